Source: an optimization exercise on an open RTL-to-GDS flow (aim: small area, a short achievable clock period and few clock cycles per item). Production flows keep margins and buffers that such runs may drop.
In this exercise RTL edits were held to simulation tests only and were not proved equivalent to the original.
Order is by start time. A run may have started before the one above it ended, and the first run may already hold edits.
Not every run is shown, and edits may drop behaviour that the tests do not exercise.
Power figures rest on the tool's default switching activity, not on a simulated workload.

[design/flow/design.v]
module dtg_wpe (
    input  wire        clk,
    input  wire        rst,           
    input  wire        start,
    input  wire        op,
    input  wire [31:0] freq_hz,
    input  wire [31:0] duty_raw,      
    input  wire [31:0] dt_raw,        
    input  wire [11:0] div16_in,
    input  wire [15:0] top_in,
    output wire        ready,
    output reg         done,
    output reg         err,
    output reg  [11:0] div16,
    output reg  [15:0] top,
    output reg  [31:0] cc,
    output reg  [15:0] eff_ticks,
    output reg  [31:0] achieved_dt_ns,
    output reg  [31:0] achieved_freq
);
    localparam integer DW = 48;                        
    localparam [DW-1:0] CLK16     = 48'd2000000000;
    localparam [DW-1:0] CLK16_RED = 48'd1953125;
    localparam [3:0] S_IDLE    = 4'd0,
                     S_DIVPLAN = 4'd1,    
                     S_CHKPLAN = 4'd2,
                     S_LDCNT   = 4'd3,
                     S_DIVCNT  = 4'd4,    
                     S_CHKCNT  = 4'd5,
                     S_DUTY    = 4'd6,    
                     S_DIVDT   = 4'd7,    
                     S_COMPOSE = 4'd8,
                     S_DIVFRQ  = 4'd9,    
                     S_FINISH  = 4'd10;
    reg [3:0]  state;
    reg [31:0] f_q;
    reg [16:0] duty_q;
    reg [30:0] dt_q;
    reg [15:0] a_q;
    reg [DW-1:0] dv_quo;
    reg [DW:0]   dv_rem;
    reg [DW-1:0] dv_den;
    reg [5:0]    dv_cnt;
    wire [DW:0]  dv_shift = {dv_rem[DW-1:0], dv_quo[DW-1]};
    wire         dv_ge    = dv_shift >= {1'b0, dv_den};
    wire         dv_last  = (dv_cnt == 6'd1);
    wire [16:0] duty_clamped = duty_raw[31]               ? 17'd0 :
                               (duty_raw > 32'h0001_0000) ? 17'h1_0000 :
                                                            duty_raw[16:0];
    wire [30:0] dt_clamped   = dt_raw[31] ? 31'd0 : dt_raw[30:0];
    wire [43:0] df      = div16 * f_q;                     
    wire [32:0] duty_x  = duty_q * top;                    
    wire [28:0] d_top1  = div16 * ({13'd0, top} + 29'd1);   
    wire [27:0] eff_d   = eff_ticks * div16;               
    wire [DW-1:0] a_plus_t = {32'd0, a_q} + dv_quo;
    wire [15:0]   b_val    = (a_plus_t > {32'd0, top}) ? top : a_plus_t[15:0];
    assign ready = (state == S_IDLE);
    task automatic dv_load(input [DW-1:0] num, input [DW-1:0] den);
        begin
            dv_quo <= num;
            dv_den <= den;
            dv_rem <= {(DW+1){1'b0}};
            dv_cnt <= DW[5:0];
        end
    endtask
    always @(posedge clk) begin
        if (rst) begin
            state  <= S_IDLE;
            done   <= 1'b0;
            dv_cnt <= 6'd0;
        end else begin
            done <= 1'b0;
            if (dv_cnt != 6'd0) begin
                dv_rem <= dv_ge ? dv_shift - {1'b0, dv_den} : dv_shift;
                dv_quo <= {dv_quo[DW-2:0], dv_ge};
                dv_cnt <= dv_cnt - 6'd1;
            end
            case (state)
            S_IDLE: begin
                if (start) begin
                    f_q    <= freq_hz;
                    duty_q <= duty_clamped;
                    dt_q   <= dt_clamped;
                    err    <= 1'b0;
                    if (op) begin
                        div16 <= div16_in;
                        top   <= top_in;
                        state <= S_DUTY;
                    end else if (freq_hz == 32'd0) begin
                        err   <= 1'b1;
                        state <= S_FINISH;
                    end else begin
                        dv_load(CLK16_RED + {9'd0, freq_hz, 7'd0} - 48'd1,
                                {9'd0, freq_hz, 7'd0});
                        state <= S_DIVPLAN;
                    end
                end
            end
            S_DIVPLAN: if (dv_last) state <= S_CHKPLAN;
            S_CHKPLAN: begin
                if (dv_quo > 48'd4095) begin
                    err   <= 1'b1;
                    state <= S_FINISH;
                end else begin
                    div16 <= (dv_quo < 48'd16) ? 12'd16 : dv_quo[11:0];
                    state <= S_LDCNT;
                end
            end
            S_LDCNT: begin
                dv_load(48'd2 * CLK16 + {3'd0, df, 1'b0}, {2'd0, df, 2'd0});
                state <= S_DIVCNT;
            end
            S_DIVCNT: if (dv_last) state <= S_CHKCNT;
            S_CHKCNT: begin
                if (dv_quo < 48'd2) begin
                    err   <= 1'b1;
                    state <= S_FINISH;
                end else begin
                    top   <= dv_quo[15:0] - 16'd1;
                    state <= S_DUTY;
                end
            end
            S_DUTY: begin
                a_q <= duty_x[31:16];
                dv_load({16'd0, dt_q, 1'b0} + {36'd0, div16} - 48'd1, {36'd0, div16});
                state <= S_DIVDT;
            end
            S_DIVDT: if (dv_last) state <= S_COMPOSE;
            S_COMPOSE: begin
                cc        <= {b_val, a_q};
                eff_ticks <= b_val - a_q;
                dv_load(48'd2 * CLK16 + {18'd0, d_top1, 1'b0}, {17'd0, d_top1, 2'd0});
                state <= S_DIVFRQ;
            end
            S_DIVFRQ: if (dv_last) state <= S_FINISH;
            S_FINISH: begin
                if (!err) begin
                    achieved_freq  <= dv_quo[31:0];
                    achieved_dt_ns <= ({4'd0, eff_d} + 32'd1) >> 1;
                end
                done  <= 1'b1;
                state <= S_IDLE;
            end
            default: state <= S_IDLE;
            endcase
        end
    end
endmodule
[design/flow/run.sh]
#!/bin/bash
# synth_recipe.tcl (not shown) runs the flow's synth.tcl, then flattens the netlist and writes it again
# the make line also repeats each setting of config.mk as NAME=value (left out here)
make -C /OpenROAD-flow-scripts/flow DESIGN_CONFIG=/design/flow/config.mk WORK_HOME=/design/flow/orfs CLKGATE_MAP_FILE= SYNTH_SCRIPT=/design/flow/synth_recipe.tcl finish
[design/flow/config.mk]
export PLATFORM = sky130hd
export DESIGN_NAME = dtg_wpe
export DESIGN_NICKNAME = dtg_wpe
export VERILOG_FILES = /design/flow/design.v
export SDC_FILE = /design/flow/constraint.sdc
export NUM_CORES = 4
export LEC_CHECK = 0
export CAP_MARGIN = 20
export CORE_MARGIN = 2
export CORE_UTILIZATION = 40
export PLACE_DENSITY = 0.6
export SLEW_MARGIN = 20
[design/flow/constraint.sdc]
create_clock -name core_clock -period 10.0 [get_ports {clk}]
set_input_delay 2.0000 -clock core_clock [delete_from_list [all_inputs] [get_ports {clk}]]
set_output_delay 2.0000 -clock core_clock [all_outputs]
set_load 0.01 [all_outputs]
==> impl_metrics.ini, run 1 <==
[status]
status = complete, no violations

[die]
dieArea_mm2 = 0.149
design.core.area_mm2 = 0.145
die_x_um = 386
die_h_um = 386
ios = 271
rows = 140
start_util_pct = 40.2

[logic_synthesis]
synth-compound-area-share_pct = 11.6
synth_fa_ha_area_share_pct = 37.3
synth_xor_area_share_pct = 4.37
synth_top_area_share_pct = 27.4
syn_inst = 6552
synth.avg_cell_area_um2 = 8.92
synth_comb_area_leader = adder cells
ys_seq_elements = 386
synth_ff_type = edfxtp_1
yosysWarnings = 1
synthArstFlopShare_pct = 0
synth-edff-count = 375
synth_cell_type_count = 103
muxShareOfSynthArea_pct = 0.844
yosysTopAreaCell = fa_1
synthTopCellsByArea = fa_1 27%, edfxtp_1 19%, ha_1 9.9%, nand2_1 7.0%, inv_1 7.0%
yosysSeqAreaShare_pct = 19.7
synth_area_mm2 = 0.0584
synthSimpleGateAreaFrac_pct = 17.0

[grt]
grt_pass1_vias = 48700
grt-ovfl-total = 0
track_usage_pct = 25.9
grt_pass1_wl_um = 295000
antenna_found_initial = 18
grt_max_degree = 70

[sta]
fin_ws_ns = 0.992
clock-skew-final_ns = 0.0723
fin_crit_ns = 9.01
slew_headroom_pct = 24.8
worstMarginPinSlew_ns = 1.13
totalNegativeSetupSlack_ns = 0
slew_violations = 0
rsz0062_at_grt = no
clock.fmax_mhz = 111
finalSetupViolCount = 0
fin_crit_sh_pct = 90.1
hold_viol_final = 0

[clock_tree]
cts_max_level = 2
clockBufferDepth = 3
post-cts-setup-buffers = 0
ctsResizeCount = 0
cts_tree = built
root_buffer = clkbuf_16
numClockSinks = 386
clk_pin_slew_ns = 0.07
ctsHoldBuffers = 0
cts_made_buffers = 50
clk-insertion-delay-late_ns = 0.68

[cells_and_area]
area_growth_pct = 11.2
fin_area_mm2 = 0.0650
final_net_count = 8037
drive_gt1_share_pct = 4.02
final_cells = 8609

[place]
dp.cells = 8508
dp_hpwl_um = 148000
place_area_mm2 = 0.0631
numPortBuffers = 266
gp_congestion = 0.951
dp_slack_ns = 1.21

[detailed_routing]
drc_errors = 0
drtAntennaViolNets = 0
drt_iter0_markers = 3981
vias = 47600
firstDrtPassIters = 6
wl_per_cell_um = 22.2
viasPerCell = 5.53
drt_wl_total_um = 191000

[setup_path]
worstPathCellList = ha_1 -> xor2_1 -> nand2_1 -> fa_1 -> fa_1 -> inv_1 -> fa_1 -> fa_1 -> inv_1 -> fa_1 -> inv_1 -> ha_1 -> a21oi_1 -> nand2_1 -> o31a_1 -> a211oi_1 -> o31ai_1 -> xor2_1 -> a211oi_1 -> a22o_1 -> a21bo_2 -> mux2i_1 -> o21ai_0 -> a21oi_1
cpMostUsedCell = fa_1
cp_slowest_cell = edfxtp_1
critical_path.max_stage_delay_ns = 1.00
reg2reg_depth = 24
r2r_slack_ns = 0.99
critPathLaunchType = register
crit_arrival_ns = 9.42
required_ns = 10.41
r2r_start = top[1]
setup.worst_path.end_class = register
crit_type = reg -> reg
path_max_fanout = 22
rr_endpoint = dv_quo[29]

[worst_hold_path]
hold_path.class = reg -> reg
hp-start = dv_cnt[4]
min_to = dv_cnt[4]
whs_path_depth = 2

[run]
cap_violations = 0
per-layer routing:
layer	GRT usage (%)	vias to the layer above	routed length [um]
li1	-	21400	-
met1	36.5	24000	83700
met2	39.8	1862	84500
met3	4.72	307	16000
met4	9.25	12	7210
met5	0	-	80
stage by stage:
stage | util (%) | hold slack, ns
final | 44.7 | 0.523
after global routing | 44.7 | 0.517
after detailed placement | 43.4 | 0.508
after CTS | 44.6 | 0.516
after floorplan | - | 0.421
after global placement | 43.4 | 0.502
cell type report:
cell class | count | area, um2
Clock buffer | 61 | 1290
Multi-Input combinational cell | 4747 | 41700
Inverter | 1084 | 4070
Antenna cell | 6 | 15.0
Clock inverter | 31 | 465
Timing Repair Buffer | 377 | 3560
Tap cell | 1917 | 2400
Fill cell | 14200 | 80400
Sequential cell | 386 | 11500
cells by family (layout without fill, tap and decap cells):
kind of cell / after synthesis / in the layout
buf+inv: 1422 / 1553
flops: 386 / 386
fa+ha+maj: 1263 / 1263
xor+xnor: 289 / 289
mux: 48 / 48
compound gates: 1014 / 1014
other cells: 1 / 10
simple gates: 2129 / 2129
placed cells by master, fill, tap and decap left out, drive strengths merged, types with 68 or more instances in the layout:
cell,n
nand2,1094
inv,1089
fa,800
ha,463
edfxtp,375
and2,360
a21oi,268
clkdlybuf4s50,266
nor2,241
o21ai,218
xnor2,181
buf,111
xor2,107
a21o,105
nor3,76
nand3,68
synth_stat cells, types with 41 or more instances:
| cell | instances |
|---|---|
| inv_1 | 1084 |
| nand2_1 | 1094 |
| xnor2_1 | 180 |
| nor4_1 | 45 |
| a21o_1 | 105 |
| nand3_1 | 67 |
| and2_1 | 359 |
| mux2i_1 | 41 |
| ha_1 | 463 |
| a21oi_1 | 265 |
| clkbuf_1 | 303 |
| o21ai_0 | 206 |
| nor2b_1 | 61 |
| nor3_1 | 71 |
| fa_1 | 800 |
| xor2_1 | 107 |
| edfxtp_1 | 375 |
| nor2_1 | 241 |
worst max path at each step:
| stage | start | to | slack, ns |
|---|---|---|---|
| after floorplan | rst | achieved_dt_ns[0] | 1.40 |
| after global placement | top[8] | dv_quo[29] | 1.37 |
| after detailed placement | top[8] | dv_quo[29] | 1.21 |
| after CTS | top[8] | dv_quo[29] | 1.20 |
| after global routing | top[1] | dv_quo[24] | 0.55 |
| final | top[1] | dv_quo[29] | 0.99 |
worst max-delay path, delay by kind of cell, from the launching register on:
| kind | cells | cell delay [ns] |
|---|---|---|
| AO/OA/AOI/OAI | 9 | 2.73 |
| flip-flops | 1 | 1.00 |
| AND/OR/NAND/NOR | 2 | 0.31 |
| adder cells (fa/ha/maj) | 7 | 3.42 |
| multiplexers | 1 | 0.11 |
| XOR/XNOR | 2 | 1.00 |
| buffers and inverters | 3 | 0.16 |
registers in the layout, indices dropped and copies added, names as in the netlist:
signal,flops
dv_quo,48
dv_rem,48
dv_den,46
achieved_freq,32
cc,32
f_q,32
dt_q,31
achieved_dt_ns,28
duty_q,17
a_q,16
eff_ticks,16
top,16
div16,12
dv_cnt,6
state,4
done,1
err,1
Testbench counts, summed over its fixed seeds: cycles 360,095, items 2,400.
Power of run 1 is left out: the tool's default activity adds up to more than one toggle a clock period on the data nets, which glitch-free logic cannot reach.
==> run 2: changes to the inputs <==
==> design/flow/design.v (replaced) <==
module dtg_wpe (
    input  wire        clk,
    input  wire        rst,           
    input  wire        start,
    input  wire        op,
    input  wire [31:0] freq_hz,
    input  wire [31:0] duty_raw,      
    input  wire [31:0] dt_raw,        
    input  wire [11:0] div16_in,
    input  wire [15:0] top_in,
    output wire        ready,
    output reg         done,
    output reg         err,
    output reg  [11:0] div16,
    output reg  [15:0] top,
    output wire [31:0] cc,
    output wire [15:0] eff_ticks,
    output wire [31:0] achieved_dt_ns,
    output wire [31:0] achieved_freq
);
    localparam [30:0] K0 = 31'd2000000000;    
    localparam [13:0] K1 = 14'd15258;         
    localparam [3:0] A_IDLE  = 4'd0,
                     A_SETUP = 4'd1,
                     A_DIV   = 4'd2,
                     A_DINC  = 4'd3,
                     A_D1    = 4'd4,
                     A_D2    = 4'd5,
                     A_C     = 4'd6,
                     A_TOP   = 4'd7,
                     A_WAITM = 4'd8,
                     A_FIN   = 4'd9,
                     A_DONE  = 4'd10;
    localparam [1:0] PH_Q = 2'd0, PH_C = 2'd1, PH_F = 2'd2;
    localparam [3:0] M_IDLE = 4'd0,
                     M_WTOP = 4'd1,
                     M_D2   = 4'd2,
                     M_A    = 4'd3,
                     M_WT   = 4'd4,
                     M_E2   = 4'd5,
                     M_E3   = 4'd6,
                     M_ADT  = 4'd7,
                     M_DONE = 4'd8;
    localparam [1:0] T_WD = 2'd0, T_SAT = 2'd1, T_DIV = 2'd2, T_DONE = 2'd3;
    reg        busy;
    reg  [3:0] sa;
    reg  [1:0] aph;
    reg        ksel;         
    reg        d16;          
    reg        needd2;       
    reg        topv;         
    reg        d2v;          
    reg        dv;           
    reg [30:0] ra;           
    reg [29:0] ya;           
    reg [25:0] qa;           
    reg  [4:0] cnta;
    reg  [3:0] sm;
    reg [18:0] acc;          
    reg  [3:0] cntm;
    reg [16:0] duty_q;       
    reg        dprev;
    reg  [1:0] st;
    reg [12:0] rt;           
    reg [15:0] nq;           
    reg  [4:0] cntt;
    reg        sat;
    reg [15:0] a_r;
    reg [15:0] b_r;
    reg [26:0] adt;
    assign ready          = ~busy;
    assign cc             = {b_r, a_r};
    assign eff_ticks      = nq;
    assign achieved_dt_ns = {5'd0, adt};
    assign achieved_freq  = {6'd0, qa};
    wire        f_err   = (freq_hz < 32'd4) | (freq_hz > 32'd41666666);
    wire        f_big   = (freq_hz > 32'd953);
    wire [16:0] duty_c  = duty_raw[31]               ? 17'd0 :
                          (duty_raw > 32'h0001_0000) ? 17'h1_0000 :
                                                       duty_raw[16:0];
    wire [27:0] dt_c    = dt_raw[31]          ? 28'd0 :
                          (|dt_raw[30:27])    ? 28'h800_0000 :
                                                {1'b0, dt_raw[26:0]};
    function [4:0] msb30(input [29:0] v);
        integer i;
        begin
            msb30 = 5'd0;
            for (i = 0; i < 30; i = i + 1)
                if (v[i]) msb30 = i[4:0];
        end
    endfunction
    wire [4:0]  ym      = msb30(ya);
    wire [4:0]  s0      = 5'd31 - ym;
    wire [4:0]  s1      = 5'd14 - ym;
    wire [4:0]  s_init  = ksel ? s1 : s0;
    wire [30:0] r_init  = ksel ? ({17'd0, K1} >> s1) : (K0 >> s0);
    wire [4:0]  kidx    = cnta - 5'd1;
    wire        kbit    = ksel ? K1[kidx[3:0]] : K0[kidx];
    wire [30:0] sh      = {ra[29:0], kbit};
    reg  [31:0] ax, ay;
    always @* begin
        ax = {1'b0, sh};
        ay = {2'b0, ya};
        case (sa)
            A_DINC, A_C, A_FIN: begin ax = {6'd0, qa}; ay = 32'hFFFF_FFFF; end
            A_TOP:              begin ax = {6'd0, qa}; ay = 32'd1; end
            A_D1:               begin ax = {1'b0, ra}; end
            A_D2:               begin ax = {18'd0, K1}; end
            default: ;
        endcase
    end
    wire [31:0] az  = ax - ay;
    wire        age = ~az[31];
    wire [14:0] dx   = {3'b000, div16, 1'b0};
    wire [2:0]  dwin = dx >> {cntm[2:0], 1'b0};
    wire [2:0]  mwin = (sm == M_A) ? {duty_q[1:0], dprev} : dwin;
    wire        bneg = mwin[2] & ~(mwin[1] & mwin[0]);
    wire        btwo = (mwin == 3'b011) | (mwin == 3'b100);
    wire        bone = mwin[1] ^ mwin[0];
    wire [15:0] mx   = (sm == M_ADT) ? nq : top;
    wire [18:0] bmag = btwo ? {2'b0, mx, 1'b0} : bone ? {3'b0, mx} : 19'd0;
    reg  [18:0] mxo, myo;
    reg         mcin;
    always @* begin
        mxo  = acc;
        myo  = bneg ? ~bmag : bmag;
        mcin = bneg;
        case (sm)
            M_WT: begin mxo = {3'b0, a_r}; myo = {3'b0, nq}; mcin = |rt; end
            M_E2: begin myo = ~{3'b0, top}; mcin = 1'b1; end
            M_E3: begin mxo = {3'b0, b_r}; myo = ~{3'b0, a_r}; mcin = 1'b1; end
            default: ;
        endcase
    end
    wire [18:0] msum = mxo + myo + {18'd0, mcin};
    wire [18:0] mshr = {{2{msum[18]}}, msum[18:2]};
    wire [12:0] tsh  = (st == T_SAT) ? rt : {rt[11:0], nq[15]};
    wire [13:0] tz   = {1'b0, tsh} - {2'b0, div16};
    wire        tge  = ~tz[13];
    wire a_fin = (sa == A_FIN) | (sa == A_DONE);
    wire m_fin = (sm == M_DONE) | ((sm == M_ADT) & (cntm == 4'd6));
    always @(posedge clk) begin
        if (rst) begin
            busy <= 1'b0;
            done <= 1'b0;
            sa   <= A_IDLE;
            sm   <= M_IDLE;
            st   <= T_DONE;
        end else begin
            done <= 1'b0;
            if (!busy) begin
                if (start) begin
                    busy   <= 1'b1;
                    err    <= 1'b0;
                    topv   <= 1'b0;
                    d2v    <= 1'b0;
                    dv     <= 1'b0;
                    sat    <= 1'b0;
                    duty_q <= duty_c;
                    dprev  <= 1'b0;
                    rt     <= dt_c[27:15];
                    nq     <= {dt_c[14:0], 1'b0};
                    ksel   <= 1'b0;
                    cntm   <= 4'd0;
                    if (op) begin
                        div16  <= div16_in;
                        top    <= top_in;
                        d16    <= 1'b0;
                        needd2 <= 1'b1;
                        acc    <= {7'd0, div16_in};
                        sm     <= M_D2;
                        aph    <= PH_F;
                        sa     <= A_WAITM;
                        st     <= T_SAT;
                    end else if (f_err) begin
                        err    <= 1'b1;
                        sa     <= A_DONE;
                        sm     <= M_DONE;
                        st     <= T_DONE;
                    end else if (f_big) begin
                        div16  <= 12'd16;
                        d16    <= 1'b1;
                        needd2 <= 1'b0;
                        ya     <= {freq_hz[25:0], 4'd0};
                        aph    <= PH_C;
                        sa     <= A_SETUP;
                        sm     <= M_WTOP;
                        st     <= T_SAT;
                    end else begin
                        d16    <= 1'b0;
                        needd2 <= 1'b1;
                        ya     <= {20'd0, freq_hz[9:0]};
                        ksel   <= 1'b1;
                        aph    <= PH_Q;
                        sa     <= A_SETUP;
                        sm     <= M_WTOP;
                        st     <= T_WD;
                    end
                end
            end else begin
                case (sa)
                A_SETUP: begin
                    ra   <= r_init;
                    cnta <= s_init;
                    qa   <= 26'd0;
                    sa   <= A_DIV;
                end
                A_DIV: begin
                    ra   <= age ? az[30:0] : sh;
                    qa   <= {qa[24:0], age};
                    cnta <= cnta - 5'd1;
                    if (cnta == 5'd1)
                        sa <= (aph == PH_Q) ? A_DINC : (aph == PH_C) ? A_C : A_FIN;
                end
                A_DINC: begin
                    div16 <= az[11:0];
                    dv    <= 1'b1;
                    sa    <= A_D1;
                end
                A_D1: begin
                    ya <= az[29:0];
                    sa <= A_D2;
                end
                A_D2: begin
                    ya   <= az[29:0];
                    ksel <= 1'b0;
                    aph  <= PH_C;
                    sa   <= A_SETUP;
                end
                A_C: begin
                    qa <= az[26:1];
                    if (d16) ya <= {9'd0, az[17:1], 4'd0};
                    sa <= A_TOP;
                end
                A_TOP: begin
                    top  <= az[15:0];
                    topv <= 1'b1;
                    aph  <= PH_F;
                    if (d16) begin
                        ra   <= r_init;
                        cnta <= s_init;
                        qa   <= 26'd0;
                        sa   <= A_DIV;
                    end else begin
                        sa   <= A_WAITM;
                    end
                end
                A_WAITM: if (d2v) sa <= A_SETUP;
                A_FIN: begin
                    qa <= az[26:1];
                    sa <= A_DONE;
                end
                default: ;
                endcase
                case (sm)
                M_WTOP: if (topv) begin
                    cntm <= 4'd0;
                    if (needd2) begin
                        acc <= {7'd0, div16};
                        sm  <= M_D2;
                    end else begin
                        acc <= 19'd0;
                        sm  <= M_A;
                    end
                end
                M_D2: begin
                    ya[13:0] <= {msum[1:0], ya[13:2]};
                    acc  <= mshr;
                    cntm <= cntm + 4'd1;
                    if (cntm == 4'd6) begin
                        ya[29:14] <= mshr[15:0];
                        d2v  <= 1'b1;
                        acc  <= 19'd0;
                        cntm <= 4'd0;
                        sm   <= M_A;
                    end
                end
                M_A: begin
                    acc    <= mshr;
                    duty_q <= {2'b00, duty_q[16:2]};
                    dprev  <= duty_q[1];
                    cntm   <= cntm + 4'd1;
                    if (cntm == 4'd8) begin
                        a_r <= msum[15:0];
                        sm  <= M_WT;
                    end
                end
                M_WT: if (st == T_DONE) begin
                    if (sat) begin
                        b_r <= top;
                        sm  <= M_E3;
                    end else begin
                        acc <= msum;
                        sm  <= M_E2;
                    end
                end
                M_E2: begin
                    b_r <= msum[18] ? acc[15:0] : top;
                    sm  <= M_E3;
                end
                M_E3: begin
                    nq   <= msum[15:0];
                    acc  <= 19'd1;
                    cntm <= 4'd0;
                    sm   <= M_ADT;
                end
                M_ADT: begin
                    adt[12:0] <= {msum[1:0], adt[12:2]};
                    acc  <= mshr;
                    cntm <= cntm + 4'd1;
                    if (cntm == 4'd6) begin
                        adt[26:13] <= mshr[13:0];
                        sm <= M_DONE;
                    end
                end
                default: ;
                endcase
                case (st)
                T_WD: if (dv) st <= T_SAT;
                T_SAT: begin
                    if (tge) begin
                        sat <= 1'b1;
                        st  <= T_DONE;
                    end else begin
                        cntt <= 5'd16;
                        st   <= T_DIV;
                    end
                end
                T_DIV: begin
                    rt   <= tge ? tz[12:0] : tsh;
                    nq   <= {nq[14:0], tge};
                    cntt <= cntt - 5'd1;
                    if (cntt == 5'd1) st <= T_DONE;
                end
                default: ;
                endcase
                if (a_fin && m_fin) begin
                    done <= 1'b1;
                    busy <= 1'b0;
                    sa   <= A_IDLE;
                    sm   <= M_IDLE;
                end
            end
        end
    end
endmodule
==> impl_metrics.ini, run 2 <==
[status]
status = complete, no violations

[logic_synthesis]
yosysSeqAreaShare_pct = 39.1
synth_fa_ha_area_share_pct = 5.42
ys_seq_elements = 276
synth_top_area_share_pct = 38.0
synth_ff_type = edfxtp_1
synth-edff-count = 264
synth-compound-area-share_pct = 23.9
synth.avg_cell_area_um2 = 9.21
synthSimpleGateAreaFrac_pct = 15.8
muxShareOfSynthArea_pct = 8.12
yosysWarnings = 1
synth_most_common_cell = edfxtp_1
yosysTopAreaCell = edfxtp_1
synth_area_mm2 = 0.0209
synth_cell_type_count = 104
synthArstFlopShare_pct = 0
synth_xor_area_share_pct = 2.51
yosys-top-cells-count = 264 x edfxtp_1, 212 x nand2_1, 189 x a21oi_1
syn_inst = 2265
synthTopCellsByArea = edfxtp_1 38%, ha_1 5.0%, mux2i_1 4.7%, a21oi_1 4.5%, o21ai_0 4.3%
synth_comb_area_leader = compound AO/OA/AOI/OAI gates

[run]
cap_violations = 0

[clock_tree]
clk-insertion-delay-late_ns = 0.58
post-cts-setup-buffers = 0
cts_made_buffers = 35
ctsHoldBuffers = 0
cts_tree = built
root_buffer = clkbuf_16
numClockSinks = 276
ctsResizeCount = 0
clk_pin_slew_ns = 0.06
clockBufferDepth = 3
cts_max_level = 2

[detailed_routing]
vias = 19700
drtAntennaViolNets = 0
drt_iter0_markers = 2522
top_layer = met4
wl_met3_um = 6680
m1WireLength_um = 34400
viasPerCell = 6.22
drc_errors = 0
wl_per_cell_um = 25.5
firstDrtPassIters = 8
drt_wl_total_um = 80700
wl_met2_um = 36800

[die]
dieArea_mm2 = 0.0540
rows = 83
start_util_pct = 40.6
die_h_um = 232
die_x_um = 232
design.core.area_mm2 = 0.0514
ios = 271

[cells_and_area]
largestRegisters = ra: 31 flops, ya: 30 flops, adt: 27 flops
fin_area_mm2 = 0.0252
area_growth_pct = 20.8
final_cells = 3166
drive_gt1_share_pct = 8.66
top_register = ra
largest_register_ffs = 31
final_net_count = 2679
final_common_cell = edfxtp_1
nFillCells = 4846
final_cell_mix = 264 x edfxtp_1, 259 x clkdlybuf4s50_1, 212 x nand2_1, 187 x a21oi_1, 177 x o21ai_0

[place]
gp_congestion = 0.994
numPortBuffers = 259
place_area_mm2 = 0.0241
dp.cells = 3106
dp_hpwl_um = 61000

[grt]
track_usage_pct = 29.0
antenna_found_initial = 1
grt_pass1_wl_um = 118000
grt_pass1_vias = 18500
grt_max_degree = 68
grt-ovfl-total = 0

[worst_hold_path]
hold_path.class = reg -> reg

[sta]
clock.fmax_mhz = 134
rsz0062_at_grt = no
totalNegativeSetupSlack_ns = 0
finalSetupViolCount = 0
worstMarginPinSlew_ns = 1.24
fin_crit_sh_pct = 74.7
fin_crit_ns = 7.47
hold_viol_final = 0
clock-skew-final_ns = 0.0350
slew_headroom_pct = 16.3
holdWs_ns = 0.450
slew_violations = 0

[setup_path]
setup.worst_path.end_class = register
crit_type = reg -> reg
critPathLaunchType = register
path_max_fanout = 36
required_ns = 10.30
path_delay_family = simple AND/OR/NAND/NOR gates
cp_slowest_cell = nor2_4
crit_arrival_ns = 7.77
path_buf_inv = 4
worstPathCellList = nand2b_1 -> nor2_2 -> a21oi_2 -> nand2_2 -> inv_1 -> nand2_1 -> buf_4 -> nor2_1 -> buf_4 -> a222oi_1 -> inv_1 -> ha_1 -> o21a_1 -> o31ai_2 -> a2111oi_2 -> o21ai_1 -> a31oi_4 -> mux2i_1 -> nor2_4 -> mux2_2 -> a221o_1
critical_path.max_stage_delay_ns = 0.89

[pwr]
powerDensity_mw_per_mm2 = 182
p_leak_nw = 9.29
ir_drop_uv = 120
-- run 2: changes by cell type in the layout (fill, tap and decap cells not counted), sizes merged, moves of 77 or more --
cell and change:
inv -987, nand2 -881, fa -796, ha -379, and2 -350, xnor2 -143
edfxtp -111, a21o -93, xor2 -86, a21oi -77
-- run 2: final cells by class --
type                    instances  area, um2  share of cell area, %
diodes                          2       5.00                 0.0199
clock buffers                  42        923                   3.66
clock inverters                16        121                  0.482
inverters                     102        385                   1.53
multi-input cells            1742      11800                   46.8
flip-flops and latches        276       8170                   32.4
well taps                     680        851                   3.38
repair buffers                306       2950                   11.7
-- run 2: cell families (layout without fill, tap and decap cells) --
group	Yosys count	in the layout
flops	276	276
compound gates	738	738
mux	157	157
buf+inv	257	466
fa+ha+maj	88	88
other cells	1	13
xor+xnor	59	59
simple gates	689	689
-- run 2: power breakdown --
group	switching (mW)	internal, mW	leakage, nW
logic	1.22	0.666	6.24
clock network	0.528	0.683	0.497
registers	0.0789	1.41	2.55
-- run 2: through the flow --
| stage | utilization (%) | power [mW] | setup WS (ns) |
|---|---|---|---|
| finish | 49.0 | 4.58 | 2.53 |
| global route | 49.0 | 4.77 | 2.10 |
| global placement | 46.9 | 3.32 | 2.89 |
| detailed placement | 46.9 | 3.35 | 2.74 |
| CTS | 49.0 | 4.56 | 2.71 |
| floorplan | - | 2.64 | 4.46 |
-- run 2: final timing paths --
kind                 end  slack, ns  cells after the start   start
setup / recovery   ra[5]       2.53                     21   sa[1]
hold reg to reg   adt[2]       0.45                      0  adt[4]
setup reg to reg   ra[5]       2.53                     21   sa[1]
hold / removal    adt[2]       0.45                      0  adt[4]
-- run 2: metal layers --
layer,global-route usage [%],vias to the layer above
met5,0,-
met4,10.6,0
met3,4.66,147
met2,45.9,988
met1,39.9,9600
li1,-,8957
Testbench counts for the RTL of run 2, summed over its fixed seeds: cycles 90,258, items 2,400.
==> run 3: changes to the inputs <==
--- a/design/flow/config.mk
+++ b/design/flow/config.mk
@@ -9,4 +9,5 @@
 export CORE_MARGIN = 2
 export CORE_UTILIZATION = 40
 export PLACE_DENSITY = 0.6
+export SETUP_SLACK_MARGIN = 5
 export SLEW_MARGIN = 20
==> impl_metrics.ini, run 3 <==
[grt]
grt_max_degree = 80
grt_pass1_wl_um = 121000
antenna_found_initial = 4
grt_pass1_vias = 19000
grt-ovfl-total = 0
track_usage_pct = 29.5

[logic_synthesis]
synth-edff-count = 264
yosysWarnings = 1
yosys-top-cells-count = 264 x edfxtp_1, 212 x nand2_1, 189 x a21oi_1
synthTopCellsByArea = edfxtp_1 38%, ha_1 5.0%, mux2i_1 4.7%, a21oi_1 4.5%, o21ai_0 4.3%
yosysTopAreaCell = edfxtp_1
synth_top_area_share_pct = 38.0
synth_most_common_cell = edfxtp_1
yosysSeqAreaShare_pct = 39.1
synthArstFlopShare_pct = 0
synth.avg_cell_area_um2 = 9.21
synth_cell_type_count = 104
synth_area_mm2 = 0.0209
ys_seq_elements = 276
synth_ff_type = edfxtp_1
syn_inst = 2265

[worst_hold_path]
whs_path_depth = 0
hp-start = adt[5]
min_to = adt[3]
hold_path.class = reg -> reg

[setup_path]
r2r_start = cntm[1]
path_max_fanout = 16
path_buf_inv = 3
crit_type = reg -> reg
r2r_slack_ns = 4.64
reg2reg_depth = 23
critical_path.max_stage_delay_ns = 0.54
cp_slowest_cell = mux4_2
cpMostUsedCell = o21ai_2
critPathLaunchType = register
crit_arrival_ns = 5.66
rr_endpoint = b_r[10]
path_delay_family = compound AO/OA/AOI/OAI gates
setup.worst_path.end_class = register
required_ns = 10.30
worstPathCellList = mux4_2 -> o221ai_2 -> o21ai_2 -> ha_4 -> mux2i_4 -> buf_6 -> and3b_1 -> xor2_1 -> nand2_1 -> o21ai_2 -> fa_2 -> inv_2 -> fa_2 -> a211oi_4 -> o21ai_2 -> a311oi_2 -> o21ai_2 -> o31ai_4 -> nor3_2 -> a31oi_2 -> a21oi_4 -> buf_12 -> mux2_4

[sta]
worstMarginPinSlew_ns = 1.21
fin_ws_ns = 4.64
hold_viol_final = 0
totalNegativeSetupSlack_ns = 0
holdWs_ns = 0.451
finalSetupViolCount = 0
fin_crit_sh_pct = 53.6
slew_headroom_pct = 18.5
fin_crit_ns = 5.36
clock-skew-final_ns = 0.0395
slew_violations = 0
clock.fmax_mhz = 187
rsz0062_at_grt = yes

[clock_tree]
numClockSinks = 276
clk_pin_slew_ns = 0.06
cts_made_buffers = 34
root_buffer = clkbuf_16
cts_tree = built
clk-insertion-delay-late_ns = 0.57
ctsHoldBuffers = 0
clockBufferDepth = 3
cts_max_level = 2

[die]
design.core.area_mm2 = 0.0514
start_util_pct = 40.6
dieArea_mm2 = 0.0540
die_x_um = 232
rows = 83
ios = 271
die_h_um = 232

[detailed_routing]
wl_per_cell_um = 25.5
drc_errors = 0
viasPerCell = 6.25
vias = 20200
drt_wl_total_um = 82100
firstDrtPassIters = 7
drtAntennaViolNets = 0
drt_iter0_markers = 2460

[place]
dp_hpwl_um = 59800
dp_slack_ns = 2.92
dp.cells = 3106
numPortBuffers = 259
gp_congestion = 1.00

[pwr]
p_int_mw = 2.92
p_total_mw = 4.87
p_leak_nw = 9.75
ir_drop_uv = 120
seqPwrFrac_pct = 30.5
swShare_pct = 40.0
pwr-share-clk_pct = 24.6
powerDensity_mw_per_mm2 = 184
p_switching_mw = 1.95
combPwrFrac_pct = 44.9

[cells_and_area]
final_common_cell = edfxtp_1
final_net_count = 2737
final_cell_mix = 264 x edfxtp_1, 259 x clkdlybuf4s50_1, 211 x nand2_1, 182 x a21oi_1, 171 x o21ai_0
largest_register_ffs = 31
largestRegisters = ra: 31 flops, ya: 30 flops, adt: 27 flops
final_cells = 3226
drive_gt1_share_pct = 14.3
top_register = ra
area_growth_pct = 26.5

[status]
status = complete, no violations

[run]
cap_violations = 0
-- run 3: cell count changes in the layout (fill, tap and decap cells not counted), sizes merged --
cell | before | now
nor2 | 182 | 183
clkinvlp | 3 | 2
buf | 47 | 101
o221ai | 12 | 13
diode | 2 | 3
nand2 | 213 | 214
clkbuf | 42 | 41
clkinv | 12 | 14
inv | 102 | 104
-- run 3: repair_timing --
item                                   4_1_cts  5_1_grt
endpoints found under the hold margin        0        0
setup buffers                               35       18
resized for setup                           71       56
pin swaps                                   17       13
setup endpoints to repair                  190      112
gates cloned                                 4        2
-- run 3: cells by family (layout without fill, tap and decap cells) --
kind of cell / after synthesis / in the layout / share of synthesized area [%]
DFF: 276 / 276 / 39.1
and+or+nand+nor: 689 / 691 / 15.8
adders and majority gates: 88 / 88 / 5.42
muxes: 157 / 157 / 8.12
buffers and inverters: 257 / 522 / 5.10
xor gates and xnor gates: 59 / 59 / 2.51
other: 1 / 14 / 0.0180
AOI/OAI and AO/OA: 738 / 739 / 23.9
-- run 3: metrics by stage --
stage | area, um2 | utilization, %
2_1_floorplan | 20900 | -
3_3_place_gp | 24100 | 46.9
3_5_place_dp | 24100 | 46.9
4_1_cts | 25900 | 50.3
5_1_grt | 26400 | 51.3
6_report | 26400 | 51.3
-- run 3: how the worst max path moves through the flow --
stage | start | to | slack, ns | cells after the start
6_report | cntm[1] | b_r[10] | 4.64 | 23
5_1_grt | cntm[1] | b_r[10] | 4.47 | 23
4_1_cts | cntm[1] | b_r[10] | 4.74 | 24
3_5_place_dp | sa[1] | ra[26] | 2.92 | 21
3_3_place_gp | sa[1] | ra[26] | 3.17 | 21
2_1_floorplan | cntm[1] | b_r[10] | 4.82 | 23
-- run 3: layout make-up --
cell class,count,area (um2)
fill,4780,25000
multi-input combinational,1745,12400
sequential,276,8190
timing repair buffer,362,3480
clock buffer,39,890
tap,680,851
inverter,102,385
clock inverter,19,144
antenna,3,7.51
-- run 3: power by group through the flow --
stage,combinational (mW),sequential (mW),clock (mW)
after detailed placement,1.83,1.50,0
after global routing,2.31,1.49,1.26
after CTS,1.98,1.48,1.22
after global placement,1.80,1.50,0
after floorplan,1.17,1.47,0
final,2.18,1.49,1.20
-- run 3: metal layers --
layer / part of all wire, % / wire length [um] / global-route usage (%)
met1: 41 / 33500 / 39.4
met5: 0.017 / 14 / 0
met4: 4.7 / 3830 / 14.4
met2: 45 / 37200 / 46.0
met3: 9.3 / 7620 / 5.04
==> run 4: changes to the inputs <==
==> design/flow/design.v (replaced) <==
module dtg_wpe (
    input  wire        clk,
    input  wire        rst,           
    input  wire        start,
    input  wire        op,
    input  wire [31:0] freq_hz,
    input  wire [31:0] duty_raw,      
    input  wire [31:0] dt_raw,        
    input  wire [11:0] div16_in,
    input  wire [15:0] top_in,
    output wire        ready,
    output reg         done,
    output reg         err,
    output reg  [11:0] div16,
    output reg  [15:0] top,
    output wire [31:0] cc,
    output wire [15:0] eff_ticks,
    output wire [31:0] achieved_dt_ns,
    output wire [31:0] achieved_freq
);
    localparam [31:0] K0 = 32'd2000000000;    
    localparam [17:0] K1 = 18'd244128;        
    reg        busy;
    reg aSET, aDIV, aDINC, aD1, aD2, aC, aTOP, aWM, aFIN, aDONE;
    reg phQ, phC;            
    reg ksel;                
    reg d16;                 
    reg topv;                
    reg d2v;                 
    reg dv;                  
    reg [30:0] ra;           
    reg [29:0] ya;           
    reg [25:0] qa;           
    reg  [4:0] cnta;
    reg        kb;           
    reg mWTOP, mD2, mA, mWT, mE2, mE3, mADT, mDONE;
    reg needd2;
    reg [18:0] acc;          
    reg  [3:0] cntm;
    reg [16:0] duty_q;       
    reg  [2:0] mwin;         
    reg tWD, tSAT, tDIV, tDONE;
    reg [12:0] rt;           
    reg [15:0] nq;           
    reg  [4:0] cntt;
    reg        sat;
    reg [15:0] a_r;
    reg [15:0] b_r;
    reg [26:0] adt;
    assign ready          = ~busy;
    assign cc             = {b_r, a_r};
    assign eff_ticks      = nq;
    assign achieved_dt_ns = {5'd0, adt};
    assign achieved_freq  = {6'd0, qa};
    wire        f_err   = (freq_hz < 32'd4) | (freq_hz > 32'd41666666);
    wire        f_big   = (freq_hz > 32'd953);
    wire [16:0] duty_c  = duty_raw[31]               ? 17'd0 :
                          (duty_raw > 32'h0001_0000) ? 17'h1_0000 :
                                                       duty_raw[16:0];
    wire [27:0] dt_c    = dt_raw[31]          ? 28'd0 :
                          (|dt_raw[30:27])    ? 28'h800_0000 :
                                                {1'b0, dt_raw[26:0]};
    function [4:0] msb30(input [29:0] v);
        integer i;
        begin
            msb30 = 5'd0;
            for (i = 0; i < 30; i = i + 1)
                if (v[i]) msb30 = i[4:0];
        end
    endfunction
    function kbit(input sel, input [4:0] idx);
        begin
            if (sel) kbit = (idx < 5'd18) & K1[idx];
            else     kbit = K0[idx];
        end
    endfunction
    wire [4:0]  ym      = msb30(ya);
    wire [4:0]  s0      = 5'd31 - ym;
    wire [4:0]  s1      = 5'd18 - ym;
    wire [4:0]  s_init  = ksel ? s1 : s0;
    wire [31:0] r_init  = ksel ? ({14'd0, K1} >> s1) : (K0 >> s0);
    wire        kb_init = kbit(ksel, s_init - 5'd1);
    wire        kb_next = kbit(ksel, cnta - 5'd2);
    wire [30:0] sh      = {ra[29:0], kb};
    wire        aQ   = aDINC | aC | aFIN | aTOP;    
    wire        aINC = aDINC | aC | aFIN;
    wire        aY   = aDIV | aD1 | aD2;
    wire [31:0] ax = ({32{aDIV}} & {1'b0, sh}) |
                     ({32{aQ}}   & {6'd0, qa}) |
                     ({32{aD1}}  & {1'b0, ra}) |
                     ({32{aD2}}  & {14'd0, K1});
    wire [31:0] ay = ({32{aY}}   & {2'b0, ya}) |
                     ({32{aTOP}} & 32'd1) |
                     ({32{aINC}} & 32'hFFFF_FFFF);
    wire [31:0] az  = ax - ay;
    wire        age = ~az[31];
    function [2:0] dwin(input [11:0] d, input [3:0] j);
        reg [14:0] dx;
        begin
            dx   = {2'b00, d, 1'b0};
            dwin = dx >> {j[2:0], 1'b0};
        end
    endfunction
    wire        bneg = mwin[2] & ~(mwin[1] & mwin[0]);
    wire        btwo = (mwin == 3'b011) | (mwin == 3'b100);
    wire        bone = mwin[1] ^ mwin[0];
    wire [15:0] mx   = mADT ? nq : top;
    wire [18:0] bmag = ({19{btwo}} & {2'b0, mx, 1'b0}) | ({19{bone}} & {3'b0, mx});
    wire        mB   = mD2 | mA | mADT;
    wire [18:0] mxo = ({19{mB | mE2}} & acc) |
                      ({19{mWT}}      & {3'b0, a_r}) |
                      ({19{mE3}}      & {3'b0, b_r});
    wire [18:0] myo = ({19{mB}}  & (bmag ^ {19{bneg}})) |
                      ({19{mWT}} & {3'b0, nq}) |
                      ({19{mE2}} & ~{3'b0, top}) |
                      ({19{mE3}} & ~{3'b0, a_r});
    wire        mcin = (mB & bneg) | (mWT & (|rt)) | mE2 | mE3;
    wire [18:0] msum = mxo + myo + {18'd0, mcin};
    wire [18:0] mshr = {{2{msum[18]}}, msum[18:2]};
    wire [3:0]  cntm1 = cntm + 4'd1;
    wire [12:0] tsh  = tSAT ? rt : {rt[11:0], nq[15]};
    wire [13:0] tz   = {1'b0, tsh} - {2'b0, div16};
    wire        tge  = ~tz[13];
    wire a_fin = aFIN | aDONE;
    wire m_fin = mDONE | (mADT & (cntm == 4'd6));
    wire fin   = a_fin & m_fin;
    always @(posedge clk) begin
        if (rst) begin
            busy  <= 1'b0;
            done  <= 1'b0;
            {aSET, aDIV, aDINC, aD1, aD2, aC, aTOP, aWM, aFIN, aDONE} <= 10'd0;
            {mWTOP, mD2, mA, mWT, mE2, mE3, mADT, mDONE} <= 8'd0;
            {tWD, tSAT, tDIV, tDONE} <= 4'd0;
        end else begin
            done <= 1'b0;
            if (!busy) begin
                if (start) begin
                    busy   <= 1'b1;
                    err    <= 1'b0;
                    topv   <= 1'b0;
                    d2v    <= 1'b0;
                    dv     <= 1'b0;
                    sat    <= 1'b0;
                    duty_q <= duty_c;
                    rt     <= dt_c[27:15];
                    nq     <= {dt_c[14:0], 1'b0};
                    ksel   <= 1'b0;
                    cntm   <= 4'd0;
                    phQ    <= 1'b0;
                    phC    <= 1'b0;
                    ya     <= {freq_hz[25:0], 4'd0};
                    div16  <= op ? div16_in : 12'd16;
                    top    <= top_in;
                    if (op) begin
                        d16    <= 1'b0;
                        needd2 <= 1'b1;
                        acc    <= {7'd0, div16_in};
                        mwin   <= {div16_in[1:0], 1'b0};
                        mD2    <= 1'b1;
                        aWM    <= 1'b1;
                        tSAT   <= 1'b1;
                    end else if (f_err) begin
                        err    <= 1'b1;
                        aDONE  <= 1'b1;
                        mDONE  <= 1'b1;
                        tDONE  <= 1'b1;
                    end else if (f_big) begin
                        d16    <= 1'b1;
                        needd2 <= 1'b0;
                        phC    <= 1'b1;
                        aSET   <= 1'b1;
                        mWTOP  <= 1'b1;
                        tSAT   <= 1'b1;
                    end else begin
                        d16    <= 1'b0;
                        needd2 <= 1'b1;
                        ksel   <= 1'b1;
                        phQ    <= 1'b1;
                        aSET   <= 1'b1;
                        mWTOP  <= 1'b1;
                        tWD    <= 1'b1;
                    end
                end
            end else begin
                if (aSET) begin
                    ra   <= r_init[30:0];
                    cnta <= s_init;
                    kb   <= kb_init;
                    qa   <= 26'd0;
                    aSET <= 1'b0;
                    aDIV <= 1'b1;
                end
                if (aDIV) begin
                    ra   <= age ? az[30:0] : sh;
                    qa   <= {qa[24:0], age};
                    cnta <= cnta - 5'd1;
                    kb   <= kb_next;
                    if (cnta == 5'd1) begin
                        aDIV  <= 1'b0;
                        aDINC <= phQ;
                        aC    <= phC;
                        aFIN  <= ~phQ & ~phC;
                    end
                end
                if (aDINC) begin
                    div16 <= az[11:0];
                    dv    <= 1'b1;
                    aDINC <= 1'b0;
                    aD1   <= 1'b1;
                end
                if (aD1) begin
                    ya  <= az[29:0];
                    aD1 <= 1'b0;
                    aD2 <= 1'b1;
                end
                if (aD2) begin
                    ya   <= {4'd0, az[29:4]};
                    ksel <= 1'b0;
                    phQ  <= 1'b0;
                    phC  <= 1'b1;
                    aD2  <= 1'b0;
                    aSET <= 1'b1;
                end
                if (aC) begin
                    qa <= az[26:1];
                    if (d16) ya <= {9'd0, az[17:1], 4'd0};
                    aC   <= 1'b0;
                    aTOP <= 1'b1;
                end
                if (aTOP) begin
                    top  <= az[15:0];
                    topv <= 1'b1;
                    phC  <= 1'b0;
                    aTOP <= 1'b0;
                    if (d16) begin
                        ra   <= r_init[30:0];
                        cnta <= s_init;
                        kb   <= kb_init;
                        qa   <= 26'd0;
                        aDIV <= 1'b1;
                    end else begin
                        aWM  <= 1'b1;
                    end
                end
                if (aWM && d2v) begin
                    aWM  <= 1'b0;
                    aSET <= 1'b1;
                end
                if (aFIN) begin
                    qa    <= az[26:1];
                    aFIN  <= 1'b0;
                    aDONE <= 1'b1;
                end
                if (mWTOP && topv) begin
                    cntm  <= 4'd0;
                    mWTOP <= 1'b0;
                    if (needd2) begin
                        acc  <= {7'd0, div16};
                        mwin <= {div16[1:0], 1'b0};
                        mD2  <= 1'b1;
                    end else begin
                        acc  <= 19'd0;
                        mwin <= {duty_q[1:0], 1'b0};
                        mA   <= 1'b1;
                    end
                end
                if (mD2) begin
                    ya[13:0] <= {msum[1:0], ya[13:2]};
                    acc  <= mshr;
                    cntm <= cntm1;
                    mwin <= dwin(div16, cntm1);
                    if (cntm == 4'd6) begin
                        ya[29:14] <= mshr[15:0];
                        d2v  <= 1'b1;
                        acc  <= 19'd0;
                        cntm <= 4'd0;
                        mwin <= {duty_q[1:0], 1'b0};
                        mD2  <= 1'b0;
                        mA   <= 1'b1;
                    end
                end
                if (mA) begin
                    acc    <= mshr;
                    duty_q <= {2'b00, duty_q[16:2]};
                    mwin   <= {duty_q[3:1]};
                    cntm   <= cntm1;
                    if (cntm == 4'd8) begin
                        a_r <= msum[15:0];
                        mA  <= 1'b0;
                        mWT <= 1'b1;
                    end
                end
                if (mWT && tDONE) begin
                    mWT <= 1'b0;
                    if (sat) begin
                        b_r <= top;
                        mE3 <= 1'b1;
                    end else begin
                        acc <= msum;
                        mE2 <= 1'b1;
                    end
                end
                if (mE2) begin
                    b_r <= msum[18] ? acc[15:0] : top;
                    mE2 <= 1'b0;
                    mE3 <= 1'b1;
                end
                if (mE3) begin
                    nq   <= msum[15:0];
                    acc  <= 19'd1;
                    cntm <= 4'd0;
                    mwin <= {div16[1:0], 1'b0};
                    mE3  <= 1'b0;
                    mADT <= 1'b1;
                end
                if (mADT) begin
                    adt[12:0] <= {msum[1:0], adt[12:2]};
                    acc  <= mshr;
                    cntm <= cntm1;
                    mwin <= dwin(div16, cntm1);
                    if (cntm == 4'd6) begin
                        adt[26:13] <= mshr[13:0];
                        mADT  <= 1'b0;
                        mDONE <= 1'b1;
                    end
                end
                if (tWD && dv) begin
                    tWD  <= 1'b0;
                    tSAT <= 1'b1;
                end
                if (tSAT) begin
                    tSAT <= 1'b0;
                    if (tge) begin
                        sat   <= 1'b1;
                        tDONE <= 1'b1;
                    end else begin
                        cntt <= 5'd16;
                        tDIV <= 1'b1;
                    end
                end
                if (tDIV) begin
                    rt   <= tge ? tz[12:0] : tsh;
                    nq   <= {nq[14:0], tge};
                    cntt <= cntt - 5'd1;
                    if (cntt == 5'd1) begin
                        tDIV  <= 1'b0;
                        tDONE <= 1'b1;
                    end
                end
                if (fin) begin
                    done  <= 1'b1;
                    busy  <= 1'b0;
                    {aSET, aDIV, aDINC, aD1, aD2, aC, aTOP, aWM, aFIN, aDONE} <= 10'd0;
                    {mWTOP, mD2, mA, mWT, mE2, mE3, mADT, mDONE} <= 8'd0;
                    {tWD, tSAT, tDIV, tDONE} <= 4'd0;
                end
            end
        end
    end
endmodule
==> impl_metrics.ini, run 4 <==
[sta]
clock.fmax_mhz = 205
totalNegativeSetupSlack_ns = 0
worstMarginPinSlew_ns = 1.23
fin_crit_ns = 4.88
slew_headroom_pct = 17.3
holdWs_ns = 0.441
slew_violations = 0
rsz0062_at_grt = no
clock-skew-final_ns = 0.0256
fin_crit_sh_pct = 48.8
hold_viol_final = 0
finalSetupViolCount = 0

[detailed_routing]
drt_wl_total_um = 96800
drt_iter0_markers = 3014
drc_errors = 0
vias = 22800
firstDrtPassIters = 7
wl_per_cell_um = 27.2
viasPerCell = 6.40
drtAntennaViolNets = 0

[logic_synthesis]
synth.avg_cell_area_um2 = 8.70
yosysTopAreaCell = edfxtp_1
synthArstFlopShare_pct = 0
synth_ff_type = edfxtp_1
synth-edff-count = 266
yosysSeqAreaShare_pct = 38.2
synth_cell_type_count = 96
ys_seq_elements = 290
synth_area_mm2 = 0.0222
syn_inst = 2551
yosysWarnings = 1
yosys-top-cells-count = 266 x edfxtp_1, 258 x nand2_1, 238 x a21oi_1
synth_top_area_share_pct = 36.0
synth_most_common_cell = edfxtp_1
synthTopCellsByArea = edfxtp_1 36%, a21oi_1 5.4%, o21ai_0 5.1%, ha_1 4.8%, nand2_1 4.4%

[run]
cap_violations = 0

[place]
dp_hpwl_um = 71000
dp.cells = 3442
gp_congestion = 0.963
numPortBuffers = 259

[clock_tree]
numClockSinks = 290
cts_tree = built
root_buffer = clkbuf_16
clockBufferDepth = 3
cts_made_buffers = 37
clk-insertion-delay-late_ns = 0.57
clk_pin_slew_ns = 0.06
ctsHoldBuffers = 0
cts_max_level = 2

[die]
die_h_um = 240
dieArea_mm2 = 0.0574
die_x_um = 240
rows = 86
design.core.area_mm2 = 0.0550
ios = 271
start_util_pct = 40.4

[setup_path]
r2r_slack_ns = 5.12
crit_type = reg -> reg
reg2reg_depth = 18
crit_arrival_ns = 5.20
critPathLaunchType = register
path_max_fanout = 8
r2r_start = rt[0]
rr_endpoint = b_r[11]
setup.worst_path.end_class = register
crit_start = rt[0]
endpoint = b_r[11]
required_ns = 10.31

[grt]
grt_pass1_vias = 21200
track_usage_pct = 32.4
antenna_found_initial = 10
grt-ovfl-total = 0
grt_pass1_wl_um = 139000
grt_max_degree = 72

[cells_and_area]
final_cell_mix = 266 x edfxtp_1, 259 x clkdlybuf4s50_1, 256 x nand2_1, 233 x a21oi_1, 226 x nor2_1
final_cells = 3556
final_common_cell = edfxtp_1
final_net_count = 2996
largestRegisters = ra: 31 flops, ya: 30 flops, adt: 27 flops
multi_input_area_mm2 = 0.0130
top_register = ra
nFillCells = 5211
area_growth_pct = 24.1
fin_util_pct = 50.1
drive_gt1_share_pct = 11.3
seqCellArea_mm2 = 0.00849
largest_register_ffs = 31

[status]
status = complete, no violations

[pwr]
ir_drop_uv = 102
p_leak_nw = 10.5
powerDensity_mw_per_mm2 = 148

[worst_hold_path]
hold_path.class = reg -> reg
whs_path_depth = 0
run 4: changes by cell type in the layout (fill, tap and decap cells not counted), moves of 18 or more:
cell,change
o21ai_0,+51
xnor2_1,+21
nor2_1,+56
a22oi_1,+43
mux2i_1,-39
nand2_1,+45
nand3_1,-19
a222oi_1,+18
a21oi_1,+51
a211oi_1,+23
o22ai_1,+21
inv_1,+42
run 4: stage by stage:
step / setup slack [ns] / area, um2 / total power [mW]
detailed placement: 3.07 / 25500 / 2.69
global placement: 3.40 / 25500 / 2.68
CTS: 5.00 / 27000 / 4.02
floorplan: 5.00 / 22300 / 2.19
global route: 4.94 / 27600 / 4.22
finish: 5.12 / 27600 / 4.09
run 4: what timing repair did:
action | CTS | global route
gates resized for setup | 48 | 66
setup endpoints to repair | 135 | 77
gates cloned | 1 | 2
pin swaps | 10 | 23
setup buffers | 15 | 28
run 4: power breakdown:
part	total, mW	switching [mW]	internal, mW
Clock	1.29	0.554	0.733
Combinational	1.30	0.798	0.498
Sequential	1.51	0.0939	1.41
run 4: worst min path at each step:
stage           start     end  slack [ns]
2_1_floorplan   mDONE   mDONE        0.44
3_3_place_gp   adt[8]  adt[6]        0.43
3_5_place_dp   adt[8]  adt[6]        0.43
4_1_cts        adt[8]  adt[6]        0.44
5_1_grt        adt[8]  adt[6]        0.46
6_report       adt[8]  adt[6]        0.44
run 4: layout make-up:
class,count,share of cell area [%]
Multi-Input combinational cell,1936,47.0
Clock inverter,19,0.522
Inverter,152,2.13
Tap cell,748,3.40
Clock buffer,47,3.50
Timing Repair Buffer,362,12.6
Sequential cell,290,30.8
Antenna cell,2,0.0182
run 4: cells by family (layout without fill, tap and decap cells):
| kind of cell | after synthesis | after routing | share of synthesized area (%) |
|---|---|---|---|
| xor gates and xnor gates | 79 | 79 | 3.27 |
| adders and majority gates | 89 | 89 | 5.15 |
| AOI/OAI and AO/OA | 920 | 920 | 27.3 |
| buffers and inverters | 336 | 580 | 6.03 |
| muxes | 107 | 107 | 5.28 |
| DFF | 290 | 290 | 38.2 |
| other | 1 | 13 | 0.0169 |
| and+or+nand+nor | 729 | 730 | 14.8 |
run 4: metal layers:
layer	global-route usage, %	vias to the layer above	wire length, um
li1	-	10000	-
met1	41.5	11000	37500
met2	51.8	1390	44400
met3	5.83	281	9290
met4	17.3	6	5580
met5	0	-	40
run 4: worst max-delay path, cell delays in order (launching register included):
cell and delay (ns):
edfxtp_1 0.43, nor4_2 0.37, nand4_1 0.35, a21o_1 0.30, fa_2 0.39, inv_2 0.07
fa_2 0.21, nor2b_1 0.06, o21ai_2 0.16, a21oi_2 0.10, o2111a_2 0.29, o311ai_4 0.39
a21boi_2 0.12, o21a_1 0.23, o41ai_4 0.34, xnor2_2 0.19, inv_4 0.12, nand2_8 0.16
mux2_2 0.35
Testbench counts for the RTL of run 4, summed over its fixed seeds: cycles 90,258, items 2,400.
==> run 5: changes to the inputs <==
--- a/design/flow/design.v
+++ b/design/flow/design.v
@@ -22,6 +22,7 @@
     localparam [17:0] K1 = 18'd244128;        
     reg        busy;
     reg aSET, aDIV, aDINC, aD1, aD2, aC, aTOP, aWM, aFIN, aDONE;
+    reg aQ;
     reg phQ, phC;            
     reg ksel;                
     reg d16;                 
@@ -54,6 +55,7 @@
     assign achieved_freq  = {6'd0, qa};
     wire        f_err   = (freq_hz < 32'd4) | (freq_hz > 32'd41666666);
     wire        f_big   = (freq_hz > 32'd953);
+    wire        d16_in  = (div16_in == 12'd16);
     wire [16:0] duty_c  = duty_raw[31]               ? 17'd0 :
                           (duty_raw > 32'h0001_0000) ? 17'h1_0000 :
                                                        duty_raw[16:0];
@@ -82,16 +84,13 @@
     wire        kb_init = kbit(ksel, s_init - 5'd1);
     wire        kb_next = kbit(ksel, cnta - 5'd2);
     wire [30:0] sh      = {ra[29:0], kb};
-    wire        aQ   = aDINC | aC | aFIN | aTOP;    
-    wire        aINC = aDINC | aC | aFIN;
-    wire        aY   = aDIV | aD1 | aD2;
     wire [31:0] ax = ({32{aDIV}} & {1'b0, sh}) |
                      ({32{aQ}}   & {6'd0, qa}) |
                      ({32{aD1}}  & {1'b0, ra}) |
                      ({32{aD2}}  & {14'd0, K1});
-    wire [31:0] ay = ({32{aY}}   & {2'b0, ya}) |
-                     ({32{aTOP}} & 32'd1) |
-                     ({32{aINC}} & 32'hFFFF_FFFF);
+    wire [31:0] ay = ({32{~aQ}}        & {2'b0, ya}) |
+                     ({32{aQ & ~aTOP}} & 32'hFFFF_FFFE) |
+                     {31'd0, aQ};
     wire [31:0] az  = ax - ay;
     wire        age = ~az[31];
     function [2:0] dwin(input [11:0] d, input [3:0] j);
@@ -107,28 +106,30 @@
     wire [15:0] mx   = mADT ? nq : top;
     wire [18:0] bmag = ({19{btwo}} & {2'b0, mx, 1'b0}) | ({19{bone}} & {3'b0, mx});
     wire        mB   = mD2 | mA | mADT;
-    wire [18:0] mxo = ({19{mB | mE2}} & acc) |
+    wire [18:0] mxo = ({19{mB}}       & acc) |
                       ({19{mWT}}      & {3'b0, a_r}) |
                       ({19{mE3}}      & {3'b0, b_r});
     wire [18:0] myo = ({19{mB}}  & (bmag ^ {19{bneg}})) |
                       ({19{mWT}} & {3'b0, nq}) |
-                      ({19{mE2}} & ~{3'b0, top}) |
                       ({19{mE3}} & ~{3'b0, a_r});
-    wire        mcin = (mB & bneg) | (mWT & (|rt)) | mE2 | mE3;
-    wire [18:0] msum = mxo + myo + {18'd0, mcin};
+    wire        mcin = (mB & bneg) | (mWT & (|rt)) | mE3;
+    wire [19:0] msum1 = {mxo, 1'b1} + {myo, mcin};    
+    wire [18:0] msum = msum1[19:1];
+    wire        s_lt = acc[16:0] < {1'b0, top};
     wire [18:0] mshr = {{2{msum[18]}}, msum[18:2]};
     wire [3:0]  cntm1 = cntm + 4'd1;
     wire [12:0] tsh  = tSAT ? rt : {rt[11:0], nq[15]};
     wire [13:0] tz   = {1'b0, tsh} - {2'b0, div16};
     wire        tge  = ~tz[13];
     wire a_fin = aFIN | aDONE;
-    wire m_fin = mDONE | (mADT & (cntm == 4'd6));
+    wire m_fin = mDONE | (mADT & (cntm == 4'd6)) | (mE3 & d16);
     wire fin   = a_fin & m_fin;
     always @(posedge clk) begin
         if (rst) begin
             busy  <= 1'b0;
             done  <= 1'b0;
             {aSET, aDIV, aDINC, aD1, aD2, aC, aTOP, aWM, aFIN, aDONE} <= 10'd0;
+            aQ    <= 1'b0;
             {mWTOP, mD2, mA, mWT, mE2, mE3, mADT, mDONE} <= 8'd0;
             {tWD, tSAT, tDIV, tDONE} <= 4'd0;
         end else begin
@@ -152,10 +153,10 @@
                     div16  <= op ? div16_in : 12'd16;
                     top    <= top_in;
                     if (op) begin
-                        d16    <= 1'b0;
+                        d16    <= d16_in;
                         needd2 <= 1'b1;
-                        acc    <= {7'd0, div16_in};
-                        mwin   <= {div16_in[1:0], 1'b0};
+                        acc    <= d16_in ? 19'd1 : {7'd0, div16_in};
+                        mwin   <= d16_in ? 3'b001 : {div16_in[1:0], 1'b0};
                         mD2    <= 1'b1;
                         aWM    <= 1'b1;
                         tSAT   <= 1'b1;
@@ -182,6 +183,7 @@
                     end
                 end
             end else begin
+                aQ <= (aDIV & (cnta == 5'd1)) | aC;
                 if (aSET) begin
                     ra   <= r_init[30:0];
                     cnta <= s_init;
@@ -269,6 +271,15 @@
                     acc  <= mshr;
                     cntm <= cntm1;
                     mwin <= dwin(div16, cntm1);
+                    if (d16) begin
+                        ya   <= {9'd0, msum[16:0], 4'd0};
+                        d2v  <= 1'b1;
+                        acc  <= 19'd0;
+                        cntm <= 4'd0;
+                        mwin <= {duty_q[1:0], 1'b0};
+                        mD2  <= 1'b0;
+                        mA   <= 1'b1;
+                    end
                     if (cntm == 4'd6) begin
                         ya[29:14] <= mshr[15:0];
                         d2v  <= 1'b1;
@@ -301,17 +312,19 @@
                     end
                 end
                 if (mE2) begin
-                    b_r <= msum[18] ? acc[15:0] : top;
+                    b_r <= s_lt ? acc[15:0] : top;
                     mE2 <= 1'b0;
                     mE3 <= 1'b1;
                 end
                 if (mE3) begin
                     nq   <= msum[15:0];
+                    adt  <= {8'd0, msum[15:0], 3'd0};
                     acc  <= 19'd1;
                     cntm <= 4'd0;
                     mwin <= {div16[1:0], 1'b0};
                     mE3  <= 1'b0;
-                    mADT <= 1'b1;
+                    mADT <= ~d16;
+                    mDONE <= d16;
                 end
                 if (mADT) begin
                     adt[12:0] <= {msum[1:0], adt[12:2]};
@@ -351,6 +364,7 @@
                     done  <= 1'b1;
                     busy  <= 1'b0;
                     {aSET, aDIV, aDINC, aD1, aD2, aC, aTOP, aWM, aFIN, aDONE} <= 10'd0;
+                    aQ    <= 1'b0;
                     {mWTOP, mD2, mA, mWT, mE2, mE3, mADT, mDONE} <= 8'd0;
                     {tWD, tSAT, tDIV, tDONE} <= 4'd0;
                 end
==> impl_metrics.ini, run 5 <==
[setup_path]
crit_type = reg -> reg
path_max_fanout = 16
required_ns = 10.33
critPathLaunchType = register
crit_arrival_ns = 5.20
setup.worst_path.end_class = register

[pwr]
combPwrFrac_pct = 27.0
ir_drop_uv = 124
p_leak_nw = 10.6
p_total_mw = 3.99
swShare_pct = 33.4
p_switching_mw = 1.33
pwr-share-clk_pct = 35.0
seqPwrFrac_pct = 38.0
p_int_mw = 2.66
powerDensity_mw_per_mm2 = 144

[clock_tree]
cts_tree = built
root_buffer = clkbuf_16
cts_max_level = 2
clk-insertion-delay-late_ns = 0.57
clockBufferDepth = 3
cts_made_buffers = 37
clk_pin_slew_ns = 0.06
ctsHoldBuffers = 0
numClockSinks = 291

[cells_and_area]
area_growth_pct = 20.9
largestRegisters = ra: 31 flops, ya: 30 flops, adt: 27 flops
fin_area_mm2 = 0.0278
final_net_count = 3077
final_common_cell = edfxtp_1
drive_gt1_share_pct = 9.40
largest_register_ffs = 31
nFillCells = 5413
top_register = ra
final_cell_mix = 266 x edfxtp_1, 259 x nand2_1, 259 x clkdlybuf4s50_1, 240 x nor2_1, 208 x a21oi_1

[sta]
worstMarginPinSlew_ns = 1.16
slew_violations = 0
clock-skew-final_ns = 0.0192
fin_crit_ns = 4.87
totalNegativeSetupSlack_ns = 0
hold_viol_final = 0
fin_crit_sh_pct = 48.7
rsz0062_at_grt = yes
clock.fmax_mhz = 205
finalSetupViolCount = 0
holdWs_ns = 0.501
slew_headroom_pct = 22.4

[logic_synthesis]
yosys-top-cells-count = 266 x edfxtp_1, 259 x nand2_1, 243 x nor2_1
synth_most_common_cell = edfxtp_1
yosysWarnings = 1
synth_cell_type_count = 98
synth_ff_type = edfxtp_1
syn_inst = 2650
synth.avg_cell_area_um2 = 8.67
synthTopCellsByArea = edfxtp_1 35%, ha_1 5.5%, a21oi_1 4.6%, nand2_1 4.2%, o21ai_0 4.2%
synth_top_area_share_pct = 34.8
ys_seq_elements = 291
yosysTopAreaCell = edfxtp_1
synthArstFlopShare_pct = 0
synth-edff-count = 266
yosysSeqAreaShare_pct = 36.9
synth_area_mm2 = 0.0230

[worst_hold_path]
hold_path.class = reg -> reg

[grt]
antenna_found_initial = 1
grt_pass1_wl_um = 143000
grt_pass1_vias = 21900
track_usage_pct = 31.3
grt_max_degree = 82
grt-ovfl-total = 0

[place]
dp_hpwl_um = 72000
numPortBuffers = 259
place_area_mm2 = 0.0263
gp_congestion = 0.978

[detailed_routing]
vias = 23500
drt_iter0_markers = 3043
viasPerCell = 6.47
wl_per_cell_um = 26.7
drc_errors = 0
drtAntennaViolNets = 0
firstDrtPassIters = 6
drt_wl_total_um = 96900

[die]
ios = 271
start_util_pct = 40.6
rows = 87
dieArea_mm2 = 0.0594
die_h_um = 244
die_x_um = 244
design.core.area_mm2 = 0.0566

[run]
cap_violations = 0

[status]
status = complete, no violations
run 5: cell count changes after synthesis, sizes merged, moves of 15 or more:
cell,delta
nor3,+15
a21oi,-25
a22oi,+19
o21ai,-32
nand3,+24
a221oi,-17
ha,+16
run 5: timing repair:
| action | CTS | global route |
|---|---|---|
| gates resized for setup | 12 | 27 |
| endpoints found under the hold margin | 0 | 0 |
| setup buffers | 1 | 7 |
| pin swaps | 1 | 3 |
| setup endpoints to repair | 43 | 60 |
run 5: layout make-up:
class	instances	area, um2	area share (%)
antenna	1	2.50	0.00900
clock buffer	49	1020	3.68
clock inverter	16	191	0.689
inverter	148	556	2.00
multi-input combinational	2032	13400	48.2
sequential	291	8500	30.6
tap	756	946	3.40
timing repair buffer	335	3190	11.5
run 5: worst paths after layout:
check | start | slack, ns | end | depth (start not counted)
max | ya[23] | 5.13 | kb | 15
min | aDINC | 0.50 | aDINC | 2
max reg2reg | ya[23] | 5.13 | kb | 15
min reg2reg | aDINC | 0.50 | aDINC | 2
run 5: cell families after synthesis:
kind of cell    count (synthesis)  synth area share (%)
fa+ha+maj                     104                  5.76
buf+inv                       337                  5.77
mux                           107                  5.11
simple gates                  814                  16.4
xor+xnor                       86                  3.37
compound gates                910                  26.6
other cells                     1                0.0163
flops                         291                  36.9
run 5: power groups by stage:
stage / logic [mW] / registers (mW) / clock network [mW]
6_report: 1.08 / 1.52 / 1.40
5_1_grt: 1.15 / 1.52 / 1.45
4_1_cts: 1.04 / 1.51 / 1.41
3_5_place_dp: 1.03 / 1.54 / 0
3_3_place_gp: 1.02 / 1.53 / 0
2_1_floorplan: 0.629 / 1.50 / 0
run 5: metal layers:
metal	GRT usage [%]	wire, um
met1	41.6	38900
met2	49.8	44200
met3	5.02	8930
met4	14.4	4870
met5	0	13
run 5: critical path, cell delays in order (launching register included):
cell and delay, ns:
edfxtp_1 0.57, nor4_1 0.43, o21ai_0 0.15, o311ai_0 0.18, nor2_2 0.20, o31a_1 0.47
ha_2 0.60, nand2_1 0.08, o21ai_0 0.26, ha_1 0.29, inv_1 0.08, or4_4 0.55
and2_4 0.18, o221ai_1 0.18, a32oi_1 0.12, a211o_1 0.27
run 5: through the flow:
step | instances | utilization (%) | worst slack [ns]
global placement | 3554 | 46.5 | 4.63
CTS | 3620 | 48.8 | 4.94
finish | 3628 | 49.1 | 5.13
floorplan | 2660 | - | 5.61
detailed placement | 3554 | 46.5 | 4.49
global route | 3627 | 49.1 | 4.91
Testbench counts for the RTL of run 5, summed over its fixed seeds: cycles 87,205, items 2,400.
==> run 6: changes to the inputs <==
--- a/design/flow/design.v
+++ b/design/flow/design.v
@@ -19,20 +19,19 @@
     output wire [31:0] achieved_freq
 );
     localparam [31:0] K0 = 32'd2000000000;    
-    localparam [17:0] K1 = 18'd244128;        
+    localparam [17:0] K1 = 18'd244140;        
     reg        busy;
-    reg aSET, aDIV, aDINC, aD1, aD2, aC, aTOP, aWM, aFIN, aDONE;
-    reg aQ;
+    reg aSET, aDIV, aDINC, aD1, aD2, aC, aWM, aFIN, aDONE;
     reg phQ, phC;            
     reg ksel;                
     reg d16;                 
     reg topv;                
     reg d2v;                 
     reg dv;                  
-    reg [30:0] ra;           
+    reg [29:0] ra;           
     reg [29:0] ya;           
     reg [25:0] qa;           
-    reg  [4:0] cnta;
+    reg  [4:0] cnta;         
     reg        kb;           
     reg mWTOP, mD2, mA, mWT, mE2, mE3, mADT, mDONE;
     reg needd2;
@@ -52,7 +51,7 @@
     assign cc             = {b_r, a_r};
     assign eff_ticks      = nq;
     assign achieved_dt_ns = {5'd0, adt};
-    assign achieved_freq  = {6'd0, qa};
+    assign achieved_freq  = {7'd0, qa[24:0]};
     wire        f_err   = (freq_hz < 32'd4) | (freq_hz > 32'd41666666);
     wire        f_big   = (freq_hz > 32'd953);
     wire        d16_in  = (div16_in == 12'd16);
@@ -70,27 +69,25 @@
                 if (v[i]) msb30 = i[4:0];
         end
     endfunction
-    function kbit(input sel, input [4:0] idx);
+    function kbit(input [4:0] idx);
         begin
-            if (sel) kbit = (idx < 5'd18) & K1[idx];
-            else     kbit = K0[idx];
+            kbit = (idx != 5'd31) & K0[idx];
         end
     endfunction
     wire [4:0]  ym      = msb30(ya);
     wire [4:0]  s0      = 5'd31 - ym;
-    wire [4:0]  s1      = 5'd18 - ym;
-    wire [4:0]  s_init  = ksel ? s1 : s0;
-    wire [31:0] r_init  = ksel ? ({14'd0, K1} >> s1) : (K0 >> s0);
-    wire        kb_init = kbit(ksel, s_init - 5'd1);
-    wire        kb_next = kbit(ksel, cnta - 5'd2);
-    wire [30:0] sh      = {ra[29:0], kb};
+    wire [4:0]  k_init  = 5'd30 - ym;
+    wire [31:0] r_init  = K0 >> s0;
+    wire        kb_init = kbit(k_init);
+    wire        kb_next = kbit(cnta - 5'd1);
+    wire        alast   = (cnta == {1'b0, ksel, ksel, 1'b0, ksel});    
+    wire [30:0] sh      = {ra, kb};
     wire [31:0] ax = ({32{aDIV}} & {1'b0, sh}) |
-                     ({32{aQ}}   & {6'd0, qa}) |
-                     ({32{aD1}}  & {1'b0, ra}) |
+                     ({32{aD1}}  & {2'b0, ra}) |
                      ({32{aD2}}  & {14'd0, K1});
-    wire [31:0] ay = ({32{~aQ}}        & {2'b0, ya}) |
-                     ({32{aQ & ~aTOP}} & 32'hFFFF_FFFE) |
-                     {31'd0, aQ};
+    wire [31:0] ay = {2'b0, ya};
+    wire [25:0] qinc = qa + 26'd1;
+    wire [16:0] qdec = qa[16:0] - 17'd1;
     wire [31:0] az  = ax - ay;
     wire        age = ~az[31];
     function [2:0] dwin(input [11:0] d, input [3:0] j);
@@ -125,14 +122,6 @@
     wire m_fin = mDONE | (mADT & (cntm == 4'd6)) | (mE3 & d16);
     wire fin   = a_fin & m_fin;
     always @(posedge clk) begin
-        if (rst) begin
-            busy  <= 1'b0;
-            done  <= 1'b0;
-            {aSET, aDIV, aDINC, aD1, aD2, aC, aTOP, aWM, aFIN, aDONE} <= 10'd0;
-            aQ    <= 1'b0;
-            {mWTOP, mD2, mA, mWT, mE2, mE3, mADT, mDONE} <= 8'd0;
-            {tWD, tSAT, tDIV, tDONE} <= 4'd0;
-        end else begin
             done <= 1'b0;
             if (!busy) begin
                 if (start) begin
@@ -183,21 +172,20 @@
                     end
                 end
             end else begin
-                aQ <= (aDIV & (cnta == 5'd1)) | aC;
                 if (aSET) begin
-                    ra   <= r_init[30:0];
-                    cnta <= s_init;
+                    ra   <= r_init[29:0];
+                    cnta <= k_init;
                     kb   <= kb_init;
                     qa   <= 26'd0;
                     aSET <= 1'b0;
                     aDIV <= 1'b1;
                 end
                 if (aDIV) begin
-                    ra   <= age ? az[30:0] : sh;
+                    ra   <= age ? az[29:0] : sh[29:0];
                     qa   <= {qa[24:0], age};
                     cnta <= cnta - 5'd1;
                     kb   <= kb_next;
-                    if (cnta == 5'd1) begin
+                    if (alast) begin
                         aDIV  <= 1'b0;
                         aDINC <= phQ;
                         aC    <= phC;
@@ -205,7 +193,7 @@
                     end
                 end
                 if (aDINC) begin
-                    div16 <= az[11:0];
+                    div16 <= qinc[11:0];
                     dv    <= 1'b1;
                     aDINC <= 1'b0;
                     aD1   <= 1'b1;
@@ -224,22 +212,14 @@
                     aSET <= 1'b1;
                 end
                 if (aC) begin
-                    qa <= az[26:1];
-                    if (d16) ya <= {9'd0, az[17:1], 4'd0};
-                    aC   <= 1'b0;
-                    aTOP <= 1'b1;
-                end
-                if (aTOP) begin
-                    top  <= az[15:0];
+                    qa   <= {1'b0, qinc[25:1]};
+                    top  <= qdec[16:1];
                     topv <= 1'b1;
                     phC  <= 1'b0;
-                    aTOP <= 1'b0;
+                    aC   <= 1'b0;
                     if (d16) begin
-                        ra   <= r_init[30:0];
-                        cnta <= s_init;
-                        kb   <= kb_init;
-                        qa   <= 26'd0;
-                        aDIV <= 1'b1;
+                        ya   <= {9'd0, qinc[17:1], 4'd0};
+                        aSET <= 1'b1;
                     end else begin
                         aWM  <= 1'b1;
                     end
@@ -249,7 +229,7 @@
                     aSET <= 1'b1;
                 end
                 if (aFIN) begin
-                    qa    <= az[26:1];
+                    qa    <= {1'b0, qinc[25:1]};
                     aFIN  <= 1'b0;
                     aDONE <= 1'b1;
                 end
@@ -363,12 +343,17 @@
                 if (fin) begin
                     done  <= 1'b1;
                     busy  <= 1'b0;
-                    {aSET, aDIV, aDINC, aD1, aD2, aC, aTOP, aWM, aFIN, aDONE} <= 10'd0;
-                    aQ    <= 1'b0;
+                    {aSET, aDIV, aDINC, aD1, aD2, aC, aWM, aFIN, aDONE} <= 9'd0;
                     {mWTOP, mD2, mA, mWT, mE2, mE3, mADT, mDONE} <= 8'd0;
                     {tWD, tSAT, tDIV, tDONE} <= 4'd0;
                 end
             end
+        if (rst) begin
+            busy  <= 1'b0;
+            done  <= 1'b0;
+            {aSET, aDIV, aDINC, aD1, aD2, aC, aWM, aFIN, aDONE} <= 9'd0;
+            {mWTOP, mD2, mA, mWT, mE2, mE3, mADT, mDONE} <= 8'd0;
+            {tWD, tSAT, tDIV, tDONE} <= 4'd0;
         end
     end
 endmodule
==> impl_metrics.ini, run 6 <==
[status]
status = complete, no violations

[setup_path]
critPathLaunchType = register
crit_type = reg -> reg
path_max_fanout = 56
crit_arrival_ns = 5.04
setup.worst_path.end_class = register
required_ns = 10.31

[grt]
track_usage_pct = 29.8
grt_pass1_wl_um = 130000
antenna_found_initial = 2
grt_max_degree = 79
grt-ovfl-total = 0
grt_pass1_vias = 20300

[place]
dp.cells = 3430
gp_congestion = 1.01
dp_slack_ns = 4.75
dp_hpwl_um = 67800
numPortBuffers = 258

[sta]
fin_crit_sh_pct = 47.2
worstMarginPinSlew_ns = 1.11
clock-skew-final_ns = 0.0360
hold_viol_final = 0
slew_violations = 0
totalNegativeSetupSlack_ns = 0
fin_ws_ns = 5.28
fin_crit_ns = 4.72
clock.fmax_mhz = 212
finalSetupViolCount = 0
slew_headroom_pct = 25.6
rsz0062_at_grt = no

[logic_synthesis]
synthTopCellsByArea = edfxtp_1 35%, ha_1 5.3%, a21oi_1 4.2%, o21ai_0 4.1%, nor2_1 3.9%
synth_top_area_share_pct = 35.4
synth_xor_area_share_pct = 3.85
synth-compound-area-share_pct = 24.4
yosysSeqAreaShare_pct = 37.4
synth_comb_area_leader = compound AO/OA/AOI/OAI gates
synth_cell_type_count = 99
muxShareOfSynthArea_pct = 5.11
synth-edff-count = 265
synthArstFlopShare_pct = 0
ys_seq_elements = 288
syn_inst = 2567
synth_fa_ha_area_share_pct = 5.55
yosysTopAreaCell = edfxtp_1
synth_most_common_cell = edfxtp_1
synth_area_mm2 = 0.0225
yosysWarnings = 1
synthSimpleGateAreaFrac_pct = 17.0
yosys-top-cells-count = 265 x edfxtp_1, 232 x nor2_1, 223 x nand2_1
synth_ff_type = edfxtp_1
synth.avg_cell_area_um2 = 8.76

[clock_tree]
clockBufferDepth = 3
clk-insertion-delay-late_ns = 0.58
root_buffer = clkbuf_16
numClockSinks = 288
post-cts-setup-buffers = 0
cts_max_level = 2
ctsHoldBuffers = 0
cts_made_buffers = 38
cts_tree = built
clk_pin_slew_ns = 0.06

[cells_and_area]
area_growth_pct = 19.4
fin_util_pct = 48.6
final_common_cell = edfxtp_1
drive_gt1_share_pct = 7.45
largestRegisters = ra: 30 flops, ya: 30 flops, adt: 27 flops
diodes = 0
final_cell_mix = 265 x edfxtp_1, 258 x clkdlybuf4s50_1, 227 x nor2_1, 222 x nand2_1, 190 x a21oi_1
final_net_count = 2948
final_cells = 3500
nFillCells = 5308

[pwr]
p_leak_nw = 10.1
powerDensity_mw_per_mm2 = 155
p_total_mw = 4.17
ir_drop_uv = 112

[die]
start_util_pct = 40.7
die_x_um = 241
die_h_um = 241
design.core.area_mm2 = 0.0553
rows = 86
dieArea_mm2 = 0.0582
ios = 271

[detailed_routing]
drt_wl_total_um = 88900
viasPerCell = 6.21
vias = 21700
drt_iter0_markers = 2656
drc_errors = 0
firstDrtPassIters = 6
drtAntennaViolNets = 0
wl_per_cell_um = 25.4

[worst_hold_path]
hold_path.class = reg -> reg

[run]
cap_violations = 0
[run 6: changes by cell type in the layout (fill, tap and decap cells not counted), moves of 14 or more]
cell / previous run / this run
nand3_1: 64 / 92
nand3b_1: 3 / 17
o221ai_1: 38 / 11
nand2_1: 259 / 222
and3_1: 14 / 28
a21oi_1: 208 / 190
o22ai_1: 34 / 19
mux2i_1: 51 / 65
a222oi_1: 33 / 16
xor2_1: 16 / 32
buf_4: 71 / 40
a22oi_1: 75 / 43
[run 6: layout make-up]
cell class / count / area (um2) / share of cell area [%]
Clock buffer: 52 / 1050 / 3.93
Clock inverter: 18 / 265 / 0.987
Inverter: 156 / 586 / 2.18
Multi-Input combinational cell: 1938 / 12700 / 47.2
Sequential cell: 288 / 8430 / 31.4
Tap cell: 748 / 936 / 3.48
Timing Repair Buffer: 300 / 2910 / 10.8
[run 6: cells by family after synthesis]
kind of cell	count (synthesis)
adders and majority gates	98
DFF	288
and+or+nand+nor	808
buffers and inverters	352
muxes	108
other	1
xor gates and xnor gates	95
AOI/OAI and AO/OA	817
[run 6: where the power goes]
part | switching [mW] | total [mW] | internal (mW)
Combinational | 0.703 | 1.15 | 0.444
Sequential | 0.121 | 1.55 | 1.43
Clock | 0.573 | 1.47 | 0.900
Total | 1.40 | 4.17 | 2.78
[run 6: path summary, 6_finish.rpt]
kind | from | end | slack, ns | cells after the start
setup / recovery | mADT | ya[17] | 5.28 | 16
hold / removal | aDONE | aDONE | 0.47 | 2
setup reg to reg | mADT | ya[17] | 5.28 | 16
hold reg to reg | aDONE | aDONE | 0.47 | 2
[run 6: repair_timing]
| action | in CTS | in global routing |
|---|---|---|
| gates resized for setup | 3 | 9 |
| endpoints found under the setup margin | 24 | 30 |
| cloned | 0 | 0 |
[run 6: layer usage]
layer / GRT usage, % / part of all wire [%] / up-vias
met4: 12.5 / 4.5 / 0
li1: - / - / 9871
met5: 0 / 0 / -
met3: 4.38 / 8.6 / 186
met1: 41.6 / 42 / 10500
met2: 46.2 / 45 / 1159
[run 6: per-stage QoR]
| step | area, um2 | hold WS (ns) |
|---|---|---|
| after floorplan | 22500 | 0.439 |
| after global placement | 25500 | 0.452 |
| after detailed placement | 25500 | 0.461 |
| after CTS | 26800 | 0.469 |
| after global routing | 26900 | 0.516 |
| final | 26900 | 0.473 |
[run 6: worst max-delay path: stages, from the launching register on]
cell	delay, ns
dfxtp_2	0.56
buf_8	0.35
mux2_2	0.39
nand2_1	0.08
xnor2_1	0.07
o21ai_0	0.26
inv_1	0.11
fa_1	0.44
nor2b_1	0.13
o21a_1	0.17
o21ai_1	0.18
a2111oi_4	0.52
o211ai_1	0.20
a21oi_1	0.37
nor2_4	0.14
a221oi_1	0.35
o22ai_1	0.13
Testbench counts for the RTL of run 6, summed over its fixed seeds: cycles 86,784, items 2,400.
==> run 7: changes to the inputs <==
--- a/design/flow/config.mk
+++ b/design/flow/config.mk
@@ -9,5 +9,4 @@
 export CORE_MARGIN = 2
 export CORE_UTILIZATION = 40
 export PLACE_DENSITY = 0.6
-export SETUP_SLACK_MARGIN = 5
 export SLEW_MARGIN = 20
==> impl_metrics.ini, run 7 <==
[status]
status = complete, no violations

[logic_synthesis]
synth_top_area_share_pct = 35.4
synth_area_mm2 = 0.0225
synth-edff-count = 265
synth_ff_type = edfxtp_1
yosysTopAreaCell = edfxtp_1
ys_seq_elements = 288
synth.avg_cell_area_um2 = 8.76
syn_inst = 2567
synthTopCellsByArea = edfxtp_1 35%, ha_1 5.3%, a21oi_1 4.2%, o21ai_0 4.1%, nor2_1 3.9%
yosysSeqAreaShare_pct = 37.4
yosysWarnings = 1
synth_most_common_cell = edfxtp_1
yosys-top-cells-count = 265 x edfxtp_1, 232 x nor2_1, 223 x nand2_1
synth_cell_type_count = 99
synthArstFlopShare_pct = 0

[setup_path]
worstPathCellList = nor2_1 -> nand2_1 -> a222oi_1 -> inv_1 -> ha_1 -> nor2b_1 -> o21a_1 -> o21ai_1 -> a2111oi_2 -> o211ai_1 -> and3_1 -> nor2_1 -> o21ai_0 -> a221oi_1
path_delay_family = simple AND/OR/NAND/NOR gates
cp_slowest_cell = a2111oi_2
path_buf_inv = 1
path_max_fanout = 19
setup.worst_path.end_class = register
critPathLaunchType = register
cpMostUsedCell = nor2_1
crit_arrival_ns = 5.78
crit_type = reg -> reg
critical_path.max_stage_delay_ns = 0.68
required_ns = 10.39

[pwr]
p_total_mw = 4.17
p_leak_nw = 10.1
powerDensity_mw_per_mm2 = 155
ir_drop_uv = 113

[grt]
grt_pass1_wl_um = 130000
grt_max_degree = 79
grt-ovfl-total = 0
grt_pass1_vias = 20300
track_usage_pct = 29.8
antenna_found_initial = 2

[worst_hold_path]
hold_path.class = reg -> reg

[sta]
fin_crit_ns = 5.39
fin_crit_sh_pct = 53.9
worstMarginPinSlew_ns = 1.12
hold_viol_final = 0
totalNegativeSetupSlack_ns = 0
clock-skew-final_ns = 0.0348
slew_headroom_pct = 25.0
slew_violations = 0
clock.fmax_mhz = 186
rsz0062_at_grt = no
finalSetupViolCount = 0

[die]
die_x_um = 241
ios = 271
dieArea_mm2 = 0.0582
rows = 86
design.core.area_mm2 = 0.0553
die_h_um = 241
start_util_pct = 40.7

[cells_and_area]
diodes = 0
drive_gt1_share_pct = 7.27
area_growth_pct = 19.2
final_cell_mix = 265 x edfxtp_1, 258 x clkdlybuf4s50_1, 230 x nor2_1, 223 x nand2_1, 190 x a21oi_1
final_common_cell = edfxtp_1
final_net_count = 2948
fin_area_mm2 = 0.0268
largestRegisters = ra: 30 flops, ya: 30 flops, adt: 27 flops

[detailed_routing]
firstDrtPassIters = 7
viasPerCell = 6.21
drt_wl_total_um = 88800
wl_per_cell_um = 25.4
drt_iter0_markers = 2727
drc_errors = 0
vias = 21700
drtAntennaViolNets = 0

[place]
dp_hpwl_um = 67800
gp_congestion = 1.01
numPortBuffers = 258
place_area_mm2 = 0.0255

[clock_tree]
cts_made_buffers = 38
ctsResizeCount = 0
cts_max_level = 2
cts_tree = built
root_buffer = clkbuf_16
numClockSinks = 288
clockBufferDepth = 3
post-cts-setup-buffers = 0
clk-insertion-delay-late_ns = 0.58
ctsHoldBuffers = 0
clk_pin_slew_ns = 0.06

[run]
cap_violations = 0
-- run 7: worst reg2reg max path: stages, from the launching register on --
cell       delay, ns
dfxtp_1         0.50
nor2_1          0.57
nand2_1         0.65
a222oi_1        0.43
inv_1           0.08
ha_1            0.33
nor2b_1         0.14
o21a_1          0.17
o21ai_1         0.16
a2111oi_2       0.68
o211ai_1        0.22
and3_1          0.25
nor2_1          0.54
o21ai_0         0.20
a221oi_1        0.29
-- run 7: per-stage QoR --
| stage | utilization (%) | cells | hold slack (ns) | setup slack (ns) |
|---|---|---|---|---|
| after floorplan | - | 2578 | 0.439 | 5.93 |
| after global placement | 46.1 | 3430 | 0.452 | 4.94 |
| after detailed placement | 46.1 | 3430 | 0.461 | 4.75 |
| after CTS | 48.5 | 3500 | 0.469 | 4.73 |
| after global routing | 48.5 | 3500 | 0.516 | 4.27 |
| final | 48.5 | 3500 | 0.474 | 4.61 |
-- run 7: cell families (layout without fill, tap and decap cells) --
family          count (synthesis)  in the layout  synth area share (%)
fa+ha+maj                      98             98                  5.55
xor+xnor                       95             95                  3.85
mux                           108            108                  5.11
compound gates                817            817                  24.4
simple gates                  808            808                  17.0
buf+inv                       352            526                  6.65
other cells                     1             12                0.0167
flops                         288            288                  37.4
-- run 7: cell type report --
type / count / area (um2)
sequential: 288 / 8430
clock inverter: 18 / 265
timing repair buffer: 300 / 2900
inverter: 156 / 586
clock buffer: 52 / 1050
tap: 748 / 936
fill: 5310 / 28500
multi-input combinational: 1938 / 12700
-- run 7: metal layers --
metal	track usage, %	vias up	share of wire, %
met5	0	-	0
met4	12.5	0	4.3
met3	4.45	182	8.6
met2	46.3	1185	45
met1	41.5	10500	42
li1	-	9881	-
-- run 7: worst paths after layout --
path / from / end / slack (ns) / depth (start not counted)
max: mA / acc[13] / 4.61 / 14
min: aDONE / aDONE / 0.47 / 2
max reg2reg: mA / acc[13] / 4.61 / 14
min reg2reg: aDONE / aDONE / 0.47 / 2
-- run 7: power by group --
group	total, mW	switching (mW)	internal, mW
Clock	1.47	0.572	0.900
Sequential	1.55	0.121	1.43
Combinational	1.14	0.702	0.443
==> run 8: changes to the inputs <==
--- a/design/flow/design.v
+++ b/design/flow/design.v
@@ -124,48 +124,40 @@
     always @(posedge clk) begin
             done <= 1'b0;
             if (!busy) begin
+                err    <= ~op & f_err;
+                topv   <= 1'b0;
+                d2v    <= 1'b0;
+                dv     <= 1'b0;
+                sat    <= 1'b0;
+                duty_q <= duty_c;
+                rt     <= dt_c[27:15];
+                nq     <= {dt_c[14:0], 1'b0};
+                cntm   <= 4'd0;
+                ya     <= {freq_hz[25:0], 4'd0};
+                div16  <= op ? div16_in : 12'd16;
+                top    <= top_in;
+                acc    <= d16_in ? 19'd1 : {7'd0, div16_in};
+                mwin   <= d16_in ? 3'b001 : {div16_in[1:0], 1'b0};
+                d16    <= op ? d16_in : f_big;
+                needd2 <= op | ~f_big;
+                ksel   <= ~op & ~f_big;
+                phQ    <= ~op & ~f_big;
+                phC    <= ~op & f_big;
                 if (start) begin
                     busy   <= 1'b1;
-                    err    <= 1'b0;
-                    topv   <= 1'b0;
-                    d2v    <= 1'b0;
-                    dv     <= 1'b0;
-                    sat    <= 1'b0;
-                    duty_q <= duty_c;
-                    rt     <= dt_c[27:15];
-                    nq     <= {dt_c[14:0], 1'b0};
-                    ksel   <= 1'b0;
-                    cntm   <= 4'd0;
-                    phQ    <= 1'b0;
-                    phC    <= 1'b0;
-                    ya     <= {freq_hz[25:0], 4'd0};
-                    div16  <= op ? div16_in : 12'd16;
-                    top    <= top_in;
                     if (op) begin
-                        d16    <= d16_in;
-                        needd2 <= 1'b1;
-                        acc    <= d16_in ? 19'd1 : {7'd0, div16_in};
-                        mwin   <= d16_in ? 3'b001 : {div16_in[1:0], 1'b0};
                         mD2    <= 1'b1;
                         aWM    <= 1'b1;
                         tSAT   <= 1'b1;
                     end else if (f_err) begin
-                        err    <= 1'b1;
                         aDONE  <= 1'b1;
                         mDONE  <= 1'b1;
                         tDONE  <= 1'b1;
                     end else if (f_big) begin
-                        d16    <= 1'b1;
-                        needd2 <= 1'b0;
-                        phC    <= 1'b1;
                         aSET   <= 1'b1;
                         mWTOP  <= 1'b1;
                         tSAT   <= 1'b1;
                     end else begin
-                        d16    <= 1'b0;
-                        needd2 <= 1'b1;
-                        ksel   <= 1'b1;
-                        phQ    <= 1'b1;
                         aSET   <= 1'b1;
                         mWTOP  <= 1'b1;
                         tWD    <= 1'b1;
==> design/flow/flow/run.sh (new file) <==
#!/bin/bash
set -euo pipefail
cd "$(dirname "$0")/.."
export SETUP_SLACK_MARGIN=6
bash standard.sh > standard.log 2>&1
==> design/flow/standard.sh (new file) <==
#!/bin/bash
# synth_recipe.tcl (not shown) runs the flow's synth.tcl, then flattens the netlist and writes it again
# the make line also repeats each setting of config.mk as NAME=value (left out here)
make -C /OpenROAD-flow-scripts/flow DESIGN_CONFIG=/design/flow/config.mk WORK_HOME=/design/flow/orfs CLKGATE_MAP_FILE= SYNTH_SCRIPT=/design/flow/synth_recipe.tcl "${@:-finish}"
removed: design/flow/run.sh
==> impl_metrics.ini, run 8 <==
[logic_synthesis]
yosys-top-cells-count = 256 x nand2_1, 233 x nor2_1, 207 x edfxtp_1
synth.avg_cell_area_um2 = 8.52
yosysSeqAreaShare_pct = 35.9
syn_inst = 2559
yosysTopAreaCell = edfxtp_1
synth_ff_type = edfxtp_1
synth_most_common_cell = nand2_1
synth_cell_type_count = 97
synth_top_area_share_pct = 28.5
ys_seq_elements = 288
synthTopCellsByArea = edfxtp_1 29%, dfxtp_1 7.4%, ha_1 5.5%, a21oi_1 4.6%, nand2_1 4.4%
yosysWarnings = 1
synth-edff-count = 207
synthArstFlopShare_pct = 0
synth_area_mm2 = 0.0218

[pwr]
swShare_pct = 35.2
p_switching_mw = 1.56
powerDensity_mw_per_mm2 = 164
pwr-share-clk_pct = 33.1
p_leak_nw = 10.2
combPwrFrac_pct = 32.0
seqPwrFrac_pct = 34.9
p_int_mw = 2.88
ir_drop_uv = 101

[sta]
worstMarginPinSlew_ns = 1.16
slew_violations = 0
fin_crit_ns = 3.97
clock.fmax_mhz = 252
hold_viol_final = 0
fin_crit_sh_pct = 39.7
rsz0062_at_grt = yes
totalNegativeSetupSlack_ns = 0
finalSetupViolCount = 0
clock-skew-final_ns = 0.0296
slew_headroom_pct = 22.9

[clock_tree]
clockBufferDepth = 3
clk_pin_slew_ns = 0.06
root_buffer = clkbuf_16
clk-insertion-delay-late_ns = 0.58
numClockSinks = 288
cts_made_buffers = 37
cts_tree = built
cts_max_level = 2
ctsHoldBuffers = 0

[detailed_routing]
drt_wl_total_um = 94100
viasPerCell = 6.40
drc_errors = 0
firstDrtPassIters = 7
drt_iter0_markers = 3035
drtAntennaViolNets = 0
vias = 22300
wl_per_cell_um = 27.0

[die]
rows = 85
dieArea_mm2 = 0.0564
design.core.area_mm2 = 0.0538
die_h_um = 238
start_util_pct = 40.5
ios = 271
die_x_um = 238

[place]
dp.cells = 3361
dp_hpwl_um = 70000
numPortBuffers = 258
gp_congestion = 0.971

[grt]
track_usage_pct = 32.4
grt_pass1_wl_um = 138000
grt_pass1_vias = 20700
grt-ovfl-total = 0
grt_max_degree = 122
antenna_found_initial = 2

[setup_path]
required_ns = 10.45
path_max_fanout = 4
cp_slowest_cell = clkdlybuf4s50_1
worstPathCellList = clkdlybuf4s50_1 -> or3_1 -> o31ai_1 -> a21oi_1 -> o21ai_0 -> o211ai_1 -> buf_4 -> a31oi_2 -> a31oi_1 -> o21a_1
critical_path.max_stage_delay_ns = 0.55
setup.worst_path.end_class = register
crit_arrival_ns = 4.42
crit_type = in -> reg
critPathLaunchType = input pin

[cells_and_area]
drive_gt1_share_pct = 11.8
final_cells = 3480
final_cell_mix = 258 x clkdlybuf4s50_1, 255 x nand2_1, 228 x nor2_1, 207 x edfxtp_1, 189 x a21oi_1
area_growth_pct = 24.5
largestRegisters = ra: 30 flops, ya: 30 flops, adt: 27 flops
final_net_count = 2979
final_common_cell = clkdlybuf4s50_1

[worst_hold_path]
hold_path.class = reg -> reg

[status]
status = complete, no violations

[run]
cap_violations = 0
[run 8: cell types whose count changed after synthesis, sizes merged, moves of 9 or more]
cell	previous run	this run
nand2	223	256
buf	66	78
dfxtp	23	81
inv	155	134
a221oi	10	19
nand3b	17	3
o221ai	11	34
edfxtp	265	207
a22oi	43	20
mux2i	65	56
[run 8: final cells by class]
cell class / count / area [um2]
Clock buffer: 47 / 1050
Antenna cell: 2 / 5.00
Multi-Input combinational cell: 1946 / 13200
Fill cell: 5110 / 26700
Clock inverter: 21 / 262
Timing Repair Buffer: 343 / 3420
Inverter: 136 / 533
Sequential cell: 288 / 7860
Timing Repair inverter: 1 / 5.00
Tap cell: 696 / 871
[run 8: logic make-up after synthesis]
group | Yosys count | share of synthesized area (%)
AO/OA/AOI/OAI | 825 | 25.7
XOR/XNOR | 103 | 4.17
adder cells (fa/ha/maj) | 98 | 5.73
buffers and inverters | 336 | 6.64
flip-flops | 288 | 35.9
multiplexers | 95 | 4.64
other | 1 | 0.0172
AND/OR/NAND/NOR | 813 | 17.2
[run 8: power by group through the flow]
stage / logic, mW / clock network (mW) / registers [mW]
detailed placement: 1.24 / 0 / 1.57
CTS: 1.33 / 1.48 / 1.54
global placement: 1.23 / 0 / 1.57
finish: 1.42 / 1.47 / 1.55
global route: 1.52 / 1.53 / 1.56
floorplan: 0.811 / 0 / 1.49
[run 8: routing by layer]
layer,vias to the layer above,share of wire (%),global-route usage [%]
li1,9938,-,-
met1,10900,42,45.6
met5,-,0,0
met4,0,3.9,11.6
met3,193,9.4,6.02
met2,1226,44,49.5
[run 8: through the flow]
step | hold slack, ns | util, % | power (mW) | setup slack (ns) | cell area [um2]
4_1_cts | 0.496 | 49.6 | 4.36 | 5.96 | 26700
2_1_floorplan | 0.441 | - | 2.31 | 6.12 | 21900
6_report | 0.496 | 50.5 | 4.44 | 6.03 | 27100
3_5_place_dp | 0.470 | 45.9 | 2.81 | 4.70 | 24700
3_3_place_gp | 0.469 | 45.9 | 2.80 | 4.71 | 24700
5_1_grt | 0.527 | 50.4 | 4.61 | 5.91 | 27100
[run 8: path summary, 6_finish.rpt]
path	start	end	slack (ns)	cells past startpoint
setup reg to reg	mwin[1]	acc[16]	6.03	16
hold / removal	dv	dv	0.50	2
hold reg to reg	dv	dv	0.50	2
setup / recovery	freq_hz[8]	tDONE	6.03	10
[run 8: worst max-delay path, delay by kind of cell]
kind            cells  cell delay [ns]
compound gates      7             1.21
simple gates        1             0.45
buf+inv             2             0.74
[run 8: what timing repair did]
item,CTS,global route
gates resized for setup,72,83
gates cloned,4,0
pin swaps,23,35
setup buffers,28,17
setup endpoints to repair,135,94
Testbench counts for the RTL of run 8, summed over its fixed seeds: cycles 86,784, items 2,400.
==> run 9: changes to the inputs <==
==> design/flow/design.v (replaced) <==
module dtg_wpe (
    input  wire        clk,
    input  wire        rst,           
    input  wire        start,
    input  wire        op,
    input  wire [31:0] freq_hz,
    input  wire [31:0] duty_raw,      
    input  wire [31:0] dt_raw,        
    input  wire [11:0] div16_in,
    input  wire [15:0] top_in,
    output wire        ready,
    output reg         done,
    output reg         err,
    output reg  [11:0] div16,
    output reg  [15:0] top,
    output wire [31:0] cc,
    output wire [15:0] eff_ticks,
    output wire [31:0] achieved_dt_ns,
    output wire [31:0] achieved_freq
);
    localparam [31:0] K0 = 32'd2000000000;    
    localparam [17:0] K1 = 18'd244140;        
    reg        busy;
    reg aSET, aDIV, aDINC, aD1, aD2, aC, aWM, aFIN, aDONE;
    reg phQ, phC;            
    reg ksel;                
    reg d16;                 
    reg topv;                
    reg d2v;                 
    reg dv;                  
    reg [29:0] ra;           
    reg [29:0] ya;           
    reg [31:0] y3;           
    reg [25:0] qa;           
    reg  [4:0] cnta;         
    reg  [1:0] kb;           
    reg mWTOP, mD2, mA, mWT, mE2, mE3, mADT, mDONE;
    reg needd2;
    reg [20:0] acc;          
    reg  [2:0] cntm;
    reg [16:0] duty_q;       
    reg  [4:0] mwin;         
    reg tWD, tSAT, tDIV, tDONE;
    reg [12:0] rt;           
    reg [15:0] nq;           
    reg  [4:0] cntt;
    reg        sat;
    reg [15:0] a_r;
    reg [15:0] b_r;
    reg [26:0] adt;
    assign ready          = ~busy;
    assign cc             = {b_r, a_r};
    assign eff_ticks      = nq;
    assign achieved_dt_ns = {5'd0, adt};
    assign achieved_freq  = {7'd0, qa[24:0]};
    wire        f_err   = (freq_hz < 32'd4) | (freq_hz > 32'd41666666);
    wire        f_big   = (freq_hz > 32'd953);
    wire        d16_in  = (div16_in == 12'd16);
    wire [16:0] duty_c  = duty_raw[31]               ? 17'd0 :
                          (duty_raw > 32'h0001_0000) ? 17'h1_0000 :
                                                       duty_raw[16:0];
    wire [27:0] dt_c    = dt_raw[31]          ? 28'd0 :
                          (|dt_raw[30:27])    ? 28'h800_0000 :
                                                {1'b0, dt_raw[26:0]};
    function [4:0] msb30(input [29:0] v);
        integer i;
        begin
            msb30 = 5'd0;
            for (i = 0; i < 30; i = i + 1)
                if (v[i]) msb30 = i[4:0];
        end
    endfunction
    function kbit(input [4:0] idx);
        begin
            kbit = (idx != 5'd31) & K0[idx];
        end
    endfunction
    wire [4:0]  ym      = msb30(ya);
    wire [4:0]  ridx    = 5'd31 - ym + {4'd0, ym[0] ^ ~ksel};
    wire [4:0]  k_init  = ridx - 5'd2;
    wire [31:0] r_init  = K0 >> ridx;
    wire [1:0]  kb_init = {kbit(ridx - 5'd1), kbit(k_init)};
    wire [1:0]  kb_next = {kbit(cnta - 5'd1), kbit(cnta - 5'd2)};
    wire        alast   = (cnta == {1'b0, ksel, ksel, 1'b0, ksel});    
    wire [31:0] sh      = {ra, kb};
    wire [31:0] ax = ({32{aDIV}} & sh) |
                     ({32{aSET}} & {ya, 2'b00}) |
                     ({32{aD1}}  & {2'b0, ra}) |
                     ({32{aD2}}  & {14'd0, K1});
    wire [32:0] az  = {1'b0, ax} - {3'b0, ya};
    wire [32:0] az2 = {1'b0, sh} - {2'b0, ya, 1'b0};
    wire [32:0] az3 = {1'b0, sh} - {1'b0, y3};
    wire        ge1 = ~az[32];
    wire        ge2 = ~az2[32];
    wire        ge3 = ~az3[32];
    wire [29:0] rnext = ge3 ? az3[29:0] : ge2 ? az2[29:0] : ge1 ? az[29:0] : sh[29:0];
    wire [1:0]  qd    = {ge2, ge3 | (ge1 & ~ge2)};
    wire [25:0] qinc = qa + 26'd1;
    wire [16:0] qdec = qa[16:0] - 17'd1;
    function [4:0] dwin(input [11:0] d, input [2:0] j);
        reg [16:0] dx;
        begin
            dx   = {4'd0, d, 1'b0};
            dwin = dx >> {j[1:0], 2'b00};
        end
    endfunction
    wire [2:0]  w0    = mwin[2:0];
    wire [2:0]  w1    = mwin[4:2];
    wire        bneg0 = w0[2] & ~(w0[1] & w0[0]);
    wire        btwo0 = (w0 == 3'b011) | (w0 == 3'b100);
    wire        bone0 = w0[1] ^ w0[0];
    wire        bneg1 = w1[2] & ~(w1[1] & w1[0]);
    wire        btwo1 = (w1 == 3'b011) | (w1 == 3'b100);
    wire        bone1 = w1[1] ^ w1[0];
    wire [15:0] mx    = mADT ? nq : top;
    wire [18:0] bmag0 = ({19{btwo0}} & {2'b0, mx, 1'b0}) | ({19{bone0}} & {3'b0, mx});
    wire [18:0] bmag1 = ({19{btwo1}} & {2'b0, mx, 1'b0}) | ({19{bone1}} & {3'b0, mx});
    wire [18:0] pp0   = bmag0 ^ {19{bneg0}};               
    wire [18:0] pp1   = bmag1 ^ {19{bneg1}};
    wire        mB    = mD2 | mA | mADT;
    wire [20:0] mo1 = ({21{mB}}  & acc) |
                      ({21{mWT}} & {5'b0, a_r}) |
                      ({21{mE3}} & {5'b0, b_r});
    wire [20:0] mo2 = ({21{mB}}  & {{2{pp0[18]}}, pp0}) |
                      ({21{mWT}} & {5'b0, nq}) |
                      ({21{mE3}} & ~{5'b0, a_r});
    wire [20:0] mo3 = {21{mB}} & {pp1, bneg1, bneg1};
    wire [20:0] cs_s = mo1 ^ mo2 ^ mo3;
    wire [20:0] cs_c = (mo1 & mo2) | (mo1 & mo3) | (mo2 & mo3);
    wire        mc0  = (mB & bneg0) | mE3;
    wire        mcin = (mB & bneg1) | (mWT & (|rt));
    wire [21:0] msum1 = {cs_s, 1'b1} + {cs_c[19:0], mc0, mcin};
    wire [20:0] msum = msum1[21:1];
    wire [20:0] mshr = {{4{msum[20]}}, msum[20:4]};
    wire        s_lt = acc[16:0] < {1'b0, top};
    wire [2:0]  cntm1 = cntm + 3'd1;
    wire [12:0] tsh  = tSAT ? rt : {rt[11:0], nq[15]};
    wire [13:0] tz   = {1'b0, tsh} - {2'b0, div16};
    wire        tge  = ~tz[13];
    wire        t8   = (rt == 13'd0) & ({4'd0, nq[15:8]} < div16);
    wire a_fin = aFIN | aDONE;
    wire m_fin = mDONE | (mADT & (cntm == 3'd3)) | (mE3 & d16);
    wire fin   = a_fin & m_fin;
    always @(posedge clk) begin
        done <= 1'b0;
        if (!busy) begin
            err    <= ~op & f_err;
            topv   <= 1'b0;
            d2v    <= 1'b0;
            dv     <= 1'b0;
            sat    <= 1'b0;
            duty_q <= duty_c;
            rt     <= dt_c[27:15];
            nq     <= {dt_c[14:0], 1'b0};
            cntm   <= 3'd0;
            ya     <= {freq_hz[25:0], 4'd0};
            div16  <= op ? div16_in : 12'd16;
            top    <= top_in;
            acc    <= d16_in ? 21'd1 : {9'd0, div16_in};
            mwin   <= d16_in ? 5'b00001 : {div16_in[3:0], 1'b0};
            d16    <= op ? d16_in : f_big;
            needd2 <= op | ~f_big;
            ksel   <= ~op & ~f_big;
            phQ    <= ~op & ~f_big;
            phC    <= ~op & f_big;
            if (start) begin
                busy <= 1'b1;
                if (op) begin
                    mD2   <= 1'b1;
                    aWM   <= 1'b1;
                    tSAT  <= 1'b1;
                end else if (f_err) begin
                    aDONE <= 1'b1;
                    mDONE <= 1'b1;
                    tDONE <= 1'b1;
                end else if (f_big) begin
                    aSET  <= 1'b1;
                    mWTOP <= 1'b1;
                    tSAT  <= 1'b1;
                end else begin
                    aSET  <= 1'b1;
                    mWTOP <= 1'b1;
                    tWD   <= 1'b1;
                end
            end
        end else begin
            if (aSET) begin
                ra   <= r_init[29:0];
                y3   <= az[31:0];
                cnta <= k_init;
                kb   <= kb_init;
                qa   <= 26'd0;
                aSET <= 1'b0;
                aDIV <= 1'b1;
            end
            if (aDIV) begin
                ra   <= rnext;
                qa   <= {qa[23:0], qd};
                cnta <= cnta - 5'd2;
                kb   <= kb_next;
                if (alast) begin
                    aDIV  <= 1'b0;
                    aDINC <= phQ;
                    aC    <= phC;
                    aFIN  <= ~phQ & ~phC;
                end
            end
            if (aDINC) begin
                div16 <= qinc[11:0];
                dv    <= 1'b1;
                aDINC <= 1'b0;
                aD1   <= 1'b1;
            end
            if (aD1) begin
                ya  <= az[29:0];
                aD1 <= 1'b0;
                aD2 <= 1'b1;
            end
            if (aD2) begin
                ya   <= {4'd0, az[29:4]};
                ksel <= 1'b0;
                phQ  <= 1'b0;
                phC  <= 1'b1;
                aD2  <= 1'b0;
                aSET <= 1'b1;
            end
            if (aC) begin
                qa   <= {1'b0, qinc[25:1]};
                top  <= qdec[16:1];
                topv <= 1'b1;
                phC  <= 1'b0;
                aC   <= 1'b0;
                if (d16) begin
                    ya   <= {9'd0, qinc[17:1], 4'd0};
                    aSET <= 1'b1;
                end else begin
                    aWM  <= 1'b1;
                end
            end
            if (aWM && d2v) begin
                aWM  <= 1'b0;
                aSET <= 1'b1;
            end
            if (aFIN) begin
                qa    <= {1'b0, qinc[25:1]};
                aFIN  <= 1'b0;
                aDONE <= 1'b1;
            end
            if (mWTOP && topv) begin
                cntm  <= 3'd0;
                mWTOP <= 1'b0;
                if (needd2) begin
                    acc  <= {9'd0, div16};
                    mwin <= {div16[3:0], 1'b0};
                    mD2  <= 1'b1;
                end else begin
                    acc  <= 21'd0;
                    mwin <= {duty_q[3:0], 1'b0};
                    mA   <= 1'b1;
                end
            end
            if (mD2) begin
                ya[15:0] <= {msum[3:0], ya[15:4]};
                acc  <= mshr;
                cntm <= cntm1;
                mwin <= dwin(div16, cntm1);
                if (d16 || cntm == 3'd3) begin
                    if (d16) ya <= {9'd0, msum[16:0], 4'd0};
                    else     ya[29:16] <= mshr[13:0];
                    d2v  <= 1'b1;
                    acc  <= 21'd0;
                    cntm <= 3'd0;
                    mwin <= {duty_q[3:0], 1'b0};
                    mD2  <= 1'b0;
                    mA   <= 1'b1;
                end
            end
            if (mA) begin
                acc    <= mshr;
                duty_q <= {4'd0, duty_q[16:4]};
                mwin   <= duty_q[7:3];
                cntm   <= cntm1;
                if (cntm == 3'd4) begin
                    a_r <= msum[15:0];
                    mA  <= 1'b0;
                    mWT <= 1'b1;
                end
            end
            if (mWT && tDONE) begin
                mWT <= 1'b0;
                if (sat) begin
                    b_r <= top;
                    mE3 <= 1'b1;
                end else begin
                    acc <= msum;
                    mE2 <= 1'b1;
                end
            end
            if (mE2) begin
                b_r <= s_lt ? acc[15:0] : top;
                mE2 <= 1'b0;
                mE3 <= 1'b1;
            end
            if (mE3) begin
                nq    <= msum[15:0];
                adt   <= {8'd0, msum[15:0], 3'd0};
                acc   <= 21'd1;
                cntm  <= 3'd0;
                mwin  <= {div16[3:0], 1'b0};
                mE3   <= 1'b0;
                mADT  <= ~d16;
                mDONE <= d16;
            end
            if (mADT) begin
                adt[14:0] <= {msum[3:0], adt[14:4]};
                acc  <= mshr;
                cntm <= cntm1;
                mwin <= dwin(div16, cntm1);
                if (cntm == 3'd3) begin
                    adt[26:15] <= mshr[11:0];
                    mADT  <= 1'b0;
                    mDONE <= 1'b1;
                end
            end
            if (tWD && dv) begin
                tWD  <= 1'b0;
                tSAT <= 1'b1;
            end
            if (tSAT) begin
                tSAT <= 1'b0;
                if (tge) begin
                    sat   <= 1'b1;
                    tDONE <= 1'b1;
                end else if (t8) begin
                    rt   <= {5'd0, nq[15:8]};
                    nq   <= {nq[7:0], 8'd0};
                    cntt <= 5'd8;
                    tDIV <= 1'b1;
                end else begin
                    cntt <= 5'd16;
                    tDIV <= 1'b1;
                end
            end
            if (tDIV) begin
                rt   <= tge ? tz[12:0] : tsh;
                nq   <= {nq[14:0], tge};
                cntt <= cntt - 5'd1;
                if (cntt == 5'd1) begin
                    tDIV  <= 1'b0;
                    tDONE <= 1'b1;
                end
            end
            if (fin) begin
                done <= 1'b1;
                busy <= 1'b0;
                {aSET, aDIV, aDINC, aD1, aD2, aC, aWM, aFIN, aDONE} <= 9'd0;
                {mWTOP, mD2, mA, mWT, mE2, mE3, mADT, mDONE} <= 8'd0;
                {tWD, tSAT, tDIV, tDONE} <= 4'd0;
            end
        end
        if (rst) begin
            busy <= 1'b0;
            done <= 1'b0;
            {aSET, aDIV, aDINC, aD1, aD2, aC, aWM, aFIN, aDONE} <= 9'd0;
            {mWTOP, mD2, mA, mWT, mE2, mE3, mADT, mDONE} <= 8'd0;
            {tWD, tSAT, tDIV, tDONE} <= 4'd0;
        end
    end
endmodule
==> design/flow/run.sh (new file) <==
#!/bin/bash
# synth_recipe.tcl (not shown) runs the flow's synth.tcl, then flattens the netlist and writes it again
# the make line also repeats each setting of config.mk as NAME=value (left out here)
make -C /OpenROAD-flow-scripts/flow DESIGN_CONFIG=/design/flow/config.mk WORK_HOME=/design/flow/orfs CLKGATE_MAP_FILE= SYNTH_SCRIPT=/design/flow/synth_recipe.tcl finish
--- a/design/flow/config.mk
+++ b/design/flow/config.mk
@@ -9,4 +9,5 @@
 export CORE_MARGIN = 2
 export CORE_UTILIZATION = 40
 export PLACE_DENSITY = 0.6
+export SETUP_SLACK_MARGIN = 5
 export SLEW_MARGIN = 20
removed: design/flow/flow/run.sh
removed: design/flow/standard.sh
==> impl_metrics.ini, run 9 <==
[logic_synthesis]
synth-edff-count = 227
synth.avg_cell_area_um2 = 8.39
synthTopCellsByArea = edfxtp_1 24%, ha_1 7.5%, dfxtp_1 6.9%, a21oi_1 4.4%, o21ai_0 4.2%
synth_most_common_cell = nor2_1
synth_ff_type = edfxtp_1
ys_seq_elements = 324
synth_area_mm2 = 0.0281
synth_top_area_share_pct = 24.3
yosys-top-cells-count = 300 x nor2_1, 275 x nand2_1, 245 x a21oi_1
syn_inst = 3346
synth_cell_type_count = 99
yosysSeqAreaShare_pct = 31.2
synthArstFlopShare_pct = 0
yosysTopAreaCell = edfxtp_1
yosysWarnings = 1

[sta]
clock-skew-final_ns = 0.0240
slew_violations = 0
clock.fmax_mhz = 207
holdWs_ns = 0.452
slew_headroom_pct = 25.6
rsz0062_at_grt = yes
worstMarginPinSlew_ns = 1.11
totalNegativeSetupSlack_ns = 0
fin_crit_sh_pct = 48.2
finalSetupViolCount = 0
fin_crit_ns = 4.82
hold_viol_final = 0

[setup_path]
critPathLaunchType = register
worstPathCellList = ha_1 -> mux2_4 -> a22oi_1 -> xnor2_1 -> a222oi_1 -> fa_1 -> inv_1 -> ha_1 -> and2_1 -> a221o_1 -> o211a_1 -> o21ai_2 -> buf_4 -> buf_4 -> o2111a_1 -> nor2_1 -> a211oi_2 -> or3_4 -> o21ai_0 -> o21a_1
crit_arrival_ns = 5.31
path_delay_family = compound AO/OA/AOI/OAI gates
setup.worst_path.end_class = register
crit_type = reg -> reg
path_max_fanout = 10
cp_slowest_cell = fa_1
required_ns = 10.49
critical_path.max_stage_delay_ns = 0.48
path_buf_inv = 3

[worst_hold_path]
hold_path.class = reg -> reg

[detailed_routing]
vias = 27400
drc_errors = 0
firstDrtPassIters = 9
drtAntennaViolNets = 0
drt_iter0_markers = 3165
drt_wl_total_um = 108000
wl_per_cell_um = 24.3
viasPerCell = 6.13

[pwr]
p_leak_nw = 12.8
swShare_pct = 39.2
p_switching_mw = 2.11
powerDensity_mw_per_mm2 = 164
pwr-share-clk_pct = 29.5
combPwrFrac_pct = 38.7
ir_drop_uv = 106
seqPwrFrac_pct = 31.8
p_int_mw = 3.28

[clock_tree]
cts_max_level = 2
cts_tree = built
cts_made_buffers = 41
clockBufferDepth = 3
numClockSinks = 324
clk_pin_slew_ns = 0.06
root_buffer = clkbuf_16
clk-insertion-delay-late_ns = 0.60

[place]
dp_hpwl_um = 81300
place_area_mm2 = 0.0313
gp_congestion = 0.952
numPortBuffers = 258

[grt]
grt-ovfl-total = 0
grt_pass1_vias = 25400
antenna_found_initial = 4
grt_pass1_wl_um = 160000
track_usage_pct = 29.1
grt_max_degree = 88

[status]
status = complete, no violations

[cells_and_area]
largestRegisters = y3: 32 flops, ra: 30 flops, ya: 30 flops
top_register = y3
largest_register_ffs = 32
final_cell_mix = 294 x nor2_1, 275 x nand2_1, 258 x clkdlybuf4s50_1, 243 x a21oi_1
area_growth_pct = 17.4
final_common_cell = nor2_1
fin_area_mm2 = 0.0330
final_net_count = 3813
drive_gt1_share_pct = 7.55

[die]
die_x_um = 269
rows = 97
start_util_pct = 40.2
ios = 271
design.core.area_mm2 = 0.0698
die_h_um = 269
dieArea_mm2 = 0.0723

[run]
cap_violations = 0
run 9: cell types whose count changed after synthesis, sizes merged, moves of 31 or more:
cell | previous run | this run
a21oi | 200 | 249
ha | 95 | 169
inv | 134 | 225
a222oi | 16 | 47
xnor2 | 70 | 111
nor2 | 237 | 303
o21ai | 186 | 242
xor2 | 33 | 71
a22oi | 20 | 82
run 9: cell type report:
class | count | area, um2
clock inverter | 25 | 302
antenna | 2 | 5.00
inverter | 227 | 852
tap | 940 | 1180
fill | 6830 | 36800
multi-input combinational | 2580 | 17700
timing repair buffer | 317 | 3080
clock buffer | 51 | 1100
sequential | 324 | 8780
run 9: routing by layer:
layer / global-route usage (%) / part of all wire, % / routed length, um / up-vias
met5: 0 / 0.031 / 34 / -
met4: 15.1 / 5.8 / 6340 / 6
met3: 4.11 / 9.0 / 9760 / 299
met2: 45.7 / 44 / 47900 / 1372
met1: 38.9 / 41 / 44400 / 13000
li1: - / - / - / 12700
run 9: power groups by stage:
stage               Sequential (mW)  Clock, mW  Combinational (mW)
detailed placement             1.73          0                1.99
floorplan                      1.66          0                1.36
CTS                            1.71       1.61                2.02
global route                   1.72       1.66                2.25
finish                         1.71       1.59                2.09
global placement               1.73          0                1.99
run 9: kinds of logic (layout without fill, tap and decap cells):
logic type      after synthesis  after routing  share of synthesized area [%]
flops                       324            324                           31.2
xor+xnor                    183            183                           5.84
other cells                   1             14                         0.0134
mux                         116            116                           4.37
compound gates             1074           1074                           25.9
fa+ha+maj                   194            194                           9.31
simple gates                999           1001                           16.7
buf+inv                     455            620                           6.65
run 9: final timing paths:
path | to | slack (ns) | cells past startpoint | startpoint
max | acc[16] | 5.18 | 20 | mwin[0]
min | tWD | 0.45 | 2 | tWD
max reg2reg | acc[16] | 5.18 | 20 | mwin[0]
min reg2reg | tWD | 0.45 | 2 | tWD
run 9: what timing repair did:
action | 4_1_cts | 5_1_grt
resized for setup | 13 | 33
hold buffers | 0 | 0
gates cloned | 1 | 1
setup endpoints to repair | 88 | 77
pin swaps | 3 | 7
setup buffers | 5 | 6
run 9: worst reg2reg max path, stage by stage (launching register included):
cell	delay, ns
edfxtp_1	0.41
ha_1	0.26
mux2_4	0.37
a22oi_1	0.24
xnor2_1	0.09
a222oi_1	0.35
fa_1	0.48
inv_1	0.07
ha_1	0.26
and2_1	0.17
a221o_1	0.38
o211a_1	0.25
o21ai_2	0.10
buf_4	0.15
buf_4	0.10
o2111a_1	0.21
nor2_1	0.08
a211oi_2	0.27
or3_4	0.18
o21ai_0	0.10
o21a_1	0.20
run 9: through the flow:
step                      util, %  total power, mW  instances  setup WS [ns]
final                        47.2             5.39       4466           5.18
after global routing         47.2             5.63       4465           4.97
after CTS                    47.0             5.33       4457           4.94
after detailed placement     44.8             3.73       4375           4.35
after global placement       44.8             3.72       4375           4.45
after floorplan                 -             3.02       3357           5.10
Testbench counts for the RTL of run 9, summed over its fixed seeds: cycles 53,482, items 2,400.
==> run 10: changes to the inputs <==
--- a/design/flow/design.v
+++ b/design/flow/design.v
@@ -21,7 +21,7 @@
     localparam [31:0] K0 = 32'd2000000000;    
     localparam [17:0] K1 = 18'd244140;        
     reg        busy;
-    reg aSET, aDIV, aDINC, aD1, aD2, aC, aWM, aFIN, aDONE;
+    reg aSET, aDIV, aDINC, aD1, aD2, aC, aWM, aDONE;
     reg phQ, phC;            
     reg ksel;                
     reg d16;                 
@@ -39,7 +39,7 @@
     reg [20:0] acc;          
     reg  [2:0] cntm;
     reg [16:0] duty_q;       
-    reg  [4:0] mwin;         
+    reg  [5:0] mbd;          
     reg tWD, tSAT, tDIV, tDONE;
     reg [12:0] rt;           
     reg [15:0] nq;           
@@ -48,11 +48,13 @@
     reg [15:0] a_r;
     reg [15:0] b_r;
     reg [26:0] adt;
+    wire [25:0] qinc = qa + 26'd1;
+    wire [16:0] qdec = qa[16:0] - 17'd1;
     assign ready          = ~busy;
     assign cc             = {b_r, a_r};
     assign eff_ticks      = nq;
     assign achieved_dt_ns = {5'd0, adt};
-    assign achieved_freq  = {7'd0, qa[24:0]};
+    assign achieved_freq  = {7'd0, qinc[25:1]};    
     wire        f_err   = (freq_hz < 32'd4) | (freq_hz > 32'd41666666);
     wire        f_big   = (freq_hz > 32'd953);
     wire        d16_in  = (div16_in == 12'd16);
@@ -95,8 +97,6 @@
     wire        ge3 = ~az3[32];
     wire [29:0] rnext = ge3 ? az3[29:0] : ge2 ? az2[29:0] : ge1 ? az[29:0] : sh[29:0];
     wire [1:0]  qd    = {ge2, ge3 | (ge1 & ~ge2)};
-    wire [25:0] qinc = qa + 26'd1;
-    wire [16:0] qdec = qa[16:0] - 17'd1;
     function [4:0] dwin(input [11:0] d, input [2:0] j);
         reg [16:0] dx;
         begin
@@ -104,14 +104,23 @@
             dwin = dx >> {j[1:0], 2'b00};
         end
     endfunction
-    wire [2:0]  w0    = mwin[2:0];
-    wire [2:0]  w1    = mwin[4:2];
-    wire        bneg0 = w0[2] & ~(w0[1] & w0[0]);
-    wire        btwo0 = (w0 == 3'b011) | (w0 == 3'b100);
-    wire        bone0 = w0[1] ^ w0[0];
-    wire        bneg1 = w1[2] & ~(w1[1] & w1[0]);
-    wire        btwo1 = (w1 == 3'b011) | (w1 == 3'b100);
-    wire        bone1 = w1[1] ^ w1[0];
+    wire [4:0]  nwin = ~busy ? (d16_in ? 5'b00001 : {div16_in[3:0], 1'b0}) :
+                       mA    ? duty_q[7:3] :
+                       ((mD2 & ~d16 & (cntm != 3'd3)) | mADT) ? dwin(div16, cntm1) :
+                       (mE3 | (mWTOP & needd2)) ? {div16[3:0], 1'b0} :
+                                                  {duty_q[3:0], 1'b0};
+    wire [5:0]  nbd  = {nwin[4] & ~(nwin[3] & nwin[2]),
+                        (nwin[4:2] == 3'b011) | (nwin[4:2] == 3'b100),
+                        nwin[3] ^ nwin[2],
+                        nwin[2] & ~(nwin[1] & nwin[0]),
+                        (nwin[2:0] == 3'b011) | (nwin[2:0] == 3'b100),
+                        nwin[1] ^ nwin[0]};
+    wire        bneg1 = mbd[5];
+    wire        btwo1 = mbd[4];
+    wire        bone1 = mbd[3];
+    wire        bneg0 = mbd[2];
+    wire        btwo0 = mbd[1];
+    wire        bone0 = mbd[0];
     wire [15:0] mx    = mADT ? nq : top;
     wire [18:0] bmag0 = ({19{btwo0}} & {2'b0, mx, 1'b0}) | ({19{bone0}} & {3'b0, mx});
     wire [18:0] bmag1 = ({19{btwo1}} & {2'b0, mx, 1'b0}) | ({19{bone1}} & {3'b0, mx});
@@ -138,11 +147,12 @@
     wire [13:0] tz   = {1'b0, tsh} - {2'b0, div16};
     wire        tge  = ~tz[13];
     wire        t8   = (rt == 13'd0) & ({4'd0, nq[15:8]} < div16);
-    wire a_fin = aFIN | aDONE;
+    wire a_fin = (aDIV & alast & ~phQ & ~phC) | aDONE;
     wire m_fin = mDONE | (mADT & (cntm == 3'd3)) | (mE3 & d16);
     wire fin   = a_fin & m_fin;
     always @(posedge clk) begin
         done <= 1'b0;
+        mbd  <= nbd;
         if (!busy) begin
             err    <= ~op & f_err;
             topv   <= 1'b0;
@@ -157,7 +167,6 @@
             div16  <= op ? div16_in : 12'd16;
             top    <= top_in;
             acc    <= d16_in ? 21'd1 : {9'd0, div16_in};
-            mwin   <= d16_in ? 5'b00001 : {div16_in[3:0], 1'b0};
             d16    <= op ? d16_in : f_big;
             needd2 <= op | ~f_big;
             ksel   <= ~op & ~f_big;
@@ -202,7 +211,7 @@
                     aDIV  <= 1'b0;
                     aDINC <= phQ;
                     aC    <= phC;
-                    aFIN  <= ~phQ & ~phC;
+                    aDONE <= ~phQ & ~phC;
                 end
             end
             if (aDINC) begin
@@ -241,21 +250,14 @@
                 aWM  <= 1'b0;
                 aSET <= 1'b1;
             end
-            if (aFIN) begin
-                qa    <= {1'b0, qinc[25:1]};
-                aFIN  <= 1'b0;
-                aDONE <= 1'b1;
-            end
             if (mWTOP && topv) begin
                 cntm  <= 3'd0;
                 mWTOP <= 1'b0;
                 if (needd2) begin
                     acc  <= {9'd0, div16};
-                    mwin <= {div16[3:0], 1'b0};
                     mD2  <= 1'b1;
                 end else begin
                     acc  <= 21'd0;
-                    mwin <= {duty_q[3:0], 1'b0};
                     mA   <= 1'b1;
                 end
             end
@@ -263,14 +265,12 @@
                 ya[15:0] <= {msum[3:0], ya[15:4]};
                 acc  <= mshr;
                 cntm <= cntm1;
-                mwin <= dwin(div16, cntm1);
                 if (d16 || cntm == 3'd3) begin
                     if (d16) ya <= {9'd0, msum[16:0], 4'd0};
                     else     ya[29:16] <= mshr[13:0];
                     d2v  <= 1'b1;
                     acc  <= 21'd0;
                     cntm <= 3'd0;
-                    mwin <= {duty_q[3:0], 1'b0};
                     mD2  <= 1'b0;
                     mA   <= 1'b1;
                 end
@@ -278,7 +278,6 @@
             if (mA) begin
                 acc    <= mshr;
                 duty_q <= {4'd0, duty_q[16:4]};
-                mwin   <= duty_q[7:3];
                 cntm   <= cntm1;
                 if (cntm == 3'd4) begin
                     a_r <= msum[15:0];
@@ -306,7 +305,6 @@
                 adt   <= {8'd0, msum[15:0], 3'd0};
                 acc   <= 21'd1;
                 cntm  <= 3'd0;
-                mwin  <= {div16[3:0], 1'b0};
                 mE3   <= 1'b0;
                 mADT  <= ~d16;
                 mDONE <= d16;
@@ -315,7 +313,6 @@
                 adt[14:0] <= {msum[3:0], adt[14:4]};
                 acc  <= mshr;
                 cntm <= cntm1;
-                mwin <= dwin(div16, cntm1);
                 if (cntm == 3'd3) begin
                     adt[26:15] <= mshr[11:0];
                     mADT  <= 1'b0;
@@ -353,7 +350,7 @@
             if (fin) begin
                 done <= 1'b1;
                 busy <= 1'b0;
-                {aSET, aDIV, aDINC, aD1, aD2, aC, aWM, aFIN, aDONE} <= 9'd0;
+                {aSET, aDIV, aDINC, aD1, aD2, aC, aWM, aDONE} <= 8'd0;
                 {mWTOP, mD2, mA, mWT, mE2, mE3, mADT, mDONE} <= 8'd0;
                 {tWD, tSAT, tDIV, tDONE} <= 4'd0;
             end
@@ -361,7 +358,7 @@
         if (rst) begin
             busy <= 1'b0;
             done <= 1'b0;
-            {aSET, aDIV, aDINC, aD1, aD2, aC, aWM, aFIN, aDONE} <= 9'd0;
+            {aSET, aDIV, aDINC, aD1, aD2, aC, aWM, aDONE} <= 8'd0;
             {mWTOP, mD2, mA, mWT, mE2, mE3, mADT, mDONE} <= 8'd0;
             {tWD, tSAT, tDIV, tDONE} <= 4'd0;
         end
==> design/flow/flow/run.sh (new file) <==
#!/bin/bash
set -euo pipefail
cd "$(dirname "$0")/.."
export SETUP_SLACK_MARGIN=6
bash standard.sh > standard.log 2>&1
==> design/flow/standard.sh (new file) <==
#!/bin/bash
# synth_recipe.tcl (not shown) runs the flow's synth.tcl, then flattens the netlist and writes it again
# the make line also repeats each setting of config.mk as NAME=value (left out here)
make -C /OpenROAD-flow-scripts/flow DESIGN_CONFIG=/design/flow/config.mk WORK_HOME=/design/flow/orfs CLKGATE_MAP_FILE= SYNTH_SCRIPT=/design/flow/synth_recipe.tcl "${@:-finish}"
--- a/design/flow/config.mk
+++ b/design/flow/config.mk
@@ -9,5 +9,4 @@
 export CORE_MARGIN = 2
 export CORE_UTILIZATION = 40
 export PLACE_DENSITY = 0.6
-export SETUP_SLACK_MARGIN = 5
 export SLEW_MARGIN = 20
removed: design/flow/run.sh
==> impl_metrics.ini, run 10 <==
[grt]
grt_max_degree = 167
grt-ovfl-total = 0
track_usage_pct = 31.5
grt_pass1_wl_um = 171000
antenna_found_initial = 5
grt_pass1_vias = 26500

[sta]
worstMarginPinSlew_ns = 1.18
totalNegativeSetupSlack_ns = 0
slew_violations = 0
rsz0062_at_grt = yes
finalSetupViolCount = 0
slew_headroom_pct = 21.0
fin_crit_ns = 4.74
clock.fmax_mhz = 211
clock-skew-final_ns = 0.0365
fin_crit_sh_pct = 47.4
hold_viol_final = 0
fin_ws_ns = 5.26
holdWs_ns = 0.491

[setup_path]
rr_endpoint = acc[17]
crit_arrival_ns = 5.23
path_max_fanout = 11
reg2reg_depth = 22
r2r_slack_ns = 5.26
crit_type = reg -> reg
required_ns = 10.49
crit_start = mADT
critPathLaunchType = register
r2r_start = mADT
setup.worst_path.end_class = register

[cells_and_area]
largestRegisters = y3: 32 flops, ra: 30 flops, ya: 30 flops
drive_gt1_share_pct = 20.5
largest_register_ffs = 32
nFillCells = 6209
final_cell_mix = 235 x nor2_1, 234 x nand2_1, 231 x clkdlybuf4s50_1, 228 x a21oi_1, 222 x edfxtp_1
top_register = y3
final_common_cell = nor2_1
area_growth_pct = 34.3
final_net_count = 3957

[worst_hold_path]
hp-start = dv
hold_path.class = reg -> reg
min_to = dv
whs_path_depth = 2

[die]
dieArea_mm2 = 0.0713
design.core.area_mm2 = 0.0686
start_util_pct = 40.3
ios = 271
rows = 96
die_x_um = 267
die_h_um = 267

[detailed_routing]
viasPerCell = 6.34
drtAntennaViolNets = 0
drc_errors = 0
firstDrtPassIters = 10
vias = 29200
wl_per_cell_um = 25.8
drt_wl_total_um = 119000
drt_iter0_markers = 4183

[clock_tree]
ctsHoldBuffers = 0
clk_pin_slew_ns = 0.06
clk-insertion-delay-late_ns = 0.60
numClockSinks = 324
cts_made_buffers = 40
root_buffer = clkbuf_16
cts_tree = built
cts_max_level = 2
clockBufferDepth = 3

[place]
gp_congestion = 0.970
dp_hpwl_um = 81500
numPortBuffers = 258
dp_slack_ns = 4.43

[logic_synthesis]
synth_xor_area_share_pct = 5.82
muxShareOfSynthArea_pct = 5.00
synth_fa_ha_area_share_pct = 9.45
yosysSeqAreaShare_pct = 31.5
ys_seq_elements = 324
synth_cell_type_count = 91
synth-edff-count = 222
synth_comb_area_leader = compound AO/OA/AOI/OAI gates
synth_area_mm2 = 0.0277
synth_ff_type = edfxtp_1
yosysWarnings = 1
synthArstFlopShare_pct = 0
synth.avg_cell_area_um2 = 8.51
yosys-top-cells-count = 258 x nand2_1, 255 x nor2_1, 252 x a21oi_1
yosysTopAreaCell = edfxtp_1
synth-compound-area-share_pct = 26.3
synth_most_common_cell = nand2_1
syn_inst = 3249
synthSimpleGateAreaFrac_pct = 15.7
synth_top_area_share_pct = 24.1
synthTopCellsByArea = edfxtp_1 24%, ha_1 7.6%, dfxtp_1 7.4%, a21oi_1 4.6%, xnor2_1 4.1%

[pwr]
combPwrFrac_pct = 44.7
seqPwrFrac_pct = 28.8
p_int_mw = 3.68
ir_drop_uv = 110
pwr-share-clk_pct = 26.4
powerDensity_mw_per_mm2 = 161
p_switching_mw = 2.30
swShare_pct = 38.4
p_leak_nw = 14.9

[run]
cap_violations = 0

[status]
status = complete, no violations
## run 10: changes by cell type after synthesis, sizes merged, moves of 17 or more
cell   previous run  this run
nor2            303       255
buf              77        39
o21ai           242       206
nand3            97        75
a22o             30        48
nand2           276       258
xnor2           111       128
## run 10: per-stage QoR
| stage | total power, mW | std cells | util (%) | instance area, um2 |
|---|---|---|---|---|
| after floorplan | 2.91 | 3260 | - | 27900 |
| after global placement | 3.61 | 4293 | 45.4 | 31200 |
| after detailed placement | 3.61 | 4293 | 45.4 | 31200 |
| after CTS | 5.61 | 4520 | 51.7 | 35500 |
| after global routing | 6.17 | 4596 | 54.2 | 37100 |
| final | 5.97 | 4597 | 54.2 | 37100 |
## run 10: worst max-delay path, stage by stage (launching register included)
cell and delay (ns):
dfxtp_4 0.37, buf_12 0.12, buf_12 0.16, nand2_1 0.11
o21ai_4 0.12, a22oi_2 0.11, xnor2_1 0.16, a222oi_1 0.45
fa_1 0.50, inv_1 0.11, ha_4 0.16, and3_4 0.20
o2111ai_2 0.16, a21o_1 0.22, a21oi_4 0.18, o31ai_4 0.11
o31a_4 0.37, o21ai_4 0.21, xor2_4 0.20, buf_6 0.14
buf_16 0.11, o22ai_1 0.08, o221a_2 0.26
## run 10: cells by family (layout without fill, tap and decap cells)
group / count (synthesis) / after routing
other: 1 / 13
muxes: 131 / 131
buffers and inverters: 439 / 843
DFF: 324 / 324
xor gates and xnor gates: 183 / 183
AOI/OAI and AO/OA: 1064 / 1064
adders and majority gates: 194 / 194
and+or+nand+nor: 913 / 914
## run 10: per-layer routing
layer | routed length, um | GRT usage [%] | up-vias
met4 | 5670 | 12.0 | 2
li1 | - | - | 12900
met2 | 51100 | 47.4 | 1784
met3 | 13100 | 6.44 | 364
met5 | 13 | 0 | -
met1 | 48800 | 44.2 | 14100
## run 10: final cells by class
cell class	count	area, um2	share of cell area [%]
inverter	234	916	2.47
sequential	324	8750	23.6
multi-input combinational	2498	19400	52.1
clock inverter	18	245	0.660
antenna	1	2.50	0.00674
tap	931	1160	3.14
clock buffer	54	1130	3.03
timing repair buffer	537	5580	15.0
## run 10: what timing repair did
| item | CTS | global route |
|---|---|---|
| setup endpoints to repair | 203 | 187 |
| pin swaps | 101 | 148 |
| setup buffers | 140 | 73 |
| resized for setup | 415 | 259 |
| cloned | 15 | 3 |
## run 10: worst max path at each step
| stage | slack (ns) | cells past startpoint | end |
|---|---|---|---|
| 2_1_floorplan | 5.68 | 18 | acc[19] |
| 3_3_place_gp | 4.52 | 16 | ya[18] |
| 3_5_place_dp | 4.43 | 16 | ya[18] |
| 4_1_cts | 5.39 | 20 | acc[19] |
| 5_1_grt | 5.08 | 22 | acc[17] |
| 6_report | 5.26 | 22 | acc[17] |
## run 10: power by group through the flow
stage | registers [mW] | logic [mW] | clock network [mW]
after detailed placement | 1.74 | 1.88 | 0
after floorplan | 1.65 | 1.27 | 0
after CTS | 1.71 | 2.32 | 1.58
after global placement | 1.74 | 1.87 | 0
after global routing | 1.72 | 2.81 | 1.63
final | 1.72 | 2.67 | 1.58
Testbench counts for the RTL of run 10, summed over its fixed seeds: cycles 52,640, items 2,400.
==> run 11: changes to the inputs <==
--- a/design/flow/design.v
+++ b/design/flow/design.v
@@ -19,22 +19,23 @@
     output wire [31:0] achieved_freq
 );
     localparam [31:0] K0 = 32'd2000000000;    
-    localparam [17:0] K1 = 18'd244140;        
+    localparam [13:0] K1 = 14'd15258;         
     reg        busy;
     reg aSET, aDIV, aDINC, aD1, aD2, aC, aWM, aDONE;
     reg phQ, phC;            
-    reg ksel;                
+    reg  [4:0] koff;         
     reg d16;                 
     reg topv;                
     reg d2v;                 
     reg dv;                  
-    reg [29:0] ra;           
-    reg [29:0] ya;           
-    reg [31:0] y3;           
+    reg [27:0] ra;           
+    reg [27:0] ya;           
+    reg [29:0] y3;           
     reg [25:0] qa;           
     reg  [4:0] cnta;         
     reg  [1:0] kb;           
     reg mWTOP, mD2, mA, mWT, mE2, mE3, mADT, mDONE;
+    reg mB;                  
     reg needd2;
     reg [20:0] acc;          
     reg  [2:0] cntm;
@@ -64,12 +65,12 @@
     wire [27:0] dt_c    = dt_raw[31]          ? 28'd0 :
                           (|dt_raw[30:27])    ? 28'h800_0000 :
                                                 {1'b0, dt_raw[26:0]};
-    function [4:0] msb30(input [29:0] v);
+    function [4:0] msb28(input [27:0] v);
         integer i;
         begin
-            msb30 = 5'd0;
-            for (i = 0; i < 30; i = i + 1)
-                if (v[i]) msb30 = i[4:0];
+            msb28 = 5'd0;
+            for (i = 0; i < 28; i = i + 1)
+                if (v[i]) msb28 = i[4:0];
         end
     endfunction
     function kbit(input [4:0] idx);
@@ -77,25 +78,25 @@
             kbit = (idx != 5'd31) & K0[idx];
         end
     endfunction
-    wire [4:0]  ym      = msb30(ya);
-    wire [4:0]  ridx    = 5'd31 - ym + {4'd0, ym[0] ^ ~ksel};
+    wire [4:0]  ym      = msb28(ya);
+    wire [4:0]  ridx    = 5'd31 - ym + {4'd0, ~(ym[0] ^ koff[0])};
     wire [4:0]  k_init  = ridx - 5'd2;
     wire [31:0] r_init  = K0 >> ridx;
     wire [1:0]  kb_init = {kbit(ridx - 5'd1), kbit(k_init)};
     wire [1:0]  kb_next = {kbit(cnta - 5'd1), kbit(cnta - 5'd2)};
-    wire        alast   = (cnta == {1'b0, ksel, ksel, 1'b0, ksel});    
-    wire [31:0] sh      = {ra, kb};
-    wire [31:0] ax = ({32{aDIV}} & sh) |
-                     ({32{aSET}} & {ya, 2'b00}) |
-                     ({32{aD1}}  & {2'b0, ra}) |
-                     ({32{aD2}}  & {14'd0, K1});
-    wire [32:0] az  = {1'b0, ax} - {3'b0, ya};
-    wire [32:0] az2 = {1'b0, sh} - {2'b0, ya, 1'b0};
-    wire [32:0] az3 = {1'b0, sh} - {1'b0, y3};
-    wire        ge1 = ~az[32];
-    wire        ge2 = ~az2[32];
-    wire        ge3 = ~az3[32];
-    wire [29:0] rnext = ge3 ? az3[29:0] : ge2 ? az2[29:0] : ge1 ? az[29:0] : sh[29:0];
+    wire        alast   = (cnta == koff);
+    wire [29:0] sh      = {ra, kb};
+    wire [29:0] ax = ({30{aDIV}} & sh) |
+                     ({30{aSET}} & {ya, 2'b00}) |
+                     ({30{aD1}}  & {2'b0, ra}) |
+                     ({30{aD2}}  & {16'd0, K1});
+    wire [30:0] az  = {1'b0, ax} - {3'b0, ya};
+    wire [30:0] az2 = {1'b0, sh} - {2'b0, ya, 1'b0};
+    wire [30:0] az3 = {1'b0, sh} - {1'b0, y3};
+    wire        ge1 = ~az[30];
+    wire        ge2 = ~az2[30];
+    wire        ge3 = ~az3[30];
+    wire [27:0] rnext = ge3 ? az3[27:0] : ge2 ? az2[27:0] : ge1 ? az[27:0] : sh[27:0];
     wire [1:0]  qd    = {ge2, ge3 | (ge1 & ~ge2)};
     function [4:0] dwin(input [11:0] d, input [2:0] j);
         reg [16:0] dx;
@@ -126,7 +127,6 @@
     wire [18:0] bmag1 = ({19{btwo1}} & {2'b0, mx, 1'b0}) | ({19{bone1}} & {3'b0, mx});
     wire [18:0] pp0   = bmag0 ^ {19{bneg0}};               
     wire [18:0] pp1   = bmag1 ^ {19{bneg1}};
-    wire        mB    = mD2 | mA | mADT;
     wire [20:0] mo1 = ({21{mB}}  & acc) |
                       ({21{mWT}} & {5'b0, a_r}) |
                       ({21{mE3}} & {5'b0, b_r});
@@ -163,19 +163,20 @@
             rt     <= dt_c[27:15];
             nq     <= {dt_c[14:0], 1'b0};
             cntm   <= 3'd0;
-            ya     <= {freq_hz[25:0], 4'd0};
+            ya     <= {2'b0, freq_hz[25:0]};
             div16  <= op ? div16_in : 12'd16;
             top    <= top_in;
             acc    <= d16_in ? 21'd1 : {9'd0, div16_in};
             d16    <= op ? d16_in : f_big;
             needd2 <= op | ~f_big;
-            ksel   <= ~op & ~f_big;
+            koff   <= (op ? d16_in : f_big) ? 5'd4 : op ? 5'd0 : 5'd17;
             phQ    <= ~op & ~f_big;
             phC    <= ~op & f_big;
             if (start) begin
                 busy <= 1'b1;
                 if (op) begin
                     mD2   <= 1'b1;
+                    mB    <= 1'b1;
                     aWM   <= 1'b1;
                     tSAT  <= 1'b1;
                 end else if (f_err) begin
@@ -194,8 +195,8 @@
             end
         end else begin
             if (aSET) begin
-                ra   <= r_init[29:0];
-                y3   <= az[31:0];
+                ra   <= r_init[27:0];
+                y3   <= az[29:0];
                 cnta <= k_init;
                 kb   <= kb_init;
                 qa   <= 26'd0;
@@ -221,13 +222,13 @@
                 aD1   <= 1'b1;
             end
             if (aD1) begin
-                ya  <= az[29:0];
+                ya  <= az[27:0];
                 aD1 <= 1'b0;
                 aD2 <= 1'b1;
             end
             if (aD2) begin
-                ya   <= {4'd0, az[29:4]};
-                ksel <= 1'b0;
+                ya   <= az[27:0];
+                koff <= 5'd0;
                 phQ  <= 1'b0;
                 phC  <= 1'b1;
                 aD2  <= 1'b0;
@@ -240,7 +241,7 @@
                 phC  <= 1'b0;
                 aC   <= 1'b0;
                 if (d16) begin
-                    ya   <= {9'd0, qinc[17:1], 4'd0};
+                    ya   <= {11'd0, qinc[17:1]};
                     aSET <= 1'b1;
                 end else begin
                     aWM  <= 1'b1;
@@ -256,9 +257,11 @@
                 if (needd2) begin
                     acc  <= {9'd0, div16};
                     mD2  <= 1'b1;
+                    mB   <= 1'b1;
                 end else begin
                     acc  <= 21'd0;
                     mA   <= 1'b1;
+                    mB   <= 1'b1;
                 end
             end
             if (mD2) begin
@@ -266,8 +269,8 @@
                 acc  <= mshr;
                 cntm <= cntm1;
                 if (d16 || cntm == 3'd3) begin
-                    if (d16) ya <= {9'd0, msum[16:0], 4'd0};
-                    else     ya[29:16] <= mshr[13:0];
+                    if (d16) ya <= {11'd0, msum[16:0]};
+                    else     ya[27:16] <= mshr[11:0];
                     d2v  <= 1'b1;
                     acc  <= 21'd0;
                     cntm <= 3'd0;
@@ -282,6 +285,7 @@
                 if (cntm == 3'd4) begin
                     a_r <= msum[15:0];
                     mA  <= 1'b0;
+                    mB  <= 1'b0;
                     mWT <= 1'b1;
                 end
             end
@@ -307,6 +311,7 @@
                 cntm  <= 3'd0;
                 mE3   <= 1'b0;
                 mADT  <= ~d16;
+                mB    <= ~d16;
                 mDONE <= d16;
             end
             if (mADT) begin
@@ -316,6 +321,7 @@
                 if (cntm == 3'd3) begin
                     adt[26:15] <= mshr[11:0];
                     mADT  <= 1'b0;
+                    mB    <= 1'b0;
                     mDONE <= 1'b1;
                 end
             end
@@ -351,7 +357,7 @@
                 done <= 1'b1;
                 busy <= 1'b0;
                 {aSET, aDIV, aDINC, aD1, aD2, aC, aWM, aDONE} <= 8'd0;
-                {mWTOP, mD2, mA, mWT, mE2, mE3, mADT, mDONE} <= 8'd0;
+                {mWTOP, mD2, mA, mWT, mE2, mE3, mADT, mDONE, mB} <= 9'd0;
                 {tWD, tSAT, tDIV, tDONE} <= 4'd0;
             end
         end
@@ -359,7 +365,7 @@
             busy <= 1'b0;
             done <= 1'b0;
             {aSET, aDIV, aDINC, aD1, aD2, aC, aWM, aDONE} <= 8'd0;
-            {mWTOP, mD2, mA, mWT, mE2, mE3, mADT, mDONE} <= 8'd0;
+            {mWTOP, mD2, mA, mWT, mE2, mE3, mADT, mDONE, mB} <= 9'd0;
             {tWD, tSAT, tDIV, tDONE} <= 4'd0;
         end
     end
==> design/flow/flow/run.sh (replaced) <==
#!/bin/bash
set -euo pipefail
cd "$(dirname "$0")/.."
export SETUP_SLACK_MARGIN=6.5
export BUFFER_PORTS_ARGS="-buffer_cell sky130_fd_sc_hd__buf_1"
bash standard.sh > standard.log 2>&1
--- a/design/flow/config.mk
+++ b/design/flow/config.mk
@@ -8,5 +8,6 @@
 export CAP_MARGIN = 20
 export CORE_MARGIN = 2
 export CORE_UTILIZATION = 40
+export CTS_BUF_LIST = sky130_fd_sc_hd__clkbuf_8
 export PLACE_DENSITY = 0.6
 export SLEW_MARGIN = 20
==> impl_metrics.ini, run 11 <==
[sta]
clock-skew-final_ns = 0.0697
slew_headroom_pct = 34.0
slew_violations = 0
hold_viol_final = 0
clock.fmax_mhz = 222
worstMarginPinSlew_ns = 0.989
rsz0062_at_grt = yes
fin_crit_ns = 4.50
finalSetupViolCount = 0
fin_crit_sh_pct = 45.0
totalNegativeSetupSlack_ns = 0

[setup_path]
path_max_fanout = 4
crit_arrival_ns = 2.50
worstPathCellList = nand3_4 -> nor3_4 -> buf_4 -> buf_6 -> nand4_1 -> xnor2_2 -> buf_1
reg2reg_depth = 18
path_buf_inv = 3
required_ns = 8.00
crit_type = reg -> out
path_delay_family = simple AND/OR/NAND/NOR gates
critPathLaunchType = register
setup.worst_path.end_class = output pin
r2r_slack_ns = 5.68
cp_slowest_cell = edfxtp_1
critical_path.max_stage_delay_ns = 0.45
cp.depth = 7

[pwr]
seqPwrFrac_pct = 27.6
pwr-share-clk_pct = 23.2
p_int_mw = 3.64
swShare_pct = 40.6
p_total_mw = 6.14
ir_drop_uv = 112
powerDensity_mw_per_mm2 = 165
p_switching_mw = 2.49
combPwrFrac_pct = 49.2
p_leak_nw = 14.8

[logic_synthesis]
synth_xor_area_share_pct = 5.90
synth_top_area_share_pct = 24.3
synth-compound-area-share_pct = 26.6
synth_fa_ha_area_share_pct = 9.35
synth_area_mm2 = 0.0272
yosysWarnings = 1
synth-edff-count = 220
synth_ff_type = edfxtp_1
synth_comb_area_leader = compound AO/OA/AOI/OAI gates
synth_cell_type_count = 94
synth.avg_cell_area_um2 = 8.48
ys_seq_elements = 321
synthSimpleGateAreaFrac_pct = 16.0
synthTopCellsByArea = edfxtp_1 24%, ha_1 7.5%, dfxtp_1 7.4%, a21oi_1 5.1%, xnor2_1 4.1%
syn_inst = 3203
yosysSeqAreaShare_pct = 31.8
synth_most_common_cell = a21oi_1
muxShareOfSynthArea_pct = 4.16
yosysTopAreaCell = edfxtp_1
yosys-top-cells-count = 278 x a21oi_1, 261 x nor2_1, 237 x nand2_1
synthArstFlopShare_pct = 0

[grt]
antenna_found_initial = 11
grtUsageMet2_pct = 51.0
grtUsageMet1_pct = 42.7
track_usage_pct = 32.2
met3_usage_pct = 7.12
busiest_layer = met2
grt_pass1_vias = 27100
grt_pass1_wl_um = 173000
grt-ovfl-total = 0
grt_max_degree = 76

[place]
dp_hpwl_um = 81200
numPortBuffers = 258
gp_congestion = 0.952

[die]
ios = 271
dieArea_mm2 = 0.0700
design.core.area_mm2 = 0.0672
start_util_pct = 40.4
rows = 95
die_x_um = 265
die_h_um = 265

[clock_tree]
clk_pin_slew_ns = 0.07
cts_made_buffers = 60
clk-insertion-delay-late_ns = 0.74
cts_max_level = 2
clockBufferDepth = 3
root_buffer = clkbuf_8
numClockSinks = 321
cts_tree = built

[cells_and_area]
top_register = y3
final_net_count = 4030
largestRegisters = y3: 30 flops, ra: 28 flops, ya: 28 flops
largest_register_ffs = 30
drive_gt1_share_pct = 28.6
final_cell_mix = 238 x nor2_1, 231 x buf_1, 230 x a21oi_1, 221 x buf_4, 220 x edfxtp_1
area_growth_pct = 37.0
final_common_cell = nor2_1

[worst_hold_path]
whs_path_depth = 2
hold_path.class = reg -> reg

[detailed_routing]
vias = 29400
drtAntennaViolNets = 0
wl_per_cell_um = 25.9
firstDrtPassIters = 9
viasPerCell = 6.33
drt_wl_total_um = 120000
drc_errors = 0
drt_iter0_markers = 3956

[run]
cap_violations = 0

[status]
status = complete, no violations
==> run 11: cell types whose count changed after synthesis, moves of 8 or more <==
cell | previous run | this run
or3_1 | 24 | 16
a221oi_1 | 18 | 10
o21a_1 | 38 | 27
a211oi_1 | 54 | 38
a21oi_1 | 252 | 278
nand2_1 | 258 | 237
mux2i_1 | 82 | 50
a221o_1 | 3 | 14
mux2_2 | 48 | 56
nor3_1 | 62 | 86
o22ai_1 | 22 | 14
inv_1 | 230 | 222
clkbuf_1 | 166 | 158
==> run 11: logic make-up after synthesis <==
family / after synthesis
mux: 106
buf+inv: 429
flops: 321
xor+xnor: 180
compound gates: 1064
fa+ha+maj: 188
simple gates: 914
other cells: 1
==> run 11: path summary, 6_finish.rpt <==
| kind | startpoint | to |
|---|---|---|
| hold / removal | aC | aC |
| hold reg to reg | aC | aC |
| setup / recovery | qa[2] | achieved_freq[12] |
| setup reg to reg | mADT | ya[15] |
==> run 11: worst reg2reg max path, cell delays in order, from the launching register on <==
cell and delay (ns):
dfxtp_4 0.44, buf_12 0.14, mux2_4 0.33, nand2_4 0.09, xnor2_2 0.06, a221o_1 0.34, fa_2 0.50, fa_2 0.45
a211oi_4 0.23, o21a_2 0.21, o211ai_1 0.11, buf_4 0.17, a31o_4 0.22, a21oi_4 0.25, buf_12 0.15, xnor2_4 0.11
buf_4 0.18, mux2i_4 0.18, o21ai_1 0.07
==> run 11: power by group through the flow <==
| stage | Clock (mW) | Sequential [mW] | Combinational, mW |
|---|---|---|---|
| 2_1_floorplan | 0 | 1.64 | 1.39 |
| 3_3_place_gp | 0 | 1.72 | 1.93 |
| 3_5_place_dp | 0 | 1.72 | 1.93 |
| 4_1_cts | 1.43 | 1.68 | 2.64 |
| 5_1_grt | 1.48 | 1.70 | 3.17 |
| 6_report | 1.42 | 1.69 | 3.02 |
==> run 11: what timing repair did <==
action	CTS	global route
hold buffers	0	0
resized for setup	515	252
pin swaps	216	164
hold endpoints to repair	0	0
setup buffers	236	84
endpoints found under the setup margin	230	192
gates cloned	14	3
==> run 11: layout make-up <==
| cell class | instances | area [um2] |
|---|---|---|
| Multi-Input combinational cell | 2471 | 20300 |
| Tap cell | 873 | 1090 |
| Timing Repair Buffer | 635 | 4950 |
| Antenna cell | 8 | 20.0 |
| Inverter | 224 | 878 |
| Clock inverter | 39 | 293 |
| Timing Repair inverter | 1 | 3.75 |
| Sequential cell | 321 | 8700 |
| Fill cell | 5916 | 29900 |
| Clock buffer | 74 | 1020 |
==> run 11: metrics by stage <==
stage / cell area [um2] / std cells / utilization [%] / worst slack, ns / hold WS [ns]
finish: 37200 / 4646 / 55.4 / 5.50 / 0.489
global route: 37200 / 4641 / 55.4 / 5.44 / 0.517
CTS: 35300 / 4551 / 52.6 / 5.51 / 0.487
detailed placement: 29400 / 4188 / 43.8 / 4.85 / 0.475
global placement: 29400 / 4188 / 43.8 / 4.89 / 0.470
floorplan: 28100 / 3214 / - / 6.22 / 0.455
==> run 11: layer usage <==
layer,share of wire (%),up-vias
met1,39,14200
li1,-,13000
met5,0.042,-
met3,11,391
met4,4.9,8
met2,45,1825
Testbench counts for the RTL of run 11, summed over its fixed seeds: cycles 52,640, items 2,400.
==> run 12: changes to the inputs <==
==> design/flow/flow/run.sh (replaced) <==
#!/bin/bash
set -euo pipefail
cd "$(dirname "$0")/.."
export BUFFER_PORTS_ARGS="-buffer_cell sky130_fd_sc_hd__buf_1"
bash standard.sh > standard.log 2>&1
--- a/design/flow/config.mk
+++ b/design/flow/config.mk
@@ -8,6 +8,6 @@
 export CAP_MARGIN = 20
 export CORE_MARGIN = 2
 export CORE_UTILIZATION = 40
-export CTS_BUF_LIST = sky130_fd_sc_hd__clkbuf_8
 export PLACE_DENSITY = 0.6
+export SETUP_SLACK_MARGIN = 5
 export SLEW_MARGIN = 20
==> impl_metrics.ini, run 12 <==
[logic_synthesis]
yosysWarnings = 1
synthArstFlopShare_pct = 0
syn_inst = 3203
muxShareOfSynthArea_pct = 4.16
synthSimpleGateAreaFrac_pct = 16.0
synth_ff_type = edfxtp_1
yosys-top-cells-count = 278 x a21oi_1, 261 x nor2_1, 237 x nand2_1
synth_fa_ha_area_share_pct = 9.35
synth_cell_type_count = 94
synth_most_common_cell = a21oi_1
synth_comb_area_leader = compound AO/OA/AOI/OAI gates
synth_area_mm2 = 0.0272
yosysTopAreaCell = edfxtp_1
synth-compound-area-share_pct = 26.6
ys_seq_elements = 321
yosysSeqAreaShare_pct = 31.8
synth_xor_area_share_pct = 5.90
synthTopCellsByArea = edfxtp_1 24%, ha_1 7.5%, dfxtp_1 7.4%, a21oi_1 5.1%, xnor2_1 4.1%
synth.avg_cell_area_um2 = 8.48
synth-edff-count = 220
synth_top_area_share_pct = 24.3

[grt]
grt_max_degree = 88
grt_pass1_vias = 24700
antenna_found_initial = 2
grt_pass1_wl_um = 157000
track_usage_pct = 29.1
grt-ovfl-total = 0

[cells_and_area]
area_growth_pct = 11.8
final_cell_mix = 277 x a21oi_1, 258 x nor2_1, 258 x buf_1, 237 x nand2_1, 220 x edfxtp_1
largest_register_ffs = 30
final_common_cell = a21oi_1
final_net_count = 3683
drive_gt1_share_pct = 7.47
top_register = y3
largestRegisters = y3: 30 flops, ra: 28 flops, ya: 28 flops
fin_area_mm2 = 0.0304

[clock_tree]
cts_made_buffers = 40
cts_tree = built
cts_max_level = 2
numClockSinks = 321
clk_pin_slew_ns = 0.06
clk-insertion-delay-late_ns = 0.58
root_buffer = clkbuf_16
clockBufferDepth = 3

[sta]
fin_crit_sh_pct = 48.6
clock.fmax_mhz = 206
clock-skew-final_ns = 0.0164
slew_headroom_pct = 22.2
fin_ws_ns = 5.14
rsz0062_at_grt = no
hold_viol_final = 0
totalNegativeSetupSlack_ns = 0
slew_violations = 0
finalSetupViolCount = 0
holdWs_ns = 0.496
fin_crit_ns = 4.86
worstMarginPinSlew_ns = 1.15

[die]
die_h_um = 265
ios = 271
design.core.area_mm2 = 0.0672
dieArea_mm2 = 0.0700
start_util_pct = 40.4
rows = 95
die_x_um = 265

[detailed_routing]
wl_per_cell_um = 24.7
firstDrtPassIters = 10
m1WireLength_um = 43700
vias = 26700
top_layer = met5
wl_met3_um = 8980
drc_errors = 0
drt_wl_total_um = 105000
wl_met2_um = 47800
drtAntennaViolNets = 0
drt_iter0_markers = 3453
viasPerCell = 6.25

[setup_path]
cp_slowest_cell = edfxtp_1
required_ns = 8.00
path_buf_inv = 1
path_max_fanout = 8
crit_type = reg -> out
critical_path.max_stage_delay_ns = 0.55
critPathLaunchType = register
worstPathCellList = and3_1 -> nand4_1 -> nor4_2 -> nor2b_1 -> nand2_1 -> xnor2_1 -> buf_1
r2r_slack_ns = 5.23
path_delay_family = simple AND/OR/NAND/NOR gates
crit_arrival_ns = 2.86
setup.worst_path.end_class = output pin

[place]
place_area_mm2 = 0.0289
dp_hpwl_um = 80000
dp_slack_ns = 4.66
gp_congestion = 0.952
numPortBuffers = 258

[pwr]
ir_drop_uv = 106
pwr-share-clk_pct = 29.2
powerDensity_mw_per_mm2 = 169
seqPwrFrac_pct = 33.2
p_int_mw = 3.15
p_leak_nw = 11.9
combPwrFrac_pct = 37.6
p_switching_mw = 2.00
swShare_pct = 38.8
p_total_mw = 5.14

[status]
status = complete, no violations

[worst_hold_path]
hold_path.class = reg -> reg

[run]
cap_violations = 0
## run 12: changes by cell type in the layout (fill, tap and decap cells not counted), moves of 29 or more
cell	before	now
clkbuf_16	2	42
buf_6	120	3
ha_1	134	163
nand2_1	198	237
a21oi_1	230	277
clkbuf_8	74	1
buf_12	30	0
a21oi_2	34	2
buf_4	221	53
o21ai_0	127	192
## run 12: worst min-delay path: stages, from the launching register on
cell     delay (ns)
dfxtp_1        0.32
nand3_1        0.07
a21oi_1        0.06
## run 12: final cells by class
class                           instances  area (um2)
Tap cell                              873        1090
Timing Repair Buffer                  315        1430
Inverter                              224         851
Clock inverter                         22         241
Fill cell                            6690       36800
Sequential cell                       321        8650
Clock buffer                           51        1070
Antenna cell                            2        5.00
Multi-Input combinational cell       2465       17000
## run 12: worst paths after layout
kind,start,to,depth (start not counted)
worst max-delay path,qa[7],achieved_freq[21],7
worst min-delay path,cntm[2],cntm[2],2
worst max register to register,ya[8],kb[0],15
worst min register to register,cntm[2],cntm[2],2
## run 12: power groups by stage
stage | logic (mW) | registers [mW] | clock network [mW]
2_1_floorplan | 1.31 | 1.64 | 0
3_3_place_gp | 1.86 | 1.73 | 0
3_5_place_dp | 1.86 | 1.73 | 0
4_1_cts | 1.87 | 1.70 | 1.52
5_1_grt | 2.08 | 1.72 | 1.57
6_report | 1.93 | 1.71 | 1.50
## run 12: what timing repair did
item                       4_1_cts  5_1_grt
setup endpoints to repair       46       62
gates resized for setup          4       29
gates cloned                     0        1
setup buffers                    0        5
pin swaps                        0        1
hold buffers                     0        0
## run 12: routing by layer
| layer | GRT usage, % | vias up |
|---|---|---|
| li1 | - | 12300 |
| met1 | 39.1 | 12800 |
| met2 | 46.3 | 1379 |
| met3 | 4.34 | 258 |
| met4 | 13.2 | 2 |
| met5 | 0 | - |
## run 12: metrics by stage
stage	std cells	utilization, %
finish	4273	45.2
global route	4271	45.2
CTS	4265	45.0
detailed placement	4192	43.0
global placement	4192	43.0
floorplan	3214	-
## run 12: cells by family (layout without fill, tap and decap cells)
family,Yosys count,after routing
AO/OA/AOI/OAI,1064,1064
XOR/XNOR,180,181
adder cells (fa/ha/maj),188,188
buffers and inverters,429,612
flip-flops,321,321
multiplexers,106,106
other,1,14
AND/OR/NAND/NOR,914,914
==> run 13: changes to the inputs <==
==> design/flow/flow/run.sh (replaced) <==
#!/bin/bash
set -euo pipefail
cd "$(dirname "$0")/.."
export SETUP_SLACK_MARGIN=5.5
export BUFFER_PORTS_ARGS="-buffer_cell sky130_fd_sc_hd__buf_1"
bash standard.sh > standard.log 2>&1
--- a/design/flow/config.mk
+++ b/design/flow/config.mk
@@ -9,5 +9,4 @@
 export CORE_MARGIN = 2
 export CORE_UTILIZATION = 40
 export PLACE_DENSITY = 0.6
-export SETUP_SLACK_MARGIN = 5
 export SLEW_MARGIN = 20
==> impl_metrics.ini, run 13 <==
[detailed_routing]
vias = 27300
drc_errors = 0
drt_wl_total_um = 108000
drtAntennaViolNets = 0
wl_per_cell_um = 24.9
firstDrtPassIters = 10
drt_iter0_markers = 3559
viasPerCell = 6.31

[clock_tree]
root_buffer = clkbuf_16
cts_max_level = 2
clockBufferDepth = 3
cts_made_buffers = 40
clk_pin_slew_ns = 0.06
numClockSinks = 321
ctsHoldBuffers = 0
cts_tree = built
clk-insertion-delay-late_ns = 0.58

[setup_path]
crit_arrival_ns = 2.50
cp_slowest_cell = xor2_1
worstPathCellList = ha_1 -> nand3_1 -> nor2_2 -> xor2_1 -> buf_1
setup.worst_path.end_class = output pin
critical_path.max_stage_delay_ns = 0.56
required_ns = 8.00
crit_type = reg -> out
critPathLaunchType = register
path_max_fanout = 4

[cells_and_area]
final_net_count = 3738
area_growth_pct = 15.1
largestRegisters = y3: 30 flops, ra: 28 flops, ya: 28 flops
top_register = y3
final_cells = 4327
fin_util_pct = 46.6
drive_gt1_share_pct = 11.3
largest_register_ffs = 30
fin_area_mm2 = 0.0313
final_common_cell = a21oi_1
diodes = 0
final_cell_mix = 271 x a21oi_1, 257 x buf_1, 255 x nor2_1, 235 x nand2_1, 220 x edfxtp_1

[sta]
slew_headroom_pct = 24.4
rsz0062_at_grt = yes
finalSetupViolCount = 0
fin_ws_ns = 5.50
worstMarginPinSlew_ns = 1.13
hold_viol_final = 0
fin_crit_ns = 4.50
slew_violations = 0
clock-skew-final_ns = 0.0271
fin_crit_sh_pct = 45.0
totalNegativeSetupSlack_ns = 0
clock.fmax_mhz = 222
holdWs_ns = 0.499

[place]
gp_congestion = 0.968
dp_hpwl_um = 80900
dp_slack_ns = 4.54
dp.cells = 4195
numPortBuffers = 258
place_area_mm2 = 0.0289

[pwr]
seqPwrFrac_pct = 32.6
p_total_mw = 5.23
swShare_pct = 39.1
pwr-share-clk_pct = 28.5
p_switching_mw = 2.05
p_leak_nw = 12.3
powerDensity_mw_per_mm2 = 167
p_int_mw = 3.19
combPwrFrac_pct = 38.9
ir_drop_uv = 101

[logic_synthesis]
synth_top_area_share_pct = 24.3
yosysWarnings = 1
yosys-top-cells-count = 278 x a21oi_1, 261 x nor2_1, 237 x nand2_1
synth_ff_type = edfxtp_1
yosysSeqAreaShare_pct = 31.8
synth_cell_type_count = 94
synth_area_mm2 = 0.0272
yosysTopAreaCell = edfxtp_1
synth_most_common_cell = a21oi_1
synth.avg_cell_area_um2 = 8.48
synthArstFlopShare_pct = 0
ys_seq_elements = 321
synthTopCellsByArea = edfxtp_1 24%, ha_1 7.5%, dfxtp_1 7.4%, a21oi_1 5.1%, xnor2_1 4.1%
syn_inst = 3203
synth-edff-count = 220

[worst_hold_path]
hold_path.class = reg -> reg

[run]
cap_violations = 0

[die]
design.core.area_mm2 = 0.0672
dieArea_mm2 = 0.0700
die_h_um = 265
die_x_um = 265
ios = 271
start_util_pct = 40.4
rows = 95

[grt]
grt_pass1_wl_um = 158000
antenna_found_initial = 4
grt-ovfl-total = 0
track_usage_pct = 29.4
grt_pass1_vias = 25100
grt_max_degree = 85

[status]
status = complete, no violations
## run 13: cell counts after synthesis
No cell type changed its count.
## run 13: worst paths after layout
check                           slack (ns)                to  cells past startpoint  startpoint
worst max-delay path                  5.50  achieved_freq[5]                      5       qa[0]
worst min-delay path                  0.50               tWD                      2         tWD
worst max register to register        5.59           acc[16]                     19        mADT
worst min register to register        0.50               tWD                      2         tWD
## run 13: worst max-delay path, delay by kind of cell, from the launching register on
| family | cells | cell delay [ns] |
|---|---|---|
| xor+xnor | 1 | 0.56 |
| simple gates | 2 | 0.53 |
| flops | 1 | 0.41 |
| buf+inv | 1 | 0.22 |
| fa+ha+maj | 1 | 0.20 |
## run 13: area by class of cell
cell class,count,area (um2)
clock buffer,53,1110
clock inverter,21,196
fill,6626,35900
inverter,224,847
multi-input combinational,2465,17500
sequential,321,8660
tap,873,1090
timing repair buffer,370,1880
## run 13: repair_timing
item / in CTS / in global routing
setup buffers: 24 / 31
setup endpoints to repair: 127 / 119
pin swaps: 6 / 33
endpoints found under the hold margin: 0 / 0
resized for setup: 49 / 101
cloned: 2 / 1
## run 13: cells by family after synthesis
| family | after synthesis | synth area share, % |
|---|---|---|
| compound gates | 1064 | 26.6 |
| simple gates | 914 | 16.0 |
| buf+inv | 429 | 6.19 |
| flops | 321 | 31.8 |
| fa+ha+maj | 188 | 9.35 |
| xor+xnor | 180 | 5.90 |
| mux | 106 | 4.16 |
| other cells | 1 | 0.0138 |
## run 13: power groups by stage
stage               Clock, mW  Sequential, mW  Combinational [mW]
finish                   1.49            1.71                2.04
global route             1.56            1.71                2.19
CTS                      1.51            1.70                1.92
detailed placement          0            1.73                1.86
global placement            0            1.73                1.87
floorplan                   0            1.64                1.31
## run 13: metal layers
metal  share of wire (%)  GRT usage (%)  wire (um)
met1                  41           39.3      44000
met2                  45           47.7      49100
met3                 9.1           4.37       9830
met4                 4.6           12.1       4970
met5               0.016              0         17
==> run 14: changes to the inputs <==
--- a/design/flow/design.v
+++ b/design/flow/design.v
@@ -21,7 +21,7 @@
     localparam [31:0] K0 = 32'd2000000000;    
     localparam [13:0] K1 = 14'd15258;         
     reg        busy;
-    reg aSET, aDIV, aDINC, aD1, aD2, aC, aWM, aDONE;
+    reg aSET, aDIV, aD1, aD2, aC, aWM, aDONE;
     reg phQ, phC;            
     reg  [4:0] koff;         
     reg d16;                 
@@ -153,6 +153,12 @@
     always @(posedge clk) begin
         done <= 1'b0;
         mbd  <= nbd;
+        ra   <= rnext;
+        cnta <= cnta - 5'd2;
+        kb   <= kb_next;
+        acc  <= mshr;
+        cntm <= cntm1;
+        cntt <= cntt - 5'd1;
         if (!busy) begin
             err    <= ~op & f_err;
             topv   <= 1'b0;
@@ -210,18 +216,14 @@
                 kb   <= kb_next;
                 if (alast) begin
                     aDIV  <= 1'b0;
-                    aDINC <= phQ;
+                    aD1   <= phQ;
                     aC    <= phC;
                     aDONE <= ~phQ & ~phC;
                 end
             end
-            if (aDINC) begin
+            if (aD1) begin
                 div16 <= qinc[11:0];
                 dv    <= 1'b1;
-                aDINC <= 1'b0;
-                aD1   <= 1'b1;
-            end
-            if (aD1) begin
                 ya  <= az[27:0];
                 aD1 <= 1'b0;
                 aD2 <= 1'b1;
@@ -356,7 +358,7 @@
             if (fin) begin
                 done <= 1'b1;
                 busy <= 1'b0;
-                {aSET, aDIV, aDINC, aD1, aD2, aC, aWM, aDONE} <= 8'd0;
+                {aSET, aDIV, aD1, aD2, aC, aWM, aDONE} <= 7'd0;
                 {mWTOP, mD2, mA, mWT, mE2, mE3, mADT, mDONE, mB} <= 9'd0;
                 {tWD, tSAT, tDIV, tDONE} <= 4'd0;
             end
@@ -364,7 +366,7 @@
         if (rst) begin
             busy <= 1'b0;
             done <= 1'b0;
-            {aSET, aDIV, aDINC, aD1, aD2, aC, aWM, aDONE} <= 8'd0;
+            {aSET, aDIV, aD1, aD2, aC, aWM, aDONE} <= 7'd0;
             {mWTOP, mD2, mA, mWT, mE2, mE3, mADT, mDONE, mB} <= 9'd0;
             {tWD, tSAT, tDIV, tDONE} <= 4'd0;
         end
==> design/flow/flow/run.sh (replaced) <==
#!/bin/bash
set -euo pipefail
cd "$(dirname "$0")/.."
export BUFFER_PORTS_ARGS="-buffer_cell sky130_fd_sc_hd__buf_1"
bash standard.sh > standard.log 2>&1
--- a/design/flow/config.mk
+++ b/design/flow/config.mk
@@ -9,4 +9,5 @@
 export CORE_MARGIN = 2
 export CORE_UTILIZATION = 40
 export PLACE_DENSITY = 0.6
+export SETUP_SLACK_MARGIN = 5
 export SLEW_MARGIN = 20
==> impl_metrics.ini, run 14 <==
[place]
numPortBuffers = 258
gp_congestion = 1.00
dp_hpwl_um = 81100

[detailed_routing]
firstDrtPassIters = 10
drc_errors = 0
drt_iter0_markers = 3245
wl_per_cell_um = 24.9
vias = 26500
viasPerCell = 6.22
drt_wl_total_um = 106000
drtAntennaViolNets = 0

[logic_synthesis]
synth_fa_ha_area_share_pct = 9.60
synth-compound-area-share_pct = 27.2
synth_most_common_cell = nand2_1
yosysWarnings = 1
synth_ff_type = edfxtp_1
synth.avg_cell_area_um2 = 8.30
synth_top_area_share_pct = 20.5
syn_inst = 3186
synthArstFlopShare_pct = 0
synthSimpleGateAreaFrac_pct = 16.3
synth_area_mm2 = 0.0265
muxShareOfSynthArea_pct = 3.83
yosysTopAreaCell = edfxtp_1
synth_cell_type_count = 89
synthTopCellsByArea = edfxtp_1 21%, dfxtp_1 11%, ha_1 7.7%, a21oi_1 4.5%, nand2_1 4.5%
yosysSeqAreaShare_pct = 31.1
ys_seq_elements = 320
yosys-top-cells-count = 314 x nand2_1, 265 x nor2_1, 239 x a21oi_1
synth_xor_area_share_pct = 5.72
synth_comb_area_leader = compound AO/OA/AOI/OAI gates
synth-edff-count = 181

[run]
cap_violations = 0

[cells_and_area]
final_common_cell = nand2_1
drive_gt1_share_pct = 7.04
final_net_count = 3680
diodes = 0
top_register = y3
final_cell_mix = 314 x nand2_1, 262 x nor2_1, 258 x buf_1, 239 x a21oi_1, 216 x inv_1
area_growth_pct = 12.1
largestRegisters = y3: 30 flops, ra: 28 flops, ya: 28 flops
largest_register_ffs = 30

[setup_path]
setup.worst_path.end_class = register
required_ns = 10.29
crit_type = reg -> reg
path_delay_family = compound AO/OA/AOI/OAI gates
crit_arrival_ns = 5.18
path_max_fanout = 36
worstPathCellList = buf_4 -> a22oi_1 -> ha_1 -> inv_1 -> fa_1 -> a211oi_1 -> o21ai_1 -> a21oi_1 -> o21bai_1 -> a21oi_1 -> o311a_1 -> buf_4 -> nor2_1 -> o21ai_0 -> o21ai_0
cp_slowest_cell = o21ai_0
path_buf_inv = 3
critPathLaunchType = register
critical_path.max_stage_delay_ns = 0.57

[die]
ios = 271
die_x_um = 261
dieArea_mm2 = 0.0682
rows = 94
design.core.area_mm2 = 0.0656
die_h_um = 261
start_util_pct = 40.3

[clock_tree]
cts_max_level = 2
cts_made_buffers = 39
clk_pin_slew_ns = 0.06
root_buffer = clkbuf_16
clk-insertion-delay-late_ns = 0.57
ctsHoldBuffers = 0
cts_tree = built
numClockSinks = 320
clockBufferDepth = 3

[grt]
grt-ovfl-total = 0
track_usage_pct = 30.0
grt_pass1_vias = 24300
grt_pass1_wl_um = 155000
antenna_found_initial = 5
grt_max_degree = 69

[pwr]
ir_drop_uv = 230
powerDensity_mw_per_mm2 = 223
p_leak_nw = 11.7

[sta]
finalSetupViolCount = 0
fin_crit_sh_pct = 48.9
fin_crit_ns = 4.89
slew_headroom_pct = 19.1
slew_violations = 0
holdWs_ns = 0.469
clock.fmax_mhz = 204
clock-skew-final_ns = 0.0245
rsz0062_at_grt = no
totalNegativeSetupSlack_ns = 0
hold_viol_final = 0
worstMarginPinSlew_ns = 1.19

[status]
status = complete, no violations

[worst_hold_path]
hold_path.class = reg -> reg
==> run 14: cell count changes in the layout (fill, tap and decap cells not counted), sizes merged, moves of 17 or more <==
cell | previous run | this run
nand2 | 237 | 314
buf | 367 | 324
o22ai | 14 | 31
edfxtp | 220 | 181
dfxtp | 101 | 139
nand3 | 79 | 58
a21oi | 279 | 239
==> run 14: through the flow <==
step	power, mW	cell area [um2]	util (%)	setup WS (ns)	cells
floorplan	4.05	26500	-	5.38	3197
global placement	5.03	28200	43.0	4.96	4182
detailed placement	5.03	28200	43.0	4.82	4182
CTS	6.55	29600	45.0	5.02	4256
global route	6.99	29600	45.2	5.00	4258
finish	6.62	29600	45.2	5.11	4258
==> run 14: kinds of logic after synthesis <==
family	after synthesis
adder cells (fa/ha/maj)	188
other	1
multiplexers	95
AND/OR/NAND/NOR	937
buffers and inverters	418
XOR/XNOR	171
flip-flops	320
AO/OA/AOI/OAI	1056
==> run 14: what timing repair did <==
item,4_1_cts,5_1_grt
gates resized for setup,2,17
setup buffers,3,2
setup endpoints to repair,8,52
pin swaps,1,2
==> run 14: final timing paths <==
path	start	end	slack, ns	cells past startpoint
setup / recovery	aDIV	qa[0]	5.11	15
hold / removal	cntt[0]	cntt[0]	0.47	1
setup reg to reg	aDIV	qa[0]	5.11	15
hold reg to reg	cntt[0]	cntt[0]	0.47	1
==> run 14: worst reg2reg max path: stages (launching register included) <==
cell and delay [ns]:
dfxtp_1 0.30, buf_4 0.26, a22oi_1 0.23, ha_1 0.20
inv_1 0.06, fa_1 0.42, a211oi_1 0.30, o21ai_1 0.21
a21oi_1 0.51, o21bai_1 0.27, a21oi_1 0.52, o311a_1 0.25
buf_4 0.23, nor2_1 0.14, o21ai_0 0.57, o21ai_0 0.15
==> run 14: layout make-up <==
| cell class | count | area, um2 |
|---|---|---|
| timing repair buffer | 324 | 1480 |
| multi-input combinational | 2459 | 16700 |
| inverter | 220 | 830 |
| clock inverter | 17 | 209 |
| tap | 864 | 1080 |
| fill | 6609 | 36000 |
| sequential | 320 | 8230 |
| clock buffer | 54 | 1090 |
==> run 14: power by group <==
part / internal, mW / switching [mW] / total [mW]
registers: 1.60 / 0.293 / 1.89
clock network: 0.875 / 0.627 / 1.50
logic: 1.25 / 1.98 / 3.23
==> run 14: layer usage <==
metal | track usage (%) | wire length [um]
met5 | 0 | 29
met2 | 47.1 | 47000
met4 | 14.3 | 5900
met3 | 4.98 | 9180
met1 | 40.1 | 43800
Testbench counts for the RTL of run 14, summed over its fixed seeds: cycles 52,219, items 2,400.
==> run 15: changes to the inputs <==
==> design/flow/flow/run.sh (replaced) <==
#!/bin/bash
set -euo pipefail
cd "$(dirname "$0")/.."
export SETUP_SLACK_MARGIN=5.5
export BUFFER_PORTS_ARGS="-buffer_cell sky130_fd_sc_hd__buf_1"
bash standard.sh > standard.log 2>&1
--- a/design/flow/config.mk
+++ b/design/flow/config.mk
@@ -9,5 +9,4 @@
 export CORE_MARGIN = 2
 export CORE_UTILIZATION = 40
 export PLACE_DENSITY = 0.6
-export SETUP_SLACK_MARGIN = 5
 export SLEW_MARGIN = 20
==> impl_metrics.ini, run 15 <==
[logic_synthesis]
synth.avg_cell_area_um2 = 8.30
yosysWarnings = 1
ys_seq_elements = 320
synthTopCellsByArea = edfxtp_1 21%, dfxtp_1 11%, ha_1 7.7%, a21oi_1 4.5%, nand2_1 4.5%
synthArstFlopShare_pct = 0
synth_area_mm2 = 0.0265
yosys-top-cells-count = 314 x nand2_1, 265 x nor2_1, 239 x a21oi_1
synth_cell_type_count = 89
synth_ff_type = edfxtp_1
yosysTopAreaCell = edfxtp_1
synth_most_common_cell = nand2_1
synth-edff-count = 181
yosysSeqAreaShare_pct = 31.1
synth_top_area_share_pct = 20.5
syn_inst = 3186

[clock_tree]
cts_max_level = 2
cts_tree = built
clockBufferDepth = 3
cts_made_buffers = 40
clk_pin_slew_ns = 0.06
clk-insertion-delay-late_ns = 0.57
root_buffer = clkbuf_16
numClockSinks = 320

[sta]
worstMarginPinSlew_ns = 1.12
fin_crit_ns = 4.41
clock.fmax_mhz = 227
clock-skew-final_ns = 0.0211
totalNegativeSetupSlack_ns = 0
hold_viol_final = 0
slew_headroom_pct = 23.2
finalSetupViolCount = 0
rsz0062_at_grt = yes
slew_violations = 0
fin_crit_sh_pct = 44.1

[grt]
track_usage_pct = 29.8
grt_max_degree = 85
grt-ovfl-total = 0
grt_pass1_wl_um = 155000
antenna_found_initial = 5
grt_pass1_vias = 24400

[cells_and_area]
multi_input_area_mm2 = 0.0171
final_net_count = 3711
drive_gt1_share_pct = 10.1
nFillCells = 6608
final_cells = 4291
top_register = y3
final_cell_mix = 313 x nand2_1, 257 x nor2_1, 255 x buf_1, 235 x a21oi_1, 215 x inv_1
largest_register_ffs = 30
diodes = 0
area_growth_pct = 14.6
final_common_cell = nand2_1
seqCellArea_mm2 = 0.00824
largestRegisters = y3: 30 flops, ra: 28 flops, ya: 28 flops

[detailed_routing]
viasPerCell = 6.22
drc_errors = 0
wl_per_cell_um = 24.7
firstDrtPassIters = 9
vias = 26700
drtAntennaViolNets = 0
drt_wl_total_um = 106000
drt_iter0_markers = 3548

[die]
ios = 271
design.core.area_mm2 = 0.0656
dieArea_mm2 = 0.0682
die_h_um = 261
start_util_pct = 40.3
die_x_um = 261
rows = 94

[pwr]
p_switching_mw = 2.89
seqPwrFrac_pct = 28.2
swShare_pct = 43.2
p_int_mw = 3.80
pwr-share-clk_pct = 23.0
ir_drop_uv = 193
powerDensity_mw_per_mm2 = 221
p_leak_nw = 12.0
combPwrFrac_pct = 48.9

[setup_path]
critPathLaunchType = register
critical_path.max_stage_delay_ns = 0.57
required_ns = 10.51
worstPathCellList = inv_1 -> o21ai_0 -> o2111ai_1 -> a21o_1 -> a21oi_1 -> ha_1 -> and2_1 -> a221oi_2 -> and3_2 -> nor2_2 -> inv_1 -> ha_1 -> mux2i_1 -> a221oi_1 -> or3_1
path_delay_family = compound AO/OA/AOI/OAI gates
cp_slowest_cell = a221oi_1
path_max_fanout = 8
path_buf_inv = 2
crit_type = reg -> reg
crit_arrival_ns = 4.92
setup.worst_path.end_class = register

[place]
dp.cells = 4184
gp_congestion = 1.02
numPortBuffers = 258
dp_hpwl_um = 80600

[run]
cap_violations = 0

[worst_hold_path]
hold_path.class = reg -> reg

[status]
status = complete, no violations
## run 15: cell count changes in the layout (fill, tap and decap cells not counted), moves of 7 or more
cell	previous run	this run
o21ai_2	1	8
xnor2_1	113	106
dfxtp_2	2	15
o21ai_0	197	180
buf_4	65	89
dfxtp_1	135	122
## run 15: layer usage
metal / up-vias / track usage [%] / share of wire, %
li1: 12200 / - / -
met1: 12800 / 39.7 / 41
met2: 1426 / 47.1 / 45
met3: 306 / 5.01 / 9.4
met4: 8 / 14.1 / 5.5
met5: - / 0 / 0.052
## run 15: layout make-up
cell class                 instances  share of cell area, %
multi-input combinational       2459                   56.4
inverter                         220                   2.72
timing repair buffer             354                   5.69
tap                              864                   3.56
sequential                       320                   27.2
clock buffer                      60                   3.85
clock inverter                    14                  0.602
## run 15: power groups by stage
stage | logic (mW) | clock network (mW) | registers [mW]
final | 3.27 | 1.54 | 1.88
after global routing | 3.57 | 1.60 | 1.89
after CTS | 3.17 | 1.55 | 1.87
after detailed placement | 3.12 | 0 | 1.90
after global placement | 3.11 | 0 | 1.90
after floorplan | 2.30 | 0 | 1.75
## run 15: timing repair
item,CTS,global route
setup buffers,14,18
hold buffers,0,0
endpoints found under the setup margin,86,102
pin swaps,5,15
resized for setup,35,89
## run 15: final timing paths
path,startpoint,to,slack (ns),cells after the start
worst min register to register,cntt[0],cntt[0],0.47,1
worst min-delay path,cntt[0],cntt[0],0.47,1
worst max-delay path,ya[4],ra[3],5.59,15
worst max register to register,ya[4],ra[3],5.59,15
## run 15: cells by family (layout without fill, tap and decap cells)
group           after synthesis  in the layout  synth area share (%)
compound gates             1056           1056                  27.2
xor+xnor                    171            171                  5.72
fa+ha+maj                   188            188                  9.60
buf+inv                     418            648                  6.25
flops                       320            320                  31.1
mux                          95             95                  3.83
other cells                   1             12                0.0142
simple gates                937            937                  16.3
## run 15: stage by stage
stage | cell area, um2 | hold WS [ns] | worst slack [ns] | total power [mW] | utilization (%)
final | 30300 | 0.467 | 5.59 | 6.70 | 46.2
after global routing | 30300 | 0.486 | 5.43 | 7.06 | 46.2
after CTS | 29800 | 0.474 | 5.50 | 6.58 | 45.4
after detailed placement | 28200 | 0.458 | 4.91 | 5.01 | 43.0
after global placement | 28200 | 0.449 | 4.95 | 5.01 | 43.0
after floorplan | 26500 | 0.429 | 5.54 | 4.05 | -
==> run 16: changes to the inputs <==
--- a/design/flow/design.v
+++ b/design/flow/design.v
@@ -26,7 +26,6 @@
     reg  [4:0] koff;         
     reg d16;                 
     reg topv;                
-    reg d2v;                 
     reg dv;                  
     reg [27:0] ra;           
     reg [27:0] ya;           
@@ -162,7 +161,6 @@
         if (!busy) begin
             err    <= ~op & f_err;
             topv   <= 1'b0;
-            d2v    <= 1'b0;
             dv     <= 1'b0;
             sat    <= 1'b0;
             duty_q <= duty_c;
@@ -210,10 +208,7 @@
                 aDIV <= 1'b1;
             end
             if (aDIV) begin
-                ra   <= rnext;
                 qa   <= {qa[23:0], qd};
-                cnta <= cnta - 5'd2;
-                kb   <= kb_next;
                 if (alast) begin
                     aDIV  <= 1'b0;
                     aD1   <= phQ;
@@ -224,9 +219,9 @@
             if (aD1) begin
                 div16 <= qinc[11:0];
                 dv    <= 1'b1;
-                ya  <= az[27:0];
-                aD1 <= 1'b0;
-                aD2 <= 1'b1;
+                ya    <= az[27:0];
+                aD1   <= 1'b0;
+                aD2   <= 1'b1;
             end
             if (aD2) begin
                 ya   <= az[27:0];
@@ -249,10 +244,6 @@
                     aWM  <= 1'b1;
                 end
             end
-            if (aWM && d2v) begin
-                aWM  <= 1'b0;
-                aSET <= 1'b1;
-            end
             if (mWTOP && topv) begin
                 cntm  <= 3'd0;
                 mWTOP <= 1'b0;
@@ -268,12 +259,11 @@
             end
             if (mD2) begin
                 ya[15:0] <= {msum[3:0], ya[15:4]};
-                acc  <= mshr;
-                cntm <= cntm1;
                 if (d16 || cntm == 3'd3) begin
                     if (d16) ya <= {11'd0, msum[16:0]};
                     else     ya[27:16] <= mshr[11:0];
-                    d2v  <= 1'b1;
+                    aWM  <= 1'b0;
+                    aSET <= 1'b1;
                     acc  <= 21'd0;
                     cntm <= 3'd0;
                     mD2  <= 1'b0;
@@ -281,9 +271,7 @@
                 end
             end
             if (mA) begin
-                acc    <= mshr;
                 duty_q <= {4'd0, duty_q[16:4]};
-                cntm   <= cntm1;
                 if (cntm == 3'd4) begin
                     a_r <= msum[15:0];
                     mA  <= 1'b0;
@@ -318,8 +306,6 @@
             end
             if (mADT) begin
                 adt[14:0] <= {msum[3:0], adt[14:4]};
-                acc  <= mshr;
-                cntm <= cntm1;
                 if (cntm == 3'd3) begin
                     adt[26:15] <= mshr[11:0];
                     mADT  <= 1'b0;
@@ -349,7 +335,6 @@
             if (tDIV) begin
                 rt   <= tge ? tz[12:0] : tsh;
                 nq   <= {nq[14:0], tge};
-                cntt <= cntt - 5'd1;
                 if (cntt == 5'd1) begin
                     tDIV  <= 1'b0;
                     tDONE <= 1'b1;
==> impl_metrics.ini, run 16 <==
[setup_path]
path_max_fanout = 8
path_buf_inv = 2
r2r_start = top[4]
path_delay_family = compound AO/OA/AOI/OAI gates
critPathLaunchType = register
cp_slowest_cell = edfxtp_1
rr_endpoint = adt[15]
required_ns = 10.31
crit_arrival_ns = 4.80
crit_type = reg -> reg
reg2reg_depth = 18
crit_start = top[4]
r2r_slack_ns = 5.51
setup.worst_path.end_class = register
critical_path.max_stage_delay_ns = 0.49
worstPathCellList = inv_1 -> o21ai_4 -> a22oi_2 -> xnor2_1 -> a222oi_1 -> fa_1 -> inv_2 -> ha_4 -> o21a_1 -> o21ba_4 -> a221o_1 -> a31oi_4 -> o221ai_2 -> a21o_1 -> a21oi_4 -> xnor2_4 -> mux2i_1 -> a21oi_1

[cells_and_area]
largestRegisters = y3: 30 flops, ra: 28 flops, ya: 28 flops
final_cell_mix = 255 x buf_1, 240 x nor2_1, 240 x a21oi_1, 233 x nand2_1, 209 x inv_1
area_growth_pct = 17.5
final_cells = 4165
largest_register_ffs = 30
final_net_count = 3592
fin_area_mm2 = 0.0303
drive_gt1_share_pct = 12.1
top_register = y3
final_common_cell = buf_1

[run]
cap_violations = 0

[clock_tree]
numClockSinks = 318
clk-insertion-delay-late_ns = 0.60
root_buffer = clkbuf_16
cts_max_level = 2
cts_tree = built
clk_pin_slew_ns = 0.06
ctsHoldBuffers = 0
cts_made_buffers = 41
clockBufferDepth = 3

[pwr]
powerDensity_mw_per_mm2 = 232
ir_drop_uv = 150
p_leak_nw = 12.1

[sta]
clock-skew-final_ns = 0.0311
hold_viol_final = 0
finalSetupViolCount = 0
clock.fmax_mhz = 223
totalNegativeSetupSlack_ns = 0
slew_headroom_pct = 23.0
worstMarginPinSlew_ns = 1.15
rsz0062_at_grt = yes
fin_crit_sh_pct = 44.9
fin_crit_ns = 4.49
slew_violations = 0

[logic_synthesis]
synth_most_common_cell = a21oi_1
synthTopCellsByArea = edfxtp_1 21%, dfxtp_1 11%, ha_1 7.9%, a21oi_1 4.9%, xnor2_1 4.4%
synth_top_area_share_pct = 21.1
synth_ff_type = edfxtp_1
synth-edff-count = 181
synth.avg_cell_area_um2 = 8.48
synthArstFlopShare_pct = 0
synth_cell_type_count = 92
yosysSeqAreaShare_pct = 31.7
yosysTopAreaCell = edfxtp_1
syn_inst = 3038
yosys-top-cells-count = 252 x a21oi_1, 247 x nor2_1, 240 x nand2_1
synth_area_mm2 = 0.0258
ys_seq_elements = 318
yosysWarnings = 1

[grt]
grt_pass1_vias = 23500
grt_max_degree = 72
grt-ovfl-total = 0
antenna_found_initial = 1
track_usage_pct = 29.6
grt_pass1_wl_um = 151000

[die]
ios = 271
dieArea_mm2 = 0.0664
rows = 93
die_h_um = 258
start_util_pct = 40.2
die_x_um = 258
design.core.area_mm2 = 0.0641

[detailed_routing]
viasPerCell = 6.24
wl_per_cell_um = 24.9
vias = 26000
drtAntennaViolNets = 0
firstDrtPassIters = 8
drt_wl_total_um = 104000
drt_iter0_markers = 3471
drc_errors = 0

[worst_hold_path]
min_to = cntt[0]
hold_path.class = reg -> reg
hp-start = cntt[0]
whs_path_depth = 1

[status]
status = complete, no violations

[place]
place_area_mm2 = 0.0275
dp.cells = 4022
gp_congestion = 0.991
numPortBuffers = 258
dp_hpwl_um = 76000
==> run 16: cell count changes after synthesis, sizes merged, moves of 14 or more <==
| cell | before | now |
|---|---|---|
| a21o | 60 | 42 |
| a21oi | 239 | 254 |
| a222oi | 34 | 48 |
| nand2 | 314 | 240 |
| nor2 | 265 | 249 |
| nor3 | 72 | 57 |
| o211ai | 35 | 50 |
| o21ai | 207 | 193 |
| o221ai | 21 | 6 |
| o22ai | 31 | 8 |
==> run 16: worst max path at each step <==
| stage | to | cells past startpoint |
|---|---|---|
| after floorplan | adt[18] | 17 |
| after global placement | adt[18] | 18 |
| after detailed placement | adt[18] | 18 |
| after CTS | adt[18] | 18 |
| after global routing | adt[15] | 20 |
| final | adt[15] | 18 |
==> run 16: per-layer routing <==
metal | track usage, % | up-vias | wire length, um
li1 | - | 11700 | -
met1 | 42.1 | 12600 | 44200
met2 | 44.8 | 1471 | 45200
met3 | 4.97 | 248 | 10000
met4 | 11.2 | 2 | 4230
met5 | 0 | - | 13
==> run 16: area by class of cell <==
| type | instances | area (um2) |
|---|---|---|
| Tap cell | 855 | 1070 |
| Timing Repair Buffer | 374 | 1980 |
| Multi-Input combinational cell | 2317 | 16700 |
| Clock inverter | 25 | 278 |
| Sequential cell | 318 | 8210 |
| Inverter | 224 | 843 |
| Clock buffer | 51 | 1160 |
| Fill cell | 6311 | 33800 |
| Antenna cell | 1 | 2.50 |
==> run 16: cells by family (layout without fill, tap and decap cells) <==
family / count (synthesis) / in the layout / share of synthesized area (%)
flip-flops: 318 / 318 / 31.7
other: 1 / 13 / 0.0146
XOR/XNOR: 181 / 181 / 6.15
AO/OA/AOI/OAI: 992 / 993 / 26.2
AND/OR/NAND/NOR: 838 / 838 / 15.4
adder cells (fa/ha/maj): 188 / 188 / 9.86
multiplexers: 105 / 105 / 4.30
buffers and inverters: 415 / 674 / 6.34
==> run 16: stage by stage <==
| stage | util (%) | setup slack (ns) | hold slack [ns] | power (mW) |
|---|---|---|---|---|
| 2_1_floorplan | - | 5.65 | 0.429 | 4.13 |
| 3_3_place_gp | 42.8 | 4.41 | 0.446 | 5.09 |
| 3_5_place_dp | 42.9 | 4.35 | 0.455 | 5.10 |
| 4_1_cts | 45.9 | 5.46 | 0.466 | 6.79 |
| 5_1_grt | 47.2 | 5.39 | 0.508 | 7.38 |
| 6_report | 47.2 | 5.51 | 0.467 | 7.02 |
==> run 16: power by group <==
part	total [mW]	leakage [nW]	internal (mW)	switching (mW)
sequential	1.89	2.89	1.60	0.297
combinational	3.53	8.51	1.42	2.11
clock	1.60	0.711	0.933	0.662
total	7.02	12.1	3.95	3.07
==> run 16: what timing repair did <==
item / 4_1_cts / 5_1_grt
setup endpoints to repair: 126 / 87
cloned: 2 / 2
resized for setup: 75 / 110
setup buffers: 26 / 35
pin swaps: 18 / 73
Testbench counts for the RTL of run 16, summed over its fixed seeds: cycles 51,944, items 2,400.
==> run 17: changes to the inputs <==
--- a/design/flow/config.mk
+++ b/design/flow/config.mk
@@ -7,6 +7,6 @@
 export LEC_CHECK = 0
 export CAP_MARGIN = 20
 export CORE_MARGIN = 2
-export CORE_UTILIZATION = 40
-export PLACE_DENSITY = 0.6
+export CORE_UTILIZATION = 55
+export PLACE_DENSITY = 0.7
 export SLEW_MARGIN = 20
==> impl_metrics.ini, run 17 <==
[grt]
grt_pass1_wl_um = 150000
met3_usage_pct = 8.33
grt_max_degree = 97
antenna_found_initial = 3
grtUsageMet1_pct = 52.0
grt_pass1_vias = 24200
grt-ovfl-total = 0
busiest_layer = met2
track_usage_pct = 41.0
grtUsageMet2_pct = 64.4

[setup_path]
required_ns = 8.00
setup.worst_path.end_class = output pin
cpMostUsedCell = nor2b_4
worstPathCellList = nand4_1 -> nor2_4 -> and3_4 -> nor2b_4 -> nor2b_4 -> nand2_2 -> xnor2_2 -> buf_2
crit_arrival_ns = 2.55
rr_endpoint = kb[1]
r2r_start = ya[2]
crit_type = reg -> out
critPathLaunchType = register
critical_path.max_stage_delay_ns = 0.37
cp_slowest_cell = edfxtp_1
path_max_fanout = 4
reg2reg_depth = 19
r2r_slack_ns = 5.48

[clock_tree]
cts_max_level = 2
clockBufferDepth = 3
cts_made_buffers = 40
clk-insertion-delay-late_ns = 0.60
numClockSinks = 318
cts_tree = built
root_buffer = clkbuf_16
ctsHoldBuffers = 0
clk_pin_slew_ns = 0.06

[sta]
hold_viol_final = 0
worstMarginPinSlew_ns = 1.12
slew_violations = 0
clock.fmax_mhz = 220
finalSetupViolCount = 0
fin_ws_ns = 5.45
fin_crit_sh_pct = 45.5
fin_crit_ns = 4.55
holdWs_ns = 0.485
rsz0062_at_grt = yes
totalNegativeSetupSlack_ns = 0
clock-skew-final_ns = 0.0487
slew_headroom_pct = 25.4

[cells_and_area]
fin_util_pct = 64.6
final_cells = 3914
nFillCells = 4045
drive_gt1_share_pct = 12.4
seqCellArea_mm2 = 0.00822
top_register = y3
largestRegisters = y3: 30 flops, ra: 28 flops, ya: 28 flops
final_cell_mix = 254 x buf_1, 240 x a21oi_1, 237 x nor2_1, 229 x nand2_1, 211 x inv_1
area_growth_pct = 16.2
multi_input_area_mm2 = 0.0169
final_common_cell = buf_1
final_net_count = 3588
fin_area_mm2 = 0.0299
largest_register_ffs = 30

[die]
ios = 271
die_x_um = 220
design.core.area_mm2 = 0.0464
die_h_um = 220
start_util_pct = 55.6
rows = 79
dieArea_mm2 = 0.0486

[detailed_routing]
vias = 26700
drc_errors = 0
drt_wl_total_um = 105000
viasPerCell = 6.83
wl_per_cell_um = 26.7
drt_iter0_markers = 3941
firstDrtPassIters = 13
drtAntennaViolNets = 0

[pwr]
ir_drop_uv = 208
powerDensity_mw_per_mm2 = 233
p_leak_nw = 12.0
p_total_mw = 6.99

[logic_synthesis]
synth_top_area_share_pct = 21.1
synthTopCellsByArea = edfxtp_1 21%, dfxtp_1 11%, ha_1 7.9%, a21oi_1 4.9%, xnor2_1 4.4%
syn_inst = 3038
synthArstFlopShare_pct = 0
synth_most_common_cell = a21oi_1
yosysTopAreaCell = edfxtp_1
synth_ff_type = edfxtp_1
ys_seq_elements = 318
synth.avg_cell_area_um2 = 8.48
yosys-top-cells-count = 252 x a21oi_1, 247 x nor2_1, 240 x nand2_1
synth_cell_type_count = 92
yosysWarnings = 1
yosysSeqAreaShare_pct = 31.7
synth-edff-count = 181
synth_area_mm2 = 0.0258

[worst_hold_path]
hp-start = cntt[0]
min_to = cntt[0]
whs_path_depth = 1
hold_path.class = reg -> reg

[run]
cap_violations = 0

[place]
dp_slack_ns = 4.47
gp_congestion = 1.06
place_area_mm2 = 0.0271
numPortBuffers = 258
dp_hpwl_um = 76400
dp.cells = 3770

[status]
status = complete, no violations
[run 17: kinds of logic after synthesis]
kind of cell / after synthesis / synth area share, %
multiplexers: 105 / 4.30
other: 1 / 0.0146
AND/OR/NAND/NOR: 838 / 15.4
AO/OA/AOI/OAI: 992 / 26.2
flip-flops: 318 / 31.7
buffers and inverters: 415 / 6.34
XOR/XNOR: 181 / 6.15
adder cells (fa/ha/maj): 188 / 9.86
[run 17: what timing repair did]
item                       4_1_cts  5_1_grt
setup buffers                   43       23
setup endpoints to repair      119       99
pin swaps                       25       77
resized for setup               93      133
[run 17: layer usage]
| metal | part of all wire [%] | vias up |
|---|---|---|
| met5 | 0.017 | - |
| met3 | 11 | 431 |
| met2 | 44 | 1861 |
| met1 | 37 | 12700 |
| met4 | 7.2 | 4 |
| li1 | - | 11700 |
[run 17: how the worst max path moves through the flow]
stage / to / startpoint
finish: achieved_freq[19] / qa[3]
global route: kb[1] / ya[2]
CTS: adt[18] / top[0]
detailed placement: ya[10] / top[4]
global placement: ya[12] / top[4]
floorplan: adt[18] / mADT
[run 17: cell type report]
type,count,share of cell area [%]
clock inverter,24,0.899
antenna,3,0.0251
sequential,318,27.5
timing repair buffer,372,6.38
inverter,224,2.83
clock buffer,50,3.54
tap,607,2.54
multi-input combinational,2316,56.3
[run 17: worst max-delay path, delay by kind of cell, from the launching register on]
family | cells | cell delay [ns]
flip-flops | 1 | 0.37
XOR/XNOR | 1 | 0.23
AND/OR/NAND/NOR | 6 | 1.18
buffers and inverters | 1 | 0.18
[run 17: report_power, final]
part	switching [mW]	total, mW	internal, mW
sequential	0.293	1.89	1.60
clock	0.632	1.50	0.864
combinational	2.20	3.60	1.40
total	3.12	6.99	3.87
==> run 18: changes to the inputs <==
==> design/flow/config.mk (replaced) <==
export PLATFORM = sky130hd
export DESIGN_NAME = dtg_wpe
export DESIGN_NICKNAME = dtg_wpe
export VERILOG_FILES = /design/flow/design.v
export SDC_FILE = /design/flow/constraint.sdc
export NUM_CORES = 4
export LEC_CHECK = 0
export ABC_AREA = 1
export CAP_MARGIN = 20
export CORE_MARGIN = 2
export CORE_UTILIZATION = 40
export PLACE_DENSITY = 0.6
export SLEW_MARGIN = 20
==> impl_metrics.ini, run 18 <==
[grt]
grt_pass1_wl_um = 148000
grtUsageMet1_pct = 39.2
grt-ovfl-total = 0
grt_max_degree = 59
met3_usage_pct = 4.72
busiest_layer = met2
grtUsageMet2_pct = 47.8
grt_pass1_vias = 23900
antenna_found_initial = 6
track_usage_pct = 29.3

[setup_path]
r2r_slack_ns = 5.50
setup.worst_path.end_class = output pin
required_ns = 8.00
r2r_start = top[0]
rr_endpoint = ya[15]
critical_path.max_stage_delay_ns = 0.47
crit_type = reg -> out
cpMostUsedCell = nand4_1
crit_start = qa[0]
cp_slowest_cell = edfxtp_1
path_max_fanout = 4
reg2reg_depth = 25
worstPathCellList = ha_4 -> nand4_1 -> nor2_2 -> nand2_2 -> nor2_4 -> nand4_1 -> nor3_2 -> nand4_1 -> nor3_2 -> xor2_1 -> buf_2
crit_arrival_ns = 2.94
critPathLaunchType = register

[logic_synthesis]
synth-edff-count = 181
synth.avg_cell_area_um2 = 7.28
ys_seq_elements = 318
yosys-top-cells-count = 704 x nand2_1, 478 x inv_1, 320 x a21oi_1
yosysTopAreaCell = edfxtp_1
synth_most_common_cell = nand2_1
syn_inst = 3484
yosysWarnings = 1
synth_cell_type_count = 64
synthArstFlopShare_pct = 0
synth_top_area_share_pct = 21.4
synthTopCellsByArea = edfxtp_1 21%, dfxtp_1 11%, nand2_1 10%, ha_1 8.0%, inv_1 7.1%
synth_ff_type = edfxtp_1
synth_area_mm2 = 0.0254
yosysSeqAreaShare_pct = 32.2

[cells_and_area]
fin_area_mm2 = 0.0298
final_net_count = 4083
drive_gt1_share_pct = 11.0
final_cell_mix = 688 x nand2_1, 456 x inv_1, 313 x a21oi_1, 278 x o21ai_0, 243 x buf_1
fin_util_pct = 47.4
top_register = y3
diodes = 0
final_common_cell = nand2_1
largest_register_ffs = 30
largestRegisters = y3: 30 flops, ra: 28 flops, ya: 28 flops
area_growth_pct = 17.5
final_cells = 4644

[sta]
rsz0062_at_grt = yes
clock.fmax_mhz = 203
worstMarginPinSlew_ns = 1.10
hold_viol_final = 0
finalSetupViolCount = 0
fin_crit_sh_pct = 49.4
clock-skew-final_ns = 0.0221
totalNegativeSetupSlack_ns = 0
slew_headroom_pct = 26.7
slew_violations = 0
fin_crit_ns = 4.94
holdWs_ns = 0.453
fin_ws_ns = 5.06

[pwr]
ir_drop_uv = 185
powerDensity_mw_per_mm2 = 211
p_leak_nw = 13.0
p_total_mw = 6.28

[place]
numPortBuffers = 258
place_area_mm2 = 0.0270
gp_congestion = 0.959
dp.cells = 4483
dp_hpwl_um = 77100
dp_slack_ns = 4.69

[die]
dieArea_mm2 = 0.0654
design.core.area_mm2 = 0.0629
ios = 271
start_util_pct = 40.4
rows = 92
die_x_um = 256
die_h_um = 256

[detailed_routing]
viasPerCell = 5.65
vias = 26200
drtAntennaViolNets = 0
wl_per_cell_um = 21.6
drt_wl_total_um = 100000
drc_errors = 0
drt_iter0_markers = 2770
firstDrtPassIters = 6

[clock_tree]
clockBufferDepth = 3
cts_tree = built
cts_max_level = 2
clk-insertion-delay-late_ns = 0.59
root_buffer = clkbuf_16
clk_pin_slew_ns = 0.06
numClockSinks = 318
cts_made_buffers = 40
ctsHoldBuffers = 0

[worst_hold_path]
whs_path_depth = 2
hp-start = aDONE
min_to = aDONE
hold_path.class = reg -> reg

[run]
cap_violations = 0

[status]
status = complete, no violations
-- run 18: cell type report --
class / count / area [um2]
clock buffers: 53 / 1150
inverters: 491 / 1890
repair buffers: 375 / 2040
repair inverters: 3 / 15.0
multi-input cells: 2538 / 15300
clock inverters: 20 / 120
flip-flops and latches: 318 / 8200
well taps: 846 / 1060
fillers: 6407 / 33100
-- run 18: cell families (layout without fill, tap and decap cells) --
group,Yosys count,count (layout),share of synthesized area [%]
simple gates,1214,1214,20.0
compound gates,1003,1003,23.7
buf+inv,639,942,9.86
flops,318,318,32.2
fa+ha+maj,188,188,10.0
xor+xnor,114,114,3.94
mux,7,7,0.281
other cells,1,12,0.0148
-- run 18: routing by layer --
metal,wire [um],part of all wire [%],vias to the layer above
met4,3840,3.8,4
met5,27,0.027,-
met1,41500,41,12300
li1,-,-,12500
met2,45900,46,1267
met3,8890,8.9,200
-- run 18: how the worst max path moves through the flow --
stage	end	slack, ns	cells after the start
2_1_floorplan	acc[19]	5.52	30
3_3_place_gp	ya[12]	4.70	21
3_5_place_dp	ya[12]	4.69	21
4_1_cts	achieved_freq[24]	5.07	13
5_1_grt	achieved_freq[23]	4.90	11
6_report	achieved_freq[23]	5.06	11
-- run 18: what timing repair did --
| action | CTS | global route |
|---|---|---|
| endpoints found under the setup margin | 129 | 121 |
| hold endpoints to repair | 0 | 0 |
| pin swaps | 21 | 61 |
| gates resized for setup | 75 | 143 |
| setup buffers | 37 | 46 |
| gates cloned | 3 | 2 |
-- run 18: critical path: cells and delay by family, from the launching register on --
kind | cells | cell delay, ns
buffers and inverters | 1 | 0.17
adders and majority gates | 1 | 0.18
and+or+nand+nor | 8 | 1.32
DFF | 1 | 0.47
xor gates and xnor gates | 1 | 0.21
-- run 18: report_power, final --
group / internal, mW / switching [mW]
combinational: 1.08 / 1.95
sequential: 1.58 / 0.231
clock: 0.816 / 0.618

-- separate check: timing with driven ports --
No port has a modelled driver above. Below, the same layouts with a new extraction and two added sets of constraints. Step 1 (the two cells are an assumption about what drives the block):
set clk [get_ports {clk}]
set_driving_cell -lib_cell sky130_fd_sc_hd__clkbuf_16 $clk
set_driving_cell -lib_cell sky130_fd_sc_hd__buf_2 [delete_from_list [all_inputs] $clk]
Step 2 times the ports against the registers' clock, not the clock port: input delays grow and output delays shrink by t, the midpoint of the rising clock arrivals with the driver on. a / b / c = ideal / step 1 / step 2; a / b = the first two.
| run | shift t [ns] | slack for setup (ns) | worst setup path after step 2 |
|---|---|---|---|
| run 1 | 0.718 | 0.992 / 0.992 / 0.992 | register to register |
| run 2 | 0.619 | 2.535 / 2.535 / 2.535 | register to register |
| run 3 | 0.612 | 4.642 / 4.642 / 4.469 | input to register |
| run 4 | 0.621 | 5.116 / 5.116 / 4.931 | input to register |
| run 5 | 0.626 | 5.130 / 5.130 / 4.576 | input to register |
| run 6 | 0.626 | 5.277 / 5.277 / 5.277 | register to register |
| run 7 | 0.625 | 4.609 / 4.609 / 4.609 | register to register |
| run 8 | 0.625 | 6.032 / 6.034 / 5.437 | input to register |
| run 9 | 0.658 | 5.178 / 5.178 / 4.844 | input to register |
| run 10 | 0.639 | 5.259 / 5.259 / 5.259 | register to register |
| run 11 | 0.775 | 5.499 / 5.433 / 5.675 | register to register |
| run 12 | 0.635 | 5.135 / 5.068 / 5.225 | register to register |
| run 13 | 0.635 | 5.503 / 5.436 / 5.361 | input to register |
| run 14 | 0.624 | 5.109 / 5.109 / 5.109 | register to register |
| run 15 | 0.627 | 5.590 / 5.548 / 5.590 | register to register |
| run 16 | 0.655 | 5.506 / 5.477 / 5.081 | input to register |
| run 17 | 0.637 | 5.453 / 5.392 / 5.023 | input to register |
| run 18 | 0.643 | 5.063 / 4.996 / 5.273 | input to register |
After both steps every run listed still meets setup and hold. The setup slack of run 8, which loses most, moves by +0.002 ns with the drivers and by -0.595 ns with both steps.
